What follows belongs to an exercise in optimizing a design on an open flow for small area and few clock cycles; a production flow would make more cautious choices. RTL that was checked went through simulation tests only; none was proved equivalent to the original. The runs stand in the order in which they began. Some may have run side by side, so a run need not build on the results above it, and the first need not be the original design. Not every run is shown, and edits may drop behaviour that the tests do not exercise. For runs 3 and 4, only the layout was checked, not whether the RTL still works.

===== flow/design.v =====
module ste_spi_byte (
    input  wire       clk,
    input  wire       rst,
    input  wire       start,
    input  wire [7:0] tx,
    input  wire       miso,
    output reg        sck,
    output reg        mosi,
    output reg  [7:0] rx,
    output reg        done
);
    localparam S_IDLE = 2'd0;
    localparam S_RISE = 2'd1;
    localparam S_FALL = 2'd2;
    localparam S_DONE = 2'd3;
    reg [1:0] state;
    reg [7:0] shreg;
    reg [2:0] bitcnt;
    always @(posedge clk) begin
        if (rst) begin
            state  <= S_IDLE;
            sck    <= 1'b0;
            mosi   <= 1'b0;
            rx     <= 8'd0;
            shreg  <= 8'd0;
            bitcnt <= 3'd0;
            done   <= 1'b0;
        end else begin
            done <= 1'b0;
            case (state)
                S_IDLE: begin
                    if (start) begin
                        shreg  <= tx;
                        mosi   <= tx[7];
                        bitcnt <= 3'd0;
                        state  <= S_RISE;
                    end
                end
                S_RISE: begin
                    sck   <= 1'b1;
                    state <= S_FALL;
                end
                S_FALL: begin
                    sck    <= 1'b0;
                    rx     <= {rx[6:0], miso};
                    shreg  <= {shreg[6:0], 1'b0};
                    mosi   <= shreg[6];
                    bitcnt <= bitcnt + 3'd1;
                    if (bitcnt == 3'd7)
                        state <= S_DONE;
                    else
                        state <= S_RISE;
                end
                S_DONE: begin
                    done  <= 1'b1;
                    state <= S_IDLE;
                end
            endcase
        end
    end
endmodule
module vs1063_ste (
    input  wire        clk,
    input  wire        rst,
    input  wire        host_we,
    input  wire [3:0]  host_addr,
    input  wire [31:0] host_wdata,
    output reg  [31:0] host_rdata,
    output wire        busy,
    output reg  [11:0] src_addr,
    input  wire [7:0]  src_rdata,
    output reg  [11:0] srcw_addr,
    input  wire [15:0] srcw_rdata,
    output reg         dst_we,
    output reg  [11:0] dst_addr,
    output reg  [7:0]  dst_wdata,
    output reg         lines_oe,
    output reg         cs_cmd_n,
    output reg         cs_data_n,
    output reg         chip_rst_n,
    output wire        sck,
    output wire        mosi,
    input  wire        miso,
    input  wire        ready
);
    localparam [31:0] SRC_CAP  = 32'd4096;
    localparam [31:0] SRCW_CAP = 32'd4096;
    localparam [31:0] DST_CAP  = 32'd4096;
    localparam [7:0]  REG_CLOCKF   = 8'h03;
    localparam [7:0]  REG_WRAM     = 8'h06;
    localparam [7:0]  REG_WRAMADDR = 8'h07;
    localparam [7:0]  REG_AIADDR   = 8'h0A;
    localparam [7:0]  REG_VOL      = 8'h0B;
    localparam [15:0] INIT_CLOCKF  = 16'h6000;
    localparam [15:0] INIT_VOL     = 16'h2020;
    localparam [15:0] RESET_ASSERT_CYCLES  = 16'd256;
    localparam [15:0] RESET_RECOVER_CYCLES = 16'd1024;
    localparam [3:0] C_WAIT_READY = 4'h1;
    localparam [3:0] C_CTRL_WRITE = 4'h2;
    localparam [3:0] C_CTRL_READ  = 4'h3;
    localparam [3:0] C_STREAM_WR  = 4'h4;
    localparam [3:0] C_STREAM_RD  = 4'h5;
    localparam [3:0] C_RAM_WRITE  = 4'h6;
    localparam [3:0] C_RAM_READ   = 4'h7;
    localparam [3:0] C_SET_BITS   = 4'h8;
    localparam [3:0] C_CLR_BITS   = 4'h9;
    localparam [3:0] C_LOAD_PLUG  = 4'hA;
    localparam [3:0] C_LOAD_APP   = 4'hB;
    localparam [3:0] C_INIT       = 4'hC;
    localparam [3:0] E_OK          = 4'd0;
    localparam [3:0] E_INV_FORMAT  = 4'd2;
    localparam [3:0] E_OUT_OF_BND  = 4'd3;
    localparam [3:0] E_INV_ARG     = 4'd4;
    localparam [3:0] E_ILLEGAL     = 4'd5;
    localparam [3:0] E_NOT_INIT    = 4'd6;
    localparam [5:0] ST_IDLE      = 6'd0;
    localparam [5:0] ST_EXEC      = 6'd1;
    localparam [5:0] ST_DONE_OK   = 6'd2;
    localparam [5:0] ST_DONE_RES  = 6'd3;
    localparam [5:0] ST_DONE_RMW  = 6'd4;
    localparam [5:0] ST_F_GATE    = 6'd5;
    localparam [5:0] ST_F_CSLO    = 6'd6;
    localparam [5:0] ST_F_BYTE    = 6'd7;
    localparam [5:0] ST_F_WAIT    = 6'd8;
    localparam [5:0] ST_F_CSHI    = 6'd9;
    localparam [5:0] ST_WAITRDY   = 6'd10;
    localparam [5:0] ST_RAM2      = 6'd11;
    localparam [5:0] ST_RMW2      = 6'd12;
    localparam [5:0] ST_S_GATE    = 6'd13;
    localparam [5:0] ST_S_CSLO    = 6'd14;
    localparam [5:0] ST_S_CHK     = 6'd15;
    localparam [5:0] ST_S_RDY     = 6'd16;
    localparam [5:0] ST_S_WAIT    = 6'd17;
    localparam [5:0] ST_S_CSHI    = 6'd18;
    localparam [5:0] ST_R_ASSERT  = 6'd19;
    localparam [5:0] ST_R_RECOVER = 6'd20;
    localparam [5:0] ST_INIT2     = 6'd21;
    localparam [5:0] ST_P_REC     = 6'd22;
    localparam [5:0] ST_P_ADDR    = 6'd23;
    localparam [5:0] ST_P_HDR     = 6'd24;
    localparam [5:0] ST_P_VAL     = 6'd25;
    localparam [5:0] ST_P_DATA    = 6'd26;
    localparam [5:0] ST_P_LIT     = 6'd27;
    localparam [5:0] ST_P_NEXT    = 6'd28;
    localparam [5:0] ST_A_M0      = 6'd29;
    localparam [5:0] ST_A_M1      = 6'd30;
    localparam [5:0] ST_A_M2      = 6'd31;
    localparam [5:0] ST_A_REC     = 6'd32;
    localparam [5:0] ST_A_TYPE    = 6'd33;
    localparam [5:0] ST_A_LEN1    = 6'd34;
    localparam [5:0] ST_A_LEN2    = 6'd35;
    localparam [5:0] ST_A_ADR1    = 6'd36;
    localparam [5:0] ST_A_ADR2    = 6'd37;
    localparam [5:0] ST_A_DATA    = 6'd38;
    localparam [5:0] ST_A_D1      = 6'd39;
    localparam [5:0] ST_A_D2      = 6'd40;
    localparam [5:0] ST_A_NEXT    = 6'd41;
    localparam [5:0] ST_A_DONE_EXEC = 6'd42;
    reg [7:0]  arg_reg;
    reg [15:0] arg_a;
    reg [15:0] arg_b;
    reg [31:0] buf_len;
    reg [15:0] result;
    reg [31:0] xcount;
    reg [31:0] err_pos;
    reg        st_busy;
    reg        init_done;
    reg        ovr;
    reg [3:0]  err;
    reg        last_rdy;
    assign busy = st_busy;
    wire [7:0] status_byte = {err, 1'b0, ovr, init_done, st_busy};
    wire [7:0] lines_byte  = {3'b000, last_rdy,
                              lines_oe & ~chip_rst_n,
                              lines_oe & cs_data_n,
                              lines_oe & cs_cmd_n,
                              lines_oe};
    always @(*) begin
        case (host_addr)
            4'd1:    host_rdata = {24'd0, status_byte};
            4'd2:    host_rdata = {24'd0, arg_reg};
            4'd3:    host_rdata = {16'd0, arg_a};
            4'd4:    host_rdata = {16'd0, arg_b};
            4'd5:    host_rdata = buf_len;
            4'd6:    host_rdata = {16'd0, result};
            4'd7:    host_rdata = xcount;
            4'd8:    host_rdata = err_pos;
            4'd9:    host_rdata = {24'd0, lines_byte};
            default: host_rdata = 32'd0;
        endcase
    end
    reg [7:0]  l_cmd;
    reg [7:0]  l_reg;
    reg [15:0] l_a;
    reg [15:0] l_b;
    reg [31:0] l_len;
    reg [5:0]  state;
    reg [5:0]  ret_state;
    reg [31:0] cur;         
    reg [31:0] ptr;         
    reg [31:0] xc;          
    reg [15:0] rec_addr;
    reg [15:0] rec_hdr;
    reg [15:0] rec_cnt;
    reg [15:0] rec_val;
    reg [7:0]  rec_type;
    reg [15:0] rec_len;
    reg [15:0] rd16;
    reg [15:0] dly_cnt;
    reg        is_init;
    reg        fr_read;
    reg [7:0]  fr_reg;
    reg [15:0] fr_val;
    reg [1:0]  fr_idx;
    reg [7:0]  fr_hi;
    reg [7:0]  fr_lo;
    reg        spi_start;
    reg  [7:0] spi_tx;
    wire [7:0] spi_rx;
    wire       spi_done;
    ste_spi_byte u_spi (
        .clk   (clk),
        .rst   (rst),
        .start (spi_start),
        .tx    (spi_tx),
        .miso  (miso),
        .sck   (sck),
        .mosi  (mosi),
        .rx    (spi_rx),
        .done  (spi_done)
    );
    reg [7:0] frame_byte;
    always @(*) begin
        case (fr_idx)
            2'd0:    frame_byte = fr_read ? 8'h03 : 8'h02;
            2'd1:    frame_byte = fr_reg;
            2'd2:    frame_byte = fr_read ? 8'hFF : fr_val[15:8];
            default: frame_byte = fr_read ? 8'hFF : fr_val[7:0];
        endcase
    end
    wire [3:0] code      = l_cmd[3:0];
    wire       cmd_legal = (l_cmd[7:4] == 4'd0) && (code != 4'h0) &&
                           (code != 4'hE) && (code != 4'hF);
    wire       cmd_uses_buf = (code == C_STREAM_WR) || (code == C_STREAM_RD) ||
                              (code == C_LOAD_PLUG) || (code == C_LOAD_APP);
    reg  [31:0] cmd_cap;
    always @(*) begin
        case (code)
            C_STREAM_RD: cmd_cap = DST_CAP;
            C_LOAD_PLUG: cmd_cap = SRCW_CAP;
            default:     cmd_cap = SRC_CAP;
        endcase
    end
    wire [31:0] remain    = l_len - cur;             
    wire [31:0] hdr_count = {17'd0, srcw_rdata[14:0]};
    wire [31:0] rec_len32 = {16'd0, rec_len};
    always @(posedge clk) begin
        if (rst) begin
            arg_reg    <= 8'd0;
            arg_a      <= 16'd0;
            arg_b      <= 16'd0;
            buf_len    <= 32'd0;
            result     <= 16'd0;
            xcount     <= 32'd0;
            err_pos    <= 32'd0;
            st_busy    <= 1'b0;
            init_done  <= 1'b0;
            ovr        <= 1'b0;
            err        <= E_OK;
            last_rdy   <= 1'b0;
            lines_oe   <= 1'b0;
            cs_cmd_n   <= 1'b1;
            cs_data_n  <= 1'b1;
            chip_rst_n <= 1'b1;
            src_addr   <= 12'd0;
            srcw_addr  <= 12'd0;
            dst_we     <= 1'b0;
            dst_addr   <= 12'd0;
            dst_wdata  <= 8'd0;
            l_cmd      <= 8'd0;
            l_reg      <= 8'd0;
            l_a        <= 16'd0;
            l_b        <= 16'd0;
            l_len      <= 32'd0;
            state      <= ST_IDLE;
            ret_state  <= ST_IDLE;
            cur        <= 32'd0;
            ptr        <= 32'd0;
            xc         <= 32'd0;
            rec_addr   <= 16'd0;
            rec_hdr    <= 16'd0;
            rec_cnt    <= 16'd0;
            rec_val    <= 16'd0;
            rec_type   <= 8'd0;
            rec_len    <= 16'd0;
            rd16       <= 16'd0;
            dly_cnt    <= 16'd0;
            is_init    <= 1'b0;
            fr_read    <= 1'b0;
            fr_reg     <= 8'd0;
            fr_val     <= 16'd0;
            fr_idx     <= 2'd0;
            fr_hi      <= 8'd0;
            fr_lo      <= 8'd0;
            spi_start  <= 1'b0;
            spi_tx     <= 8'd0;
        end else begin
            spi_start <= 1'b0;
            dst_we    <= 1'b0;
            if (host_we) begin
                case (host_addr)
                    4'd0: begin
                        if (st_busy) begin
                            ovr <= 1'b1;
                        end else begin
                            st_busy <= 1'b1;
                            l_cmd   <= host_wdata[7:0];
                            l_reg   <= arg_reg;
                            l_a     <= arg_a;
                            l_b     <= arg_b;
                            l_len   <= buf_len;
                            state   <= ST_EXEC;
                        end
                    end
                    4'd2: arg_reg <= host_wdata[7:0];
                    4'd3: arg_a   <= host_wdata[15:0];
                    4'd4: arg_b   <= host_wdata[15:0];
                    4'd5: buf_len <= host_wdata;
                    default: ;
                endcase
            end
            case (state)
                ST_IDLE: ;
                ST_EXEC: begin
                    xc <= 32'd0;
                    if (!cmd_legal) begin
                        err     <= E_ILLEGAL;
                        err_pos <= 32'd0;
                        st_busy <= 1'b0;
                        state   <= ST_IDLE;
                    end else if (!init_done && code != C_INIT) begin
                        err     <= E_NOT_INIT;
                        err_pos <= 32'd0;
                        if (cmd_uses_buf)
                            xcount <= 32'd0;
                        st_busy <= 1'b0;
                        state   <= ST_IDLE;
                    end else if (cmd_uses_buf && l_len > cmd_cap) begin
                        err     <= E_INV_ARG;
                        err_pos <= 32'd0;
                        xcount  <= 32'd0;
                        st_busy <= 1'b0;
                        state   <= ST_IDLE;
                    end else begin
                        case (code)
                            C_WAIT_READY: state <= ST_WAITRDY;
                            C_CTRL_WRITE: begin
                                fr_read   <= 1'b0;
                                fr_reg    <= l_reg;
                                fr_val    <= l_a;
                                ret_state <= ST_DONE_OK;
                                state     <= ST_F_GATE;
                            end
                            C_CTRL_READ: begin
                                fr_read   <= 1'b1;
                                fr_reg    <= l_reg;
                                ret_state <= ST_DONE_RES;
                                state     <= ST_F_GATE;
                            end
                            C_STREAM_WR, C_STREAM_RD: state <= ST_S_GATE;
                            C_RAM_WRITE, C_RAM_READ: begin
                                fr_read   <= 1'b0;
                                fr_reg    <= REG_WRAMADDR;
                                fr_val    <= l_a;
                                ret_state <= ST_RAM2;
                                state     <= ST_F_GATE;
                            end
                            C_SET_BITS, C_CLR_BITS: begin
                                fr_read   <= 1'b1;
                                fr_reg    <= l_reg;
                                ret_state <= ST_RMW2;
                                state     <= ST_F_GATE;
                            end
                            C_LOAD_PLUG: begin
                                cur   <= 32'd0;
                                state <= ST_P_REC;
                            end
                            C_LOAD_APP: begin
                                if (l_len < 32'd3) begin
                                    err     <= E_INV_FORMAT;
                                    err_pos <= 32'd0;
                                    xcount  <= 32'd0;
                                    st_busy <= 1'b0;
                                    state   <= ST_IDLE;
                                end else begin
                                    src_addr <= 12'd0;
                                    state    <= ST_A_M0;
                                end
                            end
                            C_INIT: begin
                                lines_oe   <= 1'b1;
                                cs_cmd_n   <= 1'b1;
                                cs_data_n  <= 1'b1;
                                chip_rst_n <= 1'b0;
                                init_done  <= 1'b1;
                                is_init    <= 1'b1;
                                dly_cnt    <= 16'd0;
                                state      <= ST_R_ASSERT;
                            end
                            default: begin  
                                chip_rst_n <= 1'b0;
                                is_init    <= 1'b0;
                                dly_cnt    <= 16'd0;
                                state      <= ST_R_ASSERT;
                            end
                        endcase
                    end
                end
                ST_DONE_OK: begin
                    err     <= E_OK;
                    err_pos <= 32'd0;
                    st_busy <= 1'b0;
                    state   <= ST_IDLE;
                end
                ST_DONE_RES: begin
                    err     <= E_OK;
                    err_pos <= 32'd0;
                    result  <= {fr_hi, fr_lo};
                    st_busy <= 1'b0;
                    state   <= ST_IDLE;
                end
                ST_DONE_RMW: begin
                    err     <= E_OK;
                    err_pos <= 32'd0;
                    result  <= rd16;
                    st_busy <= 1'b0;
                    state   <= ST_IDLE;
                end
                ST_F_GATE: begin
                    last_rdy <= ready;
                    if (ready)
                        state <= ST_F_CSLO;
                end
                ST_F_CSLO: begin
                    cs_cmd_n <= 1'b0;
                    fr_idx   <= 2'd0;
                    state    <= ST_F_BYTE;
                end
                ST_F_BYTE: begin
                    spi_tx    <= frame_byte;
                    spi_start <= 1'b1;
                    state     <= ST_F_WAIT;
                end
                ST_F_WAIT: begin
                    if (spi_done) begin
                        if (fr_idx == 2'd2) fr_hi <= spi_rx;
                        if (fr_idx == 2'd3) fr_lo <= spi_rx;
                        fr_idx <= fr_idx + 2'd1;
                        if (fr_idx == 2'd3)
                            state <= ST_F_CSHI;
                        else
                            state <= ST_F_BYTE;
                    end
                end
                ST_F_CSHI: begin
                    cs_cmd_n <= 1'b1;
                    state    <= ret_state;
                end
                ST_WAITRDY: begin
                    last_rdy <= ready;
                    if (ready)
                        state <= ST_DONE_OK;
                end
                ST_RAM2: begin
                    fr_reg <= REG_WRAM;
                    fr_val <= l_b;
                    if (code == C_RAM_READ) begin
                        fr_read   <= 1'b1;
                        ret_state <= ST_DONE_RES;
                    end else begin
                        fr_read   <= 1'b0;
                        ret_state <= ST_DONE_OK;
                    end
                    state <= ST_F_GATE;
                end
                ST_RMW2: begin
                    if (code == C_SET_BITS) begin
                        rd16   <= {fr_hi, fr_lo} | l_a;
                        fr_val <= {fr_hi, fr_lo} | l_a;
                    end else begin
                        rd16   <= {fr_hi, fr_lo} & ~l_a;
                        fr_val <= {fr_hi, fr_lo} & ~l_a;
                    end
                    fr_read   <= 1'b0;
                    fr_reg    <= l_reg;
                    ret_state <= ST_DONE_RMW;
                    state     <= ST_F_GATE;
                end
                ST_S_GATE: begin
                    last_rdy <= ready;
                    if (ready)
                        state <= ST_S_CSLO;
                end
                ST_S_CSLO: begin
                    cs_data_n <= 1'b0;
                    state     <= ST_S_CHK;
                end
                ST_S_CHK: begin
                    src_addr <= xc[11:0];
                    if (xc < l_len)
                        state <= ST_S_RDY;
                    else
                        state <= ST_S_CSHI;
                end
                ST_S_RDY: begin
                    last_rdy <= ready;
                    if (!ready) begin
                        state <= ST_S_CSHI;
                    end else begin
                        spi_tx    <= (code == C_STREAM_WR) ? src_rdata : 8'hFF;
                        spi_start <= 1'b1;
                        state     <= ST_S_WAIT;
                    end
                end
                ST_S_WAIT: begin
                    if (spi_done) begin
                        if (code == C_STREAM_RD) begin
                            dst_we    <= 1'b1;
                            dst_addr  <= xc[11:0];
                            dst_wdata <= spi_rx;
                        end
                        xc    <= xc + 32'd1;
                        state <= ST_S_CHK;
                    end
                end
                ST_S_CSHI: begin
                    cs_data_n <= 1'b1;
                    err       <= E_OK;
                    err_pos   <= 32'd0;
                    xcount    <= xc;
                    st_busy   <= 1'b0;
                    state     <= ST_IDLE;
                end
                ST_R_ASSERT: begin
                    dly_cnt <= dly_cnt + 16'd1;
                    if (dly_cnt == RESET_ASSERT_CYCLES - 16'd1) begin
                        chip_rst_n <= 1'b1;
                        dly_cnt    <= 16'd0;
                        state      <= ST_R_RECOVER;
                    end
                end
                ST_R_RECOVER: begin
                    dly_cnt <= dly_cnt + 16'd1;
                    if (dly_cnt == RESET_RECOVER_CYCLES - 16'd1) begin
                        if (is_init) begin
                            fr_read   <= 1'b0;
                            fr_reg    <= REG_CLOCKF;
                            fr_val    <= INIT_CLOCKF;
                            ret_state <= ST_INIT2;
                            state     <= ST_F_GATE;
                        end else begin
                            state <= ST_DONE_OK;
                        end
                    end
                end
                ST_INIT2: begin
                    fr_read   <= 1'b0;
                    fr_reg    <= REG_VOL;
                    fr_val    <= INIT_VOL;
                    ret_state <= ST_DONE_OK;
                    state     <= ST_F_GATE;
                end
                ST_P_REC: begin
                    if (cur >= l_len) begin
                        err     <= E_OK;
                        err_pos <= 32'd0;
                        xcount  <= xc;
                        st_busy <= 1'b0;
                        state   <= ST_IDLE;
                    end else if (remain < 32'd2) begin
                        err     <= E_OUT_OF_BND;
                        err_pos <= cur;
                        xcount  <= xc;
                        st_busy <= 1'b0;
                        state   <= ST_IDLE;
                    end else begin
                        srcw_addr <= cur[11:0];
                        state     <= ST_P_ADDR;
                    end
                end
                ST_P_ADDR: begin
                    rec_addr  <= srcw_rdata;
                    srcw_addr <= cur[11:0] + 12'd1;
                    state     <= ST_P_HDR;
                end
                ST_P_HDR: begin
                    rec_hdr <= srcw_rdata;
                    if (srcw_rdata[15]) begin
                        rec_cnt <= {1'b0, srcw_rdata[14:0]};
                        if (remain < 32'd3) begin
                            err     <= E_OUT_OF_BND;
                            err_pos <= cur;
                            xcount  <= xc;
                            st_busy <= 1'b0;
                            state   <= ST_IDLE;
                        end else begin
                            srcw_addr <= cur[11:0] + 12'd2;
                            state     <= ST_P_VAL;
                        end
                    end else begin
                        rec_cnt <= srcw_rdata;
                        if (remain < 32'd2 + hdr_count) begin
                            err     <= E_OUT_OF_BND;
                            err_pos <= cur;
                            xcount  <= xc;
                            st_busy <= 1'b0;
                            state   <= ST_IDLE;
                        end else begin
                            ptr       <= cur + 32'd2;
                            fr_read   <= 1'b0;
                            fr_reg    <= REG_WRAMADDR;
                            fr_val    <= rec_addr;
                            ret_state <= ST_P_DATA;
                            state     <= ST_F_GATE;
                        end
                    end
                end
                ST_P_VAL: begin
                    rec_val   <= srcw_rdata;
                    fr_read   <= 1'b0;
                    fr_reg    <= REG_WRAMADDR;
                    fr_val    <= rec_addr;
                    ret_state <= ST_P_DATA;
                    state     <= ST_F_GATE;
                end
                ST_P_DATA: begin
                    if (rec_cnt == 16'd0) begin
                        if (rec_hdr[15])
                            cur <= cur + 32'd3;
                        else
                            cur <= cur + 32'd2 + {16'd0, rec_hdr};
                        state <= ST_P_REC;
                    end else if (rec_hdr[15]) begin
                        fr_read   <= 1'b0;
                        fr_reg    <= REG_WRAM;
                        fr_val    <= rec_val;
                        ret_state <= ST_P_NEXT;
                        state     <= ST_F_GATE;
                    end else begin
                        srcw_addr <= ptr[11:0];
                        state     <= ST_P_LIT;
                    end
                end
                ST_P_LIT: begin
                    fr_read   <= 1'b0;
                    fr_reg    <= REG_WRAM;
                    fr_val    <= srcw_rdata;
                    ret_state <= ST_P_NEXT;
                    state     <= ST_F_GATE;
                end
                ST_P_NEXT: begin
                    xc      <= xc + 32'd1;
                    rec_cnt <= rec_cnt - 16'd1;
                    ptr     <= ptr + 32'd1;
                    state   <= ST_P_DATA;
                end
                ST_A_M0: begin
                    if (src_rdata != 8'h50) begin
                        err     <= E_INV_FORMAT;
                        err_pos <= 32'd0;
                        xcount  <= xc;
                        st_busy <= 1'b0;
                        state   <= ST_IDLE;
                    end else begin
                        src_addr <= 12'd1;
                        state    <= ST_A_M1;
                    end
                end
                ST_A_M1: begin
                    if (src_rdata != 8'h26) begin
                        err     <= E_INV_FORMAT;
                        err_pos <= 32'd0;
                        xcount  <= xc;
                        st_busy <= 1'b0;
                        state   <= ST_IDLE;
                    end else begin
                        src_addr <= 12'd2;
                        state    <= ST_A_M2;
                    end
                end
                ST_A_M2: begin
                    if (src_rdata != 8'h48) begin
                        err     <= E_INV_FORMAT;
                        err_pos <= 32'd0;
                        xcount  <= xc;
                        st_busy <= 1'b0;
                        state   <= ST_IDLE;
                    end else begin
                        cur   <= 32'd3;
                        state <= ST_A_REC;
                    end
                end
                ST_A_REC: begin
                    if (cur >= l_len) begin
                        err     <= E_OK;
                        err_pos <= 32'd0;
                        xcount  <= xc;
                        st_busy <= 1'b0;
                        state   <= ST_IDLE;
                    end else begin
                        src_addr <= cur[11:0];
                        state    <= ST_A_TYPE;
                    end
                end
                ST_A_TYPE: begin
                    rec_type <= src_rdata;
                    if (src_rdata > 8'd3) begin
                        err     <= E_INV_FORMAT;
                        err_pos <= cur;
                        xcount  <= xc;
                        st_busy <= 1'b0;
                        state   <= ST_IDLE;
                    end else if (remain < 32'd5) begin
                        err     <= E_OUT_OF_BND;
                        err_pos <= cur;
                        xcount  <= xc;
                        st_busy <= 1'b0;
                        state   <= ST_IDLE;
                    end else begin
                        src_addr <= cur[11:0] + 12'd1;
                        state    <= ST_A_LEN1;
                    end
                end
                ST_A_LEN1: begin
                    rec_len[15:8] <= src_rdata;
                    src_addr      <= cur[11:0] + 12'd2;
                    state         <= ST_A_LEN2;
                end
                ST_A_LEN2: begin
                    rec_len[7:0] <= src_rdata;
                    src_addr     <= cur[11:0] + 12'd3;
                    state        <= ST_A_ADR1;
                end
                ST_A_ADR1: begin
                    rec_addr[15:8] <= src_rdata;
                    src_addr       <= cur[11:0] + 12'd4;
                    state          <= ST_A_ADR2;
                end
                ST_A_ADR2: begin
                    rec_addr[7:0] <= src_rdata;
                    if (rec_type == 8'd3) begin
                        fr_read   <= 1'b0;
                        fr_reg    <= REG_AIADDR;
                        fr_val    <= {rec_addr[15:8], src_rdata};
                        ret_state <= ST_A_DONE_EXEC;
                        state     <= ST_F_GATE;
                    end else if (remain - 32'd5 < rec_len32) begin
                        err     <= E_OUT_OF_BND;
                        err_pos <= cur;
                        xcount  <= xc;
                        st_busy <= 1'b0;
                        state   <= ST_IDLE;
                    end else begin
                        rec_cnt   <= {1'b0, rec_len[15:1]};
                        ptr       <= cur + 32'd5;
                        fr_read   <= 1'b0;
                        fr_reg    <= REG_WRAMADDR;
                        fr_val    <= {rec_addr[15:8], src_rdata};
                        ret_state <= ST_A_DATA;
                        state     <= ST_F_GATE;
                    end
                end
                ST_A_DATA: begin
                    if (rec_cnt == 16'd0) begin
                        cur   <= cur + 32'd5 + rec_len32;
                        state <= ST_A_REC;
                    end else begin
                        src_addr <= ptr[11:0];
                        state    <= ST_A_D1;
                    end
                end
                ST_A_D1: begin
                    rec_val[15:8] <= src_rdata;
                    src_addr      <= ptr[11:0] + 12'd1;
                    state         <= ST_A_D2;
                end
                ST_A_D2: begin
                    rec_val[7:0] <= src_rdata;
                    fr_read      <= 1'b0;
                    fr_reg       <= REG_WRAM;
                    fr_val       <= {rec_val[15:8], src_rdata};
                    ret_state    <= ST_A_NEXT;
                    state        <= ST_F_GATE;
                end
                ST_A_NEXT: begin
                    xc      <= xc + 32'd1;
                    rec_cnt <= rec_cnt - 16'd1;
                    ptr     <= ptr + 32'd2;
                    state   <= ST_A_DATA;
                end
                ST_A_DONE_EXEC: begin
                    err     <= E_OK;
                    err_pos <= 32'd0;
                    xcount  <= xc;
                    st_busy <= 1'b0;
                    state   <= ST_IDLE;
                end
                default: state <= ST_IDLE;
            endcase
        end
    end
endmodule

===== flow/run.sh =====
#!/bin/bash
# synth_recipe.tcl (not shown) runs the flow's synth.tcl, then flattens the netlist and writes it again
# the make line also repeats each setting of config.mk as NAME=value (left out here)
make -C /OpenROAD-flow-scripts/flow DESIGN_CONFIG=/design/flow/config.mk WORK_HOME=/design/flow/orfs CLKGATE_MAP_FILE= SYNTH_SCRIPT=/design/flow/synth_recipe.tcl finish

===== flow/config.mk =====
export PLATFORM = sky130hd
export DESIGN_NAME = vs1063_ste
export DESIGN_NICKNAME = vs1063_ste
export VERILOG_FILES = /design/flow/design.v
export SDC_FILE = /design/flow/constraint.sdc
export NUM_CORES = 4
export LEC_CHECK = 0
export CAP_MARGIN = 20
export CORE_MARGIN = 2
export CORE_UTILIZATION = 40
export SLEW_MARGIN = 20

===== flow/constraint.sdc =====
create_clock -name core_clock -period 10.0 [get_ports {clk}]
set_input_delay 2.0000 -clock core_clock [delete_from_list [all_inputs] [get_ports {clk}]]
set_output_delay 2.0000 -clock core_clock [all_outputs]
set_load 0.01 [all_outputs]

==> results of run 1 <==
==> cells by family (layout without fill, tap and decap cells) <==
kind of cell / after synthesis / after routing / synth area share
AOI/OAI and AO/OA: 1414 / 1414 / 0.253
xor gates and xnor gates: 222 / 222 / 0.0543
adders and majority gates: 152 / 152 / 0.0536
buffers and inverters: 515 / 498 / 0.0558
DFF: 571 / 571 / 0.319
muxes: 62 / 62 / 0.0175
other: 0 / 2 / 0
and+or+nand+nor: 1970 / 1970 / 0.247
==> path summary, 6_finish.rpt <==
kind / from / to / slack, ns
worst max-delay path: cur[1] / xcount[31] / 2.39
worst min-delay path: u_spi.shreg[0] / u_spi.shreg[0] / 0.45
worst max register to register: cur[1] / xcount[31] / 2.39
worst min register to register: u_spi.shreg[0] / u_spi.shreg[0] / 0.45
==> metrics by stage <==
step	std cells	setup WS, ns	instance area (um^2)	hold slack [ns]	util
after floorplan	4906	4.47	35800	0.428	-
after detailed placement	5936	2.50	38100	0.445	0.430
after global routing	6054	1.90	40400	0.472	0.456
after CTS	6053	2.46	40400	0.452	0.456
final	6056	2.39	40400	0.449	0.456
after global placement	5936	2.72	38100	0.439	0.430
==> metal layers <==
metal	up-vias	wire [um]	global-route usage
met1	18300	68200	0.471
li1	17400	-	-
met4	0	10200	0.185
met3	427	16300	0.0659
met2	2063	68800	0.512
met5	-	0	0
==> placed cells by master (no fill, tap or decap), drive strengths merged, types with 21 or more instances in the layout <==
cell           instances
o221ai                31
nor2b                 32
a311oi                38
and3                  41
o211ai                21
nand3                170
a22oi                 84
inv                  148
o21ai                222
a211oi                70
buf                   84
clkbuf                87
mux2i                 57
nor2                 450
ha                   147
a221oi                62
xor2                  78
nor4                  32
a31oi                 30
xnor2                144
clkinv                23
nand4                 59
a21oi                560
nand2b                43
o22ai                 47
or2                   52
nor3                 105
dfxtp                571
a222oi                38
clkdlybuf4s50        147
a21o                  44
nand2                872
or3                   34
==> synthesized netlist by cell type, drive strengths merged (47+ instances only) <==
cell | number | share of area
a21oi | 560 | 0.078
a211oi | 70 | 0.015
nand3 | 170 | 0.024
a221oi | 62 | 0.015
nor3 | 105 | 0.015
a22oi | 84 | 0.018
o21ai | 222 | 0.031
xnor2 | 144 | 0.035
nand2 | 872 | 0.091
clkbuf | 328 | 0.034
o22ai | 47 | 0.0082
or2 | 52 | 0.0091
dfxtp | 571 | 0.32
xor2 | 78 | 0.019
nor2 | 450 | 0.047
ha | 147 | 0.051
inv | 145 | 0.015
mux2i | 57 | 0.016
nand4 | 59 | 0.010
==> cell type report <==
type | count | area share
Timing Repair Buffer | 231 | 0.0527
Tap cell | 1165 | 0.0361
Inverter | 150 | 0.0139
Multi-Input combinational cell | 3820 | 0.557
Antenna cell | 2 | 0.000124
Sequential cell | 571 | 0.283
Clock buffer | 87 | 0.0469
Clock inverter | 30 | 0.00979
==> critical path: stages, from the launching register on <==
cell and delay, ns:
dfxtp_1 0.76, inv_1 0.41, fa_1 0.63, a21o_1 0.24, a221oi_2 0.39, xnor2_1 0.26, o21bai_4 0.25, nor4_4 0.34
nand4b_1 0.36, nor2_1 0.22, xor2_1 0.16, ha_1 0.25, and3_1 0.20, a31oi_1 0.19, o2111ai_1 0.13, nor4_1 0.23
o211a_1 0.24, o2111ai_1 0.34, o21ai_1 0.39, nand4b_4 0.72, or2_2 0.59, a21oi_1 0.13
==> run notes, run 1 <==
* Mapped Cells at 4,906
* HP Class: reg -> reg
* Reg area at 11,400 um^2
* IO Count at 149
* Number of synthesized flops with an enable pin at 0
* Total GRT Usage at 0.345
* Proportion of layout cells with a drive suffix above 1 at 0.0548
* RSZ-0062 raised after global routing: false
* Site row count at 109
* Fmax at 131 MHz
* First-pass GRT wire length at 236,000 um
* Reg2reg path depth at 21
* Maximum clock path buffer count at 3
* Antenna violations before repair at 5
* Worst-Margin Slew at 1.18 ns
* Clock-pin slew on the worst setup and hold paths at 0.06 ns
* CTS buffer count at 68
* Final setup fails at 0
* Critical path arrival at 8.18 ns
* PortBufs at 148
* Syn nets at 5,121
* CTS tree: done
* Synth cell types at 97
* Fraction of registers with async set/reset at 0
* Vias per std cell at 6.30
* CP Class: reg -> reg
* Core area at 88,500 um^2
* Chip height at 303 um
* Tcrit/Tclk final at 0.761
* Wire per inst at 27.0 um
* Sequential share of the synthesized area at 0.319
* Multi-input gate area at 22,500 um^2
* CTS Root Cell: clkbuf_16
* WP data required at 10.56 ns
* Top_reg_cell synth: dfxtp_1
* Hold Buf Count CTS at 0
* DRT iter0 DRCs at 5,292
* Via count at 38,200
* Setup TNS at 0 ns
* Skew final at 0.0375 ns
* Chip Width at 303 um
* Critical path startpoint category: flop
* Post-cts sizing count at 0
* Clock latency (worst-skew pair) at 0.65 ns
* Setup Buffers After CTS at 0
* Count of final hold-check violations at 0
* DIE AREA at 92,000 um^2
* Antenna viol nets, final at 0
* # fillers at 9,045
* Largest net degree at the start of global routing at 150
* HPWL Detailed at 120,000 um
* Slew HR at 0.212
* Syn Std Cell Area at 35,800 um^2
* Final nets at 5,057
* Number of global-route vias before repair at 34,600
* Crit. End Element: flop
* GP Congestion at 1.05
* Worst hold stages at 2
* Area Growth Syn to Fin at 12.7%
* Fin crit period at 7.61 ns
* Max Cap Violations at 0
* Number of remaining DRC errors at 0
* Crit Path Max Fanout at 64
* 1st-pass router iterations at 10
* GRT overflow at 0
* Initial core utilization at 0.405
* Ys Warns at 2
* CTS H-tree depth at 3
* WL final at 164,000 um
* #FFs+latches synth at 571
* Syn Area/Cell at 7.30 um^2
* CTS Sinks at 571
* Fin. max-slew vios at 0
* Status: finished clean
Testbench counts, summed over its fixed seeds: cycles 828,975.
Power of run 1 is not shown: the default activity estimate is doubtful for this run.
==> run 2: changes to the inputs <==
==> flow/design.v (replaced) <==
module vs1063_ste (
    input  wire        clk,
    input  wire        rst,
    input  wire        host_we,
    input  wire [3:0]  host_addr,
    input  wire [31:0] host_wdata,
    output reg  [31:0] host_rdata,
    output wire        busy,
    output wire [11:0] src_addr,
    input  wire [7:0]  src_rdata,
    output wire [11:0] srcw_addr,
    input  wire [15:0] srcw_rdata,
    output wire        dst_we,
    output wire [11:0] dst_addr,
    output wire [7:0]  dst_wdata,
    output reg         lines_oe,
    output reg         cs_cmd_n,
    output reg         cs_data_n,
    output reg         chip_rst_n,
    output wire        sck,
    output wire        mosi,
    input  wire        miso,
    input  wire        ready
);
    localparam [2:0] E_OK         = 3'd0;
    localparam [2:0] E_INV_FORMAT = 3'd2;
    localparam [2:0] E_OUT_OF_BND = 3'd3;
    localparam [2:0] E_INV_ARG    = 3'd4;
    localparam [2:0] E_ILLEGAL    = 3'd5;
    localparam [2:0] E_NOT_INIT   = 3'd6;
    localparam [4:0] S_IDLE = 5'd0;
    localparam [4:0] S_EXEC = 5'd1;
    localparam [4:0] S_WR   = 5'd2;    
    localparam [4:0] S_LAST = 5'd3;    
    localparam [4:0] S_RAM2 = 5'd4;
    localparam [4:0] S_RMW2 = 5'd5;
    localparam [4:0] S_SGAT = 5'd6;    
    localparam [4:0] S_SSMP = 5'd7;    
    localparam [4:0] S_RAS  = 5'd8;    
    localparam [4:0] S_RRC  = 5'd9;    
    localparam [4:0] S_INI2 = 5'd10;
    localparam [4:0] S_PREC = 5'd11;   
    localparam [4:0] S_PHDR = 5'd12;
    localparam [4:0] S_PD   = 5'd13;
    localparam [4:0] S_AMAG = 5'd14;   
    localparam [4:0] S_AREC = 5'd15;
    localparam [4:0] S_AL1  = 5'd16;
    localparam [4:0] S_AL2  = 5'd17;
    localparam [4:0] S_AA1  = 5'd18;
    localparam [4:0] S_AA2  = 5'd19;
    localparam [4:0] S_AD   = 5'd20;
    localparam [4:0] S_AD2  = 5'd21;
    reg [7:0]  arg_reg;
    reg [15:0] arg_a;
    reg [15:0] arg_b;
    reg [31:0] buf_len;
    reg [15:0] result;
    reg [25:0] xcount;      
    reg [11:0] err_pos;
    reg [2:0]  err;
    reg        busy_r;
    reg        init_done;
    reg        ovr;
    reg        last_rdy;
    assign busy = busy_r;
    always @(*) begin
        case (host_addr)
            4'd1:    host_rdata = {24'd0, 1'b0, err, 1'b0, ovr, init_done, busy_r};
            4'd2:    host_rdata = {24'd0, arg_reg};
            4'd3:    host_rdata = {16'd0, arg_a};
            4'd4:    host_rdata = {16'd0, arg_b};
            4'd5:    host_rdata = buf_len;
            4'd6:    host_rdata = {16'd0, result};
            4'd7:    host_rdata = {6'd0, xcount};
            4'd8:    host_rdata = {20'd0, err_pos};
            4'd9:    host_rdata = {27'd0, last_rdy,
                                   lines_oe & ~chip_rst_n,
                                   lines_oe & cs_data_n,
                                   lines_oe & cs_cmd_n,
                                   lines_oe};
            default: host_rdata = 32'd0;
        endcase
    end
    reg [4:0]  st;
    reg [3:0]  code;
    reg        ill;         
    reg        lbad;        
    reg [15:0] sh;          
    reg [15:0] opnd;        
    reg [7:0]  rb;          
    reg        rd;          
    reg [11:0] p;           
    reg [12:0] rem;         
    reg [14:0] cnt;         
    reg [25:0] xc;          
    reg [5:0]  bc;          
    reg        run;         
    reg        freq;        
    reg        sck_r;
    reg        bdone;       
    reg        rle;
    reg        odd;
    reg        t3;
    assign sck       = sck_r;
    assign src_addr  = p;
    assign srcw_addr = p;
    assign dst_addr  = xc[11:0];
    assign dst_wdata = sh[7:0];
    assign dst_we    = bdone & rd;
    wire strm = (st == S_SSMP);
    wire fend = run & ~strm & ~sck_r & bc[5];
    wire [7:0] b0 = {6'b000000, 1'b1, rd};
    wire       fbit = bc[3] ? rb[~bc[2:0]] : b0[~bc[2:0]];
    assign mosi = (strm | bc[4]) ? (rd | sh[15]) : fbit;
    wire bufc = ~ill & ((code == 4'h4) | (code == 4'h5) | (code == 4'hA) | (code == 4'hB));
    wire resc = ~ill & ((code == 4'h3) | (code == 4'h7) | (code == 4'h8) | (code == 4'h9));
    wire [11:0] p_inc   = p + 12'd1;
    wire [12:0] rem_dec = rem - 13'd1;
    wire [14:0] cnt_dec = cnt - 15'd1;
    wire [25:0] xc_inc  = xc + 26'd1;
    wire [25:0] xc_s    = bdone ? xc_inc : xc;
    wire        rem_z   = (rem == 13'd0);
    wire [14:0] hq   = srcw_rdata[15] ? 15'd1 : srcw_rdata[14:0];
    wire [15:0] cmpy = (st == S_PHDR) ? {1'b0, hq} : {cnt, odd};
    wire        fits = cmpy < {3'b000, rem};
    reg [7:0] magic;
    always @(*) begin
        case (p[1:0])
            2'd0:    magic = 8'h50;
            2'd1:    magic = 8'h26;
            default: magic = 8'h48;
        endcase
    end
    always @(posedge clk) begin
        if (rst) begin
            arg_reg    <= 8'd0;
            arg_a      <= 16'd0;
            arg_b      <= 16'd0;
            buf_len    <= 32'd0;
            result     <= 16'd0;
            xcount     <= 26'd0;
            err_pos    <= 12'd0;
            err        <= E_OK;
            busy_r     <= 1'b0;
            init_done  <= 1'b0;
            ovr        <= 1'b0;
            last_rdy   <= 1'b0;
            lines_oe   <= 1'b0;
            cs_cmd_n   <= 1'b1;
            cs_data_n  <= 1'b1;
            chip_rst_n <= 1'b1;
            st         <= S_IDLE;
            run        <= 1'b0;
            freq       <= 1'b0;
            sck_r      <= 1'b0;
            bdone      <= 1'b0;
        end else begin
            if (freq && !run) begin
                last_rdy <= ready;
                if (ready) begin
                    cs_cmd_n <= 1'b0;
                    run      <= 1'b1;
                    bc       <= 6'd0;
                    freq     <= 1'b0;
                end
            end
            if (run) begin
                if (sck_r) begin
                    sck_r <= 1'b0;
                    bc    <= bc + 6'd1;
                    if (strm | bc[4])
                        sh <= {sh[14:0], rd ? miso : sh[15]};
                    if (strm && bc[2:0] == 3'd7) begin
                        run   <= 1'b0;
                        bdone <= 1'b1;
                    end
                end else if (!strm && bc[5]) begin
                    cs_cmd_n <= 1'b1;
                    run      <= 1'b0;
                end else begin
                    sck_r <= 1'b1;
                end
            end
            if (host_we) begin
                case (host_addr)
                    4'd0: begin
                        if (busy_r) begin
                            ovr <= 1'b1;
                        end else begin
                            busy_r <= 1'b1;
                            st     <= S_EXEC;
                            code   <= host_wdata[3:0];
                            ill    <= (host_wdata[7:4] != 4'd0) || (host_wdata[3:0] == 4'h0) ||
                                      (host_wdata[3:1] == 3'b111);
                            sh     <= arg_a;
                            opnd   <= host_wdata[3] ? arg_a : arg_b;
                            rb     <= arg_reg;
                            rem    <= buf_len[12:0];
                            lbad   <= (buf_len[31:13] != 19'd0) ||
                                      (buf_len[12] && buf_len[11:0] != 12'd0);
                            p      <= 12'd0;
                            xc     <= 26'd0;
                        end
                    end
                    4'd2: arg_reg <= host_wdata[7:0];
                    4'd3: arg_a   <= host_wdata[15:0];
                    4'd4: arg_b   <= host_wdata[15:0];
                    4'd5: buf_len <= host_wdata;
                    default: ;
                endcase
            end
            case (st)
                S_EXEC: begin
                    rd <= (code == 4'h3) | (code == 4'h5) | (code == 4'h8) | (code == 4'h9);
                    if (ill) begin
                        err     <= E_ILLEGAL;
                        err_pos <= 12'd0;
                        busy_r  <= 1'b0;
                        st      <= S_IDLE;
                    end else if (!init_done && code != 4'hC) begin
                        err     <= E_NOT_INIT;
                        err_pos <= 12'd0;
                        if (bufc) xcount <= xc_s;
                        busy_r  <= 1'b0;
                        st      <= S_IDLE;
                    end else if (bufc && lbad) begin
                        err     <= E_INV_ARG;
                        err_pos <= 12'd0;
                        xcount  <= xc_s;
                        busy_r  <= 1'b0;
                        st      <= S_IDLE;
                    end else begin
                        case (code)
                            4'h1: st <= S_WR;
                            4'h2, 4'h3: begin
                                freq <= 1'b1;
                                st   <= S_LAST;
                            end
                            4'h4, 4'h5: st <= S_SGAT;
                            4'h6, 4'h7: begin
                                rb   <= 8'h07;
                                freq <= 1'b1;
                                st   <= S_RAM2;
                            end
                            4'h8, 4'h9: begin
                                freq <= 1'b1;
                                st   <= S_RMW2;
                            end
                            4'hA: st <= S_PREC;
                            4'hB: begin
                                if (rem < 13'd3) begin
                                    err     <= E_INV_FORMAT;
                                    err_pos <= 12'd0;
                                    xcount  <= xc_s;
                                    busy_r  <= 1'b0;
                                    st      <= S_IDLE;
                                end else begin
                                    st <= S_AMAG;
                                end
                            end
                            4'hC: begin
                                lines_oe   <= 1'b1;
                                cs_cmd_n   <= 1'b1;
                                cs_data_n  <= 1'b1;
                                chip_rst_n <= 1'b0;
                                init_done  <= 1'b1;
                                st         <= S_RAS;
                            end
                            default: begin  
                                chip_rst_n <= 1'b0;
                                st         <= S_RAS;
                            end
                        endcase
                    end
                end
                S_WR: begin
                    last_rdy <= ready;
                    if (ready) begin
                        err     <= E_OK;
                        err_pos <= 12'd0;
                        busy_r  <= 1'b0;
                        st      <= S_IDLE;
                    end
                end
                S_LAST: begin
                    if (fend) begin
                        err     <= E_OK;
                        err_pos <= 12'd0;
                        if (bufc) xcount <= xc_s;
                        if (resc) result <= sh;
                        busy_r  <= 1'b0;
                        st      <= S_IDLE;
                    end
                end
                S_RAM2: begin
                    if (fend) begin
                        sh   <= opnd;
                        rb   <= 8'h06;
                        rd   <= code[0];
                        freq <= 1'b1;
                        st   <= S_LAST;
                    end
                end
                S_RMW2: begin
                    if (fend) begin
                        sh   <= code[0] ? (sh & ~opnd) : (sh | opnd);
                        rd   <= 1'b0;
                        freq <= 1'b1;
                        st   <= S_LAST;
                    end
                end
                S_SGAT: begin
                    last_rdy <= ready;
                    if (ready) begin
                        cs_data_n <= 1'b0;
                        bc        <= 6'd0;
                        st        <= S_SSMP;
                    end
                end
                S_SSMP: begin
                    if (!run) begin
                        bdone <= 1'b0;
                        xc    <= xc_s;
                        if (!rem_z)
                            last_rdy <= ready;
                        if (!rem_z && ready) begin
                            sh[15:8] <= src_rdata;
                            p        <= p_inc;
                            rem      <= rem_dec;
                            sck_r    <= 1'b1;
                            run      <= 1'b1;
                        end else begin
                            cs_data_n <= 1'b1;
                            err       <= E_OK;
                            err_pos   <= 12'd0;
                            xcount    <= xc_s;
                            busy_r    <= 1'b0;
                            st        <= S_IDLE;
                        end
                    end
                end
                S_RAS: begin
                    if (p[8]) begin
                        chip_rst_n <= 1'b1;
                        p          <= 12'd0;
                        st         <= S_RRC;
                    end else begin
                        p <= p_inc;
                    end
                end
                S_RRC: begin
                    if (p[10]) begin
                        if (code[0]) begin
                            err     <= E_OK;
                            err_pos <= 12'd0;
                            busy_r  <= 1'b0;
                            st      <= S_IDLE;
                        end else begin
                            sh   <= 16'h6000;
                            rb   <= 8'h03;
                            freq <= 1'b1;
                            st   <= S_INI2;
                        end
                    end else begin
                        p <= p_inc;
                    end
                end
                S_INI2: begin
                    if (fend) begin
                        sh   <= 16'h2020;
                        rb   <= 8'h0B;
                        freq <= 1'b1;
                        st   <= S_LAST;
                    end
                end
                S_PREC: begin
                    if (rem_z) begin
                        err     <= E_OK;
                        err_pos <= 12'd0;
                        xcount  <= xc_s;
                        busy_r  <= 1'b0;
                        st      <= S_IDLE;
                    end else begin
                        opnd <= {4'd0, p};
                        sh   <= srcw_rdata;
                        p    <= p_inc;
                        rem  <= rem_dec;
                        st   <= S_PHDR;
                    end
                end
                S_PHDR: begin
                    if (!fits) begin
                        err     <= E_OUT_OF_BND;
                        err_pos <= opnd[11:0];
                        xcount  <= xc_s;
                        busy_r  <= 1'b0;
                        st      <= S_IDLE;
                    end else begin
                        cnt  <= srcw_rdata[14:0];
                        rle  <= srcw_rdata[15];
                        p    <= p_inc;
                        rem  <= rem_dec;
                        rb   <= 8'h07;
                        freq <= 1'b1;
                        st   <= S_PD;
                    end
                end
                S_PD: begin
                    if (fend) begin
                        rb <= 8'h06;
                        if (cnt == 15'd0) begin
                            if (rle) begin
                                p   <= p_inc;
                                rem <= rem_dec;
                            end
                            st <= S_PREC;
                        end else begin
                            sh   <= srcw_rdata;
                            if (!rle) begin
                                p   <= p_inc;
                                rem <= rem_dec;
                            end
                            cnt  <= cnt_dec;
                            xc   <= xc_inc;
                            freq <= 1'b1;
                        end
                    end
                end
                S_AMAG: begin
                    if (src_rdata != magic) begin
                        err     <= E_INV_FORMAT;
                        err_pos <= 12'd0;
                        xcount  <= xc_s;
                        busy_r  <= 1'b0;
                        st      <= S_IDLE;
                    end else begin
                        p   <= p_inc;
                        rem <= rem_dec;
                        if (p[1]) st <= S_AREC;
                    end
                end
                S_AREC: begin
                    if (rem_z) begin
                        err     <= E_OK;
                        err_pos <= 12'd0;
                        xcount  <= xc_s;
                        busy_r  <= 1'b0;
                        st      <= S_IDLE;
                    end else if (src_rdata > 8'd3) begin
                        err     <= E_INV_FORMAT;
                        err_pos <= p;
                        xcount  <= xc_s;
                        busy_r  <= 1'b0;
                        st      <= S_IDLE;
                    end else if (rem < 13'd5) begin
                        err     <= E_OUT_OF_BND;
                        err_pos <= p;
                        xcount  <= xc_s;
                        busy_r  <= 1'b0;
                        st      <= S_IDLE;
                    end else begin
                        opnd <= {4'd0, p};
                        t3   <= (src_rdata[1:0] == 2'd3);
                        p    <= p_inc;
                        rem  <= rem_dec;
                        st   <= S_AL1;
                    end
                end
                S_AL1: begin
                    cnt[14:7] <= src_rdata;
                    p         <= p_inc;
                    rem       <= rem_dec;
                    st        <= S_AL2;
                end
                S_AL2: begin
                    cnt[6:0] <= src_rdata[7:1];
                    odd      <= src_rdata[0];
                    p        <= p_inc;
                    rem      <= rem_dec;
                    st       <= S_AA1;
                end
                S_AA1: begin
                    sh[15:8] <= src_rdata;
                    p        <= p_inc;
                    rem      <= rem_dec;
                    st       <= S_AA2;
                end
                S_AA2: begin
                    sh[7:0] <= src_rdata;
                    if (t3) begin
                        rb   <= 8'h0A;
                        freq <= 1'b1;
                        st   <= S_LAST;
                    end else if (!fits) begin
                        err     <= E_OUT_OF_BND;
                        err_pos <= opnd[11:0];
                        xcount  <= xc_s;
                        busy_r  <= 1'b0;
                        st      <= S_IDLE;
                    end else begin
                        rb   <= 8'h07;
                        freq <= 1'b1;
                        p    <= p_inc;
                        rem  <= rem_dec;
                        st   <= S_AD;
                    end
                end
                S_AD: begin
                    if (fend) begin
                        rb <= 8'h06;
                        if (cnt == 15'd0) begin
                            if (odd) begin
                                p   <= p_inc;
                                rem <= rem_dec;
                            end
                            st <= S_AREC;
                        end else begin
                            sh[15:8] <= src_rdata;
                            p        <= p_inc;
                            rem      <= rem_dec;
                            freq     <= 1'b1;
                            st       <= S_AD2;
                        end
                    end
                end
                S_AD2: begin
                    sh[7:0] <= src_rdata;
                    p       <= p_inc;
                    rem     <= rem_dec;
                    cnt     <= cnt_dec;
                    xc      <= xc_inc;
                    st      <= S_AD;
                end
                default: ;
            endcase
        end
    end
endmodule
==> run notes, run 2 <==
* Number of remaining DRC errors at 0 (unchanged)
* Clock latency (worst-skew pair) at 0.56 ns (-0.09 ns)
* CTS Root Cell: clkbuf_16
* DIE AREA at 46,300 um^2 (-50%)
* Hold EP: arg_reg[2]
* Core area at 44,100 um^2 (-50%)
* Number of global-route vias before repair at 17,200 (-50%)
* Critical path arrival at 5.23 ns (-2.95 ns)
* Final nets at 2,378 (-53%)
* Top_reg_cell synth: dfxtp_1
* Site row count at 77 (-29%)
* WP data required at 8.00 ns (-2.56 ns)
* CTS tree: done
* PortBufs at 148 (unchanged)
* Chip height at 215 um (-29%)
* Final setup fails at 0 (unchanged)
* Hold Buf Count CTS at 0 (unchanged)
* Chip Width at 215 um (-29%)
* Largest Register: buf_len
* Crit Path Max Fanout at 15 (-77%)
* Count of final hold-check violations at 0 (unchanged)
* End of the worst register-to-register path: err_pos[3]
* Number of synthesized flops with an enable pin at 122 (+122)
* DRT iter0 DRCs at 2,607 (-51%)
* Hold Crit Start: arg_reg[2]
* R2r setup slk at 4.68 ns (+2.29 ns)
* Synth cell types at 91 (-6.2%)
* Biggest regs: buf_len x32, xc x26, xcount x26
* 1st-pass router iterations at 6 (-4)
* Fraction of registers with async set/reset at 0 (unchanged)
* Critical path startpoint category: primary input
* Post-synth top cells: nand2_1 (401), a21oi_1 (261), o21ai_0 (167), nor2_1 (150), dfxtp_1 (145)
* Setup Buffers After CTS at 0 (unchanged)
* Placed Area at 19,500 um^2 (-49%)
* Sequential share of the synthesized area at 0.368 (+0.0487)
* # diodes at 0 (-2)
* Total GRT Usage at 0.318 (-0.0265)
* Vias per std cell at 6.41 (+1.6%)
* Fin crit period at 7.23 ns (-0.384 ns)
* Fin. max-slew vios at 0 (unchanged)
* Antenna viol nets, final at 0 (unchanged)
* #FFs+latches synth at 267 (-53%)
* Largest net degree at the start of global routing at 74 (-51%)
* Clock-pin slew on the worst setup and hold paths at 0.05 ns (about the same)
* GRT overflow at 0 (unchanged)
* CP Class: in -> out
* CTS buffer count at 34 (-50%)
* Reg2reg path depth at 14 (-33%)
* Fmax at 138 MHz (+5.3%)
* Most numerous cell in the Yosys netlist: nand2_1
* Status: finished clean
* Post-cts sizing count at 0 (unchanged)
* RSZ-0062 raised after global routing: false
* GP Congestion at 0.995 (-5.6%)
* HP Class: reg -> reg
* Proportion of layout cells with a drive suffix above 1 at 0.0630 (+0.00820)
* Area contributors post-synth: edfxtp_1 (21%), dfxtp_1 (16%), nand2_1 (8.4%)
* Antenna violations before repair at 0 (-5)
* Area share of the largest cell type after synthesis at 0.205 (-0.114)
* Area Growth Syn to Fin at 15.1%
* Initial core utilization at 0.405 (about the same)
* Syn Std Cell Area at 17,900 um^2 (-50%)
* IO Count at 149 (unchanged)
* Max Cap Violations at 0 (unchanged)
* CTS Sinks at 267 (-53%)
* HPWL Detailed at 55,900 um (-54%)
* Wire per inst at 26.2 um (-2.9%)
* First-pass GRT wire length at 112,000 um (-52%)
* Commonest non-fill, non-tap cell in the layout: nand2_1
* Skew final at 0.0207 ns (-0.0169 ns)
* Slew HR at 0.305 (+0.0926)
* FF-to-FF Start: st[3]
* Setup TNS at 0 ns (unchanged)
* Via count at 18,600 (-51%)
* Ys Warns at 1 (-1)
* Post-route cell area at 20,500 um^2 (-49%)
* Tcrit/Tclk final at 0.723 (-0.0384)
* Syn Area/Cell at 7.89 um^2 (+8.0%)
* Most frequent cells in the layout: nand2_1 (401), a21oi_1 (260), o21ai_0 (166)
* Max reg flops at 32
* Worst-Margin Slew at 1.04 ns (-0.140 ns)
* Worst hold stages at 2 (unchanged)
* Crit. End Element: output port
* WL final at 76,200 um (-53%)
* Mapped Cells at 2,263 (-54%)
* Synth area leader: edfxtp_1
* Maximum clock path buffer count at 3 (unchanged)
* CTS H-tree depth at 2 (-1)
* Syn nets at 2,349 (-54%)
run 2: cell type report:
class | count | area, um^2
fillers | 4478 | 23600
well taps | 592 | 741
multi-input cells | 1756 | 10200
flip-flops and latches | 267 | 6570
clock buffers | 53 | 972
clock inverters | 8 | 57.6
inverters | 42 | 160
repair buffers | 191 | 1800
run 2: cells by family after synthesis:
family	share of synthesized area
compound gates	0.273
xor+xnor	0.0200
fa+ha+maj	0.0153
buf+inv	0.0604
flops	0.368
mux	0.0279
simple gates	0.236
run 2: per-stage QoR:
| step | hold slack (ns) | setup slack (ns) | std cells | util |
|---|---|---|---|---|
| after floorplan | 0.429 | 4.52 | 2263 | - |
| after global routing | 0.487 | 2.65 | 2909 | 0.466 |
| after detailed placement | 0.448 | 2.84 | 2848 | 0.442 |
| after CTS | 0.462 | 2.82 | 2909 | 0.465 |
| final | 0.461 | 2.77 | 2909 | 0.466 |
| after global placement | 0.444 | 2.93 | 2848 | 0.442 |
run 2: worst max path at each step:
stage	cells past startpoint	start	to	slack, ns
CTS	8	host_addr[3]	host_rdata[3]	2.82
global route	8	host_addr[3]	host_rdata[3]	2.65
detailed placement	8	host_addr[3]	host_rdata[3]	2.84
global placement	8	host_addr[3]	host_rdata[3]	2.93
finish	8	host_addr[3]	host_rdata[3]	2.77
floorplan	6	host_addr[1]	host_rdata[13]	4.52
run 2: worst max-delay path: stages:
cell and delay (ns):
clkdlybuf4s50_1 0.68, nand2b_1 0.38, nor2_1 0.83, buf_4 0.34, a22o_1 0.15, a221oi_1 0.05
o211ai_1 0.18, clkdlybuf4s50_1 0.61
run 2: per-layer routing:
metal | up-vias | GRT usage | share of wire
li1 | 8396 | - | -
met1 | 8991 | 0.434 | 0.42
met2 | 1072 | 0.495 | 0.44
met3 | 176 | 0.0555 | 0.095
met4 | 0 | 0.137 | 0.043
met5 | - | 0 | 0
Testbench counts for the RTL of run 2, summed over its fixed seeds: cycles 637,862.
Power of run 2 is not shown: the default activity estimate is doubtful for this run.
==> run 3: changes to the inputs <==
--- a/flow/design.v
+++ b/flow/design.v
@@ -50,6 +50,7 @@
     localparam [4:0] S_AA2  = 5'd19;
     localparam [4:0] S_AD   = 5'd20;
     localparam [4:0] S_AD2  = 5'd21;
+    localparam [4:0] S_FIN  = 5'd22;   
     reg [7:0]  arg_reg;
     reg [15:0] arg_a;
     reg [15:0] arg_b;
@@ -220,13 +221,13 @@
                     end else if (!init_done && code != 4'hC) begin
                         err     <= E_NOT_INIT;
                         err_pos <= 12'd0;
-                        if (bufc) xcount <= xc_s;
+                        if (bufc) xcount <= xc;
                         busy_r  <= 1'b0;
                         st      <= S_IDLE;
                     end else if (bufc && lbad) begin
                         err     <= E_INV_ARG;
                         err_pos <= 12'd0;
-                        xcount  <= xc_s;
+                        xcount  <= xc;
                         busy_r  <= 1'b0;
                         st      <= S_IDLE;
                     end else begin
@@ -251,7 +252,7 @@
                                 if (rem < 13'd3) begin
                                     err     <= E_INV_FORMAT;
                                     err_pos <= 12'd0;
-                                    xcount  <= xc_s;
+                                    xcount  <= xc;
                                     busy_r  <= 1'b0;
                                     st      <= S_IDLE;
                                 end else begin
@@ -286,7 +287,7 @@
                     if (fend) begin
                         err     <= E_OK;
                         err_pos <= 12'd0;
-                        if (bufc) xcount <= xc_s;
+                        if (bufc) xcount <= xc;
                         if (resc) result <= sh;
                         busy_r  <= 1'b0;
                         st      <= S_IDLE;
@@ -303,7 +304,7 @@
                 end
                 S_RMW2: begin
                     if (fend) begin
-                        sh   <= code[0] ? (sh & ~opnd) : (sh | opnd);
+                        sh   <= sh ^ (opnd & (code[0] ? sh : ~sh));
                         rd   <= 1'b0;
                         freq <= 1'b1;
                         st   <= S_LAST;
@@ -331,25 +332,19 @@
                             run      <= 1'b1;
                         end else begin
                             cs_data_n <= 1'b1;
-                            err       <= E_OK;
-                            err_pos   <= 12'd0;
-                            xcount    <= xc_s;
-                            busy_r    <= 1'b0;
-                            st        <= S_IDLE;
+                            st        <= S_FIN;
                         end
                     end
                 end
                 S_RAS: begin
+                    p <= p_inc;
                     if (p[8]) begin
                         chip_rst_n <= 1'b1;
-                        p          <= 12'd0;
                         st         <= S_RRC;
-                    end else begin
-                        p <= p_inc;
                     end
                 end
                 S_RRC: begin
-                    if (p[10]) begin
+                    if (p[10] && p[8]) begin
                         if (code[0]) begin
                             err     <= E_OK;
                             err_pos <= 12'd0;
@@ -377,7 +372,7 @@
                     if (rem_z) begin
                         err     <= E_OK;
                         err_pos <= 12'd0;
-                        xcount  <= xc_s;
+                        xcount  <= xc;
                         busy_r  <= 1'b0;
                         st      <= S_IDLE;
                     end else begin
@@ -392,7 +387,7 @@
                     if (!fits) begin
                         err     <= E_OUT_OF_BND;
                         err_pos <= opnd[11:0];
-                        xcount  <= xc_s;
+                        xcount  <= xc;
                         busy_r  <= 1'b0;
                         st      <= S_IDLE;
                     end else begin
@@ -430,7 +425,7 @@
                     if (src_rdata != magic) begin
                         err     <= E_INV_FORMAT;
                         err_pos <= 12'd0;
-                        xcount  <= xc_s;
+                        xcount  <= xc;
                         busy_r  <= 1'b0;
                         st      <= S_IDLE;
                     end else begin
@@ -443,23 +438,12 @@
                     if (rem_z) begin
                         err     <= E_OK;
                         err_pos <= 12'd0;
-                        xcount  <= xc_s;
-                        busy_r  <= 1'b0;
-                        st      <= S_IDLE;
-                    end else if (src_rdata > 8'd3) begin
-                        err     <= E_INV_FORMAT;
-                        err_pos <= p;
-                        xcount  <= xc_s;
-                        busy_r  <= 1'b0;
-                        st      <= S_IDLE;
-                    end else if (rem < 13'd5) begin
-                        err     <= E_OUT_OF_BND;
-                        err_pos <= p;
-                        xcount  <= xc_s;
+                        xcount  <= xc;
                         busy_r  <= 1'b0;
                         st      <= S_IDLE;
                     end else begin
                         opnd <= {4'd0, p};
+                        odd  <= (src_rdata > 8'd3);    
                         t3   <= (src_rdata[1:0] == 2'd3);
                         p    <= p_inc;
                         rem  <= rem_dec;
@@ -467,10 +451,24 @@
                     end
                 end
                 S_AL1: begin
-                    cnt[14:7] <= src_rdata;
-                    p         <= p_inc;
-                    rem       <= rem_dec;
-                    st        <= S_AL2;
+                    if (odd) begin
+                        err     <= E_INV_FORMAT;
+                        err_pos <= opnd[11:0];
+                        xcount  <= xc;
+                        busy_r  <= 1'b0;
+                        st      <= S_IDLE;
+                    end else if (rem < 13'd4) begin
+                        err     <= E_OUT_OF_BND;
+                        err_pos <= opnd[11:0];
+                        xcount  <= xc;
+                        busy_r  <= 1'b0;
+                        st      <= S_IDLE;
+                    end else begin
+                        cnt[14:7] <= src_rdata;
+                        p         <= p_inc;
+                        rem       <= rem_dec;
+                        st        <= S_AL2;
+                    end
                 end
                 S_AL2: begin
                     cnt[6:0] <= src_rdata[7:1];
@@ -494,7 +492,7 @@
                     end else if (!fits) begin
                         err     <= E_OUT_OF_BND;
                         err_pos <= opnd[11:0];
-                        xcount  <= xc_s;
+                        xcount  <= xc;
                         busy_r  <= 1'b0;
                         st      <= S_IDLE;
                     end else begin
@@ -531,6 +529,13 @@
                     xc      <= xc_inc;
                     st      <= S_AD;
                 end
+                S_FIN: begin
+                    err     <= E_OK;
+                    err_pos <= 12'd0;
+                    xcount  <= xc;
+                    busy_r  <= 1'b0;
+                    st      <= S_IDLE;
+                end
                 default: ;
             endcase
         end
--- a/flow/config.mk
+++ b/flow/config.mk
@@ -8,4 +8,5 @@
 export CAP_MARGIN = 20
 export CORE_MARGIN = 2
 export CORE_UTILIZATION = 40
+export CTS_BUF_LIST = sky130_fd_sc_hd__clkbuf_4
 export SLEW_MARGIN = 20
==> run notes, run 3 <==
* Largest Register: buf_len
* Hold Buf Count CTS at 0 (unchanged)
* Core area at 41,900 um^2 (-5.1%)
* Proportion of layout cells with a drive suffix above 1 at 0.0867 (+0.0237)
* PortBufs at 148 (unchanged)
* Initial core utilization at 0.405 (+0.000413)
* Setup TNS at 0 ns (unchanged)
* Synth cell types at 88 (-3.3%)
* Area Growth Syn to Fin at 16.3%
* Crit. End Element: output port
* Area share of the largest cell type after synthesis at 0.216 (+0.0109)
* Worst-Margin Slew at 1.15 ns (+0.107 ns)
* Commonest non-fill, non-tap cell in the layout: nand2_1
* Fin. max-slew vios at 0 (unchanged)
* Count of final hold-check violations at 0 (unchanged)
* Skew final at 0.0783 ns (+0.0576 ns)
* Critical path startpoint category: primary input
* Number of synthesized flops with an enable pin at 122 (unchanged)
* IO Count at 149 (unchanged)
* Fraction of registers with async set/reset at 0 (unchanged)
* Critical Path Slowest Stage Cell: and3_1
* Number of remaining DRC errors at 0 (unchanged)
* Fin crit period at 7.08 ns (-0.153 ns)
* Area contributors post-synth: edfxtp_1 (22%), dfxtp_1 (17%), nand2_1 (9.7%)
* Syn Area/Cell at 8.02 um^2 (+1.6%)
* Most numerous cell in the Yosys netlist: nand2_1
* Critical path arrival at 5.08 ns (-0.15 ns)
* Worst path most repeated cell: clkdlybuf4s50_1
* Via count at 17,400 (-6.4%)
* Final nets at 2,294 (-3.5%)
* 1st-pass router iterations at 8 (+2)
* Max reg flops at 32 (unchanged)
* Crit Path Max Fanout at 25 (+10)
* Final setup fails at 0 (unchanged)
* CTS Root Cell: clkbuf_4
* CTS tree: done
* # fillers at 4,227 (-5.6%)
* Syn nets at 2,200 (-6.3%)
* Most frequent cells in the layout: nand2_1 (435), a21oi_1 (205), nor2_1 (154)
* Vias per std cell at 6.20 (-3.2%)
* Antenna viol nets, final at 0 (unchanged)
* Post-cts sizing count at 0 (unchanged)
* Sequential share of the synthesized area at 0.387 (+0.0196)
* Ys Warns at 1 (unchanged)
* Antenna violations before repair at 1 (+1)
* CTS Sinks at 267 (unchanged)
* RSZ-0062 raised after global routing: false
* Largest net degree at the start of global routing at 79 (+6.8%)
* Slew HR at 0.234 (-0.0708)
* Chip height at 210 um (-2.5%)
* Biggest regs: buf_len x32, xc x26, xcount x26
* CTS buffer count at 79 (+130%)
* CP Class: in -> out
* Tcrit/Tclk final at 0.708 (-0.0153)
* CTS H-tree depth at 3 (+1)
* Dpl ws at 2.91 ns (+0.0726 ns)
* First-pass GRT wire length at 105,000 um (-6.1%)
* DRT iter0 DRCs at 2,075 (-20%)
* Setup ws final at 2.92 ns (+0.153 ns)
* Maximum clock path buffer count at 3 (unchanged)
* WL final at 70,600 um (-7.3%)
* GRT overflow at 0 (unchanged)
* Mapped Cells at 2,114 (-6.6%)
* DIE AREA at 44,000 um^2 (-5.0%)
* Status: finished clean
* Site row count at 75 (-2.6%)
* HPWL Detailed at 51,000 um (-8.8%)
* Max Cap Violations at 0 (unchanged)
* GP Congestion at 1.05 (+6.0%)
* Post-synth top cells: nand2_1 (436), a21oi_1 (206), nor2_1 (156), dfxtp_1 (145), edfxtp_1 (122)
* Wire per inst at 25.1 um (-4.1%)
* Synth area leader: edfxtp_1
* Fmax at 141 MHz (+2.2%)
* Clock-pin slew on the worst setup and hold paths at 0.06 ns (about the same)
* Top_reg_cell synth: dfxtp_1
* Syn Std Cell Area at 17,000 um^2 (-5.1%)
* #FFs+latches synth at 267 (unchanged)
* HP Class: reg -> reg
* Worst path cell trace: clkdlybuf4s50_1 -> nor2b_1 -> and3_1 -> a222oi_1 -> nand3_1 -> clkdlybuf4s50_1
* Chip Width at 210 um (-2.5%)
* WP data required at 8.00 ns (about the same)
* Setup Buffers After CTS at 0 (unchanged)
* Clock latency (worst-skew pair) at 0.80 ns (+0.24 ns)
* Number of global-route vias before repair at 16,500 (-4.2%)
* Total GRT Usage at 0.315 (-0.00283)
* CP max stage delay at 0.97 ns (+0.14 ns)
* Core Util, Final at 0.471 (+0.00551)
[run 3: cell types whose count changed after synthesis, moves of 12 or more]
cell and change:
nand4_1 -12, clkbuf_1 -25, a211oi_1 -17, a22oi_1 -30
o21ai_1 +29, a22o_1 -13, nand2_1 +35, inv_1 -13
a21oi_1 -55, a222oi_1 +24, o21ai_0 -57, mux2i_1 +38
[run 3: cell families (layout without fill, tap and decap cells)]
| group | Yosys count | after routing | synth area share |
|---|---|---|---|
| AO/OA/AOI/OAI | 602 | 602 | 0.230 |
| other | 0 | 1 | 0 |
| flip-flops | 267 | 267 | 0.387 |
| buffers and inverters | 204 | 361 | 0.0537 |
| AND/OR/NAND/NOR | 900 | 900 | 0.243 |
| XOR/XNOR | 30 | 30 | 0.0155 |
| adder cells (fa/ha/maj) | 21 | 21 | 0.0155 |
| multiplexers | 90 | 90 | 0.0545 |
[run 3: layout make-up]
type                       instances  area [um^2]  share of cell area
timing repair buffer             185         1760              0.0891
antenna                            1         2.50            0.000127
clock inverter                    32          209              0.0106
sequential                       267         6570               0.333
tap                              539          674              0.0342
multi-input combinational       1643         9540               0.484
clock buffer                     112          841              0.0426
inverter                          32          123             0.00622
[run 3: per-stage QoR]
stage          hold WS [ns]  area (um^2)  instances
3_3_place_gp          0.441        18700       2666
6_report              0.460        19700       2811
5_1_grt               0.473        19700       2811
4_1_cts               0.462        19700       2810
3_5_place_dp          0.447        18700       2666
2_1_floorplan         0.431        17000       2114
[run 3: worst max-delay path, delay by kind of cell]
family | cells | cell delay, ns
compound gates | 1 | 0.30
buf+inv | 2 | 1.34
simple gates | 3 | 1.43
[run 3: final timing paths]
| path | cells after the start | start | slack, ns | to |
|---|---|---|---|---|
| worst max-delay path | 6 | host_addr[2] | 2.92 | host_rdata[2] |
| worst min-delay path | 2 | result[13] | 0.46 | result[13] |
| worst max register to register | 12 | st[2] | 4.73 | cnt[6] |
| worst min register to register | 2 | result[13] | 0.46 | result[13] |
[run 3: per-layer routing]
metal,vias up,GRT usage,part of all wire
li1,7968,-,-
met1,8338,0.425,0.42
met2,944,0.471,0.43
met3,186,0.0664,0.091
met4,0,0.175,0.058
met5,-,0,0
Power of run 3 is not shown: the default activity estimate is doubtful for this run.
==> run 4: changes to the inputs <==
--- a/flow/config.mk
+++ b/flow/config.mk
@@ -8,5 +8,5 @@
 export CAP_MARGIN = 20
 export CORE_MARGIN = 2
 export CORE_UTILIZATION = 40
-export CTS_BUF_LIST = sky130_fd_sc_hd__clkbuf_4
+export CTS_BUF_LIST = sky130_fd_sc_hd__clkbuf_2
 export SLEW_MARGIN = 20
==> run notes, run 4 <==
* DRT iter0 DRCs at 2,242 (+8.0%)
* Count of final hold-check violations at 0 (unchanged)
* Post-synthesis mux area share at 0.0545 (unchanged)
* Critical path arrival at 5.03 ns (-0.05 ns)
* GP Congestion at 1.05 (unchanged)
* Initial core utilization at 0.405 (unchanged)
* Reg2reg path depth at 12 (unchanged)
* Biggest regs: buf_len x32, xc x26, xcount x26
* Fraction of registers with async set/reset at 0 (unchanged)
* Number of synthesized flops with an enable pin at 122 (unchanged)
* #FFs+latches synth at 267 (unchanged)
* Maximum clock path buffer count at 3 (unchanged)
* Site row count at 75 (unchanged)
* Largest net degree at the start of global routing at 79 (unchanged)
* Largest family of logic cells by synthesized area: simple AND/OR/NAND/NOR gates
* Clock-pin slew on the worst setup and hold paths at 0.09 ns (+0.03 ns)
* Number of global-route vias before repair at 16,400 (-0.62%)
* PortBufs at 148 (unchanged)
* Via count at 17,400 (-0.15%)
* Synth cell types at 88 (unchanged)
* Chip Width at 210 um (unchanged)
* Crit. End Element: output port
* HPWL Detailed at 51,000 um (unchanged)
* Area share of the largest cell type after synthesis at 0.216 (unchanged)
* Status: finished clean
* Syn Std Cell Area at 17,000 um^2 (unchanged)
* RSZ-0062 raised after global routing: false
* Post-synth top cells: nand2_1 (436), a21oi_1 (206), nor2_1 (156), dfxtp_1 (145), edfxtp_1 (122)
* Antenna viol nets, final at 0 (unchanged)
* Simple-gate share of the synthesized area at 0.243 (unchanged)
* Adder-Cell Fraction of Synth Area at 0.0155 (unchanged)
* XOR/XNOR Fraction of Synth Area at 0.0155 (unchanged)
* Vias per std cell at 6.21 (+0.13%)
* Number of remaining DRC errors at 0 (unchanged)
* Worst-Margin Slew at 1.12 ns (-0.0249 ns)
* CTS Root Cell: clkbuf_2
* Clock latency (worst-skew pair) at 1.04 ns (+0.24 ns)
* Fin. max-slew vios at 0 (unchanged)
* Syn Area/Cell at 8.02 um^2 (unchanged)
* CP Class: in -> out
* # fillers at 4,269 (+0.99%)
* DIE AREA at 44,000 um^2 (unchanged)
* HP Class: reg -> reg
* Ys Warns at 1 (unchanged)
* CTS buffer count at 75 (-5.1%)
* Final setup fails at 0 (unchanged)
* Setup Buffers After CTS at 0 (unchanged)
* Fmax at 142 MHz (+0.72%)
* Max reg flops at 32 (unchanged)
* Most numerous cell in the Yosys netlist: nand2_1
* Syn nets at 2,200 (unchanged)
* WL final at 70,600 um (-0.12%)
* Core area at 41,900 um^2 (unchanged)
* Final nets at 2,290 (-0.17%)
* Max Cap Violations at 0 (unchanged)
* Synth area leader: edfxtp_1
* Wire per inst at 25.2 um (+0.17%)
* 1st-pass router iterations at 9 (+1)
* Fin crit period at 7.03 ns (-0.0506 ns)
* WP data required at 8.00 ns (about the same)
* IO Count at 149 (unchanged)
* Setup TNS at 0 ns (unchanged)
* Worst hold stages at 2 (unchanged)
* Tcrit/Tclk final at 0.703 (-0.00506)
* Area Growth Syn to Fin at 14.1%
* Commonest non-fill, non-tap cell in the layout: nand2_1
* Chip height at 210 um (unchanged)
* Skew final at 0.105 ns (+0.0267 ns)
* CTS H-tree depth at 3 (unchanged)
* Critical path startpoint category: primary input
* Antenna violations before repair at 1 (unchanged)
* First-pass GRT wire length at 105,000 um (-0.29%)
* Most frequent cells in the layout: nand2_1 (435), a21oi_1 (205), nor2_1 (154)
* Largest Register: buf_len
* GRT overflow at 0 (unchanged)
* Sequential share of the synthesized area at 0.387 (unchanged)
* Post-cts sizing count at 0 (unchanged)
* CTS Sinks at 267 (unchanged)
* Slew HR at 0.244 (+0.00986)
* Total GRT Usage at 0.314 (-0.000925)
* Crit Path Max Fanout at 25 (unchanged)
* Area contributors post-synth: edfxtp_1 (22%), dfxtp_1 (17%), nand2_1 (9.7%)
* Hold Buf Count CTS at 0 (unchanged)
* Mapped Cells at 2,114 (unchanged)
* CTS tree: done
* Top_reg_cell synth: dfxtp_1
* Compound-gate portion of the synthesized area at 0.230 (unchanged)
* Proportion of layout cells with a drive suffix above 1 at 0.0848 (-0.00190)
-- run 4: logic make-up (layout without fill, tap and decap cells) --
family | after synthesis | in the layout
adder cells (fa/ha/maj) | 21 | 21
AO/OA/AOI/OAI | 602 | 602
AND/OR/NAND/NOR | 900 | 900
flip-flops | 267 | 267
buffers and inverters | 204 | 353
other | 0 | 1
XOR/XNOR | 30 | 30
multiplexers | 90 | 90
-- run 4: stage by stage --
| step | std cells | worst slack (ns) | hold WS, ns | instance area [um^2] | utilization |
|---|---|---|---|---|---|
| after floorplan | 2114 | 4.12 | 0.431 | 17000 | - |
| after global placement | 2666 | 3.04 | 0.441 | 18700 | 0.446 |
| after detailed placement | 2666 | 2.91 | 0.447 | 18700 | 0.446 |
| after CTS | 2802 | 2.92 | 0.466 | 19300 | 0.462 |
| after global routing | 2803 | 2.76 | 0.479 | 19300 | 0.462 |
| final | 2803 | 2.97 | 0.463 | 19300 | 0.462 |
-- run 4: worst paths after layout --
kind	from	to	slack, ns
worst min register to register	result[13]	result[13]	0.46
worst max-delay path	host_addr[2]	host_rdata[2]	2.97
worst max register to register	st[2]	cnt[6]	4.69
worst min-delay path	result[13]	result[13]	0.46
-- run 4: critical path: stages --
cell,delay (ns)
clkdlybuf4s50_1,0.77
nor2b_1,0.32
and3_1,0.92
a222oi_1,0.29
nand3_1,0.14
clkdlybuf4s50_1,0.59
-- run 4: cell type report --
type                       count  area, um^2  area share
multi-input combinational   1643        9540       0.493
sequential                   267        6570       0.339
timing repair buffer         185        1760      0.0908
tap                          539         674      0.0349
clock buffer                 106         531      0.0274
clock inverter                30         154     0.00795
inverter                      32         123     0.00634
antenna                        1        2.50    0.000129
-- run 4: per-layer routing --
layer  vias up  track usage  part of all wire  routed length [um]
met3       167       0.0649             0.093                6570
met2       937        0.472              0.43               30000
met4         0        0.173             0.058                4080
li1       7945            -                 -                   -
met5         -            0                 0                   0
met1      8360        0.424              0.42               29900
Power of run 4 is not shown: the default activity estimate is doubtful for this run.
==> run 5: changes to the inputs <==
--- a/flow/design.v
+++ b/flow/design.v
@@ -87,8 +87,8 @@
     reg        ill;         
     reg        lbad;        
     reg [15:0] sh;          
-    reg [15:0] opnd;        
-    reg [7:0]  rb;          
+    reg [7:0]  l_reg;       
+    reg [2:0]  rsel;        
     reg        rd;          
     reg [11:0] p;           
     reg [12:0] rem;         
@@ -99,9 +99,8 @@
     reg        freq;        
     reg        sck_r;
     reg        bdone;       
-    reg        rle;
+    reg        rle;         
     reg        odd;
-    reg        t3;
     assign sck       = sck_r;
     assign src_addr  = p;
     assign srcw_addr = p;
@@ -111,6 +110,23 @@
     wire strm = (st == S_SSMP);
     wire fend = run & ~strm & ~sck_r & bc[5];
     wire [7:0] b0 = {6'b000000, 1'b1, rd};
+    localparam [2:0] R_USER = 3'd0;
+    localparam [2:0] R_WADR = 3'd2;    
+    localparam [2:0] R_WRAM = 3'd3;    
+    localparam [2:0] R_AIAD = 3'd6;    
+    localparam [2:0] R_CLKF = 3'd4;    
+    localparam [2:0] R_VOL  = 3'd5;    
+    reg [7:0] rb;
+    always @(*) begin
+        case (rsel)
+            R_WADR:  rb = 8'h07;
+            R_WRAM:  rb = 8'h06;
+            R_AIAD:  rb = 8'h0A;
+            R_CLKF:  rb = 8'h03;
+            R_VOL:   rb = 8'h0B;
+            default: rb = l_reg;
+        endcase
+    end
     wire       fbit = bc[3] ? rb[~bc[2:0]] : b0[~bc[2:0]];
     assign mosi = (strm | bc[4]) ? (rd | sh[15]) : fbit;
     wire bufc = ~ill & ((code == 4'h4) | (code == 4'h5) | (code == 4'hA) | (code == 4'hB));
@@ -121,6 +137,7 @@
     wire [25:0] xc_inc  = xc + 26'd1;
     wire [25:0] xc_s    = bdone ? xc_inc : xc;
     wire        rem_z   = (rem == 13'd0);
+    wire [11:0] rec_pos = p - ((st == S_AA2) ? 12'd4 : 12'd1);
     wire [14:0] hq   = srcw_rdata[15] ? 15'd1 : srcw_rdata[14:0];
     wire [15:0] cmpy = (st == S_PHDR) ? {1'b0, hq} : {cnt, odd};
     wire        fits = cmpy < {3'b000, rem};
@@ -194,13 +211,14 @@
                             ill    <= (host_wdata[7:4] != 4'd0) || (host_wdata[3:0] == 4'h0) ||
                                       (host_wdata[3:1] == 3'b111);
                             sh     <= arg_a;
-                            opnd   <= host_wdata[3] ? arg_a : arg_b;
-                            rb     <= arg_reg;
+                            l_reg  <= arg_reg;
+                            rsel   <= R_USER;
                             rem    <= buf_len[12:0];
                             lbad   <= (buf_len[31:13] != 19'd0) ||
                                       (buf_len[12] && buf_len[11:0] != 12'd0);
                             p      <= 12'd0;
-                            xc     <= 26'd0;
+                            xc     <= (host_wdata[3:1] == 3'b010 || host_wdata[3:1] == 3'b101) ? 26'd0 :
+                                      {10'd0, host_wdata[3] ? arg_a : arg_b};
                         end
                     end
                     4'd2: arg_reg <= host_wdata[7:0];
@@ -239,7 +257,7 @@
                             end
                             4'h4, 4'h5: st <= S_SGAT;
                             4'h6, 4'h7: begin
-                                rb   <= 8'h07;
+                                rsel <= R_WADR;
                                 freq <= 1'b1;
                                 st   <= S_RAM2;
                             end
@@ -295,8 +313,8 @@
                 end
                 S_RAM2: begin
                     if (fend) begin
-                        sh   <= opnd;
-                        rb   <= 8'h06;
+                        sh   <= xc[15:0];
+                        rsel <= R_WRAM;
                         rd   <= code[0];
                         freq <= 1'b1;
                         st   <= S_LAST;
@@ -304,7 +322,7 @@
                 end
                 S_RMW2: begin
                     if (fend) begin
-                        sh   <= sh ^ (opnd & (code[0] ? sh : ~sh));
+                        sh   <= sh ^ (xc[15:0] & (code[0] ? sh : ~sh));
                         rd   <= 1'b0;
                         freq <= 1'b1;
                         st   <= S_LAST;
@@ -352,7 +370,7 @@
                             st      <= S_IDLE;
                         end else begin
                             sh   <= 16'h6000;
-                            rb   <= 8'h03;
+                            rsel <= R_CLKF;
                             freq <= 1'b1;
                             st   <= S_INI2;
                         end
@@ -363,7 +381,7 @@
                 S_INI2: begin
                     if (fend) begin
                         sh   <= 16'h2020;
-                        rb   <= 8'h0B;
+                        rsel <= R_VOL;
                         freq <= 1'b1;
                         st   <= S_LAST;
                     end
@@ -376,7 +394,6 @@
                         busy_r  <= 1'b0;
                         st      <= S_IDLE;
                     end else begin
-                        opnd <= {4'd0, p};
                         sh   <= srcw_rdata;
                         p    <= p_inc;
                         rem  <= rem_dec;
@@ -386,7 +403,7 @@
                 S_PHDR: begin
                     if (!fits) begin
                         err     <= E_OUT_OF_BND;
-                        err_pos <= opnd[11:0];
+                        err_pos <= rec_pos;
                         xcount  <= xc;
                         busy_r  <= 1'b0;
                         st      <= S_IDLE;
@@ -395,14 +412,14 @@
                         rle  <= srcw_rdata[15];
                         p    <= p_inc;
                         rem  <= rem_dec;
-                        rb   <= 8'h07;
+                        rsel <= R_WADR;
                         freq <= 1'b1;
                         st   <= S_PD;
                     end
                 end
                 S_PD: begin
                     if (fend) begin
-                        rb <= 8'h06;
+                        rsel <= R_WRAM;
                         if (cnt == 15'd0) begin
                             if (rle) begin
                                 p   <= p_inc;
@@ -442,9 +459,8 @@
                         busy_r  <= 1'b0;
                         st      <= S_IDLE;
                     end else begin
-                        opnd <= {4'd0, p};
                         odd  <= (src_rdata > 8'd3);    
-                        t3   <= (src_rdata[1:0] == 2'd3);
+                        rle  <= (src_rdata[1:0] == 2'd3);
                         p    <= p_inc;
                         rem  <= rem_dec;
                         st   <= S_AL1;
@@ -453,13 +469,13 @@
                 S_AL1: begin
                     if (odd) begin
                         err     <= E_INV_FORMAT;
-                        err_pos <= opnd[11:0];
+                        err_pos <= rec_pos;
                         xcount  <= xc;
                         busy_r  <= 1'b0;
                         st      <= S_IDLE;
                     end else if (rem < 13'd4) begin
                         err     <= E_OUT_OF_BND;
-                        err_pos <= opnd[11:0];
+                        err_pos <= rec_pos;
                         xcount  <= xc;
                         busy_r  <= 1'b0;
                         st      <= S_IDLE;
@@ -485,18 +501,18 @@
                 end
                 S_AA2: begin
                     sh[7:0] <= src_rdata;
-                    if (t3) begin
-                        rb   <= 8'h0A;
+                    if (rle) begin
+                        rsel <= R_AIAD;
                         freq <= 1'b1;
                         st   <= S_LAST;
                     end else if (!fits) begin
                         err     <= E_OUT_OF_BND;
-                        err_pos <= opnd[11:0];
+                        err_pos <= rec_pos;
                         xcount  <= xc;
                         busy_r  <= 1'b0;
                         st      <= S_IDLE;
                     end else begin
-                        rb   <= 8'h07;
+                        rsel <= R_WADR;
                         freq <= 1'b1;
                         p    <= p_inc;
                         rem  <= rem_dec;
@@ -505,7 +521,7 @@
                 end
                 S_AD: begin
                     if (fend) begin
-                        rb <= 8'h06;
+                        rsel <= R_WRAM;
                         if (cnt == 15'd0) begin
                             if (odd) begin
                                 p   <= p_inc;
==> flow/flow/run.sh (new file) <==
#!/bin/bash
# The standard layout (standard.sh) with two changes:
#  - port buffers use buf_1, the smallest buffer cell, instead of the cell
#    buffer_ports picks by default;
#  - the clock tree is built from clkbuf_4 in clusters of at most 10 sinks
#    within 40 um, without dummy loads.
# All of the flow's output goes to standard.log in this folder; ORFS keeps
# each step's own log under orfs/logs/.
set -e
export BUFFER_PORTS_ARGS="-buffer_cell sky130_fd_sc_hd__buf_1"
export CTS_ARGS="-sink_clustering_enable -repair_clock_nets -dont_use_dummy_load -buf_list sky130_fd_sc_hd__clkbuf_4 -sink_clustering_size 10 -sink_clustering_max_diameter 40"
bash standard.sh > standard.log 2>&1
==> flow/standard.sh (new file) <==
#!/bin/bash
# synth_recipe.tcl (not shown) runs the flow's synth.tcl, then flattens the netlist and writes it again
# the make line also repeats each setting of config.mk as NAME=value (left out here)
make -C /OpenROAD-flow-scripts/flow DESIGN_CONFIG=/design/flow/config.mk WORK_HOME=/design/flow/orfs CLKGATE_MAP_FILE= SYNTH_SCRIPT=/design/flow/synth_recipe.tcl "${@:-finish}"
--- a/flow/config.mk
+++ b/flow/config.mk
@@ -8,5 +8,4 @@
 export CAP_MARGIN = 20
 export CORE_MARGIN = 2
 export CORE_UTILIZATION = 40
-export CTS_BUF_LIST = sky130_fd_sc_hd__clkbuf_2
 export SLEW_MARGIN = 20
removed: flow/run.sh
==> run notes, run 5 <==
* Tcrit/Tclk final at 0.595 (-0.107)
* Post-cts sizing count at 0 (unchanged)
* Mapped Cells at 2,086 (-1.3%)
* Core area at 40,900 um^2 (-2.2%)
* Placed Area at 17,300 um^2 (-7.4%)
* Critical path arrival at 3.95 ns (-1.08 ns)
* Biggest regs: buf_len x32, xc x26, xcount x26
* Largest net degree at the start of global routing at 80 (+1.3%)
* PortBufs at 148 (unchanged)
* Sequential share of the synthesized area at 0.369 (-0.0182)
* Synth area leader: edfxtp_1
* Most frequent cells in the layout: nand2_1 (419), a21oi_1 (200), buf_1 (147)
* Number of synthesized flops with an enable pin at 108 (-11%)
* Synth cell types at 99 (+13%)
* WP data required at 8.00 ns (about the same)
* Number of global-route vias before repair at 15,900 (-3.2%)
* Area Growth Syn to Fin at 5.99%
* Most numerous cell in the Yosys netlist: nand2_1
* Dpl ws at 4.05 ns (+1.14 ns)
* Area share of the largest cell type after synthesis at 0.195 (-0.0213)
* Clock latency (worst-skew pair) at 0.83 ns (-0.21 ns)
* Final setup fails at 0 (unchanged)
* 1st-pass router iterations at 8 (-1)
* Worst hold slack at 0.466 ns (+0.00314 ns)
* DRT iter0 DRCs at 1,849 (-18%)
* Ys Warns at 1 (unchanged)
* WL final at 69,300 um (-1.7%)
* First-pass GRT wire length at 103,000 um (-2.3%)
* Syn Std Cell Area at 16,700 um^2 (-1.8%)
* Max Cap Violations at 0 (unchanged)
* CTS H-tree depth at 2 (-1)
* Fraction of registers with async set/reset at 0 (unchanged)
* Antenna violations before repair at 4 (+3)
* Area contributors post-synth: edfxtp_1 (19%), dfxtp_1 (17%), nand2_1 (9.4%)
* Post-synth top cells: nand2_1 (419), a21oi_1 (200), dfxtp_1 (145), nor2_1 (129), o21ai_0 (121)
* Clock-pin slew on the worst setup and hold paths at 0.05 ns (-0.04 ns)
* Syn nets at 2,174 (-1.2%)
* Top_reg_cell synth: dfxtp_1
* HP Class: reg -> reg
* Site row count at 74 (-1.3%)
* HPWL Detailed at 50,700 um (-0.51%)
* DIE AREA at 43,300 um^2 (-1.7%)
* #FFs+latches synth at 253 (-5.2%)
* Total GRT Usage at 0.310 (-0.00438)
* Hold Buf Count CTS at 0 (unchanged)
* Worst-Margin Slew at 1.16 ns (+0.0327 ns)
* Crit Path Max Fanout at 25 (unchanged)
* Setup ws final at 4.05 ns (+1.07 ns)
* CTS tree: done
* Critical path startpoint category: primary input
* Crit. End Element: output port
* Chip Width at 208 um (-0.88%)
* Maximum clock path buffer count at 3 (unchanged)
* Syn Area/Cell at 7.98 um^2 (-0.46%)
* Status: finished clean
* Setup Buffers After CTS at 0 (unchanged)
* CTS Sinks at 253 (-5.2%)
* CTS Root Cell: clkbuf_4
* RSZ-0062 raised after global routing: false
* CTS buffer count at 47 (-37%)
* Commonest non-fill, non-tap cell in the layout: nand2_1
* Vias per std cell at 6.36 (+2.5%)
* GP Congestion at 0.978 (-7.3%)
* Antenna viol nets, final at 0 (unchanged)
* Fin crit period at 5.95 ns (-1.07 ns)
* # fillers at 4,245 (-0.56%)
* Skew final at 0.101 ns (-0.00357 ns)
* Via count at 17,000 (-2.5%)
* R2r setup slk at 4.99 ns (+0.30 ns)
* Wire per inst at 26.0 um (+3.3%)
* Slew HR at 0.229 (-0.0155)
* Fmax at 168 MHz (+18%)
* Fin. max-slew vios at 0 (unchanged)
* GRT overflow at 0 (unchanged)
* Final nets at 2,222 (-3.0%)
* Chip height at 208 um (-0.88%)
* Initial core utilization at 0.407 (+0.00182)
* Setup TNS at 0 ns (unchanged)
* IO Count at 149 (unchanged)
* Max reg flops at 32 (unchanged)
* Proportion of layout cells with a drive suffix above 1 at 0.0699 (-0.0150)
* Largest Register: buf_len
* Count of final hold-check violations at 0 (unchanged)
* Number of remaining DRC errors at 0 (unchanged)
* Post-route cell area at 17,600 um^2 (-8.8%)
* CP Class: in -> out
[run 5: worst max-delay path, stage by stage]
cell and delay [ns]:
buf_1 0.36, nand2b_1 0.27, nor2_4 0.67, a22oi_1 0.19, nand2_1 0.10, a221oi_1 0.06
o21ai_0 0.10, buf_1 0.18
[run 5: worst paths after layout]
kind                      from            end  cells past startpoint
setup / recovery  host_addr[2]  host_rdata[5]                      8
hold / removal       result[2]      result[2]                      2
setup reg to reg         st[0]         cnt[9]                     13
hold reg to reg      result[2]      result[2]                      2
[run 5: cell type report]
| cell class | count | area (um^2) | share of cell area |
|---|---|---|---|
| Antenna cell | 3 | 7.51 | 0.000425 |
| Clock buffer | 47 | 353 | 0.0200 |
| Inverter | 40 | 153 | 0.00865 |
| Multi-Input combinational cell | 1610 | 9490 | 0.538 |
| Sequential cell | 253 | 6150 | 0.348 |
| Tap cell | 532 | 666 | 0.0377 |
| Timing Repair Buffer | 182 | 835 | 0.0473 |
[run 5: logic make-up (layout without fill, tap and decap cells)]
kind of cell | count (synthesis) | in the layout | share of synthesized area
compound gates | 598 | 598 | 0.235
xor+xnor | 31 | 31 | 0.0163
fa+ha+maj | 23 | 23 | 0.0173
buf+inv | 223 | 269 | 0.0642
flops | 253 | 253 | 0.369
mux | 76 | 76 | 0.0476
other cells | 0 | 3 | 0
simple gates | 882 | 882 | 0.251
[run 5: per-layer routing]
layer,vias up,track usage,wire (um)
met1,8217,0.419,29200
met5,-,0,8
li1,7706,-,-
met4,2,0.134,3150
met2,869,0.478,30600
met3,181,0.0670,6350
[run 5: per-stage QoR]
stage               utilization  std cells
finish                    0.431       2667
global route              0.431       2666
CTS                       0.431       2664
detailed placement        0.422       2617
global placement          0.421       2616
floorplan                     -       2086
Testbench counts for the RTL of run 5, summed over its fixed seeds: cycles 637,937.
Power of run 5 is not shown: the default activity estimate is doubtful for this run.
==> run 6: changes to the inputs <==
==> flow/flow/run.sh (replaced) <==
#!/bin/bash
# Layout flow: the standard flow (standard.sh) with three changes.
#  1. After the standard synthesis, the combinational logic between the
#     registers is remapped for area by ABC (flow/resyn.tcl, flow/resyn.abc).
#     The registers stay the standard synthesis's own cell instances, with
#     the same names and cell types.
#  2. Port buffers use buf_1, the smallest buffer cell, instead of the cell
#     buffer_ports picks by default.
#  3. The clock tree is built from clkbuf_4, in clusters of at most 10 sinks
#     within 40 um, without dummy loads.
# Each tool's output goes to its own log in this folder: std_synth.log,
# resyn.log, std_layout.log (ORFS also keeps per-step logs under orfs/logs/).
set -euo pipefail
R=orfs/results/${FLOW_PLATFORM}/vs1063_ste/base

bash standard.sh synth > std_synth.log 2>&1

cp "$R/1_2_yosys.v" "$R/1_2_yosys_standard.v"
YOSYS=$(command -v yosys || true)
[[ -n "$YOSYS" ]] || YOSYS="$FLOW_HOME/../tools/install/yosys/bin/yosys"
RESYN_LIB="$FLOW_HOME/platforms/${FLOW_PLATFORM}/lib/sky130_fd_sc_hd__tt_025C_1v80.lib" \
RESYN_IN="$R/1_2_yosys_standard.v" \
RESYN_TOP="$FLOW_TOP" \
RESYN_ABC=flow/resyn.abc \
RESYN_STAT=resyn_stat.txt \
RESYN_OUT="$R/1_2_yosys.v" \
  "$YOSYS" -c flow/resyn.tcl > resyn.log 2>&1
rm -f "$R/1_synth.odb" "$R/1_synth.sdc"

export BUFFER_PORTS_ARGS="-buffer_cell sky130_fd_sc_hd__buf_1"
export CTS_ARGS="-sink_clustering_enable -repair_clock_nets -dont_use_dummy_load -buf_list sky130_fd_sc_hd__clkbuf_4 -sink_clustering_size 10 -sink_clustering_max_diameter 40"
bash standard.sh > std_layout.log 2>&1
==> flow/flow/resyn.abc (new file) <==
strash
dc2
dch -f
amap
strash
dc2
dch -f
amap
topo
==> flow/flow/resyn.tcl (new file) <==
# Remap the combinational logic of the standard synthesis netlist for area.
# Registers stay the standard synthesis's own cell instances (same names,
# same cell types); only the logic between them is rebuilt by ABC.
yosys -import
set lib $::env(RESYN_LIB)
read_liberty -ignore_miss_func $lib
read_verilog $::env(RESYN_IN)
hierarchy -top $::env(RESYN_TOP)
# sequential cells are kept as they are
setattr -mod -set keep_hierarchy 1 sky130_fd_sc_hd__*df* sky130_fd_sc_hd__*dl*
flatten
opt_clean -purge
techmap
opt_clean -purge
set du {}
foreach c {sky130_fd_sc_hd__probe_p_8 sky130_fd_sc_hd__probec_p_8 sky130_fd_sc_hd__lpflow_bleeder_1 sky130_fd_sc_hd__lpflow_clkbufkapwr_1 sky130_fd_sc_hd__lpflow_clkbufkapwr_16 sky130_fd_sc_hd__lpflow_clkbufkapwr_2 sky130_fd_sc_hd__lpflow_clkbufkapwr_4 sky130_fd_sc_hd__lpflow_clkbufkapwr_8 sky130_fd_sc_hd__lpflow_clkinvkapwr_1 sky130_fd_sc_hd__lpflow_clkinvkapwr_16 sky130_fd_sc_hd__lpflow_clkinvkapwr_2 sky130_fd_sc_hd__lpflow_clkinvkapwr_4 sky130_fd_sc_hd__lpflow_clkinvkapwr_8 sky130_fd_sc_hd__lpflow_decapkapwr_12 sky130_fd_sc_hd__lpflow_decapkapwr_3 sky130_fd_sc_hd__lpflow_decapkapwr_4 sky130_fd_sc_hd__lpflow_decapkapwr_6 sky130_fd_sc_hd__lpflow_decapkapwr_8 sky130_fd_sc_hd__lpflow_inputiso0n_1 sky130_fd_sc_hd__lpflow_inputiso0p_1 sky130_fd_sc_hd__lpflow_inputiso1n_1 sky130_fd_sc_hd__lpflow_inputiso1p_1 sky130_fd_sc_hd__lpflow_inputisolatch_1 sky130_fd_sc_hd__lpflow_isobufsrc_1 sky130_fd_sc_hd__lpflow_isobufsrc_16 sky130_fd_sc_hd__lpflow_isobufsrc_2 sky130_fd_sc_hd__lpflow_isobufsrc_4 sky130_fd_sc_hd__lpflow_isobufsrc_8 sky130_fd_sc_hd__lpflow_isobufsrckapwr_16 sky130_fd_sc_hd__lpflow_lsbuf_lh_hl_isowell_tap_1 sky130_fd_sc_hd__lpflow_lsbuf_lh_hl_isowell_tap_2 sky130_fd_sc_hd__lpflow_lsbuf_lh_hl_isowell_tap_4 sky130_fd_sc_hd__lpflow_lsbuf_lh_isowell_4 sky130_fd_sc_hd__lpflow_lsbuf_lh_isowell_tap_1 sky130_fd_sc_hd__lpflow_lsbuf_lh_isowell_tap_2 sky130_fd_sc_hd__lpflow_lsbuf_lh_isowell_tap_4} { lappend du -dont_use $c }
abc -liberty $lib {*}$du -script $::env(RESYN_ABC)
opt_clean -purge
# cell definitions back to library blackboxes
delete sky130_fd_sc_hd__*
read_liberty -lib $lib
hierarchy -top $::env(RESYN_TOP)
hilomap -singleton -hicell sky130_fd_sc_hd__conb_1 HI -locell sky130_fd_sc_hd__conb_1 LO
insbuf -buf sky130_fd_sc_hd__buf_4 A X
yosys rename -hide w:*.*
check -assert -mapped
tee -o $::env(RESYN_STAT) stat -liberty $lib
write_verilog -noattr -nohex -nodec $::env(RESYN_OUT)
==> run notes, run 6 <==
* Status: finished clean
* IO Count at 149 (unchanged)
* Largest net degree at the start of global routing at 53 (-34%)
* Count of final hold-check violations at 0 (unchanged)
* Number of remaining DRC errors at 0 (unchanged)
* Commonest non-fill, non-tap cell in the layout: nor2_1
* Worst Setup SP: st[3]
* Syn Area/Cell at 7.85 um^2 (-1.7%)
* Max reg flops at 32 (unchanged)
* Vias per std cell at 6.18 (-2.9%)
* GP Congestion at 1.01 (+3.2%)
* Largest Register: buf_len
* Setup TNS at 0 ns (unchanged)
* Worst path most repeated cell: nor2_1
* Clock-pin slew on the worst setup and hold paths at 0.10 ns (+0.05 ns)
* CTS Sinks at 253 (unchanged)
* CTS buffer count at 44 (-6.4%)
* Via count at 15,100 (-11%)
* Chip Width at 192 um (-7.5%)
* Proportion of layout cells with a drive suffix above 1 at 0.0447 (-0.0252)
* FF-to-FF Start: st[3]
* CTS tree: done
* Syn Std Cell Area at 14,200 um^2 (-15%)
* Fin crit period at 8.64 ns (+2.69 ns)
* Critical path arrival at 9.09 ns (+5.14 ns)
* Antenna viol nets, final at 0 (unchanged)
* WL final at 61,500 um (-11%)
* Hold Crit Start: arg_reg[2]
* Crit Path Max Fanout at 16 (-36%)
* Initial core utilization at 0.409 (+0.00201)
* Worst-Margin Slew at 1.11 ns (-0.0457 ns)
* Clock latency (worst-skew pair) at 0.76 ns (-0.07 ns)
* Max Cap Violations at 0 (unchanged)
* Biggest regs: buf_len x32, xc x26, xcount x26
* Final nets at 2,059 (-7.3%)
* Critical Path Slowest Stage Cell: nor2_1
* Fin. max-slew vios at 0 (unchanged)
* Maximum clock path buffer count at 3 (unchanged)
* 1st-pass router iterations at 8 (unchanged)
* Crit. End Element: flop
* Chip height at 192 um (-7.5%)
* CP Class: reg -> reg
* # fillers at 3,653 (-14%)
* CTS Root Cell: clkbuf_4
* Post-cts sizing count at 0 (unchanged)
* Ys Warns at 1 (unchanged)
* Wire per inst at 25.1 um (-3.5%)
* Area Growth Syn to Fin at 10.1%
* HPWL Detailed at 47,000 um (-7.3%)
* HP Class: reg -> reg
* Syn nets at 1,874 (-14%)
* GRT overflow at 0 (unchanged)
* Skew final at 0.130 ns (+0.0284 ns)
* CTS H-tree depth at 2 (unchanged)
* DRT iter0 DRCs at 1,749 (-5.4%)
* Total GRT Usage at 0.331 (+0.0213)
* First-pass GRT wire length at 90,800 um (-12%)
* CP max stage delay at 0.83 ns (+0.16 ns)
* Slew HR at 0.254 (+0.0252)
* Site row count at 68 (-8.1%)
* Antenna violations before repair at 3 (-1)
* RSZ-0062 raised after global routing: false
* Hold Buf Count CTS at 0 (unchanged)
* Tcrit/Tclk final at 0.864 (+0.269)
* Critical path startpoint category: flop
* Core area at 34,700 um^2 (-15%)
* WP data required at 10.44 ns (+2.44 ns)
* Mapped Cells at 1,809 (-13%)
* Setup Buffers After CTS at 0 (unchanged)
* Number of global-route vias before repair at 14,000 (-12%)
* Most frequent cells in the layout: nor2_1 (315), clkinv_1 (288), a21oi_1 (167)
* DIE AREA at 37,000 um^2 (-14%)
* Final setup fails at 0 (unchanged)
* PortBufs at 148 (unchanged)
* Fmax at 116 MHz (-31%)
==> run 6: layout make-up <==
cell class                      instances  area [um^2]  share of cell area
Clock buffer                           44          330              0.0211
Antenna cell                            2         5.00            0.000320
Sequential cell                       253         6150               0.393
Inverter                              289         1090              0.0695
Timing Repair Buffer                  183          820              0.0525
Tap cell                              455          569              0.0364
Multi-Input combinational cell       1223         6670               0.427
==> run 6: metal layers <==
layer	track usage	vias up	part of all wire	routed length, um
li1	-	6993	-	-
met5	0	-	0.00020	12
met1	0.440	7134	0.42	25500
met2	0.520	808	0.44	27200
met4	0.183	2	0.064	3940
met3	0.0476	192	0.077	4760
==> run 6: worst paths after layout <==
path,slack [ns],depth (start not counted),end
max reg2reg,1.36,35,rem[2]
min,0.45,0,l_reg[2]
min reg2reg,0.45,0,l_reg[2]
max,1.36,35,rem[2]
==> run 6: per-stage QoR <==
step	worst slack [ns]	cells	cell area, um^2	hold slack (ns)	util
6_report	1.36	2449	15600	0.445	0.450
5_1_grt	0.385	2449	15600	0.459	0.450
4_1_cts	1.59	2447	15600	0.447	0.450
3_5_place_dp	1.56	2403	15300	0.423	0.440
3_3_place_gp	1.80	2403	15300	0.425	0.440
2_1_floorplan	2.20	1809	14200	0.416	-
==> run 6: critical path: cells and delay by family (launching register included) <==
family                 cells  cell delay [ns]
AO/OA/AOI/OAI             19             3.33
buffers and inverters      5             1.85
flip-flops                 1             0.59
AND/OR/NAND/NOR           11             2.71
Power of run 6 is not shown: the default activity estimate is doubtful for this run.
==> run 7: changes to the inputs <==
--- a/flow/flow/run.sh
+++ b/flow/flow/run.sh
@@ -6,7 +6,7 @@
 #     the same names and cell types.
 #  2. Port buffers use buf_1, the smallest buffer cell, instead of the cell
 #     buffer_ports picks by default.
-#  3. The clock tree is built from clkbuf_4, in clusters of at most 10 sinks
+#  3. The clock tree is built from clkbuf_4, in clusters of at most 6 sinks
 #     within 40 um, without dummy loads.
 # Each tool's output goes to its own log in this folder: std_synth.log,
 # resyn.log, std_layout.log (ORFS also keeps per-step logs under orfs/logs/).
@@ -28,5 +28,5 @@
 rm -f "$R/1_synth.odb" "$R/1_synth.sdc"
 
 export BUFFER_PORTS_ARGS="-buffer_cell sky130_fd_sc_hd__buf_1"
-export CTS_ARGS="-sink_clustering_enable -repair_clock_nets -dont_use_dummy_load -buf_list sky130_fd_sc_hd__clkbuf_4 -sink_clustering_size 10 -sink_clustering_max_diameter 40"
+export CTS_ARGS="-sink_clustering_enable -repair_clock_nets -dont_use_dummy_load -buf_list sky130_fd_sc_hd__clkbuf_4 -sink_clustering_size 6 -sink_clustering_max_diameter 40"
 bash standard.sh > std_layout.log 2>&1
==> run notes, run 7 <==
* CTS tree: done
* WL final at 61,900 um (+0.75%)
* Chip height at 192 um (unchanged)
* Final nets at 2,066 (+0.34%)
* HP Class: reg -> reg
* 1st-pass router iterations at 6 (-2)
* CP Class: reg -> reg
* Area Growth Syn to Fin at 10.4%
* Clock latency (worst-skew pair) at 0.73 ns (-0.03 ns)
* Mapped Cells at 1,809 (unchanged)
* Vias per std cell at 6.23 (+0.88%)
* Crit. End Element: flop
* Crit Path Max Fanout at 16 (unchanged)
* Antenna violations before repair at 2 (-1)
* Max reg flops at 32 (unchanged)
* Number of global-route vias before repair at 14,200 (+0.97%)
* Syn Std Cell Area at 14,200 um^2 (unchanged)
* Slew HR at 0.279 (+0.0248)
* Maximum clock path buffer count at 3 (unchanged)
* Setup Buffers After CTS at 0 (unchanged)
* Setup ws final at 1.35 ns (-0.00669 ns)
* Clock-pin slew on the worst setup and hold paths at 0.07 ns (-0.03 ns)
* Hold Buf Count CTS at 0 (unchanged)
* Max Cap Violations at 0 (unchanged)
* Largest Register: buf_len
* Worst hold slack at 0.442 ns (-0.00300 ns)
* Chip Width at 192 um (unchanged)
* GP Congestion at 1.01 (unchanged)
* Skew final at 0.0649 ns (-0.0649 ns)
* End of the worst register-to-register path: p[7]
* Post-cts sizing count at 0 (unchanged)
* Count of final hold-check violations at 0 (unchanged)
* Worst path most repeated cell: nor2_1
* Largest net degree at the start of global routing at 53 (unchanged)
* Fin. max-slew vios at 0 (unchanged)
* Most frequent cells in the layout: nor2_1 (315), clkinv_1 (288), a21oi_1 (167)
* DIE AREA at 37,000 um^2 (unchanged)
* Total GRT Usage at 0.334 (+0.00277)
* Setup TNS at 0 ns (unchanged)
* Hold EP: l_reg[2]
* CTS H-tree depth at 2 (unchanged)
* Site row count at 68 (unchanged)
* Syn nets at 1,874 (unchanged)
* Fmax at 116 MHz (about the same)
* Status: finished clean
* Core area at 34,700 um^2 (unchanged)
* Reg2reg path depth at 40 (+14%)
* Biggest regs: buf_len x32, xc x26, xcount x26
* CTS Root Cell: clkbuf_4
* Via count at 15,300 (+1.1%)
* CTS buffer count at 51 (+16%)
* Worst hold stages at 0 (unchanged)
* Number of remaining DRC errors at 0 (unchanged)
* CP max stage delay at 0.59 ns (-0.24 ns)
* DRT iter0 DRCs at 1,765 (+0.91%)
* CTS Sinks at 253 (unchanged)
* Worst-Margin Slew at 1.07 ns (-0.0370 ns)
* Hold Crit Start: arg_reg[2]
* Dpl ws at 1.56 ns (unchanged)
* RSZ-0062 raised after global routing: false
* Wire per inst at 25.2 um (+0.50%)
* Critical path startpoint category: flop
* Critical path arrival at 9.16 ns (+0.07 ns)
* Ys Warns at 1 (unchanged)
* First-pass GRT wire length at 91,800 um (+1.1%)
* Final setup fails at 0 (unchanged)
* Critical Path Slowest Stage Cell: dfxtp_1
* HPWL Detailed at 47,000 um (unchanged)
* Syn Area/Cell at 7.85 um^2 (unchanged)
* Tcrit/Tclk final at 0.865 (about the same)
* GRT overflow at 0 (unchanged)
* Fin crit period at 8.65 ns (+0.00669 ns)
* Initial core utilization at 0.409 (unchanged)
* IO Count at 149 (unchanged)
* Proportion of layout cells with a drive suffix above 1 at 0.0480 (+0.00335)
* WP data required at 10.51 ns (+0.07 ns)
* R2r setup slk at 1.35 ns (about the same)
* Commonest non-fill, non-tap cell in the layout: nor2_1
* FF-to-FF Start: st[3]
* PortBufs at 148 (unchanged)
* Antenna viol nets, final at 0 (unchanged)
## run 7: worst max-delay path by stage
stage / from / end / slack [ns] / cells past startpoint
floorplan: srcw_rdata[15] / xcount[10] / 2.20 / 28
global placement: st[3] / rem[2] / 1.80 / 35
detailed placement: st[3] / rem[2] / 1.56 / 35
CTS: st[3] / rem[2] / 1.58 / 35
global route: st[3] / p[7] / 0.35 / 40
finish: st[3] / p[7] / 1.35 / 40
## run 7: final cells by class
type                            instances  area, um^2
Tap cell                              455         569
Fill cell                            3657       19000
Antenna cell                            1        2.50
Multi-Input combinational cell       1223        6670
Timing Repair Buffer                  183         820
Clock buffer                           51         383
Sequential cell                       253        6150
Inverter                              289        1090
## run 7: stage by stage
step / instances / area (um^2) / utilization
floorplan: 1809 / 14200 / -
finish: 2455 / 15700 / 0.452
detailed placement: 2403 / 15300 / 0.440
CTS: 2454 / 15700 / 0.451
global route: 2455 / 15700 / 0.452
global placement: 2403 / 15300 / 0.440
## run 7: worst max-delay path: cells and delay by family (launching register included)
kind	cells	cell delay (ns)
AOI/OAI and AO/OA	19	3.52
and+or+nand+nor	15	2.85
DFF	1	0.59
buffers and inverters	6	1.54
## run 7: metal layers
layer  global-route usage  wire [um]
met4                0.187       3840
met5                    0         12
met3               0.0498       5020
met1                0.443      25400
met2                0.522      27600
Power of run 7 is not shown: the default activity estimate is doubtful for this run.
==> run 8: changes to the inputs <==
==> flow/flow/resyn.abc (replaced) <==
strash
&get -n
&deepsyn -T 30
&put
dch -f
amap
topo
==> run notes, run 8 <==
* HPWL Detailed at 39,400 um (-16%)
* Syn Area/Cell at 8.08 um^2 (+3.0%)
* CTS tree: done
* Tcrit/Tclk final at 0.861 (-0.00362)
* PortBufs at 148 (unchanged)
* Post-cts sizing count at 0 (unchanged)
* Critical path startpoint category: flop
* Largest net degree at the start of global routing at 34 (-36%)
* DIE AREA at 34,400 um^2 (-7.0%)
* GP Congestion at 0.969 (-4.0%)
* CTS H-tree depth at 2 (unchanged)
* Number of remaining DRC errors at 0 (unchanged)
* Antenna viol nets, final at 0 (unchanged)
* Hold Buf Count CTS at 0 (unchanged)
* CTS Sinks at 253 (unchanged)
* Commonest non-fill, non-tap cell in the layout: clkinv_1
* Fin crit period at 8.61 ns (-0.0362 ns)
* Ys Warns at 1 (unchanged)
* CP max stage delay at 0.76 ns (+0.17 ns)
* HP Class: reg -> reg
* R2r setup slk at 1.39 ns (+0.04 ns)
* Status: finished clean
* RSZ-0062 raised after global routing: false
* Final setup fails at 0 (unchanged)
* Number of global-route vias before repair at 12,500 (-11%)
* CTS buffer count at 53 (+3.9%)
* Site row count at 66 (-2.9%)
* Vias per std cell at 5.88 (-5.6%)
* Clock-pin slew on the worst setup and hold paths at 0.07 ns (about the same)
* CP Class: reg -> reg
* Wire per inst at 23.1 um (-8.6%)
* Crit Path Max Fanout at 14 (-2)
* Max reg flops at 32 (unchanged)
* CTS Root Cell: clkbuf_4
* Clock latency (worst-skew pair) at 0.72 ns (about the same)
* Via count at 13,300 (-13%)
* Antenna violations before repair at 1 (-1)
* Area Growth Syn to Fin at 10.5% (about the same)
* Maximum clock path buffer count at 3 (unchanged)
* Critical path arrival at 9.08 ns (-0.08 ns)
* Worst path most repeated cell: nor2_1
* Fmax at 116 MHz (+0.42%)
* Crit. End Element: flop
* Slew HR at 0.265 (-0.0140)
* Biggest regs: buf_len x32, xc x26, xcount x26
* Syn Std Cell Area at 13,200 um^2 (-7.1%)
* Initial core utilization at 0.406 (-0.00272)
* Final nets at 1,879 (-9.1%)
* Syn nets at 1,696 (-9.5%)
* Proportion of layout cells with a drive suffix above 1 at 0.0453 (-0.00277)
* Max Cap Violations at 0 (unchanged)
* DRT iter0 DRCs at 1,556 (-12%)
* 1st-pass router iterations at 7 (+1)
* Most frequent cells in the layout: clkinv_1 (328), nor2_1 (264), o22ai_1 (186)
* Setup Buffers After CTS at 0 (unchanged)
* First-pass GRT wire length at 77,400 um (-16%)
* WL final at 52,000 um (-16%)
* Critical Path Slowest Stage Cell: o21ai_0
* Chip height at 186 um (-3.6%)
* Count of final hold-check violations at 0 (unchanged)
* Skew final at 0.109 ns (+0.0444 ns)
* Core area at 32,500 um^2 (-6.5%)
* WP data required at 10.46 ns (-0.05 ns)
* IO Count at 149 (unchanged)
* Mapped Cells at 1,631 (-9.8%)
* Largest Register: buf_len
* Total GRT Usage at 0.301 (-0.0330)
* Worst-Margin Slew at 1.10 ns (+0.0267 ns)
* GRT overflow at 0 (unchanged)
* Fin. max-slew vios at 0 (unchanged)
* Setup TNS at 0 ns (unchanged)
* Chip Width at 186 um (-3.6%)
[run 8: critical path, delay by kind of cell, from the launching register on]
kind,cells,cell delay (ns)
AND/OR/NAND/NOR,16,3.23
flip-flops,1,0.54
AO/OA/AOI/OAI,17,3.58
buffers and inverters,4,1.07
[run 8: stage by stage]
stage / cell area, um^2 / utilization / hold WS [ns] / setup slack [ns] / instances
global placement: 14100 / 0.436 / 0.426 / 1.82 / 2200
detailed placement: 14200 / 0.436 / 0.427 / 1.51 / 2200
floorplan: 13200 / - / 0.416 / 3.11 / 1631
global route: 14600 / 0.449 / 0.474 / 0.428 / 2255
CTS: 14600 / 0.448 / 0.452 / 1.56 / 2253
finish: 14600 / 0.449 / 0.449 / 1.39 / 2255
[run 8: final timing paths]
kind,start,to,cells after the start
hold / removal,arg_reg[6],l_reg[6],0
setup / recovery,st[2],p[11],37
hold reg to reg,arg_reg[6],l_reg[6],0
setup reg to reg,st[2],p[11],37
[run 8: per-layer routing]
metal | GRT usage | up-vias | part of all wire
li1 | - | 6187 | -
met1 | 0.404 | 6255 | 0.41
met2 | 0.476 | 707 | 0.45
met3 | 0.0648 | 118 | 0.10
met4 | 0.117 | 0 | 0.039
met5 | 0 | - | 0
[run 8: cell type report]
cell class | instances | area, um^2
diodes | 1 | 2.50
flip-flops and latches | 253 | 6150
fillers | 3320 | 17900
clock buffers | 53 | 398
multi-input cells | 1005 | 5490
well taps | 442 | 553
repair buffers | 172 | 736
inverters | 329 | 1230
Power of run 8 is not shown: the default activity estimate is doubtful for this run.
==> run 9: changes to the inputs <==
--- a/flow/design.v
+++ b/flow/design.v
@@ -87,7 +87,6 @@
     reg        ill;         
     reg        lbad;        
     reg [15:0] sh;          
-    reg [7:0]  l_reg;       
     reg [2:0]  rsel;        
     reg        rd;          
     reg [11:0] p;           
@@ -124,7 +123,7 @@
             R_AIAD:  rb = 8'h0A;
             R_CLKF:  rb = 8'h03;
             R_VOL:   rb = 8'h0B;
-            default: rb = l_reg;
+            default: rb = rem[7:0];
         endcase
     end
     wire       fbit = bc[3] ? rb[~bc[2:0]] : b0[~bc[2:0]];
@@ -141,6 +140,7 @@
     wire [14:0] hq   = srcw_rdata[15] ? 15'd1 : srcw_rdata[14:0];
     wire [15:0] cmpy = (st == S_PHDR) ? {1'b0, hq} : {cnt, odd};
     wire        fits = cmpy < {3'b000, rem};
+    wire w_buf = (host_wdata[3:1] == 3'b010) || (host_wdata[3:1] == 3'b101);
     reg [7:0] magic;
     always @(*) begin
         case (p[1:0])
@@ -211,13 +211,12 @@
                             ill    <= (host_wdata[7:4] != 4'd0) || (host_wdata[3:0] == 4'h0) ||
                                       (host_wdata[3:1] == 3'b111);
                             sh     <= arg_a;
-                            l_reg  <= arg_reg;
                             rsel   <= R_USER;
-                            rem    <= buf_len[12:0];
+                            rem    <= w_buf ? buf_len[12:0] : {5'd0, arg_reg};
                             lbad   <= (buf_len[31:13] != 19'd0) ||
                                       (buf_len[12] && buf_len[11:0] != 12'd0);
                             p      <= 12'd0;
-                            xc     <= (host_wdata[3:1] == 3'b010 || host_wdata[3:1] == 3'b101) ? 26'd0 :
+                            xc     <= w_buf ? 26'd0 :
                                       {10'd0, host_wdata[3] ? arg_a : arg_b};
                         end
                     end
==> run notes, run 9 <==
* Biggest regs: buf_len x32, xc x26, xcount x26
* Cell depth of the worst setup path at 41 (+11%)
* CTS Sinks at 245 (-3.2%)
* Total GRT Usage at 0.316 (+0.0144)
* Worst path most repeated cell: nor2_1
* Crit Path Max Fanout at 17 (+3)
* Ys Warns at 1 (unchanged)
* Vias per std cell at 6.01 (+2.1%)
* GRT overflow at 0 (unchanged)
* Chip Width at 185 um (-0.39%)
* GP Congestion at 0.950 (-2.0%)
* Reg2reg path depth at 41 (+11%)
* End of the worst register-to-register path: rem[12]
* Crit. End Element: flop
* Worst Setup SP: st[2]
* CTS buffer count at 53 (unchanged)
* Skew final at 0.118 ns (+0.00869 ns)
* WL final at 54,500 um (+4.9%)
* Syn nets at 1,734 (+2.2%)
* Critical path arrival at 9.29 ns (+0.21 ns)
* Fmax at 114 MHz (-1.7%)
* Clock-pin slew on the worst setup and hold paths at 0.08 ns (about the same)
* WP data required at 10.53 ns (+0.07 ns)
* HPWL Detailed at 41,300 um (+4.8%)
* Critical Path Sink: rem[12]
* Most frequent cells in the layout: clkinv_1 (327), nor2_1 (284), o22ai_1 (186)
* Status: finished clean
* CTS Root Cell: clkbuf_4
* CTS tree: done
* Setup TNS at 0 ns (unchanged)
* Number of global-route vias before repair at 12,900 (+2.8%)
* HP Class: reg -> reg
* DIE AREA at 34,200 um^2 (-0.78%)
* Multi-input gate area at 5620 um^2 (+2.3%)
* Antenna viol nets, final at 0 (unchanged)
* Worst-Margin Slew at 1.08 ns (-0.0227 ns)
* Core area at 32,400 um^2 (-0.25%)
* Syn Area/Cell at 7.83 um^2 (-3.1%)
* Fin. max-slew vios at 0 (unchanged)
* Syn Std Cell Area at 13,100 um^2 (-0.80%)
* # fillers at 3,423 (+3.1%)
* Tcrit/Tclk final at 0.876 (+0.0148)
* R2r setup slk at 1.24 ns (-0.15 ns)
* Slew HR at 0.263 (-0.00178)
* Critical Path Slowest Stage Cell: dfxtp_1
* Maximum clock path buffer count at 3 (unchanged)
* Clock latency (worst-skew pair) at 0.73 ns (about the same)
* First-pass GRT wire length at 80,200 um (+3.6%)
* Site row count at 66 (unchanged)
* Largest net degree at the start of global routing at 60 (+76%)
* PortBufs at 148 (unchanged)
* Critical path startpoint category: flop
* Largest Register: buf_len
* Fin crit period at 8.76 ns (+0.148 ns)
* Post-cts sizing count at 0 (unchanged)
* Commonest non-fill, non-tap cell in the layout: clkinv_1
* Final setup fails at 0 (unchanged)
* Chip height at 185 um (-0.39%)
* Reg area at 5910 um^2 (-3.9%)
* Initial core utilization at 0.404 (-0.00221)
* Area Growth Syn to Fin at 10.4% (about the same)
* Proportion of layout cells with a drive suffix above 1 at 0.0433 (-0.00199)
* 1st-pass router iterations at 6 (-1)
* FF-to-FF Start: st[2]
* Max Cap Violations at 0 (unchanged)
* Crit path buf inv count at 6 (+2)
* IO Count at 149 (unchanged)
* Max reg flops at 32 (unchanged)
* Count of final hold-check violations at 0 (unchanged)
* Setup Buffers After CTS at 0 (unchanged)
* CTS H-tree depth at 2 (unchanged)
* CP delay by family, top: simple AND/OR/NAND/NOR gates
* Wire per inst at 23.8 um (+3.2%)
* Final nets at 1,916 (+2.0%)
* Hold Buf Count CTS at 0 (unchanged)
* Number of remaining DRC errors at 0 (unchanged)
* Via count at 13,800 (+3.8%)
* CP max stage delay at 0.72 ns (-0.04 ns)
* Mapped Cells at 1,669 (+2.3%)
* CP Class: reg -> reg
* DRT iter0 DRCs at 1,526 (-1.9%)
* Antenna violations before repair at 1 (unchanged)
* RSZ-0062 raised after global routing: false
## run 9: cell types whose count changed in the layout (fill, tap and decap cells not counted), moves of 4 or more
cell / delta
nor2_1: +20
a2111oi_0: -4
edfxtp_1: -8
a22oi_1: -4
a21oi_1: +28
a22o_1: -5
a211oi_1: +8
nand2_1: +10
or4_1: +4
or2_0: +5
o221a_1: -4
a221oi_1: -4
## run 9: area by class of cell
| class | count | share of cell area |
|---|---|---|
| diodes | 1 | 0.000173 |
| clock buffers | 53 | 0.0276 |
| inverters | 328 | 0.0853 |
| multi-input cells | 1052 | 0.389 |
| flip-flops and latches | 245 | 0.409 |
| well taps | 442 | 0.0383 |
| repair buffers | 171 | 0.0504 |
## run 9: worst min path at each step
stage | startpoint | endpoint | slack [ns] | depth (start not counted)
3_3_place_gp | xcount[14] | xcount[14] | 0.45 | 2
4_1_cts | xcount[14] | xcount[14] | 0.47 | 2
3_5_place_dp | xcount[14] | xcount[14] | 0.45 | 2
5_1_grt | xcount[14] | xcount[14] | 0.48 | 2
6_report | err_pos[7] | err_pos[7] | 0.46 | 2
2_1_floorplan | err_pos[2] | err_pos[2] | 0.43 | 2
## run 9: tightest hold or removal path, delay by kind of cell, from the launching register on
kind | cells | cell delay (ns)
buffers and inverters | 1 | 0.05
flip-flops | 1 | 0.29
AO/OA/AOI/OAI | 1 | 0.07
## run 9: through the flow
step                      hold slack [ns]  worst slack [ns]  cells  cell area (um^2)   util
final                               0.465              1.24   2292             14400  0.446
after CTS                           0.467              1.54   2291             14400  0.446
after global placement              0.448              1.81   2238             14000  0.433
after detailed placement            0.455              1.55   2238             14000  0.433
after floorplan                     0.435              3.19   1669             13100      -
after global routing                0.483             0.299   2292             14400  0.446
## run 9: per-layer routing
| layer | routed length [um] | part of all wire | vias up | GRT usage |
|---|---|---|---|---|
| met4 | 3180 | 0.058 | 0 | 0.172 |
| met1 | 22200 | 0.41 | 6499 | 0.413 |
| li1 | - | - | 6303 | - |
| met2 | 24100 | 0.44 | 774 | 0.497 |
| met3 | 5030 | 0.092 | 194 | 0.0556 |
| met5 | 0 | 0 | - | 0 |
Testbench counts for the RTL of run 9, summed over its fixed seeds: cycles 637,937.
Power of run 9 is not shown: the default activity estimate is doubtful for this run.
==> run 10: changes to the inputs <==
--- a/flow/design.v
+++ b/flow/design.v
@@ -87,7 +87,7 @@
     reg        ill;         
     reg        lbad;        
     reg [15:0] sh;          
-    reg [2:0]  rsel;        
+    reg        fa;          
     reg        rd;          
     reg [11:0] p;           
     reg [12:0] rem;         
@@ -109,22 +109,17 @@
     wire strm = (st == S_SSMP);
     wire fend = run & ~strm & ~sck_r & bc[5];
     wire [7:0] b0 = {6'b000000, 1'b1, rd};
-    localparam [2:0] R_USER = 3'd0;
-    localparam [2:0] R_WADR = 3'd2;    
-    localparam [2:0] R_WRAM = 3'd3;    
-    localparam [2:0] R_AIAD = 3'd6;    
-    localparam [2:0] R_CLKF = 3'd4;    
-    localparam [2:0] R_VOL  = 3'd5;    
+    wire usr = (code[3:1] == 3'b001) | (code[3:1] == 3'b100);
     reg [7:0] rb;
     always @(*) begin
-        case (rsel)
-            R_WADR:  rb = 8'h07;
-            R_WRAM:  rb = 8'h06;
-            R_AIAD:  rb = 8'h0A;
-            R_CLKF:  rb = 8'h03;
-            R_VOL:   rb = 8'h0B;
-            default: rb = rem[7:0];
-        endcase
+        if (usr)
+            rb = rem[7:0];
+        else if (code == 4'hC)
+            rb = fa ? 8'h03 : 8'h0B;
+        else if (code == 4'hB && st == S_LAST)
+            rb = 8'h0A;
+        else
+            rb = fa ? 8'h07 : 8'h06;
     end
     wire       fbit = bc[3] ? rb[~bc[2:0]] : b0[~bc[2:0]];
     assign mosi = (strm | bc[4]) ? (rd | sh[15]) : fbit;
@@ -195,6 +190,7 @@
                 end else if (!strm && bc[5]) begin
                     cs_cmd_n <= 1'b1;
                     run      <= 1'b0;
+                    fa       <= 1'b0;
                 end else begin
                     sck_r <= 1'b1;
                 end
@@ -211,7 +207,6 @@
                             ill    <= (host_wdata[7:4] != 4'd0) || (host_wdata[3:0] == 4'h0) ||
                                       (host_wdata[3:1] == 3'b111);
                             sh     <= arg_a;
-                            rsel   <= R_USER;
                             rem    <= w_buf ? buf_len[12:0] : {5'd0, arg_reg};
                             lbad   <= (buf_len[31:13] != 19'd0) ||
                                       (buf_len[12] && buf_len[11:0] != 12'd0);
@@ -256,7 +251,7 @@
                             end
                             4'h4, 4'h5: st <= S_SGAT;
                             4'h6, 4'h7: begin
-                                rsel <= R_WADR;
+                                fa   <= 1'b1;
                                 freq <= 1'b1;
                                 st   <= S_RAM2;
                             end
@@ -313,7 +308,6 @@
                 S_RAM2: begin
                     if (fend) begin
                         sh   <= xc[15:0];
-                        rsel <= R_WRAM;
                         rd   <= code[0];
                         freq <= 1'b1;
                         st   <= S_LAST;
@@ -369,7 +363,7 @@
                             st      <= S_IDLE;
                         end else begin
                             sh   <= 16'h6000;
-                            rsel <= R_CLKF;
+                            fa   <= 1'b1;
                             freq <= 1'b1;
                             st   <= S_INI2;
                         end
@@ -380,7 +374,6 @@
                 S_INI2: begin
                     if (fend) begin
                         sh   <= 16'h2020;
-                        rsel <= R_VOL;
                         freq <= 1'b1;
                         st   <= S_LAST;
                     end
@@ -411,14 +404,13 @@
                         rle  <= srcw_rdata[15];
                         p    <= p_inc;
                         rem  <= rem_dec;
-                        rsel <= R_WADR;
+                        fa   <= 1'b1;
                         freq <= 1'b1;
                         st   <= S_PD;
                     end
                 end
                 S_PD: begin
                     if (fend) begin
-                        rsel <= R_WRAM;
                         if (cnt == 15'd0) begin
                             if (rle) begin
                                 p   <= p_inc;
@@ -501,7 +493,6 @@
                 S_AA2: begin
                     sh[7:0] <= src_rdata;
                     if (rle) begin
-                        rsel <= R_AIAD;
                         freq <= 1'b1;
                         st   <= S_LAST;
                     end else if (!fits) begin
@@ -511,7 +502,7 @@
                         busy_r  <= 1'b0;
                         st      <= S_IDLE;
                     end else begin
-                        rsel <= R_WADR;
+                        fa   <= 1'b1;
                         freq <= 1'b1;
                         p    <= p_inc;
                         rem  <= rem_dec;
@@ -520,7 +511,6 @@
                 end
                 S_AD: begin
                     if (fend) begin
-                        rsel <= R_WRAM;
                         if (cnt == 15'd0) begin
                             if (odd) begin
                                 p   <= p_inc;
==> run notes, run 10 <==
* CTS H-tree depth at 2 (unchanged)
* R2r setup slk at 2.05 ns (+0.81 ns)
* Vias per std cell at 6.12 (+1.8%)
* CP delay by family, top: simple AND/OR/NAND/NOR gates
* Largest Register: buf_len
* Hold Crit Start: xcount[23]
* Worst Setup SP: st[3]
* 1st-pass router iterations at 6 (unchanged)
* Antenna viol nets, final at 0 (unchanged)
* Number of global-route vias before repair at 12,400 (-4.1%)
* CP max stage delay at 0.74 ns (+0.02 ns)
* Hold EP: xcount[23]
* Syn Area/Cell at 7.99 um^2 (+2.0%)
* Largest net degree at the start of global routing at 58 (-3.3%)
* Hold Buf Count CTS at 0 (unchanged)
* Reg2reg path depth at 42 (+2.4%)
* Final setup fails at 0 (unchanged)
* Ys Warns at 1 (unchanged)
* GRT overflow at 0 (unchanged)
* Biggest regs: buf_len x32, xc x26, xcount x26
* Maximum clock path buffer count at 3 (unchanged)
* Clock latency (worst-skew pair) at 0.78 ns (+0.05 ns)
* Fmax at 126 MHz (+10%)
* Crit path buf inv count at 6 (unchanged)
* Setup TNS at 0 ns (unchanged)
* Critical Path Slowest Stage Cell: a2111oi_1
* Via count at 13,300 (-3.2%)
* Chip Width at 183 um (-1.1%)
* Syn Std Cell Area at 12,800 um^2 (-2.3%)
* PortBufs at 148 (unchanged)
* DIE AREA at 33,400 um^2 (-2.3%)
* Mapped Cells at 1,599 (-4.2%)
* Wire per inst at 24.4 um (+2.6%)
* Final nets at 1,843 (-3.8%)
* CP Class: reg -> reg
* CTS Root Cell: clkbuf_4
* Initial core utilization at 0.406 (+0.00193)
* RSZ-0062 raised after global routing: false
* Fin crit period at 7.95 ns (-0.811 ns)
* First-pass GRT wire length at 79,300 um (-1.1%)
* Max Cap Violations at 0 (unchanged)
* Clock-pin slew on the worst setup and hold paths at 0.08 ns (about the same)
* Status: finished clean
* CTS buffer count at 52 (-1.9%)
* IO Count at 149 (unchanged)
* Worst-Margin Slew at 1.06 ns (-0.0194 ns)
* # fillers at 3,254 (-4.9%)
* Antenna violations before repair at 1 (unchanged)
* Slew HR at 0.289 (+0.0261)
* Tcrit/Tclk final at 0.795 (-0.0811)
* Worst path most repeated cell: nor2_1
* Syn nets at 1,664 (-4.0%)
* WL final at 53,200 um (-2.4%)
* Post-cts sizing count at 0 (unchanged)
* Commonest non-fill, non-tap cell in the layout: clkinv_1
* CTS tree: done
* Core area at 31,500 um^2 (-2.8%)
* Proportion of layout cells with a drive suffix above 1 at 0.0450 (+0.00178)
* CTS Sinks at 243 (-0.82%)
* Max reg flops at 32 (unchanged)
* Total GRT Usage at 0.316 (+0.000859)
* Critical path arrival at 8.48 ns (-0.81 ns)
* Worst hold stages at 2 (unchanged)
* Most frequent cells in the layout: clkinv_1 (321), nor2_1 (235), o22ai_1 (177)
* End of the worst register-to-register path: p[11]
* FF-to-FF Start: st[3]
* Count of final hold-check violations at 0 (unchanged)
* HP Class: reg -> reg
* Crit Path Max Fanout at 14 (-3)
* Skew final at 0.116 ns (-0.00190 ns)
* GP Congestion at 0.955 (+0.59%)
* Crit. End Element: flop
* DRT iter0 DRCs at 1,454 (-4.7%)
* Fin. max-slew vios at 0 (unchanged)
* Chip height at 183 um (-1.1%)
* Critical path startpoint category: flop
* Setup Buffers After CTS at 0 (unchanged)
* HPWL Detailed at 40,700 um (-1.5%)
* Number of remaining DRC errors at 0 (unchanged)
* Area Growth Syn to Fin at 10.2%
* Site row count at 65 (-1.5%)
* WP data required at 10.53 ns (about the same)
[run 10: worst register-to-register path, delay by kind of cell (launching register included)]
kind	cells	cell delay, ns
and+or+nand+nor	21	3.17
buffers and inverters	6	1.12
DFF	1	0.54
AOI/OAI and AO/OA	15	2.95
[run 10: worst max path at each step]
| stage | to | slack [ns] | cells past startpoint |
|---|---|---|---|
| after floorplan | rem[12] | 3.04 | 38 |
| after global placement | rem[12] | 2.03 | 39 |
| after detailed placement | rem[12] | 1.70 | 39 |
| after CTS | p[11] | 2.03 | 41 |
| after global routing | p[11] | 1.16 | 42 |
| final | p[11] | 2.05 | 42 |
[run 10: final cells by class]
class / instances / area, um^2 / share of cell area
diodes: 1 / 2.50 / 0.000178
clock buffers: 52 / 390 / 0.0277
inverters: 322 / 1210 / 0.0859
multi-input cells: 990 / 5410 / 0.384
flip-flops and latches: 243 / 5850 / 0.415
well taps: 402 / 503 / 0.0357
repair buffers: 169 / 713 / 0.0507
[run 10: per-layer routing]
metal | wire (um) | share of wire | global-route usage
met5 | 0 | 0 | 0
met4 | 2610 | 0.049 | 0.149
met3 | 5340 | 0.10 | 0.0559
met2 | 23100 | 0.43 | 0.485
met1 | 22100 | 0.42 | 0.434
[run 10: per-stage QoR]
step / cell area, um^2 / hold slack, ns / setup slack (ns) / util / instances
global route: 14100 / 0.476 / 1.16 / 0.447 / 2179
detailed placement: 13700 / 0.453 / 1.70 / 0.434 / 2126
finish: 14100 / 0.462 / 2.05 / 0.447 / 2179
floorplan: 12800 / 0.422 / 3.04 / - / 1599
CTS: 14100 / 0.465 / 2.03 / 0.447 / 2178
global placement: 13700 / 0.447 / 2.03 / 0.434 / 2126
Testbench counts for the RTL of run 10, summed over its fixed seeds: cycles 637,937.
Power of run 10 is not shown: the default activity estimate is doubtful for this run.
==> run 11: changes to the inputs <==
--- a/flow/config.mk
+++ b/flow/config.mk
@@ -7,5 +7,5 @@
 export LEC_CHECK = 0
 export CAP_MARGIN = 20
 export CORE_MARGIN = 2
-export CORE_UTILIZATION = 40
+export CORE_UTILIZATION = 65
 export SLEW_MARGIN = 20
==> run notes, run 11 <==
* Status: finished clean
* PortBufs at 148 (unchanged)
* CP delay by family, top: simple AND/OR/NAND/NOR gates
* Count of final hold-check violations at 0 (unchanged)
* Fmax at 130 MHz (+3.2%)
* Largest net degree at the start of global routing at 65 (+12%)
* HPWL Detailed at 36,800 um (-9.5%)
* Setup Buffers After CTS at 0 (unchanged)
* GP Congestion at 1.09 (+14%)
* DRT met1 WL at 17,200 um (-22%)
* Clock-pin slew on the worst setup and hold paths at 0.08 ns (about the same)
* Final setup fails at 0 (unchanged)
* Placed Area at 13,500 um^2 (-1.5%)
* CP Class: reg -> reg
* Most frequent cells in the layout: clkinv_1 (314), nor2_1 (217), o22ai_1 (174)
* Biggest regs: buf_len x32, xc x26, xcount x26
* Wire per inst at 24.2 um (-0.87%)
* Maximum clock path buffer count at 3 (unchanged)
* CP max stage delay at 0.70 ns (-0.04 ns)
* Critical path arrival at 8.14 ns (-0.34 ns)
* Area Growth Syn to Fin at 8.22%
* Dpl cells at 1,975 (-7.1%)
* GRT overflow at 0 (unchanged)
* Number of global-route vias before repair at 12,600 (+1.6%)
* Number of remaining DRC errors at 0 (unchanged)
* Setup ws final at 2.30 ns (+0.248 ns)
* CTS Sinks at 243 (unchanged)
* Worst path most repeated cell: nor2_1
* CTS Root Cell: clkbuf_4
* Initial core utilization at 0.659 (+0.253)
* Largest Register: buf_len
* Highest routed metal layer: met4
* DRT iter0 DRCs at 2,240 (+54%)
* Via count at 13,900 (+4.4%)
* Crit Path Max Fanout at 20 (+6)
* Ys Warns at 1 (unchanged)
* Crit path buf inv count at 4 (-2)
* Critical path startpoint category: flop
* Slew HR at 0.207 (-0.0818)
* Total GRT Usage at 0.464 (+0.148)
* Max Cap Violations at 0 (unchanged)
* HP Class: reg -> reg
* Crit. End Element: flop
* Final nets at 1,825 (-0.98%)
* Dpl ws at 2.10 ns (+0.399 ns)
* Proportion of layout cells with a drive suffix above 1 at 0.0381 (-0.00693)
* Tcrit/Tclk final at 0.770 (-0.0248)
* CTS buffer count at 48 (-7.7%)
* WL final at 49,000 um (-7.9%)
* Vias per std cell at 6.87 (+12%)
* Skew final at 0.0688 ns (-0.0473 ns)
* Max reg flops at 32 (unchanged)
* Antenna viol nets, final at 0 (unchanged)
* Post-Layout Cell Count at 2,025 (-7.1%)
* Critical Path Slowest Stage Cell: dfxtp_1
* Commonest non-fill, non-tap cell in the layout: clkinv_1
* Chip Width at 144 um (-21%)
* Post-cts sizing count at 0 (unchanged)
* Setup TNS at 0 ns (unchanged)
* Chip height at 144 um (-21%)
* Syn Std Cell Area at 12,800 um^2 (about the same)
* Fin crit period at 7.70 ns (-0.248 ns)
* Antenna violations before repair at 2 (+1)
* Post-route cell area at 13,800 um^2 (-1.7%)
* Core area at 19,400 um^2 (-38%)
* Syn Area/Cell at 8.04 um^2 (+0.63%)
* Mapped Cells at 1,590 (-0.56%)
* WP data required at 10.44 ns (-0.09 ns)
* 1st-pass router iterations at 6 (unchanged)
* DR WL met3 at 7270 um (+36%)
* Site row count at 51 (-22%)
* Clock latency (worst-skew pair) at 0.70 ns (-0.08 ns)
* Syn nets at 1,655 (-0.54%)
* Worst-Margin Slew at 1.19 ns (+0.131 ns)
* Metal2 WL at 20,700 um (-10%)
* Hold Buf Count CTS at 0 (unchanged)
* CTS tree: done
* RSZ-0062 raised after global routing: false
* DIE AREA at 20,800 um^2 (-38%)
* First-pass GRT wire length at 72,000 um (-9.2%)
* IO Count at 149 (unchanged)
* CTS H-tree depth at 2 (unchanged)
* Fin. max-slew vios at 0 (unchanged)
run 11: final timing paths:
check | slack, ns | cells after the start | end | from
max | 2.30 | 33 | xc[25] | st[0]
min | 0.47 | 2 | xcount[17] | xcount[17]
max reg2reg | 2.30 | 33 | xc[25] | st[0]
min reg2reg | 0.47 | 2 | xcount[17] | xcount[17]
run 11: layer usage:
layer | up-vias | GRT usage
li1 | 6078 | -
met1 | 6219 | 0.590
met2 | 1309 | 0.693
met3 | 307 | 0.142
met4 | 0 | 0.289
met5 | - | 0
run 11: layout make-up:
type	instances	area [um^2]
Antenna cell	2	5.00
Clock buffer	48	360
Fill cell	1578	5570
Inverter	315	1180
Multi-Input combinational cell	988	5430
Sequential cell	243	5850
Tap cell	265	332
Timing Repair Buffer	164	676
run 11: through the flow:
step | util | hold slack (ns)
floorplan | - | 0.422
global placement | 0.694 | 0.454
detailed placement | 0.694 | 0.459
CTS | 0.713 | 0.472
global route | 0.713 | 0.487
finish | 0.713 | 0.471
run 11: worst min-delay path: cells and delay by family (launching register included):
kind                   cells  cell delay (ns)
AOI/OAI and AO/OA          1             0.07
buffers and inverters      1             0.05
DFF                        1             0.30
Power of run 11 is not shown: the default activity estimate is doubtful for this run.
==> run 12: changes to the inputs <==
--- a/flow/design.v
+++ b/flow/design.v
@@ -167,6 +167,19 @@
             freq       <= 1'b0;
             sck_r      <= 1'b0;
             bdone      <= 1'b0;
+            code       <= 4'd0;
+            ill        <= 1'b0;
+            lbad       <= 1'b0;
+            sh         <= 16'd0;
+            fa         <= 1'b0;
+            rd         <= 1'b0;
+            p          <= 12'd0;
+            rem        <= 13'd0;
+            cnt        <= 15'd0;
+            xc         <= 26'd0;
+            bc         <= 6'd0;
+            rle        <= 1'b0;
+            odd        <= 1'b0;
         end else begin
             if (freq && !run) begin
                 last_rdy <= ready;
==> run notes, run 12 <==
* Status: finished clean
* CTS Root Cell: clkbuf_4
* Final setup fails at 0 (unchanged)
* Most frequent cells in the layout: clkinv_1 (322), dfxtp_1 (243), nor2_1 (236)
* Clock latency (worst-skew pair) at 0.71 ns (about the same)
* CP Class: reg -> reg
* Reg area at 4860 um^2 (-17%)
* IO Count at 149 (unchanged)
* Number of global-route vias before repair at 13,100 (+4.0%)
* CTS H-tree depth at 2 (unchanged)
* Setup Buffers After CTS at 0 (unchanged)
* Critical Path Slowest Stage Cell: a2111oi_1
* Setup TNS at 0 ns (unchanged)
* Critical path startpoint category: flop
* Crit. End Element: flop
* CP max stage delay at 0.76 ns (+0.06 ns)
* Maximum clock path buffer count at 3 (unchanged)
* CTS Sinks at 243 (unchanged)
* Wire per inst at 24.2 um (about the same)
* CTS buffer count at 49 (+2.1%)
* Worst hold stages at 2 (unchanged)
* RSZ-0062 raised after global routing: false
* Biggest regs: buf_len x32, xc x26, xcount x26
* GP Congestion at 1.05 (-3.5%)
* Tcrit/Tclk final at 0.791 (+0.0202)
* Max reg flops at 32 (unchanged)
* DIE AREA at 19,900 um^2 (-4.3%)
* Total GRT Usage at 0.488 (+0.0233)
* HPWL Detailed at 37,400 um (+1.6%)
* PortBufs at 148 (unchanged)
* GRT overflow at 0 (unchanged)
* Count of final hold-check violations at 0 (unchanged)
* Site row count at 50 (-2.0%)
* Largest net degree at the start of global routing at 44 (-32%)
* Vias per std cell at 6.97 (+1.5%)
* Final nets at 1,909 (+4.6%)
* # fillers at 1,477 (-6.4%)
* DRT iter0 DRCs at 2,410 (+7.6%)
* Worst path most repeated cell: o21ai_0
* WL final at 50,200 um (+2.5%)
* Via count at 14,500 (+4.1%)
* Clock-pin slew on the worst setup and hold paths at 0.07 ns (about the same)
* Multi-input gate area at 5830 um^2 (+7.2%)
* Syn Std Cell Area at 12,200 um^2 (-4.4%)
* Syn Area/Cell at 7.31 um^2 (-9.0%)
* HP Class: reg -> reg
* CTS tree: done
* Antenna violations before repair at 1 (-1)
* Proportion of layout cells with a drive suffix above 1 at 0.0380 (-0.000109)
* Slew HR at 0.216 (+0.00868)
* Post-cts sizing count at 0 (unchanged)
* Largest Register: buf_len
* Mapped Cells at 1,671 (+5.1%)
* Worst-Margin Slew at 1.17 ns (-0.0194 ns)
* Crit Path Max Fanout at 24 (+20%)
* Initial core utilization at 0.658 (-0.00122)
* Area Growth Syn to Fin at 8.52%
* Chip Width at 141 um (-2.2%)
* Antenna viol nets, final at 0 (unchanged)
* Ys Warns at 1 (unchanged)
* Hold Buf Count CTS at 0 (unchanged)
* Skew final at 0.0842 ns (+0.0154 ns)
* Critical path arrival at 8.49 ns (+0.35 ns)
* Syn nets at 1,736 (+4.9%)
* Number of remaining DRC errors at 0 (unchanged)
* Max Cap Violations at 0 (unchanged)
* Core area at 18,600 um^2 (-4.2%)
* Commonest non-fill, non-tap cell in the layout: clkinv_1
* WP data required at 10.58 ns (+0.14 ns)
* Reg2reg path depth at 35 (+6.1%)
* Fin crit period at 7.91 ns (+0.202 ns)
* Chip height at 141 um (-2.2%)
* 1st-pass router iterations at 9 (+3)
* Fin. max-slew vios at 0 (unchanged)
* Fmax at 126 MHz (-2.6%)
* First-pass GRT wire length at 75,300 um (+4.5%)
-- run 12: changes by cell type in the layout (fill, tap and decap cells not counted), sizes merged, moves of 8 or more --
cell,previous run,this run
nor3,34,43
o21a,19,27
dfxtp,145,243
o22ai,174,192
o311ai,1,12
a22oi,10,0
a21oi,80,67
nand4,12,20
nor2,217,237
clkinv,314,322
edfxtp,98,0
-- run 12: area by class of cell --
| cell class | count | share of cell area |
|---|---|---|
| antenna | 1 | 0.000189 |
| clock buffer | 49 | 0.0277 |
| inverter | 322 | 0.0911 |
| multi-input combinational | 1062 | 0.439 |
| sequential | 243 | 0.367 |
| tap | 234 | 0.0221 |
| timing repair buffer | 166 | 0.0527 |
-- run 12: worst paths after layout --
kind                            startpoint   endpoint  slack, ns
worst max-delay path                 st[2]      p[11]       2.09
worst max register to register       st[2]      p[11]       2.09
worst min register to register   result[7]  result[7]       0.47
worst min-delay path             result[7]  result[7]       0.47
-- run 12: per-stage QoR --
stage | instances | util | hold slack [ns] | instance area, um^2 | worst slack [ns]
4_1_cts | 2075 | 0.713 | 0.464 | 13200 | 2.20
2_1_floorplan | 1671 | - | 0.435 | 12200 | 3.27
5_1_grt | 2077 | 0.714 | 0.480 | 13300 | 1.55
3_5_place_dp | 2026 | 0.693 | 0.452 | 12900 | 1.93
3_3_place_gp | 2026 | 0.693 | 0.447 | 12900 | 2.20
6_report | 2077 | 0.714 | 0.465 | 13300 | 2.09
-- run 12: critical path: cells and delay by family, from the launching register on --
kind	cells	cell delay [ns]
AO/OA/AOI/OAI	20	3.68
buffers and inverters	6	1.60
flip-flops	1	0.71
AND/OR/NAND/NOR	9	1.84
-- run 12: layer usage --
layer	global-route usage	wire length [um]	vias up
li1	-	-	6306
met3	0.196	8500	258
met1	0.646	18600	6592
met4	0.242	2970	0
met2	0.687	20100	1328
met5	0.0150	0	-
Testbench counts for the RTL of run 12, summed over its fixed seeds: cycles 637,937.
Power of run 12 is not shown: the default activity estimate is doubtful for this run.
==> run 13: changes to the inputs <==
==> flow/flow/resyn.abc (replaced) <==
strash
&get -n
&deepsyn -T 30
&dch -f
&nf -a -R 1000
&put
topo
==> run notes, run 13 <==
* HPWL Detailed at 32,600 um (-13%)
* Largest Register: buf_len
* 1st-pass router iterations at 11 (+2)
* Critical path startpoint category: flop
* Chip height at 139 um (-1.8%)
* Max reg flops at 32 (unchanged)
* Most frequent cells in the layout: dfxtp_1 (243), nand2_1 (150), buf_1 (147)
* Post-cts sizing count at 0 (unchanged)
* Maximum clock path buffer count at 3 (unchanged)
* DIE AREA at 19,200 um^2 (-3.6%)
* Critical Path Slowest Stage Cell: nor2_1
* Ys Warns at 1 (unchanged)
* Worst path most repeated cell: a21oi_1
* Skew final at 0.0930 ns (+0.00881 ns)
* IO Count at 149 (unchanged)
* Clock latency (worst-skew pair) at 0.70 ns (about the same)
* First-pass GRT wire length at 69,600 um (-7.6%)
* RSZ-0062 raised after global routing: false
* Crit Path Max Fanout at 18 (-25%)
* Max Cap Violations at 0 (unchanged)
* Hold Crit Start: arg_reg[4]
* CTS H-tree depth at 2 (unchanged)
* Crit. End Element: flop
* Hold EP: rem[4]
* CP delay by family, top: simple AND/OR/NAND/NOR gates
* CTS Sinks at 243 (unchanged)
* Via count at 13,200 (-9.1%)
* Final nets at 1,607 (-16%)
* Setup Buffers After CTS at 0 (unchanged)
* Antenna violations before repair at 1 (unchanged)
* Proportion of layout cells with a drive suffix above 1 at 0.0610 (+0.0230)
* Worst hold stages at 2 (unchanged)
* Wire per inst at 25.7 um (+6.1%)
* Setup TNS at 0 ns (unchanged)
* Vias per std cell at 7.43 (+6.6%)
* Worst Setup SP: st[3]
* Total GRT Usage at 0.457 (-0.0309)
* Chip Width at 139 um (-1.8%)
* Status: finished clean
* Largest net degree at the start of global routing at 46 (+4.5%)
* Dpl cells at 1,721 (-15%)
* Hold Buf Count CTS at 0 (unchanged)
* Syn Area/Cell at 8.66 um^2 (+18%)
* Fin crit period at 6.85 ns (-1.06 ns)
* Clock-pin slew on the worst setup and hold paths at 0.08 ns (about the same)
* Tcrit/Tclk final at 0.685 (-0.106)
* GP Congestion at 1.07 (+1.9%)
* Final setup fails at 0 (unchanged)
* End of the worst register-to-register path: p[11]
* Area Growth Syn to Fin at 9.99%
* HP Class: reg -> reg
* Count of final hold-check violations at 0 (unchanged)
* Number of remaining DRC errors at 0 (unchanged)
* Critical path arrival at 7.48 ns (-1.01 ns)
* CTS tree: done
* Fin. max-slew vios at 0 (unchanged)
* Post-Layout Cell Count at 1,771 (-15%)
* Initial core utilization at 0.659 (+0.00173)
* Reg2reg path depth at 25 (-29%)
* GRT overflow at 0 (unchanged)
* CTS Root Cell: clkbuf_4
* Syn nets at 1,424 (-18%)
* Slew HR at 0.190 (-0.0256)
* Core Util, Final at 0.725 (+0.0116)
* WP data required at 10.63 ns (+0.05 ns)
* Antenna viol nets, final at 0 (unchanged)
* WL final at 45,400 um (-9.5%)
* Syn Std Cell Area at 11,800 um^2 (-3.7%)
* Crit path buf inv count at 0 (-6)
* Worst-Margin Slew at 1.21 ns (+0.0355 ns)
* DRT iter0 DRCs at 2,326 (-3.5%)
* Commonest non-fill, non-tap cell in the layout: dfxtp_1
* CP max stage delay at 0.74 ns (-0.02 ns)
* Core area at 17,800 um^2 (-4.0%)
* CTS buffer count at 48 (-2.0%)
* R2r setup slk at 3.15 ns (+1.06 ns)
* FF-to-FF Start: st[3]
* Mapped Cells at 1,359 (-19%)
* CP Class: reg -> reg
* PortBufs at 148 (unchanged)
* Biggest regs: buf_len x32, xc x26, xcount x26
* Number of global-route vias before repair at 12,100 (-7.5%)
* Site row count at 49 (-2.0%)
* Fmax at 146 MHz (+15%)
==> run 13: how the worst max path moves through the flow <==
stage / endpoint / cells after the start
finish: p[11] / 25
CTS: xc[25] / 26
floorplan: buf_len[0] / 4
global placement: xc[25] / 26
detailed placement: xc[25] / 26
global route: p[11] / 25
==> run 13: worst min-delay path: cells and delay by family, from the launching register on <==
family        cells  cell delay, ns
flops             1            0.33
simple gates      2            0.10
==> run 13: area by class of cell <==
cell class	instances	area, um^2
tap	229	287
multi-input combinational	1059	6600
clock buffer	48	360
sequential	243	4860
fill	1417	4900
inverter	13	48.8
antenna	2	5.00
timing repair buffer	177	774
==> run 13: metal layers <==
metal | track usage | routed length (um)
met5 | 0 | 0
met4 | 0.228 | 2830
met3 | 0.118 | 7050
met2 | 0.678 | 18800
met1 | 0.621 | 16800
==> run 13: metrics by stage <==
step           instance area [um^2]  setup WS [ns]  hold WS, ns
6_report                      12900           3.15        0.465
5_1_grt                       12900           2.79        0.493
4_1_cts                       12900           3.40        0.467
3_5_place_dp                  12500           3.40        0.453
3_3_place_gp                  12500           3.72        0.445
2_1_floorplan                 11800           3.72        0.420
Power of run 13 is not shown: the default activity estimate is doubtful for this run.

[what the ideal ports hide]
No port has a modelled driver above. Below, the same layouts with a new extraction and two added sets of constraints. Step 1 assumes that a clkbuf_16 drives the clock port and a buf_2 every other input. Step 2 times the ports against the registers' clock, not the clock port: input delays grow and output delays shrink by t, the midpoint of the rising clock arrivals with the driver on. Three values: ideal, step 1, step 2; two values: the first two.
run | t, ns | slack for setup (ns) | hold WS [ns] | clock arrival spread, ns
run 1 | 0.699 | 2.387 / 2.387 / 2.387 | 0.449 / 0.449 / 0.449 | 0.038 / 0.038
run 2 | 0.609 | 2.770 / 2.750 / 2.750 | 0.461 / 0.461 / 0.461 | 0.021 / 0.021
run 3 | 0.818 | 2.923 / 2.881 / 2.881 | 0.460 / 0.460 / 0.460 | 0.079 / 0.079
run 4 | 1.036 | 2.974 / 2.933 / 2.933 | 0.463 / 0.463 / 0.463 | 0.106 / 0.105
run 5 | 0.827 | 4.049 / 4.023 / 4.023 | 0.466 / 0.466 / 0.466 | 0.102 / 0.102
run 6 | 0.746 | 1.356 / 1.356 / 1.356 | 0.445 / 0.445 / 0.445 | 0.130 / 0.130
run 7 | 0.751 | 1.349 / 1.349 / 1.349 | 0.442 / 0.442 / 0.442 | 0.070 / 0.070
run 8 | 0.719 | 1.386 / 1.386 / 1.386 | 0.449 / 0.449 / 0.449 | 0.112 / 0.112
run 9 | 0.723 | 1.237 / 1.237 / 1.237 | 0.465 / 0.465 / 0.465 | 0.118 / 0.118
run 10 | 0.768 | 2.048 / 2.048 / 1.588 | 0.462 / 0.462 / 0.462 | 0.117 / 0.116
run 11 | 0.707 | 2.296 / 2.296 / 1.980 | 0.471 / 0.471 / 0.471 | 0.069 / 0.068
run 12 | 0.705 | 2.094 / 2.094 / 1.882 | 0.465 / 0.465 / 0.465 | 0.094 / 0.094
run 13 | 0.701 | 3.153 / 3.153 / 3.153 | 0.465 / 0.465 / 0.465 | 0.097 / 0.097
After both steps setup and hold are still met in every run listed. The setup slack of run 10, which loses most, moves by 0.000 ns with the drivers and by -0.460 ns with both steps.
